What follows belongs to an exercise in optimizing a design on an open flow for small area, a short achievable clock period and few clock cycles per item; a production flow would make more cautious choices. Only simulation tests tie the RTL to the original design; equivalence was not proved. Runs are listed by start time; runs that overlapped did not see each other's results, and the first one shown may already differ from the original design. Some runs may be left out. An edit can pass the tests and still lose a function that they never use. No activity file was given, so power comes from the tool's default toggle rates.

===== flow/run.sh =====
#!/bin/bash
# synth_recipe.tcl (not shown) runs the flow's synth.tcl, then flattens the netlist and writes it again
# the make line also repeats each setting of config.mk as NAME=value (left out here)
make -C /OpenROAD-flow-scripts/flow DESIGN_CONFIG=/design/flow/config.mk WORK_HOME=/design/flow/orfs CLKGATE_MAP_FILE= SYNTH_SCRIPT=/design/flow/synth_recipe.tcl finish

===== flow/config.mk =====
export PLATFORM = sky130hd
export DESIGN_NAME = sdc_comp
export DESIGN_NICKNAME = sdc_comp
export VERILOG_FILES = /design/flow/design.v
export SDC_FILE = /design/flow/constraint.sdc
export NUM_CORES = 4
export LEC_CHECK = 0
export ABC_CLOCK_PERIOD_IN_PS = 5000
export CAP_MARGIN = 20
export CORE_MARGIN = 2
export CORE_UTILIZATION = 40
export SETUP_SLACK_MARGIN = 5
export SLEW_MARGIN = 20

===== flow/constraint.sdc =====
create_clock -name core_clock -period 16.0 [get_ports {clk}]
set_input_delay 3.2000 -clock core_clock [delete_from_list [all_inputs] [get_ports {clk}]]
set_output_delay 3.2000 -clock core_clock [all_outputs]
set_load 0.01 [all_outputs]

===== flow/design.v =====
module sdc_comp (
    input  wire        clk,
    input  wire        rst,
    input  wire        start,
    output wire        ready,
    input  wire [19:0] adc_t,
    input  wire [19:0] adc_p,
    input  wire [15:0] dig_t1,
    input  wire [15:0] dig_t2,
    input  wire [15:0] dig_t3,
    input  wire [15:0] dig_p1,
    input  wire [15:0] dig_p2,
    input  wire [15:0] dig_p3,
    input  wire [15:0] dig_p4,
    input  wire [15:0] dig_p5,
    input  wire [15:0] dig_p6,
    input  wire [15:0] dig_p7,
    input  wire [15:0] dig_p8,
    input  wire [15:0] dig_p9,
    output reg         done,
    output wire [63:0] t_fine,
    output wire [63:0] temperature,
    output wire [63:0] pressure,
    output wire        degenerate,
    output wire        alt_invalid
);
    localparam LASTPH = 5'd28;
    reg  [4:0] ph;        
    reg         v0;        
    reg         v1;        
    reg         v2;        
    reg         v3;        
    reg         v4;        
    assign ready = (ph == LASTPH);
    wire accept = start && ready;
    always @(posedge clk) begin
        if (rst) begin
            ph <= 5'd0;
            v0 <= 1'b0; v1 <= 1'b0; v2 <= 1'b0; v3 <= 1'b0; v4 <= 1'b0; done <= 1'b0;
        end else begin
            done <= v4 && (ph == 5'd14);
            if (ph == LASTPH) begin
                ph <= 5'd0;
                v4 <= v3;
                v3 <= v2;
                v2 <= v1;
                v1 <= v0;
                v0 <= accept;
            end else begin
                ph <= ph + 5'd1;
            end
        end
    end
    reg  [21:0] at_q;
    reg  [19:0] ap_q0, ap_q1;
    reg  [15:0] t1_q;
    reg  [15:0] t2_q;
    reg  [15:0] t3_q;
    reg  [15:0] p1_q0, p1_q1;
    reg  [15:0] p2_q;
    reg  [15:0] p3_q0, p3_q1;
    reg  [15:0] p4_q0, p4_q1;
    reg  [15:0] p5_q;
    reg  [15:0] p6_q;
    reg  [15:0] p7_q0, p7_q1, p7_q2, p7_q3;
    reg  [15:0] p8_q0, p8_q1, p8_q2, p8_q3;
    reg  [15:0] p9_q0, p9_q1, p9_q2, p9_q3;
    always @(posedge clk) begin
        if (accept) begin
            at_q <= {2'b00, adc_t};
            t1_q <= dig_t1;
            t2_q <= dig_t2;
            t3_q <= dig_t3;
            p2_q <= dig_p2;
            p5_q <= dig_p5;
            p6_q <= dig_p6;
        end
        if (accept) begin
            ap_q0 <= adc_p;
            p1_q0 <= dig_p1;
            p3_q0 <= dig_p3;
            p4_q0 <= dig_p4;
            p7_q0 <= dig_p7;
            p8_q0 <= dig_p8;
            p9_q0 <= dig_p9;
        end
        if (ph == LASTPH) begin    
            ap_q1 <= ap_q0;
            p1_q1 <= p1_q0;
            p3_q1 <= p3_q0;
            p4_q1 <= p4_q0;
            p7_q1 <= p7_q0;
            p7_q2 <= p7_q1;
            p7_q3 <= p7_q2;
            p8_q1 <= p8_q0;
            p8_q2 <= p8_q1;
            p8_q3 <= p8_q2;
            p9_q1 <= p9_q0;
            p9_q2 <= p9_q1;
            p9_q3 <= p9_q2;
        end
    end
    reg  [63:0] r0;
    reg  [63:0] r1;
    reg  [63:0] r2_0, r2_1, r2_2, r2_3, r2_4;
    reg  [63:0] r3;
    reg  [63:0] r4;
    reg  [63:0] r5;
    reg         deg_1, deg_2, deg_3, deg_4;
    wire [1:0] m_xs_n;
    reg  [1:0] m_xs;
    wire [1:0] m_ys_n;
    reg  [1:0] m_ys;
    wire [3:0] m_ysi_n;
    reg  [3:0] m_ysi;
    wire [0:0] m_ld_n;
    reg  [0:0] m_ld;
    wire [1:0] m_n_n;
    reg  [1:0] m_n;
    wire [7:0] m_sc_n;
    reg  [7:0] m_sc;
    wire [0:0] r0_we_n;
    reg  [0:0] r0_we;
    wire [0:0] r1_we_n;
    reg  [0:0] r1_we;
    wire [2:0] a_xs_n;
    reg  [2:0] a_xs;
    wire [2:0] a_ys_n;
    reg  [2:0] a_ys;
    wire [0:0] a_nx_n;
    reg  [0:0] a_nx;
    wire [0:0] a_ny_n;
    reg  [0:0] a_ny;
    wire [7:0] a_sc_n;
    reg  [7:0] a_sc;
    wire [0:0] r2_we_n;
    reg  [0:0] r2_we;
    wire [0:0] q_xs_n;
    reg  [0:0] q_xs;
    wire [0:0] q_ld_n;
    reg  [0:0] q_ld;
    wire [0:0] q_25_n;
    reg  [0:0] q_25;
    wire [7:0] q_sc_n;
    reg  [7:0] q_sc;
    wire [0:0] r3_we_n;
    reg  [0:0] r3_we;
    wire [1:0] a_ysi_n;
    reg  [1:0] a_ysi;
    wire [0:0] r4_we_n;
    reg  [0:0] r4_we;
    wire [0:0] d_ld_n;
    reg  [0:0] d_ld;
    wire [7:0] d_sc_n;
    reg  [7:0] d_sc;
    wire [0:0] r5_we_n;
    reg  [0:0] r5_we;
    wire [0:0] r0_s_n;
    reg  [0:0] r0_s;
    wire [1:0] r1_s_n;
    reg  [1:0] r1_s;
    wire [0:0] r3_s_n;
    reg  [0:0] r3_s;
    wire [0:0] r4_s_n;
    reg  [0:0] r4_s;
    wire [0:0] r5_s_n;
    reg  [0:0] r5_s;
    wire [0:0] deg_we_n;
    reg  [0:0] deg_we;
    assign m_xs_n[0] = (v0 & ((ph == 5'd6) | (ph == 5'd20) | (ph == 5'd24) | (ph == 5'd25) | (ph == 5'd27) | (ph == 5'd28))) | (v3 & ((ph == 5'd4) | (ph == 5'd7) | (ph == 5'd14)));
    assign m_xs_n[1] = (v1 & ((ph == 5'd13) | (ph == 5'd26))) | (v3 & ((ph == 5'd4) | (ph == 5'd7)));
    assign m_ys_n[0] = (v0 & ((ph == 5'd20))) | (v3 & ((ph == 5'd7)));
    assign m_ys_n[1] = (v1 & ((ph == 5'd26))) | (v3 & ((ph == 5'd7)));
    assign m_ysi_n[0] = (v0 & ((ph == 5'd2) | (ph == 5'd26) | (ph == 5'd27))) | (v1 & ((ph == 5'd12))) | (v3 & ((ph == 5'd3)));
    assign m_ysi_n[1] = (v0 & ((ph == 5'd5) | (ph == 5'd24) | (ph == 5'd26))) | (v1 & ((ph == 5'd12)));
    assign m_ysi_n[2] = (v0 & ((ph == 5'd23) | (ph == 5'd24) | (ph == 5'd27))) | (v1 & ((ph == 5'd12)));
    assign m_ysi_n[3] = (v3 & ((ph == 5'd3) | (ph == 5'd13)));
    assign m_ld_n[0] = (v0 & ((ph == 5'd1) | (ph == 5'd3) | (ph == 5'd6) | (ph == 5'd20) | (ph == 5'd24) | (ph == 5'd25) | (ph == 5'd27) | (ph == 5'd28))) | (v1 & ((ph == 5'd13) | (ph == 5'd26))) | (v3 & ((ph == 5'd4) | (ph == 5'd7) | (ph == 5'd14)));
    assign m_n_n[0] = (v0 & ((ph == 5'd1)));
    assign m_n_n[1] = (v0 & ((ph == 5'd20))) | (v3 & ((ph == 5'd7)));
    assign m_sc_n[0] = (v0 & ((ph == 5'd24) | (ph == 5'd27) | (ph == 5'd28))) | (v3 & ((ph == 5'd4) | (ph == 5'd14)));
    assign m_sc_n[1] = (v0 & ((ph == 5'd3) | (ph == 5'd6)));
    assign m_sc_n[2] = (v0 & ((ph == 5'd6) | (ph == 5'd28)));
    assign m_sc_n[3] = (v0 & ((ph == 5'd6) | (ph == 5'd28)));
    assign m_sc_n[4] = (v0 & ((ph == 5'd3) | (ph == 5'd6) | (ph == 5'd27))) | (v3 & ((ph == 5'd4)));
    assign m_sc_n[5] = (v0 & ((ph == 5'd3) | (ph == 5'd27) | (ph == 5'd28))) | (v3 & ((ph == 5'd4) | (ph == 5'd14)));
    assign m_sc_n[6] = (v0 & ((ph == 5'd3) | (ph == 5'd6) | (ph == 5'd27) | (ph == 5'd28))) | (v3 & ((ph == 5'd4) | (ph == 5'd14)));
    assign m_sc_n[7] = (v0 & ((ph == 5'd3) | (ph == 5'd6) | (ph == 5'd27) | (ph == 5'd28))) | (v3 & ((ph == 5'd4) | (ph == 5'd14)));
    assign r0_we_n[0] = (v0 & ((ph == 5'd5) | (ph == 5'd6) | (ph == 5'd19) | (ph == 5'd26) | (ph == 5'd28))) | (v1 & ((ph == 5'd11))) | (v3 & ((ph == 5'd13) | (ph == 5'd17))) | (v4 & ((ph == 5'd3)));
    assign r1_we_n[0] = (v0 & ((ph == 5'd9) | (ph == 5'd27))) | (v1 & ((ph == 5'd2) | (ph == 5'd6) | (ph == 5'd7) | (ph == 5'd12) | (ph == 5'd17))) | (v4 & ((ph == 5'd13)));
    assign a_xs_n[0] = (v0 & ((ph == 5'd15))) | (v1 & ((ph == 5'd3) | (ph == 5'd7) | (ph == 5'd8))) | (v3 & ((ph == 5'd28)));
    assign a_xs_n[1] = (v1 & ((ph == 5'd2) | (ph == 5'd3) | (ph == 5'd7) | (ph == 5'd8)));
    assign a_xs_n[2] = (v3 & ((ph == 5'd23) | (ph == 5'd28)));
    assign a_ys_n[0] = (v0 & ((ph == 5'd10))) | (v1 & ((ph == 5'd2) | (ph == 5'd3))) | (v3 & ((ph == 5'd18) | (ph == 5'd28)));
    assign a_ys_n[1] = (v0 & ((ph == 5'd15))) | (v1 & ((ph == 5'd3)));
    assign a_ys_n[2] = (v1 & ((ph == 5'd8))) | (v3 & ((ph == 5'd18) | (ph == 5'd28)));
    assign a_nx_n[0] = (v1 & ((ph == 5'd13)));
    assign a_ny_n[0] = (v0 & ((ph == 5'd15)));
    assign a_sc_n[0] = (v0 & ((ph == 5'd15)));
    assign a_sc_n[1] = (v0 & ((ph == 5'd15))) | (v1 & ((ph == 5'd2) | (ph == 5'd3))) | (v3 & ((ph == 5'd28)));
    assign a_sc_n[2] = (v0 & ((ph == 5'd15))) | (v1 & ((ph == 5'd2) | (ph == 5'd3) | (ph == 5'd7))) | (v3 & ((ph == 5'd23) | (ph == 5'd28)));
    assign a_sc_n[3] = (v0 & ((ph == 5'd15))) | (v1 & ((ph == 5'd2) | (ph == 5'd3))) | (v3 & ((ph == 5'd23) | (ph == 5'd28)));
    assign a_sc_n[4] = (v0 & ((ph == 5'd15))) | (v1 & ((ph == 5'd3))) | (v3 & ((ph == 5'd23) | (ph == 5'd28)));
    assign a_sc_n[5] = (v0 & ((ph == 5'd15))) | (v1 & ((ph == 5'd2))) | (v3 & ((ph == 5'd23) | (ph == 5'd28)));
    assign a_sc_n[6] = (v0 & ((ph == 5'd15))) | (v1 & ((ph == 5'd2) | (ph == 5'd3))) | (v3 & ((ph == 5'd23) | (ph == 5'd28)));
    assign a_sc_n[7] = (v0 & ((ph == 5'd15))) | (v1 & ((ph == 5'd2) | (ph == 5'd3))) | (v3 & ((ph == 5'd23) | (ph == 5'd28)));
    assign r2_we_n[0] = (v0 & ((ph == 5'd14)));
    assign q_xs_n[0] = (v4 & ((ph == 5'd4)));
    assign q_ld_n[0] = (v3 & ((ph == 5'd24))) | (v4 & ((ph == 5'd4)));
    assign q_25_n[0] = (v4 & ((ph == 5'd4)));
    assign q_sc_n[0] = 1'b0;
    assign q_sc_n[1] = (v3 & ((ph == 5'd24)));
    assign q_sc_n[2] = (v3 & ((ph == 5'd24)));
    assign q_sc_n[3] = 1'b0;
    assign q_sc_n[4] = (v3 & ((ph == 5'd24)));
    assign q_sc_n[5] = (v3 & ((ph == 5'd24)));
    assign q_sc_n[6] = (v3 & ((ph == 5'd24)));
    assign q_sc_n[7] = (v3 & ((ph == 5'd24)));
    assign r3_we_n[0] = (v1 & ((ph == 5'd1) | (ph == 5'd16))) | (v4 & ((ph == 5'd4)));
    assign a_ysi_n[0] = (v1 & ((ph == 5'd12)));
    assign a_ysi_n[1] = (v3 & ((ph == 5'd22)));
    assign r4_we_n[0] = (v2 & ((ph == 5'd0))) | (v3 & ((ph == 5'd1)));
    assign d_ld_n[0] = (v2 & ((ph == 5'd1)));
    assign d_sc_n[0] = 1'b0;
    assign d_sc_n[1] = 1'b0;
    assign d_sc_n[2] = 1'b0;
    assign d_sc_n[3] = 1'b0;
    assign d_sc_n[4] = 1'b0;
    assign d_sc_n[5] = 1'b0;
    assign d_sc_n[6] = 1'b0;
    assign d_sc_n[7] = 1'b0;
    assign r5_we_n[0] = (v3 & ((ph == 5'd7) | (ph == 5'd22) | (ph == 5'd27)));
    assign r0_s_n[0] = (v0 & ((ph == 5'd19))) | (v1 & ((ph == 5'd11))) | (v4 & ((ph == 5'd3)));
    assign r1_s_n[0] = (v1 & ((ph == 5'd6) | (ph == 5'd7) | (ph == 5'd12) | (ph == 5'd17)));
    assign r1_s_n[1] = (v4 & ((ph == 5'd13)));
    assign r3_s_n[0] = (v1 & ((ph == 5'd1) | (ph == 5'd16)));
    assign r4_s_n[0] = (v3 & ((ph == 5'd1)));
    assign r5_s_n[0] = (v3 & ((ph == 5'd22) | (ph == 5'd27)));
    assign deg_we_n[0] = (v1 & ((ph == 5'd16)));
    always @(posedge clk) begin
        m_xs <= m_xs_n;
        m_ys <= m_ys_n;
        m_ysi <= m_ysi_n;
        m_ld <= m_ld_n;
        m_n <= m_n_n;
        m_sc <= m_sc_n;
        r0_we <= r0_we_n;
        r1_we <= r1_we_n;
        a_xs <= a_xs_n;
        a_ys <= a_ys_n;
        a_nx <= a_nx_n;
        a_ny <= a_ny_n;
        a_sc <= a_sc_n;
        r2_we <= r2_we_n;
        q_xs <= q_xs_n;
        q_ld <= q_ld_n;
        q_25 <= q_25_n;
        q_sc <= q_sc_n;
        r3_we <= r3_we_n;
        a_ysi <= a_ysi_n;
        r4_we <= r4_we_n;
        d_ld <= d_ld_n;
        d_sc <= d_sc_n;
        r5_we <= r5_we_n;
        r0_s <= r0_s_n;
        r1_s <= r1_s_n;
        r3_s <= r3_s_n;
        r4_s <= r4_s_n;
        r5_s <= r5_s_n;
        deg_we <= deg_we_n;
    end
    reg  [63:0] op_Mx;
    reg  [21:0] int_Mx;
    wire [63:0] cv_Mx;
    wire [63:0] cvc_Mx;
    reg  [31:0] cvq_Mx;    
    i2f u_i2f_Mx (.v(int_Mx), .f(cvc_Mx));
    always @(posedge clk) cvq_Mx <= cvc_Mx[63:32];
    assign cv_Mx = {cvq_Mx, 32'd0};
    always @* int_Mx = (at_q - {2'b00, t1_q, 4'd0});
    always @* begin
        case (m_xs)
            2'd0: op_Mx = cv_Mx;
            2'd1: op_Mx = r0;
            2'd2: op_Mx = r1;
            default: op_Mx = r4;
        endcase
    end
    reg  [63:0] op_My;
    reg  [21:0] int_My;
    wire [63:0] cv_My;
    wire [63:0] cvc_My;
    reg  [31:0] cvq_My;    
    i2f u_i2f_My (.v(int_My), .f(cvc_My));
    always @(posedge clk) cvq_My <= cvc_My[63:32];
    assign cv_My = {cvq_My, 32'd0};
    always @* begin
        case (m_ysi)
            4'd0: int_My = (at_q - {2'b00, t1_q, 4'd0});
            4'd1: int_My = {{6{t2_q[15]}}, t2_q};
            4'd2: int_My = {{6{t3_q[15]}}, t3_q};
            4'd3: int_My = {{6{p6_q[15]}}, p6_q};
            4'd4: int_My = {{6{p5_q[15]}}, p5_q};
            4'd5: int_My = {{6{p3_q0[15]}}, p3_q0};
            4'd6: int_My = {{6{p2_q[15]}}, p2_q};
            4'd7: int_My = {6'd0, p1_q1};
            4'd8: int_My = {{6{p9_q3[15]}}, p9_q3};
            default: int_My = {{6{p8_q3[15]}}, p8_q3};
        endcase
    end
    always @* begin
        case (m_ys)
            2'd0: op_My = cv_My;
            2'd1: op_My = r0;
            2'd2: op_My = 64'h40B86A0000000000;
            default: op_My = r4;
        endcase
    end
    reg  [63:0] op_Ax;
    always @* begin
        case (a_xs)
            3'd0: op_Ax = r0;
            3'd1: op_Ax = r2_0;
            3'd2: op_Ax = r3;
            3'd3: op_Ax = r1;
            3'd4: op_Ax = r5;
            default: op_Ax = r4;
        endcase
    end
    reg  [63:0] op_Ay;
    reg  [21:0] int_Ay;
    wire [63:0] cv_Ay;
    wire [63:0] cvc_Ay;
    reg  [31:0] cvq_Ay;    
    i2f u_i2f_Ay (.v(int_Ay), .f(cvc_Ay));
    always @(posedge clk) cvq_Ay <= cvc_Ay[63:32];
    assign cv_Ay = {cvq_Ay, 32'd0};
    always @* begin
        case (a_ysi)
            2'd0: int_Ay = {{6{p4_q1[15]}}, p4_q1};
            2'd1: int_Ay = {1'b0, 21'd1048576 - {1'b0, ap_q1}};
            default: int_Ay = {{6{p7_q3[15]}}, p7_q3};
        endcase
    end
    always @* begin
        case (a_ys)
            3'd0: op_Ay = cv_Ay;
            3'd1: op_Ay = r1;
            3'd2: op_Ay = 64'h40FF400000000000;
            3'd3: op_Ay = r0;
            3'd4: op_Ay = 64'h3FF0000000000000;
            default: op_Ay = r5;
        endcase
    end
    reg  [63:0] op_Qx;
    always @* begin
        case (q_xs)
            1'd0: op_Qx = r2_3;
            default: op_Qx = r0;
        endcase
    end
    reg  [63:0] op_Dx;
    always @* begin
        op_Dx = r4;
    end
    reg  [63:0] op_Dy;
    always @* begin
        op_Dy = r3;
    end
    wire [63:0] m_res, a_res, d_res, q_res;
    wire        m_zero;
    fp_mul_seq u_mul (.clk(clk), .ld(m_ld), .a(op_Mx), .b(op_My), .nsel(m_n), .scale(m_sc), .result(m_res), .zero(m_zero));
    fp_addsub u_add (.clk(clk), .a({op_Ax[63] ^ a_nx, op_Ax[62:0]}), .b({op_Ay[63] ^ a_ny, op_Ay[62:0]}), .scale(a_sc), .result(a_res));
    fp_div_seq u_div (.clk(clk), .ld(d_ld), .a(op_Dx), .b(op_Dy), .scale(d_sc), .result(d_res));
    fp_divc u_divc (.clk(clk), .ld(q_ld), .a(op_Qx), .by25(q_25), .scale(q_sc), .result(q_res));
    always @(posedge clk) begin
        if (r0_we) begin
            case (r0_s)
                1'd0: r0 <= m_res;
                1'd1: r0 <= a_res;
                default: r0 <= a_res;
            endcase
        end
        if (r1_we) begin
            case (r1_s)
                2'd0: r1 <= m_res;
                2'd1: r1 <= a_res;
                2'd2: r1 <= q_res;
                default: r1 <= q_res;
            endcase
        end
        if (r2_we) r2_0 <= a_res;
        if (r3_we) begin
            case (r3_s)
                1'd0: r3 <= q_res;
                1'd1: r3 <= m_res;
                default: r3 <= m_res;
            endcase
        end
        if (r4_we) begin
            case (r4_s)
                1'd0: r4 <= m_res;
                1'd1: r4 <= d_res;
                default: r4 <= d_res;
            endcase
        end
        if (r5_we) begin
            case (r5_s)
                1'd0: r5 <= m_res;
                1'd1: r5 <= a_res;
                default: r5 <= a_res;
            endcase
        end
        if (deg_we) deg_1 <= m_zero;
        if (ph == LASTPH) begin    
            r2_1 <= r2_0;
            r2_2 <= r2_1;
            r2_3 <= r2_2;
            r2_4 <= r2_3;
            deg_2 <= deg_1;
            deg_3 <= deg_2;
            deg_4 <= deg_3;
        end
    end
    assign t_fine      = r2_4;
    assign temperature = r3;
    assign degenerate  = deg_4;
    wire   [63:0] press_r = r1;
    assign pressure    = degenerate ? 64'd0 : press_r;
    assign alt_invalid = !degenerate && press_r[63] && (press_r[62:0] != 63'd0);
endmodule
module fp_addsub (
    input  wire        clk,
    input  wire [63:0] a,
    input  wire [63:0] b,
    input  wire [7:0]  scale,    
    output wire [63:0] result
);
    reg [63:0] x, y;
    reg [7:0]  sc0;
    always @(posedge clk) begin
        x <= a; y <= b; sc0 <= scale;
    end
    wire        sa = x[63], sb = y[63];
    wire [10:0] ea = x[62:52], eb = y[62:52];
    wire        za = (ea == 11'd0), zb = (eb == 11'd0);
    wire [52:0] ma = {1'b1, x[51:0]};
    wire [52:0] mb = {1'b1, y[51:0]};
    wire        swap    = {eb, mb} > {ea, ma};
    wire [10:0] dab     = ea - eb;
    wire [10:0] dba     = eb - ea;
    reg         s1_sign, s1_sub, s1_bz, s1_bzsign, s1_far;
    reg  [5:0]  s1_d;
    reg  [12:0] s1_exp;
    reg  [52:0] s1_big, s1_small;
    always @(posedge clk) begin
        s1_sign   <= swap ? sb : sa;
        s1_sub    <= sa ^ sb;
        s1_bz     <= za & zb;
        s1_bzsign <= sa & sb;
        s1_exp    <= {2'b00, swap ? eb : ea} + {{5{sc0[7]}}, sc0};
        s1_big    <= swap ? mb : ma;
        s1_small  <= (swap ? za : zb) ? 53'd0 : (swap ? ma : mb);
        s1_far    <= swap ? (dba > 11'd55) : (dab > 11'd55);
        s1_d      <= swap ? dba[5:0] : dab[5:0];
    end
    wire [55:0] sm_x  = {s1_small, 3'b000};
    wire [55:0] shd   = s1_far ? 56'd0 : (sm_x >> s1_d);
    reg  [55:0] lmask;           
    integer j;
    always @* for (j = 0; j < 56; j = j + 1) lmask[j] = s1_far || (j < s1_d);
    wire        sh_sticky = |(sm_x & lmask);
    reg         s2_sign, s2_sub, s2_bz, s2_bzsign;
    reg  [12:0] s2_exp;
    reg  [52:0] s2_big;
    reg  [55:0] s2_small;
    always @(posedge clk) begin
        s2_sign   <= s1_sign;
        s2_sub    <= s1_sub;
        s2_bz     <= s1_bz;
        s2_bzsign <= s1_bzsign;
        s2_exp    <= s1_exp;
        s2_big    <= s1_big;
        s2_small  <= {shd[55:1], shd[0] | sh_sticky};
    end
    wire [55:0] big_x = {s2_big, 3'b000};
    wire [56:0] sum   = {1'b0, big_x} + {1'b0, s2_small};
    wire [55:0] diff  = big_x - s2_small;
    reg  [5:0]  lz;
    integer i;
    always @* begin
        lz = 6'd56;
        for (i = 0; i < 56; i = i + 1)
            if (diff[i]) lz = 6'd55 - i[5:0];
    end
    reg         s3_sign, s3_zero, s3_sub;
    reg  [12:0] s3_exp;
    reg  [56:0] s3_v;
    reg  [5:0]  s3_lz;
    always @(posedge clk) begin
        s3_sub  <= s2_sub;
        s3_exp  <= s2_exp;
        s3_lz   <= lz;
        if (s2_bz) begin
            s3_zero <= 1'b1;  s3_sign <= s2_bzsign;
        end else if (s2_sub && diff == 56'd0) begin
            s3_zero <= 1'b1;  s3_sign <= 1'b0;
        end else begin
            s3_zero <= 1'b0;  s3_sign <= s2_sign;
        end
        s3_v    <= s2_sub ? {1'b0, diff} : sum;
    end
    reg  [12:0] n_exp;
    reg  [55:0] n_norm;
    always @* begin
        if (!s3_sub) begin
            if (s3_v[56]) begin
                n_norm = {s3_v[56:2], s3_v[1] | s3_v[0]};
                n_exp  = s3_exp + 13'd1;
            end else begin
                n_norm = s3_v[55:0];
                n_exp  = s3_exp;
            end
        end else begin
            n_norm = s3_v[55:0] << s3_lz;
            n_exp  = s3_exp - {7'd0, s3_lz};
        end
    end
    fp_round u_rnd (
        .sign(s3_sign), .zero(s3_zero), .exp(n_exp), .mant(n_norm[55:3]),
        .guard(n_norm[2]), .sticky(n_norm[1] | n_norm[0]), .result(result)
    );
endmodule
module fp_mul_seq (
    input  wire        clk,
    input  wire        ld,
    input  wire [63:0] a,
    input  wire [63:0] b,
    input  wire [1:0]  nsel,     
    input  wire [7:0]  scale,    
    output wire [63:0] result,
    output wire        zero      
);
    reg          sign_q, zero_q;
    reg  [10:0]  ea_q, eb_q;
    reg  [7:0]   sc_q;
    reg  [52:0]  ma;
    reg  [63:0]  mb;
    reg  [2:0]   cnt;
    reg          first;
    reg  [69:0]  ps, pc;
    reg          bv, bfirst, blast;
    reg          bsign, bzero;
    reg  [12:0]  bexp;
    reg  [52:0]  acc;
    reg  [1:0]   g;
    reg          st;
    reg          rsign, rzero;
    reg  [12:0]  rexp;
    wire [63:0]  bsig = {1'b1, b[51:0], 11'd0};
    wire [139:0] pp;
    booth_53x16 u_pp (.m(ma), .y(mb[15:0]), .sc(pp));
    wire [69:0]  accx = bfirst ? 70'd0 : {17'd0, acc};
    wire [69:0]  cs_s = accx ^ ps ^ pc;
    wire [69:0]  cs_c = ((accx & ps) | (accx & pc) | (ps & pc)) << 1;
    wire [69:0]  full = cs_s + cs_c;
    always @(posedge clk) begin
        if (ld) begin
            sign_q <= a[63] ^ b[63];
            zero_q <= (a[62:52] == 11'd0) || (b[62:52] == 11'd0);
            ea_q   <= a[62:52];
            eb_q   <= b[62:52];
            sc_q   <= scale;
            ma     <= {1'b1, a[51:0]};
            mb     <= (nsel == 2'd0) ? {48'd0, bsig[63:48]} :
                      (nsel == 2'd1) ? {32'd0, bsig[63:32]} : bsig;
            cnt    <= (nsel == 2'd0) ? 3'd1 : (nsel == 2'd1) ? 3'd2 : 3'd4;
            first  <= 1'b1;
        end else if (cnt != 3'd0) begin
            mb     <= {16'd0, mb[63:16]};
            cnt    <= cnt - 3'd1;
            first  <= 1'b0;
        end
        ps     <= pp[69:0];
        pc     <= pp[139:70];
        bv     <= (cnt != 3'd0);
        bfirst <= first;
        blast  <= (cnt == 3'd1);
        if (cnt == 3'd1) begin
            bsign <= sign_q;
            bzero <= zero_q;
            bexp  <= {2'b00, ea_q} + {2'b00, eb_q} + {{5{sc_q[7]}}, sc_q} - 13'd1023;
        end
        if (blast) begin
            rsign <= bsign;
            rzero <= bzero;
            rexp  <= bexp;
        end
        if (bv) begin
            acc <= full[68:16];
            g   <= full[15:14];
            st  <= (!bfirst && (st | (|g))) | (|full[13:0]);
        end
    end
    wire top = acc[52];
    assign zero = rzero;
    fp_round u_rnd (
        .sign(rsign), .zero(rzero), .exp(rexp + {12'd0, top}),
        .mant(top ? acc : {acc[51:0], g[1]}),
        .guard(top ? g[1] : g[0]),
        .sticky(top ? (g[0] | st) : st),
        .result(result)
    );
endmodule
module booth_53x16 (
    input  wire [52:0] m,
    input  wire [15:0] y,
    output wire [139:0] sc
);
    wire [17:0] yy = {1'b0, y, 1'b0};       
    wire [69:0] row [0:9];
    wire [8:0]  negs;
    reg  [69:0] nfix;                       
    genvar i;
    generate
        for (i = 0; i < 9; i = i + 1) begin : g_pp
            wire [2:0]  t    = (i == 8) ? {2'b00, y[15]} : yy[2*i+2:2*i];
            wire        neg  = t[2] & ~(t[1] & t[0]);
            wire        one  = t[1] ^ t[0];
            wire        two  = (t == 3'b011) | (t == 3'b100);
            wire [54:0] mag  = one ? {2'b00, m} : two ? {1'b0, m, 1'b0} : 55'd0;
            wire [54:0] pp   = neg ? ~mag : mag;
            wire [54:0] ppi  = {~pp[54], pp[53:0]};
            assign row[i] = {{15{1'b0}}, ppi} << (2 * i);
            assign negs[i] = neg;
        end
    endgenerate
    always @* begin
        nfix = 70'h2AAAC0000000000000;
        nfix[0] = negs[0]; nfix[2] = negs[1]; nfix[4] = negs[2]; nfix[6] = negs[3];
        nfix[8] = negs[4]; nfix[10] = negs[5]; nfix[12] = negs[6]; nfix[14] = negs[7];
        nfix[16] = negs[8];
    end
    assign row[9]  = nfix;
    function [139:0] csa;    
        input [69:0] a, b, c;
        begin
            csa[69:0]   = a ^ b ^ c;
            csa[139:70] = ((a & b) | (a & c) | (b & c)) << 1;
        end
    endfunction
    wire [139:0] l1a = csa(row[0], row[1], row[2]);
    wire [139:0] l1b = csa(row[3], row[4], row[5]);
    wire [139:0] l1c = csa(row[6], row[7], row[8]);
    wire [139:0] l2a = csa(l1a[69:0], l1a[139:70], l1b[69:0]);
    wire [139:0] l2b = csa(l1b[139:70], l1c[69:0], l1c[139:70]);
    wire [139:0] l3a = csa(l2a[69:0], l2a[139:70], l2b[69:0]);
    wire [139:0] l3b = csa(l2b[139:70], row[9], 70'd0);
    wire [139:0] l4  = csa(l3a[69:0], l3a[139:70], l3b[69:0]);
    wire [139:0] l5  = csa(l4[69:0], l4[139:70], l3b[139:70]);
    assign sc = l5;
endmodule
module fp_div_seq (
    input  wire        clk,
    input  wire        ld,
    input  wire [63:0] a,
    input  wire [63:0] b,
    input  wire [7:0]  scale,    
    output wire [63:0] result
);
    reg  [4:0]   cnt;
    reg          sign_q, zero_q;
    reg  [12:0]  exp_q;
    reg  [52:0]  dv;        
    reg  [54:0]  dv3;       
    reg  [53:0]  rem;       
    reg  [55:0]  quo;
    function [55:0] step;    
        input [53:0] r;
        input [52:0] d;
        input [54:0] d3;
        reg   [56:0] r4, t1, t2, t3;
        begin
            r4 = {1'b0, r, 2'b00};
            t1 = r4 - {3'b000, d, 1'b0};
            t2 = r4 - {2'b00, d, 2'b00};
            t3 = r4 - {1'b0, d3, 1'b0};
            if (!t3[56])      step = {2'd3, t3[53:0]};
            else if (!t2[56]) step = {2'd2, t2[53:0]};
            else if (!t1[56]) step = {2'd1, t1[53:0]};
            else              step = {2'd0, r4[53:0]};
        end
    endfunction
    wire [55:0] s1 = step(rem, dv, dv3);
    always @(posedge clk) begin
        if (ld) begin
            sign_q <= a[63] ^ b[63];
            zero_q <= (a[62:52] == 11'd0);
            exp_q  <= {2'b00, a[62:52]} - {2'b00, b[62:52]} + {{5{scale[7]}}, scale} + 13'd1022;
            dv     <= {1'b1, b[51:0]};
            dv3    <= {2'b01, b[51:0]} + {1'b1, b[51:0], 1'b0};
            rem    <= {1'b0, 1'b1, a[51:0]};
            quo    <= 56'd0;
            cnt    <= 5'd28;
        end else if (cnt != 5'd0) begin
            rem <= s1[53:0];
            quo <= {quo[53:0], s1[55:54]};
            cnt <= cnt - 5'd1;
        end
    end
    wire top = quo[55];
    wire rem_nz = |rem;
    fp_round u_rnd (
        .sign(sign_q), .zero(zero_q), .exp(exp_q + {12'd0, top}),
        .mant(top ? quo[55:3] : quo[54:2]),
        .guard(top ? quo[2] : quo[1]),
        .sticky(top ? (|quo[1:0] | rem_nz) : (quo[0] | rem_nz)),
        .result(result)
    );
endmodule
module fp_divc (
    input  wire        clk,
    input  wire        ld,
    input  wire [63:0] a,
    input  wire        by25,     
    input  wire [7:0]  scale,    
    output wire [63:0] result
);
    reg         sign_q, zero_q, m25;
    reg  [12:0] exp_q;
    reg  [63:0] dq;       
    reg  [24:0] r;        
    reg  [3:0]  cnt;
    function [28:0] dig;    
        input [24:0] ro;
        input [3:0]  nib;
        reg   [15:0] nh;
        begin
            nh = 16'd1 << nib;
            dig[0] = (ro[0] & nh[0]) | (ro[1] & nh[9]) | (ro[3] & nh[2]) | (ro[4] & nh[11]) | (ro[6] & nh[4]) | (ro[7] & nh[13]) | (ro[9] & nh[6]) | (ro[10] & nh[15]) | (ro[12] & nh[8]) | (ro[14] & nh[1]) | (ro[15] & nh[10]) | (ro[17] & nh[3]) | (ro[18] & nh[12]) | (ro[20] & nh[5]) | (ro[21] & nh[14]) | (ro[23] & nh[7]);
            dig[1] = (ro[0] & nh[1]) | (ro[1] & nh[10]) | (ro[3] & nh[3]) | (ro[4] & nh[12]) | (ro[6] & nh[5]) | (ro[7] & nh[14]) | (ro[9] & nh[7]) | (ro[11] & nh[0]) | (ro[12] & nh[9]) | (ro[14] & nh[2]) | (ro[15] & nh[11]) | (ro[17] & nh[4]) | (ro[18] & nh[13]) | (ro[20] & nh[6]) | (ro[21] & nh[15]) | (ro[23] & nh[8]);
            dig[2] = (ro[0] & nh[2]) | (ro[1] & nh[11]) | (ro[3] & nh[4]) | (ro[4] & nh[13]) | (ro[6] & nh[6]) | (ro[7] & nh[15]) | (ro[9] & nh[8]) | (ro[11] & nh[1]) | (ro[12] & nh[10]) | (ro[14] & nh[3]) | (ro[15] & nh[12]) | (ro[17] & nh[5]) | (ro[18] & nh[14]) | (ro[20] & nh[7]) | (ro[22] & nh[0]) | (ro[23] & nh[9]);
            dig[3] = (ro[0] & nh[3]) | (ro[1] & nh[12]) | (ro[3] & nh[5]) | (ro[4] & nh[14]) | (ro[6] & nh[7]) | (ro[8] & nh[0]) | (ro[9] & nh[9]) | (ro[11] & nh[2]) | (ro[12] & nh[11]) | (ro[14] & nh[4]) | (ro[15] & nh[13]) | (ro[17] & nh[6]) | (ro[18] & nh[15]) | (ro[20] & nh[8]) | (ro[22] & nh[1]) | (ro[23] & nh[10]);
            dig[4] = (ro[0] & nh[4]) | (ro[1] & nh[13]) | (ro[3] & nh[6]) | (ro[4] & nh[15]) | (ro[6] & nh[8]) | (ro[8] & nh[1]) | (ro[9] & nh[10]) | (ro[11] & nh[3]) | (ro[12] & nh[12]) | (ro[14] & nh[5]) | (ro[15] & nh[14]) | (ro[17] & nh[7]) | (ro[19] & nh[0]) | (ro[20] & nh[9]) | (ro[22] & nh[2]) | (ro[23] & nh[11]);
            dig[5] = (ro[0] & nh[5]) | (ro[1] & nh[14]) | (ro[3] & nh[7]) | (ro[5] & nh[0]) | (ro[6] & nh[9]) | (ro[8] & nh[2]) | (ro[9] & nh[11]) | (ro[11] & nh[4]) | (ro[12] & nh[13]) | (ro[14] & nh[6]) | (ro[15] & nh[15]) | (ro[17] & nh[8]) | (ro[19] & nh[1]) | (ro[20] & nh[10]) | (ro[22] & nh[3]) | (ro[23] & nh[12]);
            dig[6] = (ro[0] & nh[6]) | (ro[1] & nh[15]) | (ro[3] & nh[8]) | (ro[5] & nh[1]) | (ro[6] & nh[10]) | (ro[8] & nh[3]) | (ro[9] & nh[12]) | (ro[11] & nh[5]) | (ro[12] & nh[14]) | (ro[14] & nh[7]) | (ro[16] & nh[0]) | (ro[17] & nh[9]) | (ro[19] & nh[2]) | (ro[20] & nh[11]) | (ro[22] & nh[4]) | (ro[23] & nh[13]);
            dig[7] = (ro[0] & nh[7]) | (ro[2] & nh[0]) | (ro[3] & nh[9]) | (ro[5] & nh[2]) | (ro[6] & nh[11]) | (ro[8] & nh[4]) | (ro[9] & nh[13]) | (ro[11] & nh[6]) | (ro[12] & nh[15]) | (ro[14] & nh[8]) | (ro[16] & nh[1]) | (ro[17] & nh[10]) | (ro[19] & nh[3]) | (ro[20] & nh[12]) | (ro[22] & nh[5]) | (ro[23] & nh[14]);
            dig[8] = (ro[0] & nh[8]) | (ro[2] & nh[1]) | (ro[3] & nh[10]) | (ro[5] & nh[3]) | (ro[6] & nh[12]) | (ro[8] & nh[5]) | (ro[9] & nh[14]) | (ro[11] & nh[7]) | (ro[13] & nh[0]) | (ro[14] & nh[9]) | (ro[16] & nh[2]) | (ro[17] & nh[11]) | (ro[19] & nh[4]) | (ro[20] & nh[13]) | (ro[22] & nh[6]) | (ro[23] & nh[15]);
            dig[9] = (ro[0] & nh[9]) | (ro[2] & nh[2]) | (ro[3] & nh[11]) | (ro[5] & nh[4]) | (ro[6] & nh[13]) | (ro[8] & nh[6]) | (ro[9] & nh[15]) | (ro[11] & nh[8]) | (ro[13] & nh[1]) | (ro[14] & nh[10]) | (ro[16] & nh[3]) | (ro[17] & nh[12]) | (ro[19] & nh[5]) | (ro[20] & nh[14]) | (ro[22] & nh[7]) | (ro[24] & nh[0]);
            dig[10] = (ro[0] & nh[10]) | (ro[2] & nh[3]) | (ro[3] & nh[12]) | (ro[5] & nh[5]) | (ro[6] & nh[14]) | (ro[8] & nh[7]) | (ro[10] & nh[0]) | (ro[11] & nh[9]) | (ro[13] & nh[2]) | (ro[14] & nh[11]) | (ro[16] & nh[4]) | (ro[17] & nh[13]) | (ro[19] & nh[6]) | (ro[20] & nh[15]) | (ro[22] & nh[8]) | (ro[24] & nh[1]);
            dig[11] = (ro[0] & nh[11]) | (ro[2] & nh[4]) | (ro[3] & nh[13]) | (ro[5] & nh[6]) | (ro[6] & nh[15]) | (ro[8] & nh[8]) | (ro[10] & nh[1]) | (ro[11] & nh[10]) | (ro[13] & nh[3]) | (ro[14] & nh[12]) | (ro[16] & nh[5]) | (ro[17] & nh[14]) | (ro[19] & nh[7]) | (ro[21] & nh[0]) | (ro[22] & nh[9]) | (ro[24] & nh[2]);
            dig[12] = (ro[0] & nh[12]) | (ro[2] & nh[5]) | (ro[3] & nh[14]) | (ro[5] & nh[7]) | (ro[7] & nh[0]) | (ro[8] & nh[9]) | (ro[10] & nh[2]) | (ro[11] & nh[11]) | (ro[13] & nh[4]) | (ro[14] & nh[13]) | (ro[16] & nh[6]) | (ro[17] & nh[15]) | (ro[19] & nh[8]) | (ro[21] & nh[1]) | (ro[22] & nh[10]) | (ro[24] & nh[3]);
            dig[13] = (ro[0] & nh[13]) | (ro[2] & nh[6]) | (ro[3] & nh[15]) | (ro[5] & nh[8]) | (ro[7] & nh[1]) | (ro[8] & nh[10]) | (ro[10] & nh[3]) | (ro[11] & nh[12]) | (ro[13] & nh[5]) | (ro[14] & nh[14]) | (ro[16] & nh[7]) | (ro[18] & nh[0]) | (ro[19] & nh[9]) | (ro[21] & nh[2]) | (ro[22] & nh[11]) | (ro[24] & nh[4]);
            dig[14] = (ro[0] & nh[14]) | (ro[2] & nh[7]) | (ro[4] & nh[0]) | (ro[5] & nh[9]) | (ro[7] & nh[2]) | (ro[8] & nh[11]) | (ro[10] & nh[4]) | (ro[11] & nh[13]) | (ro[13] & nh[6]) | (ro[14] & nh[15]) | (ro[16] & nh[8]) | (ro[18] & nh[1]) | (ro[19] & nh[10]) | (ro[21] & nh[3]) | (ro[22] & nh[12]) | (ro[24] & nh[5]);
            dig[15] = (ro[0] & nh[15]) | (ro[2] & nh[8]) | (ro[4] & nh[1]) | (ro[5] & nh[10]) | (ro[7] & nh[3]) | (ro[8] & nh[12]) | (ro[10] & nh[5]) | (ro[11] & nh[14]) | (ro[13] & nh[7]) | (ro[15] & nh[0]) | (ro[16] & nh[9]) | (ro[18] & nh[2]) | (ro[19] & nh[11]) | (ro[21] & nh[4]) | (ro[22] & nh[13]) | (ro[24] & nh[6]);
            dig[16] = (ro[1] & nh[0]) | (ro[2] & nh[9]) | (ro[4] & nh[2]) | (ro[5] & nh[11]) | (ro[7] & nh[4]) | (ro[8] & nh[13]) | (ro[10] & nh[6]) | (ro[11] & nh[15]) | (ro[13] & nh[8]) | (ro[15] & nh[1]) | (ro[16] & nh[10]) | (ro[18] & nh[3]) | (ro[19] & nh[12]) | (ro[21] & nh[5]) | (ro[22] & nh[14]) | (ro[24] & nh[7]);
            dig[17] = (ro[1] & nh[1]) | (ro[2] & nh[10]) | (ro[4] & nh[3]) | (ro[5] & nh[12]) | (ro[7] & nh[5]) | (ro[8] & nh[14]) | (ro[10] & nh[7]) | (ro[12] & nh[0]) | (ro[13] & nh[9]) | (ro[15] & nh[2]) | (ro[16] & nh[11]) | (ro[18] & nh[4]) | (ro[19] & nh[13]) | (ro[21] & nh[6]) | (ro[22] & nh[15]) | (ro[24] & nh[8]);
            dig[18] = (ro[1] & nh[2]) | (ro[2] & nh[11]) | (ro[4] & nh[4]) | (ro[5] & nh[13]) | (ro[7] & nh[6]) | (ro[8] & nh[15]) | (ro[10] & nh[8]) | (ro[12] & nh[1]) | (ro[13] & nh[10]) | (ro[15] & nh[3]) | (ro[16] & nh[12]) | (ro[18] & nh[5]) | (ro[19] & nh[14]) | (ro[21] & nh[7]) | (ro[23] & nh[0]) | (ro[24] & nh[9]);
            dig[19] = (ro[1] & nh[3]) | (ro[2] & nh[12]) | (ro[4] & nh[5]) | (ro[5] & nh[14]) | (ro[7] & nh[7]) | (ro[9] & nh[0]) | (ro[10] & nh[9]) | (ro[12] & nh[2]) | (ro[13] & nh[11]) | (ro[15] & nh[4]) | (ro[16] & nh[13]) | (ro[18] & nh[6]) | (ro[19] & nh[15]) | (ro[21] & nh[8]) | (ro[23] & nh[1]) | (ro[24] & nh[10]);
            dig[20] = (ro[1] & nh[4]) | (ro[2] & nh[13]) | (ro[4] & nh[6]) | (ro[5] & nh[15]) | (ro[7] & nh[8]) | (ro[9] & nh[1]) | (ro[10] & nh[10]) | (ro[12] & nh[3]) | (ro[13] & nh[12]) | (ro[15] & nh[5]) | (ro[16] & nh[14]) | (ro[18] & nh[7]) | (ro[20] & nh[0]) | (ro[21] & nh[9]) | (ro[23] & nh[2]) | (ro[24] & nh[11]);
            dig[21] = (ro[1] & nh[5]) | (ro[2] & nh[14]) | (ro[4] & nh[7]) | (ro[6] & nh[0]) | (ro[7] & nh[9]) | (ro[9] & nh[2]) | (ro[10] & nh[11]) | (ro[12] & nh[4]) | (ro[13] & nh[13]) | (ro[15] & nh[6]) | (ro[16] & nh[15]) | (ro[18] & nh[8]) | (ro[20] & nh[1]) | (ro[21] & nh[10]) | (ro[23] & nh[3]) | (ro[24] & nh[12]);
            dig[22] = (ro[1] & nh[6]) | (ro[2] & nh[15]) | (ro[4] & nh[8]) | (ro[6] & nh[1]) | (ro[7] & nh[10]) | (ro[9] & nh[3]) | (ro[10] & nh[12]) | (ro[12] & nh[5]) | (ro[13] & nh[14]) | (ro[15] & nh[7]) | (ro[17] & nh[0]) | (ro[18] & nh[9]) | (ro[20] & nh[2]) | (ro[21] & nh[11]) | (ro[23] & nh[4]) | (ro[24] & nh[13]);
            dig[23] = (ro[1] & nh[7]) | (ro[3] & nh[0]) | (ro[4] & nh[9]) | (ro[6] & nh[2]) | (ro[7] & nh[11]) | (ro[9] & nh[4]) | (ro[10] & nh[13]) | (ro[12] & nh[6]) | (ro[13] & nh[15]) | (ro[15] & nh[8]) | (ro[17] & nh[1]) | (ro[18] & nh[10]) | (ro[20] & nh[3]) | (ro[21] & nh[12]) | (ro[23] & nh[5]) | (ro[24] & nh[14]);
            dig[24] = (ro[1] & nh[8]) | (ro[3] & nh[1]) | (ro[4] & nh[10]) | (ro[6] & nh[3]) | (ro[7] & nh[12]) | (ro[9] & nh[5]) | (ro[10] & nh[14]) | (ro[12] & nh[7]) | (ro[14] & nh[0]) | (ro[15] & nh[9]) | (ro[17] & nh[2]) | (ro[18] & nh[11]) | (ro[20] & nh[4]) | (ro[21] & nh[13]) | (ro[23] & nh[6]) | (ro[24] & nh[15]);
            dig[25] = (ro[1] & nh[9]) | (ro[1] & nh[10]) | (ro[1] & nh[11]) | (ro[1] & nh[12]) | (ro[1] & nh[13]) | (ro[1] & nh[14]) | (ro[1] & nh[15]) | (ro[2] & nh[0]) | (ro[2] & nh[1]) | (ro[2] & nh[2]) | (ro[2] & nh[3]) | (ro[2] & nh[4]) | (ro[2] & nh[5]) | (ro[2] & nh[6]) | (ro[2] & nh[7]) | (ro[2] & nh[8]) | (ro[2] & nh[9]) | (ro[2] & nh[10]) | (ro[2] & nh[11]) | (ro[2] & nh[12]) | (ro[2] & nh[13]) | (ro[2] & nh[14]) | (ro[2] & nh[15]) | (ro[3] & nh[0]) | (ro[3] & nh[1]) | (ro[4] & nh[11]) | (ro[4] & nh[12]) | (ro[4] & nh[13]) | (ro[4] & nh[14]) | (ro[4] & nh[15]) | (ro[5] & nh[0]) | (ro[5] & nh[1]) | (ro[5] & nh[2]) | (ro[5] & nh[3]) | (ro[5] & nh[4]) | (ro[5] & nh[5]) | (ro[5] & nh[6]) | (ro[5] & nh[7]) | (ro[5] & nh[8]) | (ro[5] & nh[9]) | (ro[5] & nh[10]) | (ro[5] & nh[11]) | (ro[5] & nh[12]) | (ro[5] & nh[13]) | (ro[5] & nh[14]) | (ro[5] & nh[15]) | (ro[6] & nh[0]) | (ro[6] & nh[1]) | (ro[6] & nh[2]) | (ro[6] & nh[3]) | (ro[7] & nh[13]) | (ro[7] & nh[14]) | (ro[7] & nh[15]) | (ro[8] & nh[0]) | (ro[8] & nh[1]) | (ro[8] & nh[2]) | (ro[8] & nh[3]) | (ro[8] & nh[4]) | (ro[8] & nh[5]) | (ro[8] & nh[6]) | (ro[8] & nh[7]) | (ro[8] & nh[8]) | (ro[8] & nh[9]) | (ro[8] & nh[10]) | (ro[8] & nh[11]) | (ro[8] & nh[12]) | (ro[8] & nh[13]) | (ro[8] & nh[14]) | (ro[8] & nh[15]) | (ro[9] & nh[0]) | (ro[9] & nh[1]) | (ro[9] & nh[2]) | (ro[9] & nh[3]) | (ro[9] & nh[4]) | (ro[9] & nh[5]) | (ro[10] & nh[15]) | (ro[11] & nh[0]) | (ro[11] & nh[1]) | (ro[11] & nh[2]) | (ro[11] & nh[3]) | (ro[11] & nh[4]) | (ro[11] & nh[5]) | (ro[11] & nh[6]) | (ro[11] & nh[7]) | (ro[11] & nh[8]) | (ro[11] & nh[9]) | (ro[11] & nh[10]) | (ro[11] & nh[11]) | (ro[11] & nh[12]) | (ro[11] & nh[13]) | (ro[11] & nh[14]) | (ro[11] & nh[15]) | (ro[12] & nh[0]) | (ro[12] & nh[1]) | (ro[12] & nh[2]) | (ro[12] & nh[3]) | (ro[12] & nh[4]) | (ro[12] & nh[5]) | (ro[12] & nh[6]) | (ro[12] & nh[7]) | (ro[14] & nh[1]) | (ro[14] & nh[2]) | (ro[14] & nh[3]) | (ro[14] & nh[4]) | (ro[14] & nh[5]) | (ro[14] & nh[6]) | (ro[14] & nh[7]) | (ro[14] & nh[8]) | (ro[14] & nh[9]) | (ro[14] & nh[10]) | (ro[14] & nh[11]) | (ro[14] & nh[12]) | (ro[14] & nh[13]) | (ro[14] & nh[14]) | (ro[14] & nh[15]) | (ro[15] & nh[0]) | (ro[15] & nh[1]) | (ro[15] & nh[2]) | (ro[15] & nh[3]) | (ro[15] & nh[4]) | (ro[15] & nh[5]) | (ro[15] & nh[6]) | (ro[15] & nh[7]) | (ro[15] & nh[8]) | (ro[15] & nh[9]) | (ro[17] & nh[3]) | (ro[17] & nh[4]) | (ro[17] & nh[5]) | (ro[17] & nh[6]) | (ro[17] & nh[7]) | (ro[17] & nh[8]) | (ro[17] & nh[9]) | (ro[17] & nh[10]) | (ro[17] & nh[11]) | (ro[17] & nh[12]) | (ro[17] & nh[13]) | (ro[17] & nh[14]) | (ro[17] & nh[15]) | (ro[18] & nh[0]) | (ro[18] & nh[1]) | (ro[18] & nh[2]) | (ro[18] & nh[3]) | (ro[18] & nh[4]) | (ro[18] & nh[5]) | (ro[18] & nh[6]) | (ro[18] & nh[7]) | (ro[18] & nh[8]) | (ro[18] & nh[9]) | (ro[18] & nh[10]) | (ro[18] & nh[11]) | (ro[20] & nh[5]) | (ro[20] & nh[6]) | (ro[20] & nh[7]) | (ro[20] & nh[8]) | (ro[20] & nh[9]) | (ro[20] & nh[10]) | (ro[20] & nh[11]) | (ro[20] & nh[12]) | (ro[20] & nh[13]) | (ro[20] & nh[14]) | (ro[20] & nh[15]) | (ro[21] & nh[0]) | (ro[21] & nh[1]) | (ro[21] & nh[2]) | (ro[21] & nh[3]) | (ro[21] & nh[4]) | (ro[21] & nh[5]) | (ro[21] & nh[6]) | (ro[21] & nh[7]) | (ro[21] & nh[8]) | (ro[21] & nh[9]) | (ro[21] & nh[10]) | (ro[21] & nh[11]) | (ro[21] & nh[12]) | (ro[21] & nh[13]) | (ro[23] & nh[7]) | (ro[23] & nh[8]) | (ro[23] & nh[9]) | (ro[23] & nh[10]) | (ro[23] & nh[11]) | (ro[23] & nh[12]) | (ro[23] & nh[13]) | (ro[23] & nh[14]) | (ro[23] & nh[15]) | (ro[24] & nh[0]) | (ro[24] & nh[1]) | (ro[24] & nh[2]) | (ro[24] & nh[3]) | (ro[24] & nh[4]) | (ro[24] & nh[5]) | (ro[24] & nh[6]) | (ro[24] & nh[7]) | (ro[24] & nh[8]) | (ro[24] & nh[9]) | (ro[24] & nh[10]) | (ro[24] & nh[11]) | (ro[24] & nh[12]) | (ro[24] & nh[13]) | (ro[24] & nh[14]) | (ro[24] & nh[15]);
            dig[26] = (ro[3] & nh[2]) | (ro[3] & nh[3]) | (ro[3] & nh[4]) | (ro[3] & nh[5]) | (ro[3] & nh[6]) | (ro[3] & nh[7]) | (ro[3] & nh[8]) | (ro[3] & nh[9]) | (ro[3] & nh[10]) | (ro[3] & nh[11]) | (ro[3] & nh[12]) | (ro[3] & nh[13]) | (ro[3] & nh[14]) | (ro[3] & nh[15]) | (ro[4] & nh[0]) | (ro[4] & nh[1]) | (ro[4] & nh[2]) | (ro[4] & nh[3]) | (ro[4] & nh[4]) | (ro[4] & nh[5]) | (ro[4] & nh[6]) | (ro[4] & nh[7]) | (ro[4] & nh[8]) | (ro[4] & nh[9]) | (ro[4] & nh[10]) | (ro[4] & nh[11]) | (ro[4] & nh[12]) | (ro[4] & nh[13]) | (ro[4] & nh[14]) | (ro[4] & nh[15]) | (ro[5] & nh[0]) | (ro[5] & nh[1]) | (ro[5] & nh[2]) | (ro[5] & nh[3]) | (ro[5] & nh[4]) | (ro[5] & nh[5]) | (ro[5] & nh[6]) | (ro[5] & nh[7]) | (ro[5] & nh[8]) | (ro[5] & nh[9]) | (ro[5] & nh[10]) | (ro[5] & nh[11]) | (ro[5] & nh[12]) | (ro[5] & nh[13]) | (ro[5] & nh[14]) | (ro[5] & nh[15]) | (ro[6] & nh[0]) | (ro[6] & nh[1]) | (ro[6] & nh[2]) | (ro[6] & nh[3]) | (ro[9] & nh[6]) | (ro[9] & nh[7]) | (ro[9] & nh[8]) | (ro[9] & nh[9]) | (ro[9] & nh[10]) | (ro[9] & nh[11]) | (ro[9] & nh[12]) | (ro[9] & nh[13]) | (ro[9] & nh[14]) | (ro[9] & nh[15]) | (ro[10] & nh[0]) | (ro[10] & nh[1]) | (ro[10] & nh[2]) | (ro[10] & nh[3]) | (ro[10] & nh[4]) | (ro[10] & nh[5]) | (ro[10] & nh[6]) | (ro[10] & nh[7]) | (ro[10] & nh[8]) | (ro[10] & nh[9]) | (ro[10] & nh[10]) | (ro[10] & nh[11]) | (ro[10] & nh[12]) | (ro[10] & nh[13]) | (ro[10] & nh[14]) | (ro[10] & nh[15]) | (ro[11] & nh[0]) | (ro[11] & nh[1]) | (ro[11] & nh[2]) | (ro[11] & nh[3]) | (ro[11] & nh[4]) | (ro[11] & nh[5]) | (ro[11] & nh[6]) | (ro[11] & nh[7]) | (ro[11] & nh[8]) | (ro[11] & nh[9]) | (ro[11] & nh[10]) | (ro[11] & nh[11]) | (ro[11] & nh[12]) | (ro[11] & nh[13]) | (ro[11] & nh[14]) | (ro[11] & nh[15]) | (ro[12] & nh[0]) | (ro[12] & nh[1]) | (ro[12] & nh[2]) | (ro[12] & nh[3]) | (ro[12] & nh[4]) | (ro[12] & nh[5]) | (ro[12] & nh[6]) | (ro[12] & nh[7]) | (ro[15] & nh[10]) | (ro[15] & nh[11]) | (ro[15] & nh[12]) | (ro[15] & nh[13]) | (ro[15] & nh[14]) | (ro[15] & nh[15]) | (ro[16] & nh[0]) | (ro[16] & nh[1]) | (ro[16] & nh[2]) | (ro[16] & nh[3]) | (ro[16] & nh[4]) | (ro[16] & nh[5]) | (ro[16] & nh[6]) | (ro[16] & nh[7]) | (ro[16] & nh[8]) | (ro[16] & nh[9]) | (ro[16] & nh[10]) | (ro[16] & nh[11]) | (ro[16] & nh[12]) | (ro[16] & nh[13]) | (ro[16] & nh[14]) | (ro[16] & nh[15]) | (ro[17] & nh[0]) | (ro[17] & nh[1]) | (ro[17] & nh[2]) | (ro[17] & nh[3]) | (ro[17] & nh[4]) | (ro[17] & nh[5]) | (ro[17] & nh[6]) | (ro[17] & nh[7]) | (ro[17] & nh[8]) | (ro[17] & nh[9]) | (ro[17] & nh[10]) | (ro[17] & nh[11]) | (ro[17] & nh[12]) | (ro[17] & nh[13]) | (ro[17] & nh[14]) | (ro[17] & nh[15]) | (ro[18] & nh[0]) | (ro[18] & nh[1]) | (ro[18] & nh[2]) | (ro[18] & nh[3]) | (ro[18] & nh[4]) | (ro[18] & nh[5]) | (ro[18] & nh[6]) | (ro[18] & nh[7]) | (ro[18] & nh[8]) | (ro[18] & nh[9]) | (ro[18] & nh[10]) | (ro[18] & nh[11]) | (ro[21] & nh[14]) | (ro[21] & nh[15]) | (ro[22] & nh[0]) | (ro[22] & nh[1]) | (ro[22] & nh[2]) | (ro[22] & nh[3]) | (ro[22] & nh[4]) | (ro[22] & nh[5]) | (ro[22] & nh[6]) | (ro[22] & nh[7]) | (ro[22] & nh[8]) | (ro[22] & nh[9]) | (ro[22] & nh[10]) | (ro[22] & nh[11]) | (ro[22] & nh[12]) | (ro[22] & nh[13]) | (ro[22] & nh[14]) | (ro[22] & nh[15]) | (ro[23] & nh[0]) | (ro[23] & nh[1]) | (ro[23] & nh[2]) | (ro[23] & nh[3]) | (ro[23] & nh[4]) | (ro[23] & nh[5]) | (ro[23] & nh[6]) | (ro[23] & nh[7]) | (ro[23] & nh[8]) | (ro[23] & nh[9]) | (ro[23] & nh[10]) | (ro[23] & nh[11]) | (ro[23] & nh[12]) | (ro[23] & nh[13]) | (ro[23] & nh[14]) | (ro[23] & nh[15]) | (ro[24] & nh[0]) | (ro[24] & nh[1]) | (ro[24] & nh[2]) | (ro[24] & nh[3]) | (ro[24] & nh[4]) | (ro[24] & nh[5]) | (ro[24] & nh[6]) | (ro[24] & nh[7]) | (ro[24] & nh[8]) | (ro[24] & nh[9]) | (ro[24] & nh[10]) | (ro[24] & nh[11]) | (ro[24] & nh[12]) | (ro[24] & nh[13]) | (ro[24] & nh[14]) | (ro[24] & nh[15]);
            dig[27] = (ro[6] & nh[4]) | (ro[6] & nh[5]) | (ro[6] & nh[6]) | (ro[6] & nh[7]) | (ro[6] & nh[8]) | (ro[6] & nh[9]) | (ro[6] & nh[10]) | (ro[6] & nh[11]) | (ro[6] & nh[12]) | (ro[6] & nh[13]) | (ro[6] & nh[14]) | (ro[6] & nh[15]) | (ro[7] & nh[0]) | (ro[7] & nh[1]) | (ro[7] & nh[2]) | (ro[7] & nh[3]) | (ro[7] & nh[4]) | (ro[7] & nh[5]) | (ro[7] & nh[6]) | (ro[7] & nh[7]) | (ro[7] & nh[8]) | (ro[7] & nh[9]) | (ro[7] & nh[10]) | (ro[7] & nh[11]) | (ro[7] & nh[12]) | (ro[7] & nh[13]) | (ro[7] & nh[14]) | (ro[7] & nh[15]) | (ro[8] & nh[0]) | (ro[8] & nh[1]) | (ro[8] & nh[2]) | (ro[8] & nh[3]) | (ro[8] & nh[4]) | (ro[8] & nh[5]) | (ro[8] & nh[6]) | (ro[8] & nh[7]) | (ro[8] & nh[8]) | (ro[8] & nh[9]) | (ro[8] & nh[10]) | (ro[8] & nh[11]) | (ro[8] & nh[12]) | (ro[8] & nh[13]) | (ro[8] & nh[14]) | (ro[8] & nh[15]) | (ro[9] & nh[0]) | (ro[9] & nh[1]) | (ro[9] & nh[2]) | (ro[9] & nh[3]) | (ro[9] & nh[4]) | (ro[9] & nh[5]) | (ro[9] & nh[6]) | (ro[9] & nh[7]) | (ro[9] & nh[8]) | (ro[9] & nh[9]) | (ro[9] & nh[10]) | (ro[9] & nh[11]) | (ro[9] & nh[12]) | (ro[9] & nh[13]) | (ro[9] & nh[14]) | (ro[9] & nh[15]) | (ro[10] & nh[0]) | (ro[10] & nh[1]) | (ro[10] & nh[2]) | (ro[10] & nh[3]) | (ro[10] & nh[4]) | (ro[10] & nh[5]) | (ro[10] & nh[6]) | (ro[10] & nh[7]) | (ro[10] & nh[8]) | (ro[10] & nh[9]) | (ro[10] & nh[10]) | (ro[10] & nh[11]) | (ro[10] & nh[12]) | (ro[10] & nh[13]) | (ro[10] & nh[14]) | (ro[10] & nh[15]) | (ro[11] & nh[0]) | (ro[11] & nh[1]) | (ro[11] & nh[2]) | (ro[11] & nh[3]) | (ro[11] & nh[4]) | (ro[11] & nh[5]) | (ro[11] & nh[6]) | (ro[11] & nh[7]) | (ro[11] & nh[8]) | (ro[11] & nh[9]) | (ro[11] & nh[10]) | (ro[11] & nh[11]) | (ro[11] & nh[12]) | (ro[11] & nh[13]) | (ro[11] & nh[14]) | (ro[11] & nh[15]) | (ro[12] & nh[0]) | (ro[12] & nh[1]) | (ro[12] & nh[2]) | (ro[12] & nh[3]) | (ro[12] & nh[4]) | (ro[12] & nh[5]) | (ro[12] & nh[6]) | (ro[12] & nh[7]) | (ro[18] & nh[12]) | (ro[18] & nh[13]) | (ro[18] & nh[14]) | (ro[18] & nh[15]) | (ro[19] & nh[0]) | (ro[19] & nh[1]) | (ro[19] & nh[2]) | (ro[19] & nh[3]) | (ro[19] & nh[4]) | (ro[19] & nh[5]) | (ro[19] & nh[6]) | (ro[19] & nh[7]) | (ro[19] & nh[8]) | (ro[19] & nh[9]) | (ro[19] & nh[10]) | (ro[19] & nh[11]) | (ro[19] & nh[12]) | (ro[19] & nh[13]) | (ro[19] & nh[14]) | (ro[19] & nh[15]) | (ro[20] & nh[0]) | (ro[20] & nh[1]) | (ro[20] & nh[2]) | (ro[20] & nh[3]) | (ro[20] & nh[4]) | (ro[20] & nh[5]) | (ro[20] & nh[6]) | (ro[20] & nh[7]) | (ro[20] & nh[8]) | (ro[20] & nh[9]) | (ro[20] & nh[10]) | (ro[20] & nh[11]) | (ro[20] & nh[12]) | (ro[20] & nh[13]) | (ro[20] & nh[14]) | (ro[20] & nh[15]) | (ro[21] & nh[0]) | (ro[21] & nh[1]) | (ro[21] & nh[2]) | (ro[21] & nh[3]) | (ro[21] & nh[4]) | (ro[21] & nh[5]) | (ro[21] & nh[6]) | (ro[21] & nh[7]) | (ro[21] & nh[8]) | (ro[21] & nh[9]) | (ro[21] & nh[10]) | (ro[21] & nh[11]) | (ro[21] & nh[12]) | (ro[21] & nh[13]) | (ro[21] & nh[14]) | (ro[21] & nh[15]) | (ro[22] & nh[0]) | (ro[22] & nh[1]) | (ro[22] & nh[2]) | (ro[22] & nh[3]) | (ro[22] & nh[4]) | (ro[22] & nh[5]) | (ro[22] & nh[6]) | (ro[22] & nh[7]) | (ro[22] & nh[8]) | (ro[22] & nh[9]) | (ro[22] & nh[10]) | (ro[22] & nh[11]) | (ro[22] & nh[12]) | (ro[22] & nh[13]) | (ro[22] & nh[14]) | (ro[22] & nh[15]) | (ro[23] & nh[0]) | (ro[23] & nh[1]) | (ro[23] & nh[2]) | (ro[23] & nh[3]) | (ro[23] & nh[4]) | (ro[23] & nh[5]) | (ro[23] & nh[6]) | (ro[23] & nh[7]) | (ro[23] & nh[8]) | (ro[23] & nh[9]) | (ro[23] & nh[10]) | (ro[23] & nh[11]) | (ro[23] & nh[12]) | (ro[23] & nh[13]) | (ro[23] & nh[14]) | (ro[23] & nh[15]) | (ro[24] & nh[0]) | (ro[24] & nh[1]) | (ro[24] & nh[2]) | (ro[24] & nh[3]) | (ro[24] & nh[4]) | (ro[24] & nh[5]) | (ro[24] & nh[6]) | (ro[24] & nh[7]) | (ro[24] & nh[8]) | (ro[24] & nh[9]) | (ro[24] & nh[10]) | (ro[24] & nh[11]) | (ro[24] & nh[12]) | (ro[24] & nh[13]) | (ro[24] & nh[14]) | (ro[24] & nh[15]);
            dig[28] = (ro[12] & nh[8]) | (ro[12] & nh[9]) | (ro[12] & nh[10]) | (ro[12] & nh[11]) | (ro[12] & nh[12]) | (ro[12] & nh[13]) | (ro[12] & nh[14]) | (ro[12] & nh[15]) | (ro[13] & nh[0]) | (ro[13] & nh[1]) | (ro[13] & nh[2]) | (ro[13] & nh[3]) | (ro[13] & nh[4]) | (ro[13] & nh[5]) | (ro[13] & nh[6]) | (ro[13] & nh[7]) | (ro[13] & nh[8]) | (ro[13] & nh[9]) | (ro[13] & nh[10]) | (ro[13] & nh[11]) | (ro[13] & nh[12]) | (ro[13] & nh[13]) | (ro[13] & nh[14]) | (ro[13] & nh[15]) | (ro[14] & nh[0]) | (ro[14] & nh[1]) | (ro[14] & nh[2]) | (ro[14] & nh[3]) | (ro[14] & nh[4]) | (ro[14] & nh[5]) | (ro[14] & nh[6]) | (ro[14] & nh[7]) | (ro[14] & nh[8]) | (ro[14] & nh[9]) | (ro[14] & nh[10]) | (ro[14] & nh[11]) | (ro[14] & nh[12]) | (ro[14] & nh[13]) | (ro[14] & nh[14]) | (ro[14] & nh[15]) | (ro[15] & nh[0]) | (ro[15] & nh[1]) | (ro[15] & nh[2]) | (ro[15] & nh[3]) | (ro[15] & nh[4]) | (ro[15] & nh[5]) | (ro[15] & nh[6]) | (ro[15] & nh[7]) | (ro[15] & nh[8]) | (ro[15] & nh[9]) | (ro[15] & nh[10]) | (ro[15] & nh[11]) | (ro[15] & nh[12]) | (ro[15] & nh[13]) | (ro[15] & nh[14]) | (ro[15] & nh[15]) | (ro[16] & nh[0]) | (ro[16] & nh[1]) | (ro[16] & nh[2]) | (ro[16] & nh[3]) | (ro[16] & nh[4]) | (ro[16] & nh[5]) | (ro[16] & nh[6]) | (ro[16] & nh[7]) | (ro[16] & nh[8]) | (ro[16] & nh[9]) | (ro[16] & nh[10]) | (ro[16] & nh[11]) | (ro[16] & nh[12]) | (ro[16] & nh[13]) | (ro[16] & nh[14]) | (ro[16] & nh[15]) | (ro[17] & nh[0]) | (ro[17] & nh[1]) | (ro[17] & nh[2]) | (ro[17] & nh[3]) | (ro[17] & nh[4]) | (ro[17] & nh[5]) | (ro[17] & nh[6]) | (ro[17] & nh[7]) | (ro[17] & nh[8]) | (ro[17] & nh[9]) | (ro[17] & nh[10]) | (ro[17] & nh[11]) | (ro[17] & nh[12]) | (ro[17] & nh[13]) | (ro[17] & nh[14]) | (ro[17] & nh[15]) | (ro[18] & nh[0]) | (ro[18] & nh[1]) | (ro[18] & nh[2]) | (ro[18] & nh[3]) | (ro[18] & nh[4]) | (ro[18] & nh[5]) | (ro[18] & nh[6]) | (ro[18] & nh[7]) | (ro[18] & nh[8]) | (ro[18] & nh[9]) | (ro[18] & nh[10]) | (ro[18] & nh[11]) | (ro[18] & nh[12]) | (ro[18] & nh[13]) | (ro[18] & nh[14]) | (ro[18] & nh[15]) | (ro[19] & nh[0]) | (ro[19] & nh[1]) | (ro[19] & nh[2]) | (ro[19] & nh[3]) | (ro[19] & nh[4]) | (ro[19] & nh[5]) | (ro[19] & nh[6]) | (ro[19] & nh[7]) | (ro[19] & nh[8]) | (ro[19] & nh[9]) | (ro[19] & nh[10]) | (ro[19] & nh[11]) | (ro[19] & nh[12]) | (ro[19] & nh[13]) | (ro[19] & nh[14]) | (ro[19] & nh[15]) | (ro[20] & nh[0]) | (ro[20] & nh[1]) | (ro[20] & nh[2]) | (ro[20] & nh[3]) | (ro[20] & nh[4]) | (ro[20] & nh[5]) | (ro[20] & nh[6]) | (ro[20] & nh[7]) | (ro[20] & nh[8]) | (ro[20] & nh[9]) | (ro[20] & nh[10]) | (ro[20] & nh[11]) | (ro[20] & nh[12]) | (ro[20] & nh[13]) | (ro[20] & nh[14]) | (ro[20] & nh[15]) | (ro[21] & nh[0]) | (ro[21] & nh[1]) | (ro[21] & nh[2]) | (ro[21] & nh[3]) | (ro[21] & nh[4]) | (ro[21] & nh[5]) | (ro[21] & nh[6]) | (ro[21] & nh[7]) | (ro[21] & nh[8]) | (ro[21] & nh[9]) | (ro[21] & nh[10]) | (ro[21] & nh[11]) | (ro[21] & nh[12]) | (ro[21] & nh[13]) | (ro[21] & nh[14]) | (ro[21] & nh[15]) | (ro[22] & nh[0]) | (ro[22] & nh[1]) | (ro[22] & nh[2]) | (ro[22] & nh[3]) | (ro[22] & nh[4]) | (ro[22] & nh[5]) | (ro[22] & nh[6]) | (ro[22] & nh[7]) | (ro[22] & nh[8]) | (ro[22] & nh[9]) | (ro[22] & nh[10]) | (ro[22] & nh[11]) | (ro[22] & nh[12]) | (ro[22] & nh[13]) | (ro[22] & nh[14]) | (ro[22] & nh[15]) | (ro[23] & nh[0]) | (ro[23] & nh[1]) | (ro[23] & nh[2]) | (ro[23] & nh[3]) | (ro[23] & nh[4]) | (ro[23] & nh[5]) | (ro[23] & nh[6]) | (ro[23] & nh[7]) | (ro[23] & nh[8]) | (ro[23] & nh[9]) | (ro[23] & nh[10]) | (ro[23] & nh[11]) | (ro[23] & nh[12]) | (ro[23] & nh[13]) | (ro[23] & nh[14]) | (ro[23] & nh[15]) | (ro[24] & nh[0]) | (ro[24] & nh[1]) | (ro[24] & nh[2]) | (ro[24] & nh[3]) | (ro[24] & nh[4]) | (ro[24] & nh[5]) | (ro[24] & nh[6]) | (ro[24] & nh[7]) | (ro[24] & nh[8]) | (ro[24] & nh[9]) | (ro[24] & nh[10]) | (ro[24] & nh[11]) | (ro[24] & nh[12]) | (ro[24] & nh[13]) | (ro[24] & nh[14]) | (ro[24] & nh[15]);
        end
    endfunction
    wire [28:0] d0 = dig(r,        dq[63:60]);
    wire [28:0] d1 = dig(d0[24:0], dq[59:56]);
    wire [52:0] sig  = {1'b1, a[51:0]};
    wire [55:0] sig5 = {3'b000, sig} + {1'b0, sig, 2'b00};
    always @(posedge clk) begin
        if (ld) begin
            sign_q <= a[63];
            zero_q <= (a[62:52] == 11'd0);
            m25    <= by25;
            exp_q  <= {2'b00, a[62:52]} + {{5{scale[7]}}, scale};
            dq     <= {by25 ? {3'b000, sig} : sig5, 8'd0};
            r      <= 25'd1;
            cnt    <= 4'd8;
        end else if (cnt != 4'd0) begin
            dq  <= {dq[55:0], d0[28:25], d1[28:25]};
            r   <= d1[24:0];
            cnt <= cnt - 4'd1;
        end
    end
    wire        rem_nz = !r[0];
    wire [63:0] qa = m25 ? {dq[61:0], 2'b00} : dq;    
    wire        top = qa[58];
    wire [12:0] e_adj = m25 ? (top ? 13'd4 : 13'd5) : (top ? 13'd2 : 13'd3);
    fp_round u_rnd (
        .sign(sign_q), .zero(zero_q), .exp(exp_q - e_adj),
        .mant(top ? qa[58:6] : qa[57:5]),
        .guard(top ? qa[5] : qa[4]),
        .sticky(top ? (|qa[4:0] | rem_nz) : (|qa[3:0] | rem_nz)),
        .result(result)
    );
endmodule
module fp_round (
    input  wire        sign,
    input  wire        zero,
    input  wire [12:0] exp,
    input  wire [52:0] mant,      
    input  wire        guard,
    input  wire        sticky,
    output wire [63:0] result
);
    wire        up = guard & (sticky | mant[0]);
    wire [53:0] m1 = {1'b0, mant} + {53'd0, up};
    wire [12:0] e1 = m1[53] ? exp + 13'd1 : exp;
    wire [51:0] f1 = m1[53] ? m1[52:1] : m1[51:0];
    assign result = zero ? {sign, 63'd0} : {sign, e1[10:0], f1};
endmodule
module i2f (
    input  wire [21:0] v,
    output wire [63:0] f
);
    wire        s   = v[21];
    wire [21:0] neg = -v;
    wire [20:0] mag = s ? neg[20:0] : v[20:0];
    reg [4:0] lz;
    integer i;
    always @* begin
        lz = 5'd21;
        for (i = 0; i < 21; i = i + 1)
            if (mag[i]) lz = 5'd20 - i[4:0];
    end
    wire [20:0] nm  = mag << lz;
    wire [10:0] e   = 11'd1023 + 11'd20 - {6'd0, lz};
    assign f = (mag == 21'd0) ? 64'd0 : {s, e, nm[19:0], 32'd0};
endmodule

==> flow_metrics.env, run 1 <==
export IMPL_worst_clock_skew_ns=0.0711
export IMPL_port_buffers=430
export IMPL_synth_edf_count=1544
export IMPL_grt_pass1_wl_um=974000
export IMPL_dr_first_iter_drc_count=20679
export IMPL_reg_top3="u_mul.ps: 69 flops, u_mul.pc: 65 flops"
export IMPL_tightest_slew_ns=1.35
export IMPL_final_cell_mix="1544 x edfxtp_1, 1372 x nor2_1, 1274 x nand2_1"
export IMPL_cts_buffer_depth=4
export IMPL_netlist_area_sq_mm=0.166
export IMPL_drc=0
export IMPL_area_growth_pct=11.1
export IMPL_crit_family="simple AND/OR/NAND/NOR gates"
export IMPL_track_usage_pct=31.8
export IMPL_rsz0062_at_grt="false"
export IMPL_core_region_area_sq_mm=0.413
export IMPL_synth_seq_area_share_pct=38.1
export IMPL_max_cap_violations=0
export IMPL_synth_area_per_cell_sq_um=9.55
export IMPL_numClockSinks=2389
export IMPL_grt_max_degree=153
export IMPL_ys_types=120
export IMPL_drt_total_wl_um=693000
export IMPL_overflow=0
export IMPL_wire_per_inst_um=30.2
export IMPL_rows=236
export IMPL_gp_congestion=1.08
export IMPL_setup_tns_final_ns=0
export IMPL_io_pin_count=431
export IMPL_insertion_delay_ns=1.00
export IMPL_hold_violations=0
export IMPL_cts_tree="done"
export IMPL_cp_end_kind="primary output"
export IMPL_final_area_sq_mm=0.184
export IMPL_outcome="complete, no violations"
export IMPL_path_buf_inv=1
export IMPL_top_register="u_mul.ps"
export IMPL_post_cts_repair_setup_buffers=0
export IMPL_holdCritPathClass="flip-flop to flip-flop"
export IMPL_initial_core_util_pct=40.2
export IMPL_criticalPathCategory="flip-flop to primary output"
export IMPL_setup_viol=0
export IMPL_min_period_over_period_pct=46.8
export IMPL_ctsHoldBuffers=0
export IMPL_slew_violations=0
export IMPL_dr_pass1_iters=9
export IMPL_ys_warn_count=7
export IMPL_placed_cell_area_sq_mm=0.175
export IMPL_antenna_found_initial=84
export IMPL_largest_reg_flops=69
export IMPL_clock_fmax_mhz=133
export IMPL_crit_chain="nor4_2 > nand4_1 > nor4_4 > nor2b_1 > clkdlybuf4s50_1"
export IMPL_cp_required_ns=12.80
export IMPL_critical_path_arrival_ns=4.29
export IMPL_die_h_um=648
export IMPL_synth_seq_cells=2389
export IMPL_synthCells=17389
export IMPL_dp_hpwl_um=514000
export IMPL_crit_path_start_kind="flip-flop"
export IMPL_die_w_um=648
export IMPL_htree_levels=5
export IMPL_async_flop_share_pct=0
export IMPL_cpMaxStageDelayCell="nor4_2"
export IMPL_cts_root_buf="clkbuf_16"
export IMPL_grt_pass1_vias=132607
export IMPL_cts_resized=0
export IMPL_crit_fanout=5
export IMPL_dieArea_sq_mm=0.420
export IMPL_period_minus_slack_ns=7.49
export IMPL_drive_gt1_share_pct=8.11
export IMPL_fin_nets=18650
export IMPL_synth_main_ff_cell="edfxtp_1"
export IMPL_relSlewSlack_pct=9.07
export IMPL_vias=144501
export IMPL_mostFrequentLayoutCell="edfxtp_1"
export IMPL_synth_nets=18825
export IMPL_vias_per_cell=6.29
export IMPL_cts_made_buffers=276
export IMPL_max_stage_delay_ns=0.95
export IMPL_final_antenna_net_count=0
export IMPL_clk_pin_slew_worst_paths_ns=0.06
-- layer usage --
| metal | vias to the layer above | GRT usage (%) | part of all wire [%] |
|---|---|---|---|
| met4 | 40 | 22.9 | 8.9 |
| met3 | 2214 | 8.68 | 12 |
| met2 | 9642 | 46.2 | 41 |
| met5 | - | 0 | 0.040 |
| met1 | 69991 | 40.7 | 38 |
| li1 | 62614 | - | - |
-- cell usage after synthesis (69+ instances only) --
library cell,instances,share of area (%)
edfxtp_1,1544,28
nor2_1,1398,3.2
nand2_1,1278,2.9
inv_1,1194,2.7
a21oi_1,1165,3.5
clkbuf_1,934,2.1
o21ai_0,884,2.7
dfxtp_1,845,10
ha_1,757,5.7
xnor2_1,754,4.0
mux2i_1,536,3.2
a22oi_1,509,2.3
fa_1,444,5.4
xor2_1,384,2.0
o22ai_1,357,1.3
nand3_1,303,0.91
nor2b_1,298,1.1
a21o_1,271,1.2
nor3_1,257,0.77
mux2_2,231,1.6
nand2b_1,227,0.86
a22o_1,207,1.1
mux4_2,204,2.8
a211oi_1,203,0.92
and2_1,151,0.57
buf_1,144,0.33
nor4_1,118,0.44
nand4_1,102,0.38
o21bai_1,100,0.45
o21a_1,99,0.45
a31oi_1,97,0.37
a221oi_1,96,0.51
o211ai_1,96,0.43
or3_1,91,0.34
and3_1,85,0.32
buf_2,69,0.21
-- cell type report --
type / count / area [sq um]
Antenna cell: 66 / 165
Clock buffer: 362 / 7630
Inverter: 1218 / 4600
Clock inverter: 139 / 1400
Multi-Input combinational cell: 12602 / 93900
Timing Repair Buffer: 727 / 6570
Fill cell: 39452 / 229000
Tap cell: 5474 / 6850
Sequential cell: 2389 / 63400
-- kinds of logic (layout without fill, tap and decap cells) --
logic type | Yosys count | count (layout) | share of synthesized area, %
buffers and inverters | 2398 | 2446 | 5.59
AOI/OAI and AO/OA | 4721 | 4721 | 18.6
xor gates and xnor gates | 1139 | 1139 | 6.01
and+or+nand+nor | 4569 | 4569 | 13.0
DFF | 2389 | 2389 | 38.1
muxes | 971 | 971 | 7.56
adders and majority gates | 1202 | 1202 | 11.1
other | 0 | 66 | 0
-- final timing paths --
check / cells after the start / slack, ns / end / start
worst min-delay path: 0 / 0.32 / u_add.s2_big[51] / u_add.s1_big[51]
worst max register to register: 19 / 8.66 / r3[7] / u_divc.dq[58]
worst max-delay path: 5 / 8.51 / alt_invalid / r1[6]
worst min register to register: 0 / 0.32 / u_add.s2_big[51] / u_add.s1_big[51]
-- worst register-to-register path, stage by stage (launching register included) --
cell       delay, ns
edfxtp_1        0.32
buf_4           0.46
mux2_2          0.26
buf_4           0.56
clkinv_1        0.94
a21oi_1         0.39
ha_1            0.24
nand2b_1        0.07
a2111oi_0       0.64
and4_1          0.34
and2_1          0.17
nand2_1         0.07
or4_1           0.51
nor3_1          0.46
nor2b_1         0.30
nand2_1         0.15
o21ai_0         0.33
a21oi_4         0.35
o21ai_0         0.33
mux2i_1         0.13
-- per-stage QoR --
step | util (%) | setup WS, ns | hold slack [ns] | std cells
4_1_cts | 44.6 | 8.61 | 0.321 | 22907
5_1_grt | 44.6 | 8.12 | 0.322 | 22917
3_5_place_dp | 42.4 | 8.95 | 0.312 | 22406
2_1_floorplan | - | 5.73 | 0.310 | 17389
3_3_place_gp | 42.4 | 9.10 | 0.311 | 22405
6_report | 44.7 | 8.51 | 0.321 | 22977
Testbench counts, summed over its fixed seeds: cycles 47,224, items 1,600.
Power of run 1 is not shown: the default activity estimate is doubtful for this run.
==> run 2, diff against run 1 <==
--- a/flow/design.v
+++ b/flow/design.v
@@ -24,23 +24,25 @@
     output wire        degenerate,
     output wire        alt_invalid
 );
-    localparam LASTPH = 5'd28;
+    localparam LASTPH = 5'd20;
     reg  [4:0] ph;        
     reg         v0;        
     reg         v1;        
     reg         v2;        
     reg         v3;        
     reg         v4;        
+    reg         v5;        
     assign ready = (ph == LASTPH);
     wire accept = start && ready;
     always @(posedge clk) begin
         if (rst) begin
             ph <= 5'd0;
-            v0 <= 1'b0; v1 <= 1'b0; v2 <= 1'b0; v3 <= 1'b0; v4 <= 1'b0; done <= 1'b0;
+            v0 <= 1'b0; v1 <= 1'b0; v2 <= 1'b0; v3 <= 1'b0; v4 <= 1'b0; v5 <= 1'b0; done <= 1'b0;
         end else begin
-            done <= v4 && (ph == 5'd14);
+            done <= v5 && (ph == 5'd18);
             if (ph == LASTPH) begin
                 ph <= 5'd0;
+                v5 <= v4;
                 v4 <= v3;
                 v3 <= v2;
                 v2 <= v1;
@@ -52,63 +54,74 @@
         end
     end
     reg  [21:0] at_q;
-    reg  [19:0] ap_q0, ap_q1;
+    reg  [19:0] ap_q0, ap_q1, ap_q2;
     reg  [15:0] t1_q;
     reg  [15:0] t2_q;
     reg  [15:0] t3_q;
-    reg  [15:0] p1_q0, p1_q1;
-    reg  [15:0] p2_q;
+    reg  [15:0] p1_q0, p1_q1, p1_q2;
+    reg  [15:0] p2_q0, p2_q1;
     reg  [15:0] p3_q0, p3_q1;
-    reg  [15:0] p4_q0, p4_q1;
-    reg  [15:0] p5_q;
-    reg  [15:0] p6_q;
-    reg  [15:0] p7_q0, p7_q1, p7_q2, p7_q3;
-    reg  [15:0] p8_q0, p8_q1, p8_q2, p8_q3;
-    reg  [15:0] p9_q0, p9_q1, p9_q2, p9_q3;
+    reg  [15:0] p4_q0, p4_q1, p4_q2;
+    reg  [15:0] p5_q0, p5_q1;
+    reg  [15:0] p6_q0, p6_q1;
+    reg  [15:0] p7_q0, p7_q1, p7_q2, p7_q3, p7_q4;
+    reg  [15:0] p8_q0, p8_q1, p8_q2, p8_q3, p8_q4;
+    reg  [15:0] p9_q0, p9_q1, p9_q2, p9_q3, p9_q4;
     always @(posedge clk) begin
         if (accept) begin
             at_q <= {2'b00, adc_t};
             t1_q <= dig_t1;
             t2_q <= dig_t2;
             t3_q <= dig_t3;
-            p2_q <= dig_p2;
-            p5_q <= dig_p5;
-            p6_q <= dig_p6;
         end
         if (accept) begin
             ap_q0 <= adc_p;
             p1_q0 <= dig_p1;
+            p2_q0 <= dig_p2;
             p3_q0 <= dig_p3;
             p4_q0 <= dig_p4;
+            p5_q0 <= dig_p5;
+            p6_q0 <= dig_p6;
             p7_q0 <= dig_p7;
             p8_q0 <= dig_p8;
             p9_q0 <= dig_p9;
         end
         if (ph == LASTPH) begin    
             ap_q1 <= ap_q0;
+            ap_q2 <= ap_q1;
             p1_q1 <= p1_q0;
+            p1_q2 <= p1_q1;
+            p2_q1 <= p2_q0;
             p3_q1 <= p3_q0;
             p4_q1 <= p4_q0;
+            p4_q2 <= p4_q1;
+            p5_q1 <= p5_q0;
+            p6_q1 <= p6_q0;
             p7_q1 <= p7_q0;
             p7_q2 <= p7_q1;
             p7_q3 <= p7_q2;
+            p7_q4 <= p7_q3;
             p8_q1 <= p8_q0;
             p8_q2 <= p8_q1;
             p8_q3 <= p8_q2;
+            p8_q4 <= p8_q3;
             p9_q1 <= p9_q0;
             p9_q2 <= p9_q1;
             p9_q3 <= p9_q2;
+            p9_q4 <= p9_q3;
         end
     end
     reg  [63:0] r0;
     reg  [63:0] r1;
-    reg  [63:0] r2_0, r2_1, r2_2, r2_3, r2_4;
+    reg  [63:0] r2_1, r2_2, r2_3, r2_4, r2_5;
     reg  [63:0] r3;
     reg  [63:0] r4;
     reg  [63:0] r5;
-    reg         deg_1, deg_2, deg_3, deg_4;
-    wire [1:0] m_xs_n;
-    reg  [1:0] m_xs;
+    reg  [63:0] r6_3, r6_4, r6_5;
+    reg  [63:0] r7;
+    reg         deg_2, deg_3, deg_4, deg_5;
+    wire [2:0] m_xs_n;
+    reg  [2:0] m_xs;
     wire [1:0] m_ys_n;
     reg  [1:0] m_ys;
     wire [3:0] m_ysi_n;
@@ -119,10 +132,10 @@
     reg  [1:0] m_n;
     wire [7:0] m_sc_n;
     reg  [7:0] m_sc;
-    wire [0:0] r0_we_n;
-    reg  [0:0] r0_we;
     wire [0:0] r1_we_n;
     reg  [0:0] r1_we;
+    wire [0:0] r0_we_n;
+    reg  [0:0] r0_we;
     wire [2:0] a_xs_n;
     reg  [2:0] a_xs;
     wire [2:0] a_ys_n;
@@ -143,84 +156,89 @@
     reg  [0:0] q_25;
     wire [7:0] q_sc_n;
     reg  [7:0] q_sc;
+    wire [0:0] r7_we_n;
+    reg  [0:0] r7_we;
     wire [0:0] r3_we_n;
     reg  [0:0] r3_we;
-    wire [1:0] a_ysi_n;
-    reg  [1:0] a_ysi;
     wire [0:0] r4_we_n;
     reg  [0:0] r4_we;
+    wire [1:0] a_ysi_n;
+    reg  [1:0] a_ysi;
+    wire [0:0] r5_we_n;
+    reg  [0:0] r5_we;
     wire [0:0] d_ld_n;
     reg  [0:0] d_ld;
     wire [7:0] d_sc_n;
     reg  [7:0] d_sc;
-    wire [0:0] r5_we_n;
-    reg  [0:0] r5_we;
+    wire [0:0] r6_we_n;
+    reg  [0:0] r6_we;
+    wire [0:0] r1_s_n;
+    reg  [0:0] r1_s;
     wire [0:0] r0_s_n;
     reg  [0:0] r0_s;
-    wire [1:0] r1_s_n;
-    reg  [1:0] r1_s;
     wire [0:0] r3_s_n;
     reg  [0:0] r3_s;
-    wire [0:0] r4_s_n;
-    reg  [0:0] r4_s;
     wire [0:0] r5_s_n;
     reg  [0:0] r5_s;
     wire [0:0] deg_we_n;
     reg  [0:0] deg_we;
-    assign m_xs_n[0] = (v0 & ((ph == 5'd6) | (ph == 5'd20) | (ph == 5'd24) | (ph == 5'd25) | (ph == 5'd27) | (ph == 5'd28))) | (v3 & ((ph == 5'd4) | (ph == 5'd7) | (ph == 5'd14)));
-    assign m_xs_n[1] = (v1 & ((ph == 5'd13) | (ph == 5'd26))) | (v3 & ((ph == 5'd4) | (ph == 5'd7)));
-    assign m_ys_n[0] = (v0 & ((ph == 5'd20))) | (v3 & ((ph == 5'd7)));
-    assign m_ys_n[1] = (v1 & ((ph == 5'd26))) | (v3 & ((ph == 5'd7)));
-    assign m_ysi_n[0] = (v0 & ((ph == 5'd2) | (ph == 5'd26) | (ph == 5'd27))) | (v1 & ((ph == 5'd12))) | (v3 & ((ph == 5'd3)));
-    assign m_ysi_n[1] = (v0 & ((ph == 5'd5) | (ph == 5'd24) | (ph == 5'd26))) | (v1 & ((ph == 5'd12)));
-    assign m_ysi_n[2] = (v0 & ((ph == 5'd23) | (ph == 5'd24) | (ph == 5'd27))) | (v1 & ((ph == 5'd12)));
-    assign m_ysi_n[3] = (v3 & ((ph == 5'd3) | (ph == 5'd13)));
-    assign m_ld_n[0] = (v0 & ((ph == 5'd1) | (ph == 5'd3) | (ph == 5'd6) | (ph == 5'd20) | (ph == 5'd24) | (ph == 5'd25) | (ph == 5'd27) | (ph == 5'd28))) | (v1 & ((ph == 5'd13) | (ph == 5'd26))) | (v3 & ((ph == 5'd4) | (ph == 5'd7) | (ph == 5'd14)));
-    assign m_n_n[0] = (v0 & ((ph == 5'd1)));
-    assign m_n_n[1] = (v0 & ((ph == 5'd20))) | (v3 & ((ph == 5'd7)));
-    assign m_sc_n[0] = (v0 & ((ph == 5'd24) | (ph == 5'd27) | (ph == 5'd28))) | (v3 & ((ph == 5'd4) | (ph == 5'd14)));
-    assign m_sc_n[1] = (v0 & ((ph == 5'd3) | (ph == 5'd6)));
-    assign m_sc_n[2] = (v0 & ((ph == 5'd6) | (ph == 5'd28)));
-    assign m_sc_n[3] = (v0 & ((ph == 5'd6) | (ph == 5'd28)));
-    assign m_sc_n[4] = (v0 & ((ph == 5'd3) | (ph == 5'd6) | (ph == 5'd27))) | (v3 & ((ph == 5'd4)));
-    assign m_sc_n[5] = (v0 & ((ph == 5'd3) | (ph == 5'd27) | (ph == 5'd28))) | (v3 & ((ph == 5'd4) | (ph == 5'd14)));
-    assign m_sc_n[6] = (v0 & ((ph == 5'd3) | (ph == 5'd6) | (ph == 5'd27) | (ph == 5'd28))) | (v3 & ((ph == 5'd4) | (ph == 5'd14)));
-    assign m_sc_n[7] = (v0 & ((ph == 5'd3) | (ph == 5'd6) | (ph == 5'd27) | (ph == 5'd28))) | (v3 & ((ph == 5'd4) | (ph == 5'd14)));
-    assign r0_we_n[0] = (v0 & ((ph == 5'd5) | (ph == 5'd6) | (ph == 5'd19) | (ph == 5'd26) | (ph == 5'd28))) | (v1 & ((ph == 5'd11))) | (v3 & ((ph == 5'd13) | (ph == 5'd17))) | (v4 & ((ph == 5'd3)));
-    assign r1_we_n[0] = (v0 & ((ph == 5'd9) | (ph == 5'd27))) | (v1 & ((ph == 5'd2) | (ph == 5'd6) | (ph == 5'd7) | (ph == 5'd12) | (ph == 5'd17))) | (v4 & ((ph == 5'd13)));
-    assign a_xs_n[0] = (v0 & ((ph == 5'd15))) | (v1 & ((ph == 5'd3) | (ph == 5'd7) | (ph == 5'd8))) | (v3 & ((ph == 5'd28)));
-    assign a_xs_n[1] = (v1 & ((ph == 5'd2) | (ph == 5'd3) | (ph == 5'd7) | (ph == 5'd8)));
-    assign a_xs_n[2] = (v3 & ((ph == 5'd23) | (ph == 5'd28)));
-    assign a_ys_n[0] = (v0 & ((ph == 5'd10))) | (v1 & ((ph == 5'd2) | (ph == 5'd3))) | (v3 & ((ph == 5'd18) | (ph == 5'd28)));
-    assign a_ys_n[1] = (v0 & ((ph == 5'd15))) | (v1 & ((ph == 5'd3)));
-    assign a_ys_n[2] = (v1 & ((ph == 5'd8))) | (v3 & ((ph == 5'd18) | (ph == 5'd28)));
-    assign a_nx_n[0] = (v1 & ((ph == 5'd13)));
-    assign a_ny_n[0] = (v0 & ((ph == 5'd15)));
-    assign a_sc_n[0] = (v0 & ((ph == 5'd15)));
-    assign a_sc_n[1] = (v0 & ((ph == 5'd15))) | (v1 & ((ph == 5'd2) | (ph == 5'd3))) | (v3 & ((ph == 5'd28)));
-    assign a_sc_n[2] = (v0 & ((ph == 5'd15))) | (v1 & ((ph == 5'd2) | (ph == 5'd3) | (ph == 5'd7))) | (v3 & ((ph == 5'd23) | (ph == 5'd28)));
-    assign a_sc_n[3] = (v0 & ((ph == 5'd15))) | (v1 & ((ph == 5'd2) | (ph == 5'd3))) | (v3 & ((ph == 5'd23) | (ph == 5'd28)));
-    assign a_sc_n[4] = (v0 & ((ph == 5'd15))) | (v1 & ((ph == 5'd3))) | (v3 & ((ph == 5'd23) | (ph == 5'd28)));
-    assign a_sc_n[5] = (v0 & ((ph == 5'd15))) | (v1 & ((ph == 5'd2))) | (v3 & ((ph == 5'd23) | (ph == 5'd28)));
-    assign a_sc_n[6] = (v0 & ((ph == 5'd15))) | (v1 & ((ph == 5'd2) | (ph == 5'd3))) | (v3 & ((ph == 5'd23) | (ph == 5'd28)));
-    assign a_sc_n[7] = (v0 & ((ph == 5'd15))) | (v1 & ((ph == 5'd2) | (ph == 5'd3))) | (v3 & ((ph == 5'd23) | (ph == 5'd28)));
-    assign r2_we_n[0] = (v0 & ((ph == 5'd14)));
-    assign q_xs_n[0] = (v4 & ((ph == 5'd4)));
-    assign q_ld_n[0] = (v3 & ((ph == 5'd24))) | (v4 & ((ph == 5'd4)));
-    assign q_25_n[0] = (v4 & ((ph == 5'd4)));
+    assign m_xs_n[0] = (v0 & ((ph == 5'd7))) | (v2 & ((ph == 5'd14))) | (v4 & ((ph == 5'd4)));
+    assign m_xs_n[1] = (v1 & ((ph == 5'd6) | (ph == 5'd8) | (ph == 5'd12) | (ph == 5'd15) | (ph == 5'd16))) | (v2 & ((ph == 5'd13) | (ph == 5'd14))) | (v4 & ((ph == 5'd5)));
+    assign m_xs_n[2] = (v3 & ((ph == 5'd18))) | (v4 & ((ph == 5'd4) | (ph == 5'd5)));
+    assign m_ys_n[0] = (v1 & ((ph == 5'd8))) | (v3 & ((ph == 5'd18)));
+    assign m_ys_n[1] = (v2 & ((ph == 5'd13))) | (v3 & ((ph == 5'd18)));
+    assign m_ysi_n[0] = (v0 & ((ph == 5'd0))) | (v1 & ((ph == 5'd14) | (ph == 5'd15))) | (v2 & ((ph == 5'd13))) | (v4 & ((ph == 5'd4)));
+    assign m_ysi_n[1] = (v0 & ((ph == 5'd6))) | (v1 & ((ph == 5'd11) | (ph == 5'd14))) | (v2 & ((ph == 5'd13)));
+    assign m_ysi_n[2] = (v1 & ((ph == 5'd5) | (ph == 5'd11) | (ph == 5'd15))) | (v2 & ((ph == 5'd13)));
+    assign m_ysi_n[3] = (v4 & ((ph == 5'd3) | (ph == 5'd4)));
+    assign m_ld_n[0] = (v0 & ((ph == 5'd1) | (ph == 5'd2) | (ph == 5'd7))) | (v1 & ((ph == 5'd6) | (ph == 5'd8) | (ph == 5'd12) | (ph == 5'd15) | (ph == 5'd16))) | (v2 & ((ph == 5'd13) | (ph == 5'd14))) | (v3 & ((ph == 5'd18))) | (v4 & ((ph == 5'd4) | (ph == 5'd5)));
+    assign m_n_n[0] = (v0 & ((ph == 5'd2)));
+    assign m_n_n[1] = (v1 & ((ph == 5'd8))) | (v3 & ((ph == 5'd18)));
+    assign m_sc_n[0] = (v1 & ((ph == 5'd6) | (ph == 5'd15) | (ph == 5'd16))) | (v4 & ((ph == 5'd4) | (ph == 5'd5)));
+    assign m_sc_n[1] = (v0 & ((ph == 5'd1) | (ph == 5'd7)));
+    assign m_sc_n[2] = (v0 & ((ph == 5'd7))) | (v1 & ((ph == 5'd16)));
+    assign m_sc_n[3] = (v0 & ((ph == 5'd7))) | (v1 & ((ph == 5'd16)));
+    assign m_sc_n[4] = (v0 & ((ph == 5'd1) | (ph == 5'd7))) | (v1 & ((ph == 5'd15))) | (v4 & ((ph == 5'd5)));
+    assign m_sc_n[5] = (v0 & ((ph == 5'd1))) | (v1 & ((ph == 5'd15) | (ph == 5'd16))) | (v4 & ((ph == 5'd4) | (ph == 5'd5)));
+    assign m_sc_n[6] = (v0 & ((ph == 5'd1) | (ph == 5'd7))) | (v1 & ((ph == 5'd15) | (ph == 5'd16))) | (v4 & ((ph == 5'd4) | (ph == 5'd5)));
+    assign m_sc_n[7] = (v0 & ((ph == 5'd1) | (ph == 5'd7))) | (v1 & ((ph == 5'd15) | (ph == 5'd16))) | (v4 & ((ph == 5'd4) | (ph == 5'd5)));
+    assign r1_we_n[0] = (v0 & ((ph == 5'd6) | (ph == 5'd10))) | (v1 & ((ph == 5'd18) | (ph == 5'd19))) | (v2 & ((ph == 5'd4) | (ph == 5'd7) | (ph == 5'd16))) | (v4 & ((ph == 5'd8)));
+    assign r0_we_n[0] = (v0 & ((ph == 5'd4))) | (v1 & ((ph == 5'd15))) | (v2 & ((ph == 5'd2))) | (v4 & ((ph == 5'd3)));
+    assign a_xs_n[0] = (v0 & ((ph == 5'd20))) | (v4 & ((ph == 5'd9))) | (v5 & ((ph == 5'd1)));
+    assign a_xs_n[1] = (v1 & ((ph == 5'd19))) | (v2 & ((ph == 5'd0) | (ph == 5'd5) | (ph == 5'd8))) | (v4 & ((ph == 5'd9)));
+    assign a_xs_n[2] = (v4 & ((ph == 5'd14))) | (v5 & ((ph == 5'd1)));
+    assign a_ys_n[0] = (v0 & ((ph == 5'd15))) | (v1 & ((ph == 5'd19))) | (v2 & ((ph == 5'd5))) | (v4 & ((ph == 5'd9)));
+    assign a_ys_n[1] = (v0 & ((ph == 5'd20))) | (v1 & ((ph == 5'd19))) | (v5 & ((ph == 5'd1)));
+    assign a_ys_n[2] = (v2 & ((ph == 5'd0) | (ph == 5'd5))) | (v5 & ((ph == 5'd1)));
+    assign a_nx_n[0] = (v2 & ((ph == 5'd8)));
+    assign a_ny_n[0] = (v0 & ((ph == 5'd20)));
+    assign a_sc_n[0] = (v0 & ((ph == 5'd20)));
+    assign a_sc_n[1] = (v0 & ((ph == 5'd20))) | (v1 & ((ph == 5'd19))) | (v2 & ((ph == 5'd0))) | (v5 & ((ph == 5'd1)));
+    assign a_sc_n[2] = (v0 & ((ph == 5'd20))) | (v1 & ((ph == 5'd19))) | (v2 & ((ph == 5'd0) | (ph == 5'd3))) | (v4 & ((ph == 5'd14))) | (v5 & ((ph == 5'd1)));
+    assign a_sc_n[3] = (v0 & ((ph == 5'd20))) | (v1 & ((ph == 5'd19))) | (v2 & ((ph == 5'd0))) | (v4 & ((ph == 5'd14))) | (v5 & ((ph == 5'd1)));
+    assign a_sc_n[4] = (v0 & ((ph == 5'd20))) | (v2 & ((ph == 5'd0))) | (v4 & ((ph == 5'd14))) | (v5 & ((ph == 5'd1)));
+    assign a_sc_n[5] = (v0 & ((ph == 5'd20))) | (v1 & ((ph == 5'd19))) | (v4 & ((ph == 5'd14))) | (v5 & ((ph == 5'd1)));
+    assign a_sc_n[6] = (v0 & ((ph == 5'd20))) | (v1 & ((ph == 5'd19))) | (v2 & ((ph == 5'd0))) | (v4 & ((ph == 5'd14))) | (v5 & ((ph == 5'd1)));
+    assign a_sc_n[7] = (v0 & ((ph == 5'd20))) | (v1 & ((ph == 5'd19))) | (v2 & ((ph == 5'd0))) | (v4 & ((ph == 5'd14))) | (v5 & ((ph == 5'd1)));
+    assign r2_we_n[0] = (v0 & ((ph == 5'd19)));
+    assign q_xs_n[0] = (v5 & ((ph == 5'd8)));
+    assign q_ld_n[0] = (v4 & ((ph == 5'd20))) | (v5 & ((ph == 5'd8)));
+    assign q_25_n[0] = (v5 & ((ph == 5'd8)));
     assign q_sc_n[0] = 1'b0;
-    assign q_sc_n[1] = (v3 & ((ph == 5'd24)));
-    assign q_sc_n[2] = (v3 & ((ph == 5'd24)));
+    assign q_sc_n[1] = (v4 & ((ph == 5'd20)));
+    assign q_sc_n[2] = (v4 & ((ph == 5'd20)));
     assign q_sc_n[3] = 1'b0;
-    assign q_sc_n[4] = (v3 & ((ph == 5'd24)));
-    assign q_sc_n[5] = (v3 & ((ph == 5'd24)));
-    assign q_sc_n[6] = (v3 & ((ph == 5'd24)));
-    assign q_sc_n[7] = (v3 & ((ph == 5'd24)));
-    assign r3_we_n[0] = (v1 & ((ph == 5'd1) | (ph == 5'd16))) | (v4 & ((ph == 5'd4)));
-    assign a_ysi_n[0] = (v1 & ((ph == 5'd12)));
-    assign a_ysi_n[1] = (v3 & ((ph == 5'd22)));
-    assign r4_we_n[0] = (v2 & ((ph == 5'd0))) | (v3 & ((ph == 5'd1)));
-    assign d_ld_n[0] = (v2 & ((ph == 5'd1)));
+    assign q_sc_n[4] = (v4 & ((ph == 5'd20)));
+    assign q_sc_n[5] = (v4 & ((ph == 5'd20)));
+    assign q_sc_n[6] = (v4 & ((ph == 5'd20)));
+    assign q_sc_n[7] = (v4 & ((ph == 5'd20)));
+    assign r7_we_n[0] = (v5 & ((ph == 5'd8)));
+    assign r3_we_n[0] = (v1 & ((ph == 5'd3) | (ph == 5'd14))) | (v2 & ((ph == 5'd12) | (ph == 5'd17))) | (v4 & ((ph == 5'd13) | (ph == 5'd18)));
+    assign r4_we_n[0] = (v1 & ((ph == 5'd9))) | (v4 & ((ph == 5'd7)));
+    assign a_ysi_n[0] = (v2 & ((ph == 5'd7)));
+    assign a_ysi_n[1] = (v4 & ((ph == 5'd13)));
+    assign r5_we_n[0] = (v2 & ((ph == 5'd9))) | (v5 & ((ph == 5'd5) | (ph == 5'd17)));
+    assign d_ld_n[0] = (v2 & ((ph == 5'd18)));
     assign d_sc_n[0] = 1'b0;
     assign d_sc_n[1] = 1'b0;
     assign d_sc_n[2] = 1'b0;
@@ -229,14 +247,12 @@
     assign d_sc_n[5] = 1'b0;
     assign d_sc_n[6] = 1'b0;
     assign d_sc_n[7] = 1'b0;
-    assign r5_we_n[0] = (v3 & ((ph == 5'd7) | (ph == 5'd22) | (ph == 5'd27)));
-    assign r0_s_n[0] = (v0 & ((ph == 5'd19))) | (v1 & ((ph == 5'd11))) | (v4 & ((ph == 5'd3)));
-    assign r1_s_n[0] = (v1 & ((ph == 5'd6) | (ph == 5'd7) | (ph == 5'd12) | (ph == 5'd17)));
-    assign r1_s_n[1] = (v4 & ((ph == 5'd13)));
-    assign r3_s_n[0] = (v1 & ((ph == 5'd1) | (ph == 5'd16)));
-    assign r4_s_n[0] = (v3 & ((ph == 5'd1)));
-    assign r5_s_n[0] = (v3 & ((ph == 5'd22) | (ph == 5'd27)));
-    assign deg_we_n[0] = (v1 & ((ph == 5'd16)));
+    assign r6_we_n[0] = (v3 & ((ph == 5'd17)));
+    assign r1_s_n[0] = (v2 & ((ph == 5'd4) | (ph == 5'd7)));
+    assign r0_s_n[0] = (v2 & ((ph == 5'd2)));
+    assign r3_s_n[0] = (v1 & ((ph == 5'd14))) | (v2 & ((ph == 5'd17)));
+    assign r5_s_n[0] = (v5 & ((ph == 5'd17)));
+    assign deg_we_n[0] = (v2 & ((ph == 5'd17)));
     always @(posedge clk) begin
         m_xs <= m_xs_n;
         m_ys <= m_ys_n;
@@ -244,8 +260,8 @@
         m_ld <= m_ld_n;
         m_n <= m_n_n;
         m_sc <= m_sc_n;
-        r0_we <= r0_we_n;
         r1_we <= r1_we_n;
+        r0_we <= r0_we_n;
         a_xs <= a_xs_n;
         a_ys <= a_ys_n;
         a_nx <= a_nx_n;
@@ -256,16 +272,17 @@
         q_ld <= q_ld_n;
         q_25 <= q_25_n;
         q_sc <= q_sc_n;
+        r7_we <= r7_we_n;
         r3_we <= r3_we_n;
-        a_ysi <= a_ysi_n;
         r4_we <= r4_we_n;
+        a_ysi <= a_ysi_n;
+        r5_we <= r5_we_n;
         d_ld <= d_ld_n;
         d_sc <= d_sc_n;
-        r5_we <= r5_we_n;
-        r0_s <= r0_s_n;
+        r6_we <= r6_we_n;
         r1_s <= r1_s_n;
+        r0_s <= r0_s_n;
         r3_s <= r3_s_n;
-        r4_s <= r4_s_n;
         r5_s <= r5_s_n;
         deg_we <= deg_we_n;
     end
@@ -280,10 +297,13 @@
     always @* int_Mx = (at_q - {2'b00, t1_q, 4'd0});
     always @* begin
         case (m_xs)
-            2'd0: op_Mx = cv_Mx;
-            2'd1: op_Mx = r0;
-            2'd2: op_Mx = r1;
-            default: op_Mx = r4;
+            3'd0: op_Mx = cv_Mx;
+            3'd1: op_Mx = r1;
+            3'd2: op_Mx = r3;
+            3'd3: op_Mx = r5;
+            3'd4: op_Mx = r6_3;
+            3'd5: op_Mx = r0;
+            default: op_Mx = r6_4;
         endcase
     end
     reg  [63:0] op_My;
@@ -299,32 +319,32 @@
             4'd0: int_My = (at_q - {2'b00, t1_q, 4'd0});
             4'd1: int_My = {{6{t2_q[15]}}, t2_q};
             4'd2: int_My = {{6{t3_q[15]}}, t3_q};
-            4'd3: int_My = {{6{p6_q[15]}}, p6_q};
-            4'd4: int_My = {{6{p5_q[15]}}, p5_q};
-            4'd5: int_My = {{6{p3_q0[15]}}, p3_q0};
-            4'd6: int_My = {{6{p2_q[15]}}, p2_q};
-            4'd7: int_My = {6'd0, p1_q1};
-            4'd8: int_My = {{6{p9_q3[15]}}, p9_q3};
-            default: int_My = {{6{p8_q3[15]}}, p8_q3};
+            4'd3: int_My = {{6{p6_q1[15]}}, p6_q1};
+            4'd4: int_My = {{6{p5_q1[15]}}, p5_q1};
+            4'd5: int_My = {{6{p3_q1[15]}}, p3_q1};
+            4'd6: int_My = {{6{p2_q1[15]}}, p2_q1};
+            4'd7: int_My = {6'd0, p1_q2};
+            4'd8: int_My = {{6{p9_q4[15]}}, p9_q4};
+            default: int_My = {{6{p8_q4[15]}}, p8_q4};
         endcase
     end
     always @* begin
         case (m_ys)
             2'd0: op_My = cv_My;
-            2'd1: op_My = r0;
+            2'd1: op_My = r3;
             2'd2: op_My = 64'h40B86A0000000000;
-            default: op_My = r4;
+            default: op_My = r6_3;
         endcase
     end
     reg  [63:0] op_Ax;
     always @* begin
         case (a_xs)
             3'd0: op_Ax = r0;
-            3'd1: op_Ax = r2_0;
-            3'd2: op_Ax = r3;
-            3'd3: op_Ax = r1;
-            3'd4: op_Ax = r5;
-            default: op_Ax = r4;
+            3'd1: op_Ax = r2_1;
+            3'd2: op_Ax = r1;
+            3'd3: op_Ax = r4;
+            3'd4: op_Ax = r3;
+            default: op_Ax = r6_5;
         endcase
     end
     reg  [63:0] op_Ay;
@@ -337,9 +357,9 @@
     assign cv_Ay = {cvq_Ay, 32'd0};
     always @* begin
         case (a_ysi)
-            2'd0: int_Ay = {{6{p4_q1[15]}}, p4_q1};
-            2'd1: int_Ay = {1'b0, 21'd1048576 - {1'b0, ap_q1}};
-            default: int_Ay = {{6{p7_q3[15]}}, p7_q3};
+            2'd0: int_Ay = {{6{p4_q2[15]}}, p4_q2};
+            2'd1: int_Ay = {1'b0, 21'd1048576 - {1'b0, ap_q2}};
+            default: int_Ay = {{6{p7_q4[15]}}, p7_q4};
         endcase
     end
     always @* begin
@@ -347,21 +367,22 @@
             3'd0: op_Ay = cv_Ay;
             3'd1: op_Ay = r1;
             3'd2: op_Ay = 64'h40FF400000000000;
-            3'd3: op_Ay = r0;
-            3'd4: op_Ay = 64'h3FF0000000000000;
-            default: op_Ay = r5;
+            3'd3: op_Ay = r4;
+            3'd4: op_Ay = r0;
+            3'd5: op_Ay = 64'h3FF0000000000000;
+            default: op_Ay = r3;
         endcase
     end
     reg  [63:0] op_Qx;
     always @* begin
         case (q_xs)
-            1'd0: op_Qx = r2_3;
-            default: op_Qx = r0;
+            1'd0: op_Qx = r2_5;
+            default: op_Qx = r5;
         endcase
     end
     reg  [63:0] op_Dx;
     always @* begin
-        op_Dx = r4;
+        op_Dx = r1;
     end
     reg  [63:0] op_Dy;
     always @* begin
@@ -383,49 +404,46 @@
         end
         if (r1_we) begin
             case (r1_s)
-                2'd0: r1 <= m_res;
-                2'd1: r1 <= a_res;
-                2'd2: r1 <= q_res;
-                default: r1 <= q_res;
+                1'd0: r1 <= m_res;
+                1'd1: r1 <= a_res;
+                default: r1 <= a_res;
             endcase
         end
-        if (r2_we) r2_0 <= a_res;
+        if (r2_we) r2_1 <= a_res;
         if (r3_we) begin
             case (r3_s)
-                1'd0: r3 <= q_res;
+                1'd0: r3 <= a_res;
                 1'd1: r3 <= m_res;
                 default: r3 <= m_res;
             endcase
         end
-        if (r4_we) begin
-            case (r4_s)
-                1'd0: r4 <= m_res;
-                1'd1: r4 <= d_res;
-                default: r4 <= d_res;
-            endcase
-        end
+        if (r4_we) r4 <= m_res;
         if (r5_we) begin
             case (r5_s)
-                1'd0: r5 <= m_res;
-                1'd1: r5 <= a_res;
-                default: r5 <= a_res;
+                1'd0: r5 <= a_res;
+                1'd1: r5 <= q_res;
+                default: r5 <= q_res;
             endcase
         end
-        if (deg_we) deg_1 <= m_zero;
+        if (r6_we) r6_3 <= d_res;
+        if (r7_we) r7 <= q_res;
+        if (deg_we) deg_2 <= m_zero;
         if (ph == LASTPH) begin    
-            r2_1 <= r2_0;
             r2_2 <= r2_1;
             r2_3 <= r2_2;
             r2_4 <= r2_3;
-            deg_2 <= deg_1;
+            r2_5 <= r2_4;
+            r6_4 <= r6_3;
+            r6_5 <= r6_4;
             deg_3 <= deg_2;
             deg_4 <= deg_3;
+            deg_5 <= deg_4;
         end
     end
-    assign t_fine      = r2_4;
-    assign temperature = r3;
-    assign degenerate  = deg_4;
-    wire   [63:0] press_r = r1;
+    assign t_fine      = r2_5;
+    assign temperature = r7;
+    assign degenerate  = deg_5;
+    wire   [63:0] press_r = r5;
     assign pressure    = degenerate ? 64'd0 : press_r;
     assign alt_invalid = !degenerate && press_r[63] && (press_r[62:0] != 63'd0);
 endmodule
@@ -673,48 +691,55 @@
     reg  [12:0]  exp_q;
     reg  [52:0]  dv;        
     reg  [54:0]  dv3;       
+    reg  [55:0]  dv5, dv7;  
     reg  [53:0]  rem;       
-    reg  [55:0]  quo;
-    function [55:0] step;    
-        input [53:0] r;
-        input [52:0] d;
-        input [54:0] d3;
-        reg   [56:0] r4, t1, t2, t3;
-        begin
-            r4 = {1'b0, r, 2'b00};
-            t1 = r4 - {3'b000, d, 1'b0};
-            t2 = r4 - {2'b00, d, 2'b00};
-            t3 = r4 - {1'b0, d3, 1'b0};
-            if (!t3[56])      step = {2'd3, t3[53:0]};
-            else if (!t2[56]) step = {2'd2, t2[53:0]};
-            else if (!t1[56]) step = {2'd1, t1[53:0]};
-            else              step = {2'd0, r4[53:0]};
-        end
-    endfunction
-    wire [55:0] s1 = step(rem, dv, dv3);
+    reg  [56:0]  quo;
+    wire [57:0] r8 = {1'b0, rem, 3'b000};
+    wire [57:0] t1 = r8 - {4'd0, dv, 1'b0};
+    wire [57:0] t2 = r8 - {3'd0, dv, 2'b00};
+    wire [57:0] t3 = r8 - {2'd0, dv3, 1'b0};
+    wire [57:0] t4 = r8 - {2'd0, dv, 3'b000};
+    wire [57:0] t5 = r8 - {1'd0, dv5, 1'b0};
+    wire [57:0] t6 = r8 - {1'd0, dv3, 2'b00};
+    wire [57:0] t7 = r8 - {1'd0, dv7, 1'b0};
+    reg  [2:0]  dg;
+    reg  [53:0] rn;
+    always @* begin
+        if      (!t7[57]) begin dg = 3'd7; rn = t7[53:0]; end
+        else if (!t6[57]) begin dg = 3'd6; rn = t6[53:0]; end
+        else if (!t5[57]) begin dg = 3'd5; rn = t5[53:0]; end
+        else if (!t4[57]) begin dg = 3'd4; rn = t4[53:0]; end
+        else if (!t3[57]) begin dg = 3'd3; rn = t3[53:0]; end
+        else if (!t2[57]) begin dg = 3'd2; rn = t2[53:0]; end
+        else if (!t1[57]) begin dg = 3'd1; rn = t1[53:0]; end
+        else              begin dg = 3'd0; rn = r8[53:0]; end
+    end
+    wire [52:0] my = {1'b1, b[51:0]};
     always @(posedge clk) begin
         if (ld) begin
             sign_q <= a[63] ^ b[63];
             zero_q <= (a[62:52] == 11'd0);
             exp_q  <= {2'b00, a[62:52]} - {2'b00, b[62:52]} + {{5{scale[7]}}, scale} + 13'd1022;
-            dv     <= {1'b1, b[51:0]};
-            dv3    <= {2'b01, b[51:0]} + {1'b1, b[51:0], 1'b0};
+            dv     <= my;
+            dv3    <= {2'b00, my} + {1'b0, my, 1'b0};
+            dv5    <= {3'b000, my} + {1'b0, my, 2'b00};
+            dv7    <= {my, 3'b000} - {3'b000, my};
             rem    <= {1'b0, 1'b1, a[51:0]};
-            quo    <= 56'd0;
-            cnt    <= 5'd28;
+            quo    <= 57'd0;
+            cnt    <= 5'd19;
         end else if (cnt != 5'd0) begin
-            rem <= s1[53:0];
-            quo <= {quo[53:0], s1[55:54]};
+            rem <= rn;
+            quo <= {quo[53:0], dg};
             cnt <= cnt - 5'd1;
         end
     end
-    wire top = quo[55];
+    wire top = quo[56];
     wire rem_nz = |rem;
     fp_round u_rnd (
         .sign(sign_q), .zero(zero_q), .exp(exp_q + {12'd0, top}),
-        .mant(top ? quo[55:3] : quo[54:2]),
-        .guard(top ? quo[2] : quo[1]),
-        .sticky(top ? (|quo[1:0] | rem_nz) : (quo[0] | rem_nz)),
+        .mant(top ? quo[56:4] : quo[55:3]),
+        .guard(top ? quo[3] : quo[2]),
+        .sticky(top ? (|quo[2:0] | rem_nz) : (|quo[1:0] | rem_nz)),
         .result(result)
     );
 endmodule
==> run 2 against run 1 <==
Still clean on timing, DRC and antenna. Worst setup slack worse by 0.11 ns. Core utilization is 0.050 points higher. Critical path depth is 14 higher. Synthesized cell count is 22% higher. Routed wire length is 25% higher. Non-clock buffer count is 101 higher. Flip-flop and latch count is 530 higher. Cell count is 22% higher. Register-to-register slack worse by 0.26 ns. Die area is 22% higher. Count of clock-buffer cells in the layout is 74 higher. Critical path type is now flip-flop to flip-flop.
==> flow_metrics.env, run 2 <==
export IMPL_outcome="complete, no violations"
export IMPL_reg_top3="u_mul.ps: 69 flops, u_mul.pc: 65 flops"
export IMPL_synth_seq_cells=2919
export IMPL_cts_root_buf="clkbuf_16"
export IMPL_clock_fmax_mhz=132
export IMPL_async_flop_share_pct=0
export IMPL_drt_total_wl_um=865000
export IMPL_vias_per_cell=6.25
export IMPL_path_common_cell="buf_4"
export IMPL_ctsHoldBuffers=0
export IMPL_rr_endpoint="u_div.rem[21]"
export IMPL_vias=175765
export IMPL_rows=261
export IMPL_synth_area_per_cell_sq_um=9.61
export IMPL_synth_nets=22890
export IMPL_area_growth_pct=11.3
export IMPL_gp_congestion=1.06
export IMPL_hp_start="a_sc[5]"
export IMPL_critical_path_arrival_ns=8.36
export IMPL_max_cap_violations=0
export IMPL_mostFrequentLayoutCell="edfxtp_1"
export IMPL_crit_chain="inv_1 > ha_1 > a211o_1 > a2111oi_0 > o31ai_1 > or3_1 > a211oi_1 > buf_4 > a21oi_1 > o21ai_1 > a311o_1 > o211ai_1 > a31oi_1 > o21a_1 > buf_4 > nand2_1 > nor2_1 > o21ai_0 > o211a_1"
export IMPL_reg2reg_from="u_div.dv7[0]"
export IMPL_cts_resized=0
export IMPL_top_register="u_mul.ps"
export IMPL_synthCells=21136
export IMPL_track_usage_pct=32.3
export IMPL_min_to="u_add.sc0[5]"
export IMPL_port_buffers=430
export IMPL_yosysTopAreaCell="edfxtp_1"
export IMPL_dr_pass1_iters=7
export IMPL_die_h_um=717
export IMPL_initial_core_util_pct=40.2
export IMPL_setup_tns_final_ns=0
export IMPL_final_area_sq_mm=0.226
export IMPL_period_minus_slack_ns=7.60
export IMPL_htree_levels=5
export IMPL_ir_drop_mv=0.439
export IMPL_overflow=0
export IMPL_slew_violations=0
export IMPL_rrSetupSlack_ns=8.40
export IMPL_clk_pin_slew_worst_paths_ns=0.06
export IMPL_ys_warn_count=7
export IMPL_netlist_area_sq_mm=0.203
export IMPL_setup_viol=0
export IMPL_cp_required_ns=16.76
export IMPL_cp_end_kind="flip-flop"
export IMPL_synth_top_area_share_pct=30.6
export IMPL_core_region_area_sq_mm=0.506
export IMPL_totalPowerFinal_mw=48.4
export IMPL_relSlewSlack_pct=8.75
export IMPL_cpMaxStageDelayCell="nor2_1"
export IMPL_synth_area_leaders="edfxtp_1 31%, dfxtp_1 8.3%, ha_1 6.6%"
export IMPL_cts_buffer_depth=4
export IMPL_hold_violations=0
export IMPL_tightest_slew_ns=1.36
export IMPL_worst_clock_skew_ns=0.0733
export IMPL_post_cts_repair_setup_buffers=0
export IMPL_grt_max_degree=112
export IMPL_placed_cell_area_sq_mm=0.214
export IMPL_wire_per_inst_um=30.8
export IMPL_max_stage_delay_ns=0.93
export IMPL_path_buf_inv=3
export IMPL_min_period_over_period_pct=47.5
export IMPL_largest_reg_flops=69
export IMPL_fin_nets=22776
export IMPL_ys_top_cells_by_count="2072 x edfxtp_1, 1628 x nand2_1, 1556 x nor2_1"
export IMPL_grt_pass1_vias=162376
export IMPL_crit_path_start_kind="flip-flop"
export IMPL_yosysMostFrequentCell="edfxtp_1"
export IMPL_final_cell_mix="2072 x edfxtp_1, 1625 x nand2_1, 1537 x nor2_1"
export IMPL_drive_gt1_share_pct=8.26
export IMPL_cts_tree="done"
export IMPL_cellLeakagePower_nw=87.5
export IMPL_insertion_delay_ns=1.01
export IMPL_ys_types=117
export IMPL_drc=0
export IMPL_post_route_util_pct=44.7
export IMPL_crit_family="compound AO/OA/AOI/OAI gates"
export IMPL_cts_made_buffers=334
export IMPL_dr_first_iter_drc_count=23772
export IMPL_io_pin_count=431
export IMPL_dieArea_sq_mm=0.513
export IMPL_synth_seq_area_share_pct=39.0
export IMPL_r2r_cells=19
export IMPL_final_antenna_net_count=0
export IMPL_crit_fanout=31
export IMPL_antenna_found_initial=154
export IMPL_synth_main_ff_cell="edfxtp_1"
export IMPL_whs_path_depth=0
export IMPL_synth_edf_count=2072
export IMPL_die_w_um=717
export IMPL_dp_hpwl_um=654000
export IMPL_grt_pass1_wl_um=1210000
export IMPL_holdCritPathClass="flip-flop to flip-flop"
export IMPL_rsz0062_at_grt="false"
export IMPL_numClockSinks=2919
export IMPL_power_density_mw_per_mm2=214
export IMPL_criticalPathCategory="flip-flop to flip-flop"
run 2: cell count changes in the layout (fill, tap and decap cells not counted), moves of 160 or more:
cell / change
a22oi_1: +160
edfxtp_1: +528
xnor2_1: +165
inv_1: +277
ha_1: +316
nand2_1: +351
a21o_1: +164
nor2_1: +165
a21oi_1: +324
run 2: final cells by class:
cell class                      instances  area [sq um]
Sequential cell                      2919         79300
Fill cell                           48290        279000
Inverter                             1493          5620
Clock buffer                          436          9260
Clock inverter                        177          2010
Multi-Input combinational cell      15446        114000
Tap cell                             6706          8390
Antenna cell                          110           275
Timing Repair Buffer                  828          7370
run 2: layer usage:
layer / share of wire [%] / vias up / track usage (%) / wire (um)
met3: 12 / 2146 / 9.83 / 103000
met5: 0.046 / - / 0.205 / 398
met1: 39 / 85680 / 42.3 / 341000
met2: 42 / 10825 / 47.5 / 363000
li1: - / 77052 / - / -
met4: 6.5 / 62 / 18.0 / 56600
run 2: how the worst max path moves through the flow:
stage / start / endpoint / slack, ns / depth (start not counted)
global placement: u_mul.acc[52] / r1[33] / 8.84 / 18
global route: u_div.dv7[0] / u_div.rem[21] / 8.03 / 19
detailed placement: u_div.dv7[0] / u_div.rem[21] / 8.71 / 19
floorplan: ph[0] / ap_q0[0] / 0.47 / 7
finish: u_div.dv7[0] / u_div.rem[21] / 8.40 / 19
CTS: r5[61] / alt_invalid / 8.57 / 5
run 2: stage by stage:
| stage | hold WS (ns) | cells | setup WS [ns] |
|---|---|---|---|
| global placement | 0.313 | 27385 | 8.84 |
| finish | 0.320 | 28115 | 8.40 |
| global route | 0.328 | 28032 | 8.03 |
| floorplan | 0.310 | 21136 | 0.471 |
| detailed placement | 0.312 | 27390 | 8.71 |
| CTS | 0.323 | 28003 | 8.57 |
run 2: cells by family (layout without fill, tap and decap cells):
group | Yosys count | after routing | share of synthesized area [%]
compound gates | 5851 | 5851 | 18.9
simple gates | 5488 | 5488 | 12.9
flops | 2919 | 2919 | 39.0
buf+inv | 2771 | 2934 | 5.24
fa+ha+maj | 1519 | 1519 | 11.0
xor+xnor | 1437 | 1437 | 6.20
mux | 1151 | 1151 | 6.82
other cells | 0 | 110 | 0
run 2: power by group:
group / switching, mW / leakage (nW) / internal (mW)
Clock: 3.43 / 5.45 / 4.57
Combinational: 18.4 / 56.0 / 11.5
Sequential: 0.746 / 26.0 / 9.64
Testbench counts for the RTL of run 2, summed over its fixed seeds: cycles 34,432, items 1,600.
==> run 3, diff against run 2 <==
--- a/flow/design.v
+++ b/flow/design.v
@@ -182,6 +182,8 @@
     reg  [0:0] r5_s;
     wire [0:0] deg_we_n;
     reg  [0:0] deg_we;
+    wire [0:0] pmask_n;
+    reg  [0:0] pmask;
     assign m_xs_n[0] = (v0 & ((ph == 5'd7))) | (v2 & ((ph == 5'd14))) | (v4 & ((ph == 5'd4)));
     assign m_xs_n[1] = (v1 & ((ph == 5'd6) | (ph == 5'd8) | (ph == 5'd12) | (ph == 5'd15) | (ph == 5'd16))) | (v2 & ((ph == 5'd13) | (ph == 5'd14))) | (v4 & ((ph == 5'd5)));
     assign m_xs_n[2] = (v3 & ((ph == 5'd18))) | (v4 & ((ph == 5'd4) | (ph == 5'd5)));
@@ -253,6 +255,7 @@
     assign r3_s_n[0] = (v1 & ((ph == 5'd14))) | (v2 & ((ph == 5'd17)));
     assign r5_s_n[0] = (v5 & ((ph == 5'd17)));
     assign deg_we_n[0] = (v2 & ((ph == 5'd17)));
+    assign pmask_n[0] = (v5 & ((ph == 5'd17)));
     always @(posedge clk) begin
         m_xs <= m_xs_n;
         m_ys <= m_ys_n;
@@ -285,6 +288,7 @@
         r3_s <= r3_s_n;
         r5_s <= r5_s_n;
         deg_we <= deg_we_n;
+        pmask <= pmask_n;
     end
     reg  [63:0] op_Mx;
     reg  [21:0] int_Mx;
@@ -389,11 +393,14 @@
         op_Dy = r3;
     end
     wire [63:0] m_res, a_res, d_res, q_res;
-    wire        m_zero;
+    wire        m_zero, q_zero;
+    reg         alt_q;
     fp_mul_seq u_mul (.clk(clk), .ld(m_ld), .a(op_Mx), .b(op_My), .nsel(m_n), .scale(m_sc), .result(m_res), .zero(m_zero));
     fp_addsub u_add (.clk(clk), .a({op_Ax[63] ^ a_nx, op_Ax[62:0]}), .b({op_Ay[63] ^ a_ny, op_Ay[62:0]}), .scale(a_sc), .result(a_res));
     fp_div_seq u_div (.clk(clk), .ld(d_ld), .a(op_Dx), .b(op_Dy), .scale(d_sc), .result(d_res));
-    fp_divc u_divc (.clk(clk), .ld(q_ld), .a(op_Qx), .by25(q_25), .scale(q_sc), .result(q_res));
+    fp_divc u_divc (.clk(clk), .ld(q_ld), .a(op_Qx), .by25(q_25), .scale(q_sc), .result(q_res), .zero(q_zero));
+    wire        pdeg = pmask & deg_5;
+    wire [63:0] q_resm = pdeg ? 64'd0 : q_res;
     always @(posedge clk) begin
         if (r0_we) begin
             case (r0_s)
@@ -421,13 +428,14 @@
         if (r5_we) begin
             case (r5_s)
                 1'd0: r5 <= a_res;
-                1'd1: r5 <= q_res;
-                default: r5 <= q_res;
+                1'd1: r5 <= q_resm;
+                default: r5 <= q_resm;
             endcase
         end
         if (r6_we) r6_3 <= d_res;
-        if (r7_we) r7 <= q_res;
+        if (r7_we) r7 <= q_resm;
         if (deg_we) deg_2 <= m_zero;
+        if (pmask) alt_q <= !pdeg && q_res[63] && !q_zero;    
         if (ph == LASTPH) begin    
             r2_2 <= r2_1;
             r2_3 <= r2_2;
@@ -443,9 +451,8 @@
     assign t_fine      = r2_5;
     assign temperature = r7;
     assign degenerate  = deg_5;
-    wire   [63:0] press_r = r5;
-    assign pressure    = degenerate ? 64'd0 : press_r;
-    assign alt_invalid = !degenerate && press_r[63] && (press_r[62:0] != 63'd0);
+    assign pressure    = r5;
+    assign alt_invalid = alt_q;
 endmodule
 module fp_addsub (
     input  wire        clk,
@@ -749,13 +756,15 @@
     input  wire [63:0] a,
     input  wire        by25,     
     input  wire [7:0]  scale,    
-    output wire [63:0] result
+    output wire [63:0] result,
+    output wire        zero      
 );
     reg         sign_q, zero_q, m25;
     reg  [12:0] exp_q;
     reg  [63:0] dq;       
     reg  [24:0] r;        
     reg  [3:0]  cnt;
+    reg         top;      
     function [28:0] dig;    
         input [24:0] ro;
         input [3:0]  nib;
@@ -803,18 +812,19 @@
             zero_q <= (a[62:52] == 11'd0);
             m25    <= by25;
             exp_q  <= {2'b00, a[62:52]} + {{5{scale[7]}}, scale};
-            dq     <= {by25 ? {3'b000, sig} : sig5, 8'd0};
+            dq     <= {by25 ? {1'b0, sig, 2'b00} : sig5, 8'd0};
             r      <= 25'd1;
             cnt    <= 4'd8;
         end else if (cnt != 4'd0) begin
             dq  <= {dq[55:0], d0[28:25], d1[28:25]};
             r   <= d1[24:0];
             cnt <= cnt - 4'd1;
+            top <= dq[50];    
         end
     end
     wire        rem_nz = !r[0];
-    wire [63:0] qa = m25 ? {dq[61:0], 2'b00} : dq;    
-    wire        top = qa[58];
+    wire [63:0] qa = dq;
+    assign zero = zero_q;
     wire [12:0] e_adj = m25 ? (top ? 13'd4 : 13'd5) : (top ? 13'd2 : 13'd3);
     fp_round u_rnd (
         .sign(sign_q), .zero(zero_q), .exp(exp_q - e_adj),
==> run 3 against run 2 <==
Critical path type unchanged. Maximum frequency grew 2.0%. Cell area shrank 0.37%. Largest cell class unchanged. Highest routed layer unchanged. Via count grew 0.26%. Routed wire length grew 2.8%. Die area fell by 0.48%. Synthesized cell count decreased by 0.40%. Clock skew fell by 0.014 ns. Clock power about the same. Worst setup slack improved by 0.15 ns. First-iteration DRC count grew 6.7%. Critical path depth unchanged. Flip-flop and latch count increased by 2.
==> flow_metrics.env, run 3 <==
export IMPL_crit_fanout=11
export IMPL_post_cts_repair_setup_buffers=0
export IMPL_cts_buffer_depth=4
export IMPL_die_w_um=715
export IMPL_seqCellArea_sq_mm=0.0794
export IMPL_criticalPathCategory="flip-flop to flip-flop"
export IMPL_cts_tree="done"
export IMPL_whs_path_depth=0
export IMPL_holdCritPathClass="flip-flop to flip-flop"
export IMPL_tightest_slew_ns=1.30
export IMPL_track_usage_pct=33.4
export IMPL_final_antenna_net_count=0
export IMPL_wl_met1_um=357000
export IMPL_largest_reg_flops=69
export IMPL_clock_fmax_mhz=134
export IMPL_area_growth_pct=11.4
export IMPL_grt_pass1_wl_um=1230000
export IMPL_synth_main_ff_cell="edfxtp_1"
export IMPL_top_layer="met5"
export IMPL_yosysTopAreaCell="edfxtp_1"
export IMPL_async_flop_share_pct=0
export IMPL_grt_pass1_vias=161184
export IMPL_worst_hold_slack_ns=0.325
export IMPL_placed_cell_area_sq_mm=0.214
export IMPL_synth_area_leaders="edfxtp_1 31%, dfxtp_1 8.4%, ha_1 6.6%"
export IMPL_die_h_um=715
export IMPL_max_cap_violations=0
export IMPL_ys_types=128
export IMPL_synth_seq_area_share_pct=39.2
export IMPL_cellLeakagePower_nw=87.3
export IMPL_synth_seq_cells=2921
export IMPL_slew_violations=0
export IMPL_outcome="complete, no violations"
export IMPL_synth_nets=22806
export IMPL_fill_cells=48344
export IMPL_antenna_found_initial=160
export IMPL_cts_root_buf="clkbuf_16"
export IMPL_rrSetupSlack_ns=8.55
export IMPL_final_cell_mix="2074 x edfxtp_1, 1610 x nand2_1, 1474 x inv_1"
export IMPL_setup_viol=0
export IMPL_vias=176227
export IMPL_insertion_delay_ns=1.04
export IMPL_synth_top_area_share_pct=30.8
export IMPL_synth_edf_count=2074
export IMPL_gp_congestion=1.03
export IMPL_min_period_over_period_pct=46.6
export IMPL_synth_area_per_cell_sq_um=9.60
export IMPL_cp_required_ns=16.72
export IMPL_drive_gt1_share_pct=8.15
export IMPL_io_pin_count=431
export IMPL_wl_met3_um=108000
export IMPL_worst_clock_skew_ns=0.0589
export IMPL_post_route_util_pct=44.7
export IMPL_cts_made_buffers=332
export IMPL_drc=0
export IMPL_cts_resized=0
export IMPL_ir_drop_mv=0.447
export IMPL_initial_core_util_pct=40.1
export IMPL_yosysMostFrequentCell="edfxtp_1"
export IMPL_totalPowerFinal_mw=49.0
export IMPL_drt_total_wl_um=888000
export IMPL_hold_violations=0
export IMPL_ys_top_cells_by_count="2074 x edfxtp_1, 1616 x nand2_1, 1479 x inv_1"
export IMPL_numClockSinks=2921
export IMPL_core_region_area_sq_mm=0.504
export IMPL_multiInputGateArea_sq_mm=0.113
export IMPL_period_minus_slack_ns=7.45
export IMPL_dr_first_iter_drc_count=25360
export IMPL_clk_pin_slew_worst_paths_ns=0.07
export IMPL_cp_end_kind="flip-flop"
export IMPL_power_density_mw_per_mm2=218
export IMPL_dp_hpwl_um=678000
export IMPL_fin_nets=22722
export IMPL_synthCells=21052
export IMPL_crit_path_start_kind="flip-flop"
export IMPL_relSlewSlack_pct=12.7
export IMPL_setup_tns_final_ns=0
export IMPL_rows=261
export IMPL_ctsHoldBuffers=0
export IMPL_netlist_area_sq_mm=0.202
export IMPL_grt_max_degree=164
export IMPL_dr_pass1_iters=10
export IMPL_r2r_cells=19
export IMPL_vias_per_cell=6.29
export IMPL_port_buffers=430
export IMPL_mostFrequentLayoutCell="edfxtp_1"
export IMPL_ys_warn_count=7
export IMPL_met2_length_um=363000
export IMPL_top_register="u_mul.ps"
export IMPL_rsz0062_at_grt="false"
export IMPL_critical_path_arrival_ns=8.17
export IMPL_final_area_sq_mm=0.225
export IMPL_wire_per_inst_um=31.7
export IMPL_dieArea_sq_mm=0.511
export IMPL_htree_levels=5
export IMPL_overflow=0
export IMPL_reg_top3="u_mul.ps: 69 flops, u_mul.pc: 65 flops"
run 3: changes by cell type after synthesis, moves of 65 or more:
cell	before	now
a21o_1	434	499
a21oi_1	1491	1418
mux2i_1	644	560
nor2_1	1556	1463
mux2_2	355	260
o21ai_0	1044	1140
run 3: power by group:
part	internal (mW)	leakage [nW]	switching (mW)
Clock	4.54	5.44	3.43
Combinational	11.8	55.8	18.9
Sequential	9.65	26.1	0.696
Total	26.0	87.3	23.0
run 3: kinds of logic after synthesis:
logic type,synth area share (%)
buffers and inverters,5.31
adders and majority gates,11.1
and+or+nand+nor,12.5
muxes,5.67
xor gates and xnor gates,6.40
DFF,39.2
AOI/OAI and AO/OA,19.9
run 3: routing by layer:
layer	up-vias	GRT usage (%)
li1	76849	-
met2	11093	47.7
met5	-	0
met3	2124	9.71
met1	86109	45.0
met4	52	18.9
run 3: final timing paths:
path / start / end
worst max register to register: u_div.dv7[0] / u_div.rem[49]
worst min register to register: a_sc[4] / u_add.sc0[4]
worst max-delay path: u_div.dv7[0] / u_div.rem[49]
worst min-delay path: a_sc[4] / u_add.sc0[4]
run 3: critical path: stages, from the launching register on:
cell and delay [ns]:
edfxtp_1 0.66, inv_1 0.21, ha_1 0.32, a21o_1 0.19, a21o_1 0.20, a2111oi_0 0.57, o21bai_1 0.33, a211oi_1 0.75
o31ai_1 0.39, o21ai_0 0.53, a31oi_1 0.35, a31o_2 0.37, a21oi_2 0.12, buf_4 0.18, nand3_1 0.66, buf_4 0.51
nor2_1 0.36, buf_4 0.27, a211o_1 0.15, a31oi_1 0.05
run 3: stage by stage:
step,worst slack (ns),cells
after CTS,8.90,27954
after global placement,9.01,27336
final,8.55,28033
after global routing,8.45,27974
after floorplan,0.475,21052
after detailed placement,9.08,27339
run 3: area by class of cell:
cell class | count | share of cell area [%]
Antenna cell | 78 | 0.0867
Clock buffer | 415 | 3.99
Clock inverter | 200 | 0.950
Inverter | 1502 | 2.51
Multi-Input combinational cell | 15334 | 50.1
Sequential cell | 2921 | 35.2
Tap cell | 6706 | 3.73
Timing Repair Buffer | 877 | 3.43
Testbench counts for the RTL of run 3, summed over its fixed seeds: cycles 34,432, items 1,600.
==> run 4, diff against run 3 <==
--- a/flow/design.v
+++ b/flow/design.v
@@ -24,7 +24,7 @@
     output wire        degenerate,
     output wire        alt_invalid
 );
-    localparam LASTPH = 5'd20;
+    localparam LASTPH = 5'd18;
     reg  [4:0] ph;        
     reg         v0;        
     reg         v1;        
@@ -32,16 +32,18 @@
     reg         v3;        
     reg         v4;        
     reg         v5;        
+    reg         v6;        
     assign ready = (ph == LASTPH);
     wire accept = start && ready;
     always @(posedge clk) begin
         if (rst) begin
             ph <= 5'd0;
-            v0 <= 1'b0; v1 <= 1'b0; v2 <= 1'b0; v3 <= 1'b0; v4 <= 1'b0; v5 <= 1'b0; done <= 1'b0;
+            v0 <= 1'b0; v1 <= 1'b0; v2 <= 1'b0; v3 <= 1'b0; v4 <= 1'b0; v5 <= 1'b0; v6 <= 1'b0; done <= 1'b0;
         end else begin
-            done <= v5 && (ph == 5'd18);
+            done <= v6 && (ph == 5'd15);
             if (ph == LASTPH) begin
                 ph <= 5'd0;
+                v6 <= v5;
                 v5 <= v4;
                 v4 <= v3;
                 v3 <= v2;
@@ -64,7 +66,7 @@
     reg  [15:0] p4_q0, p4_q1, p4_q2;
     reg  [15:0] p5_q0, p5_q1;
     reg  [15:0] p6_q0, p6_q1;
-    reg  [15:0] p7_q0, p7_q1, p7_q2, p7_q3, p7_q4;
+    reg  [15:0] p7_q0, p7_q1, p7_q2, p7_q3, p7_q4, p7_q5;
     reg  [15:0] p8_q0, p8_q1, p8_q2, p8_q3, p8_q4;
     reg  [15:0] p9_q0, p9_q1, p9_q2, p9_q3, p9_q4;
     always @(posedge clk) begin
@@ -101,6 +103,7 @@
             p7_q2 <= p7_q1;
             p7_q3 <= p7_q2;
             p7_q4 <= p7_q3;
+            p7_q5 <= p7_q4;
             p8_q1 <= p8_q0;
             p8_q2 <= p8_q1;
             p8_q3 <= p8_q2;
@@ -113,13 +116,13 @@
     end
     reg  [63:0] r0;
     reg  [63:0] r1;
-    reg  [63:0] r2_1, r2_2, r2_3, r2_4, r2_5;
+    reg  [63:0] r2_0, r2_1, r2_2, r2_3, r2_4, r2_5, r2_6;
     reg  [63:0] r3;
     reg  [63:0] r4;
     reg  [63:0] r5;
-    reg  [63:0] r6_3, r6_4, r6_5;
+    reg  [63:0] r6_4, r6_5;
     reg  [63:0] r7;
-    reg         deg_2, deg_3, deg_4, deg_5;
+    reg         deg_3, deg_4, deg_5, deg_6;
     wire [2:0] m_xs_n;
     reg  [2:0] m_xs;
     wire [1:0] m_ys_n;
@@ -132,10 +135,10 @@
     reg  [1:0] m_n;
     wire [7:0] m_sc_n;
     reg  [7:0] m_sc;
-    wire [0:0] r1_we_n;
-    reg  [0:0] r1_we;
     wire [0:0] r0_we_n;
     reg  [0:0] r0_we;
+    wire [0:0] r1_we_n;
+    reg  [0:0] r1_we;
     wire [2:0] a_xs_n;
     reg  [2:0] a_xs;
     wire [2:0] a_ys_n;
@@ -160,10 +163,10 @@
     reg  [0:0] r7_we;
     wire [0:0] r3_we_n;
     reg  [0:0] r3_we;
-    wire [0:0] r4_we_n;
-    reg  [0:0] r4_we;
     wire [1:0] a_ysi_n;
     reg  [1:0] a_ysi;
+    wire [0:0] r4_we_n;
+    reg  [0:0] r4_we;
     wire [0:0] r5_we_n;
     reg  [0:0] r5_we;
     wire [0:0] d_ld_n;
@@ -172,10 +175,12 @@
     reg  [7:0] d_sc;
     wire [0:0] r6_we_n;
     reg  [0:0] r6_we;
+    wire [1:0] r0_s_n;
+    reg  [1:0] r0_s;
     wire [0:0] r1_s_n;
     reg  [0:0] r1_s;
-    wire [0:0] r0_s_n;
-    reg  [0:0] r0_s;
+    wire [0:0] r7_s_n;
+    reg  [0:0] r7_s;
     wire [0:0] r3_s_n;
     reg  [0:0] r3_s;
     wire [0:0] r5_s_n;
@@ -184,63 +189,63 @@
     reg  [0:0] deg_we;
     wire [0:0] pmask_n;
     reg  [0:0] pmask;
-    assign m_xs_n[0] = (v0 & ((ph == 5'd7))) | (v2 & ((ph == 5'd14))) | (v4 & ((ph == 5'd4)));
-    assign m_xs_n[1] = (v1 & ((ph == 5'd6) | (ph == 5'd8) | (ph == 5'd12) | (ph == 5'd15) | (ph == 5'd16))) | (v2 & ((ph == 5'd13) | (ph == 5'd14))) | (v4 & ((ph == 5'd5)));
-    assign m_xs_n[2] = (v3 & ((ph == 5'd18))) | (v4 & ((ph == 5'd4) | (ph == 5'd5)));
-    assign m_ys_n[0] = (v1 & ((ph == 5'd8))) | (v3 & ((ph == 5'd18)));
-    assign m_ys_n[1] = (v2 & ((ph == 5'd13))) | (v3 & ((ph == 5'd18)));
-    assign m_ysi_n[0] = (v0 & ((ph == 5'd0))) | (v1 & ((ph == 5'd14) | (ph == 5'd15))) | (v2 & ((ph == 5'd13))) | (v4 & ((ph == 5'd4)));
-    assign m_ysi_n[1] = (v0 & ((ph == 5'd6))) | (v1 & ((ph == 5'd11) | (ph == 5'd14))) | (v2 & ((ph == 5'd13)));
-    assign m_ysi_n[2] = (v1 & ((ph == 5'd5) | (ph == 5'd11) | (ph == 5'd15))) | (v2 & ((ph == 5'd13)));
-    assign m_ysi_n[3] = (v4 & ((ph == 5'd3) | (ph == 5'd4)));
-    assign m_ld_n[0] = (v0 & ((ph == 5'd1) | (ph == 5'd2) | (ph == 5'd7))) | (v1 & ((ph == 5'd6) | (ph == 5'd8) | (ph == 5'd12) | (ph == 5'd15) | (ph == 5'd16))) | (v2 & ((ph == 5'd13) | (ph == 5'd14))) | (v3 & ((ph == 5'd18))) | (v4 & ((ph == 5'd4) | (ph == 5'd5)));
-    assign m_n_n[0] = (v0 & ((ph == 5'd2)));
-    assign m_n_n[1] = (v1 & ((ph == 5'd8))) | (v3 & ((ph == 5'd18)));
-    assign m_sc_n[0] = (v1 & ((ph == 5'd6) | (ph == 5'd15) | (ph == 5'd16))) | (v4 & ((ph == 5'd4) | (ph == 5'd5)));
-    assign m_sc_n[1] = (v0 & ((ph == 5'd1) | (ph == 5'd7)));
-    assign m_sc_n[2] = (v0 & ((ph == 5'd7))) | (v1 & ((ph == 5'd16)));
-    assign m_sc_n[3] = (v0 & ((ph == 5'd7))) | (v1 & ((ph == 5'd16)));
-    assign m_sc_n[4] = (v0 & ((ph == 5'd1) | (ph == 5'd7))) | (v1 & ((ph == 5'd15))) | (v4 & ((ph == 5'd5)));
-    assign m_sc_n[5] = (v0 & ((ph == 5'd1))) | (v1 & ((ph == 5'd15) | (ph == 5'd16))) | (v4 & ((ph == 5'd4) | (ph == 5'd5)));
-    assign m_sc_n[6] = (v0 & ((ph == 5'd1) | (ph == 5'd7))) | (v1 & ((ph == 5'd15) | (ph == 5'd16))) | (v4 & ((ph == 5'd4) | (ph == 5'd5)));
-    assign m_sc_n[7] = (v0 & ((ph == 5'd1) | (ph == 5'd7))) | (v1 & ((ph == 5'd15) | (ph == 5'd16))) | (v4 & ((ph == 5'd4) | (ph == 5'd5)));
-    assign r1_we_n[0] = (v0 & ((ph == 5'd6) | (ph == 5'd10))) | (v1 & ((ph == 5'd18) | (ph == 5'd19))) | (v2 & ((ph == 5'd4) | (ph == 5'd7) | (ph == 5'd16))) | (v4 & ((ph == 5'd8)));
-    assign r0_we_n[0] = (v0 & ((ph == 5'd4))) | (v1 & ((ph == 5'd15))) | (v2 & ((ph == 5'd2))) | (v4 & ((ph == 5'd3)));
-    assign a_xs_n[0] = (v0 & ((ph == 5'd20))) | (v4 & ((ph == 5'd9))) | (v5 & ((ph == 5'd1)));
-    assign a_xs_n[1] = (v1 & ((ph == 5'd19))) | (v2 & ((ph == 5'd0) | (ph == 5'd5) | (ph == 5'd8))) | (v4 & ((ph == 5'd9)));
-    assign a_xs_n[2] = (v4 & ((ph == 5'd14))) | (v5 & ((ph == 5'd1)));
-    assign a_ys_n[0] = (v0 & ((ph == 5'd15))) | (v1 & ((ph == 5'd19))) | (v2 & ((ph == 5'd5))) | (v4 & ((ph == 5'd9)));
-    assign a_ys_n[1] = (v0 & ((ph == 5'd20))) | (v1 & ((ph == 5'd19))) | (v5 & ((ph == 5'd1)));
-    assign a_ys_n[2] = (v2 & ((ph == 5'd0) | (ph == 5'd5))) | (v5 & ((ph == 5'd1)));
+    assign m_xs_n[0] = (v0 & ((ph == 5'd6))) | (v1 & ((ph == 5'd13) | (ph == 5'd14))) | (v2 & ((ph == 5'd15))) | (v4 & ((ph == 5'd17)));
+    assign m_xs_n[1] = (v1 & ((ph == 5'd4) | (ph == 5'd5) | (ph == 5'd7))) | (v2 & ((ph == 5'd15))) | (v3 & ((ph == 5'd0))) | (v4 & ((ph == 5'd17)));
+    assign m_xs_n[2] = (v4 & ((ph == 5'd10) | (ph == 5'd16)));
+    assign m_ys_n[0] = (v1 & ((ph == 5'd7))) | (v4 & ((ph == 5'd10)));
+    assign m_ys_n[1] = (v3 & ((ph == 5'd0))) | (v4 & ((ph == 5'd10)));
+    assign m_ysi_n[0] = (v0 & ((ph == 5'd2))) | (v1 & ((ph == 5'd12) | (ph == 5'd13))) | (v2 & ((ph == 5'd14))) | (v4 & ((ph == 5'd15)));
+    assign m_ysi_n[1] = (v0 & ((ph == 5'd5))) | (v1 & ((ph == 5'd4) | (ph == 5'd12))) | (v2 & ((ph == 5'd14)));
+    assign m_ysi_n[2] = (v1 & ((ph == 5'd3) | (ph == 5'd4) | (ph == 5'd13))) | (v2 & ((ph == 5'd14)));
+    assign m_ysi_n[3] = (v4 & ((ph == 5'd15) | (ph == 5'd16)));
+    assign m_ld_n[0] = (v0 & ((ph == 5'd1) | (ph == 5'd3) | (ph == 5'd6))) | (v1 & ((ph == 5'd4) | (ph == 5'd5) | (ph == 5'd7) | (ph == 5'd13) | (ph == 5'd14))) | (v2 & ((ph == 5'd15))) | (v3 & ((ph == 5'd0))) | (v4 & ((ph == 5'd10) | (ph == 5'd16) | (ph == 5'd17)));
+    assign m_n_n[0] = (v0 & ((ph == 5'd1)));
+    assign m_n_n[1] = (v1 & ((ph == 5'd7))) | (v4 & ((ph == 5'd10)));
+    assign m_sc_n[0] = (v1 & ((ph == 5'd4) | (ph == 5'd13) | (ph == 5'd14))) | (v4 & ((ph == 5'd16) | (ph == 5'd17)));
+    assign m_sc_n[1] = (v0 & ((ph == 5'd3) | (ph == 5'd6)));
+    assign m_sc_n[2] = (v0 & ((ph == 5'd6))) | (v1 & ((ph == 5'd14)));
+    assign m_sc_n[3] = (v0 & ((ph == 5'd6))) | (v1 & ((ph == 5'd14)));
+    assign m_sc_n[4] = (v0 & ((ph == 5'd3) | (ph == 5'd6))) | (v1 & ((ph == 5'd13))) | (v4 & ((ph == 5'd16)));
+    assign m_sc_n[5] = (v0 & ((ph == 5'd3))) | (v1 & ((ph == 5'd13) | (ph == 5'd14))) | (v4 & ((ph == 5'd16) | (ph == 5'd17)));
+    assign m_sc_n[6] = (v0 & ((ph == 5'd3) | (ph == 5'd6))) | (v1 & ((ph == 5'd13) | (ph == 5'd14))) | (v4 & ((ph == 5'd16) | (ph == 5'd17)));
+    assign m_sc_n[7] = (v0 & ((ph == 5'd3) | (ph == 5'd6))) | (v1 & ((ph == 5'd13) | (ph == 5'd14))) | (v4 & ((ph == 5'd16) | (ph == 5'd17)));
+    assign r0_we_n[0] = (v0 & ((ph == 5'd5) | (ph == 5'd6))) | (v1 & ((ph == 5'd12) | (ph == 5'd16) | (ph == 5'd17))) | (v2 & ((ph == 5'd2) | (ph == 5'd3))) | (v5 & ((ph == 5'd0) | (ph == 5'd11))) | (v6 & ((ph == 5'd14)));
+    assign r1_we_n[0] = (v0 & ((ph == 5'd9))) | (v1 & ((ph == 5'd0))) | (v2 & ((ph == 5'd7) | (ph == 5'd12)));
+    assign a_xs_n[0] = (v0 & ((ph == 5'd15))) | (v5 & ((ph == 5'd2) | (ph == 5'd12)));
+    assign a_xs_n[1] = (v2 & ((ph == 5'd8))) | (v5 & ((ph == 5'd2)));
+    assign a_xs_n[2] = (v5 & ((ph == 5'd7) | (ph == 5'd12)));
+    assign a_ys_n[0] = (v0 & ((ph == 5'd10))) | (v1 & ((ph == 5'd17))) | (v2 & ((ph == 5'd4)));
+    assign a_ys_n[1] = (v0 & ((ph == 5'd15))) | (v1 & ((ph == 5'd17))) | (v5 & ((ph == 5'd2) | (ph == 5'd12)));
+    assign a_ys_n[2] = (v1 & ((ph == 5'd18))) | (v2 & ((ph == 5'd4))) | (v5 & ((ph == 5'd2) | (ph == 5'd12)));
     assign a_nx_n[0] = (v2 & ((ph == 5'd8)));
-    assign a_ny_n[0] = (v0 & ((ph == 5'd20)));
-    assign a_sc_n[0] = (v0 & ((ph == 5'd20)));
-    assign a_sc_n[1] = (v0 & ((ph == 5'd20))) | (v1 & ((ph == 5'd19))) | (v2 & ((ph == 5'd0))) | (v5 & ((ph == 5'd1)));
-    assign a_sc_n[2] = (v0 & ((ph == 5'd20))) | (v1 & ((ph == 5'd19))) | (v2 & ((ph == 5'd0) | (ph == 5'd3))) | (v4 & ((ph == 5'd14))) | (v5 & ((ph == 5'd1)));
-    assign a_sc_n[3] = (v0 & ((ph == 5'd20))) | (v1 & ((ph == 5'd19))) | (v2 & ((ph == 5'd0))) | (v4 & ((ph == 5'd14))) | (v5 & ((ph == 5'd1)));
-    assign a_sc_n[4] = (v0 & ((ph == 5'd20))) | (v2 & ((ph == 5'd0))) | (v4 & ((ph == 5'd14))) | (v5 & ((ph == 5'd1)));
-    assign a_sc_n[5] = (v0 & ((ph == 5'd20))) | (v1 & ((ph == 5'd19))) | (v4 & ((ph == 5'd14))) | (v5 & ((ph == 5'd1)));
-    assign a_sc_n[6] = (v0 & ((ph == 5'd20))) | (v1 & ((ph == 5'd19))) | (v2 & ((ph == 5'd0))) | (v4 & ((ph == 5'd14))) | (v5 & ((ph == 5'd1)));
-    assign a_sc_n[7] = (v0 & ((ph == 5'd20))) | (v1 & ((ph == 5'd19))) | (v2 & ((ph == 5'd0))) | (v4 & ((ph == 5'd14))) | (v5 & ((ph == 5'd1)));
-    assign r2_we_n[0] = (v0 & ((ph == 5'd19)));
-    assign q_xs_n[0] = (v5 & ((ph == 5'd8)));
-    assign q_ld_n[0] = (v4 & ((ph == 5'd20))) | (v5 & ((ph == 5'd8)));
-    assign q_25_n[0] = (v5 & ((ph == 5'd8)));
+    assign a_ny_n[0] = (v0 & ((ph == 5'd15)));
+    assign a_sc_n[0] = (v0 & ((ph == 5'd15)));
+    assign a_sc_n[1] = (v0 & ((ph == 5'd15))) | (v1 & ((ph == 5'd17) | (ph == 5'd18))) | (v5 & ((ph == 5'd12)));
+    assign a_sc_n[2] = (v0 & ((ph == 5'd15))) | (v1 & ((ph == 5'd17) | (ph == 5'd18))) | (v2 & ((ph == 5'd3))) | (v5 & ((ph == 5'd7) | (ph == 5'd12)));
+    assign a_sc_n[3] = (v0 & ((ph == 5'd15))) | (v1 & ((ph == 5'd17) | (ph == 5'd18))) | (v5 & ((ph == 5'd7) | (ph == 5'd12)));
+    assign a_sc_n[4] = (v0 & ((ph == 5'd15))) | (v1 & ((ph == 5'd18))) | (v5 & ((ph == 5'd7) | (ph == 5'd12)));
+    assign a_sc_n[5] = (v0 & ((ph == 5'd15))) | (v1 & ((ph == 5'd17))) | (v5 & ((ph == 5'd7) | (ph == 5'd12)));
+    assign a_sc_n[6] = (v0 & ((ph == 5'd15))) | (v1 & ((ph == 5'd17) | (ph == 5'd18))) | (v5 & ((ph == 5'd7) | (ph == 5'd12)));
+    assign a_sc_n[7] = (v0 & ((ph == 5'd15))) | (v1 & ((ph == 5'd17) | (ph == 5'd18))) | (v5 & ((ph == 5'd7) | (ph == 5'd12)));
+    assign r2_we_n[0] = (v0 & ((ph == 5'd14)));
+    assign q_xs_n[0] = (v6 & ((ph == 5'd5)));
+    assign q_ld_n[0] = (v5 & ((ph == 5'd15))) | (v6 & ((ph == 5'd5)));
+    assign q_25_n[0] = (v6 & ((ph == 5'd5)));
     assign q_sc_n[0] = 1'b0;
-    assign q_sc_n[1] = (v4 & ((ph == 5'd20)));
-    assign q_sc_n[2] = (v4 & ((ph == 5'd20)));
+    assign q_sc_n[1] = (v5 & ((ph == 5'd15)));
+    assign q_sc_n[2] = (v5 & ((ph == 5'd15)));
     assign q_sc_n[3] = 1'b0;
-    assign q_sc_n[4] = (v4 & ((ph == 5'd20)));
-    assign q_sc_n[5] = (v4 & ((ph == 5'd20)));
-    assign q_sc_n[6] = (v4 & ((ph == 5'd20)));
-    assign q_sc_n[7] = (v4 & ((ph == 5'd20)));
-    assign r7_we_n[0] = (v5 & ((ph == 5'd8)));
-    assign r3_we_n[0] = (v1 & ((ph == 5'd3) | (ph == 5'd14))) | (v2 & ((ph == 5'd12) | (ph == 5'd17))) | (v4 & ((ph == 5'd13) | (ph == 5'd18)));
-    assign r4_we_n[0] = (v1 & ((ph == 5'd9))) | (v4 & ((ph == 5'd7)));
+    assign q_sc_n[4] = (v5 & ((ph == 5'd15)));
+    assign q_sc_n[5] = (v5 & ((ph == 5'd15)));
+    assign q_sc_n[6] = (v5 & ((ph == 5'd15)));
+    assign q_sc_n[7] = (v5 & ((ph == 5'd15)));
+    assign r7_we_n[0] = (v5 & ((ph == 5'd16))) | (v6 & ((ph == 5'd5)));
+    assign r3_we_n[0] = (v1 & ((ph == 5'd7))) | (v2 & ((ph == 5'd18))) | (v5 & ((ph == 5'd6)));
     assign a_ysi_n[0] = (v2 & ((ph == 5'd7)));
-    assign a_ysi_n[1] = (v4 & ((ph == 5'd13)));
-    assign r5_we_n[0] = (v2 & ((ph == 5'd9))) | (v5 & ((ph == 5'd5) | (ph == 5'd17)));
-    assign d_ld_n[0] = (v2 & ((ph == 5'd18)));
+    assign a_ysi_n[1] = (v5 & ((ph == 5'd6)));
+    assign r4_we_n[0] = (v1 & ((ph == 5'd8))) | (v3 & ((ph == 5'd3))) | (v5 & ((ph == 5'd1)));
+    assign r5_we_n[0] = (v2 & ((ph == 5'd8))) | (v4 & ((ph == 5'd15)));
+    assign d_ld_n[0] = (v3 & ((ph == 5'd4)));
     assign d_sc_n[0] = 1'b0;
     assign d_sc_n[1] = 1'b0;
     assign d_sc_n[2] = 1'b0;
@@ -249,13 +254,15 @@
     assign d_sc_n[5] = 1'b0;
     assign d_sc_n[6] = 1'b0;
     assign d_sc_n[7] = 1'b0;
-    assign r6_we_n[0] = (v3 & ((ph == 5'd17)));
-    assign r1_s_n[0] = (v2 & ((ph == 5'd4) | (ph == 5'd7)));
-    assign r0_s_n[0] = (v2 & ((ph == 5'd2)));
-    assign r3_s_n[0] = (v1 & ((ph == 5'd14))) | (v2 & ((ph == 5'd17)));
-    assign r5_s_n[0] = (v5 & ((ph == 5'd17)));
-    assign deg_we_n[0] = (v2 & ((ph == 5'd17)));
-    assign pmask_n[0] = (v5 & ((ph == 5'd17)));
+    assign r6_we_n[0] = (v4 & ((ph == 5'd4)));
+    assign r0_s_n[0] = (v2 & ((ph == 5'd2) | (ph == 5'd3))) | (v5 & ((ph == 5'd11)));
+    assign r0_s_n[1] = (v6 & ((ph == 5'd14)));
+    assign r1_s_n[0] = (v1 & ((ph == 5'd0))) | (v2 & ((ph == 5'd7) | (ph == 5'd12)));
+    assign r7_s_n[0] = (v5 & ((ph == 5'd16)));
+    assign r3_s_n[0] = (v5 & ((ph == 5'd6)));
+    assign r5_s_n[0] = (v4 & ((ph == 5'd15)));
+    assign deg_we_n[0] = (v2 & ((ph == 5'd18)));
+    assign pmask_n[0] = (v6 & ((ph == 5'd14)));
     always @(posedge clk) begin
         m_xs <= m_xs_n;
         m_ys <= m_ys_n;
@@ -263,8 +270,8 @@
         m_ld <= m_ld_n;
         m_n <= m_n_n;
         m_sc <= m_sc_n;
-        r1_we <= r1_we_n;
         r0_we <= r0_we_n;
+        r1_we <= r1_we_n;
         a_xs <= a_xs_n;
         a_ys <= a_ys_n;
         a_nx <= a_nx_n;
@@ -277,14 +284,15 @@
         q_sc <= q_sc_n;
         r7_we <= r7_we_n;
         r3_we <= r3_we_n;
-        r4_we <= r4_we_n;
         a_ysi <= a_ysi_n;
+        r4_we <= r4_we_n;
         r5_we <= r5_we_n;
         d_ld <= d_ld_n;
         d_sc <= d_sc_n;
         r6_we <= r6_we_n;
-        r1_s <= r1_s_n;
         r0_s <= r0_s_n;
+        r1_s <= r1_s_n;
+        r7_s <= r7_s_n;
         r3_s <= r3_s_n;
         r5_s <= r5_s_n;
         deg_we <= deg_we_n;
@@ -302,11 +310,9 @@
     always @* begin
         case (m_xs)
             3'd0: op_Mx = cv_Mx;
-            3'd1: op_Mx = r1;
-            3'd2: op_Mx = r3;
+            3'd1: op_Mx = r0;
+            3'd2: op_Mx = r1;
             3'd3: op_Mx = r5;
-            3'd4: op_Mx = r6_3;
-            3'd5: op_Mx = r0;
             default: op_Mx = r6_4;
         endcase
     end
@@ -335,16 +341,16 @@
     always @* begin
         case (m_ys)
             2'd0: op_My = cv_My;
-            2'd1: op_My = r3;
+            2'd1: op_My = r1;
             2'd2: op_My = 64'h40B86A0000000000;
-            default: op_My = r6_3;
+            default: op_My = r6_4;
         endcase
     end
     reg  [63:0] op_Ax;
     always @* begin
         case (a_xs)
             3'd0: op_Ax = r0;
-            3'd1: op_Ax = r2_1;
+            3'd1: op_Ax = r2_0;
             3'd2: op_Ax = r1;
             3'd3: op_Ax = r4;
             3'd4: op_Ax = r3;
@@ -363,7 +369,7 @@
         case (a_ysi)
             2'd0: int_Ay = {{6{p4_q2[15]}}, p4_q2};
             2'd1: int_Ay = {1'b0, 21'd1048576 - {1'b0, ap_q2}};
-            default: int_Ay = {{6{p7_q4[15]}}, p7_q4};
+            default: int_Ay = {{6{p7_q5[15]}}, p7_q5};
         endcase
     end
     always @* begin
@@ -371,22 +377,22 @@
             3'd0: op_Ay = cv_Ay;
             3'd1: op_Ay = r1;
             3'd2: op_Ay = 64'h40FF400000000000;
-            3'd3: op_Ay = r4;
-            3'd4: op_Ay = r0;
+            3'd3: op_Ay = r3;
+            3'd4: op_Ay = r4;
             3'd5: op_Ay = 64'h3FF0000000000000;
-            default: op_Ay = r3;
+            default: op_Ay = r0;
         endcase
     end
     reg  [63:0] op_Qx;
     always @* begin
         case (q_xs)
             1'd0: op_Qx = r2_5;
-            default: op_Qx = r5;
+            default: op_Qx = r7;
         endcase
     end
     reg  [63:0] op_Dx;
     always @* begin
-        op_Dx = r1;
+        op_Dx = r4;
     end
     reg  [63:0] op_Dy;
     always @* begin
@@ -399,14 +405,15 @@
     fp_addsub u_add (.clk(clk), .a({op_Ax[63] ^ a_nx, op_Ax[62:0]}), .b({op_Ay[63] ^ a_ny, op_Ay[62:0]}), .scale(a_sc), .result(a_res));
     fp_div_seq u_div (.clk(clk), .ld(d_ld), .a(op_Dx), .b(op_Dy), .scale(d_sc), .result(d_res));
     fp_divc u_divc (.clk(clk), .ld(q_ld), .a(op_Qx), .by25(q_25), .scale(q_sc), .result(q_res), .zero(q_zero));
-    wire        pdeg = pmask & deg_5;
+    wire        pdeg = pmask & deg_6;
     wire [63:0] q_resm = pdeg ? 64'd0 : q_res;
     always @(posedge clk) begin
         if (r0_we) begin
             case (r0_s)
-                1'd0: r0 <= m_res;
-                1'd1: r0 <= a_res;
-                default: r0 <= a_res;
+                2'd0: r0 <= m_res;
+                2'd1: r0 <= a_res;
+                2'd2: r0 <= q_resm;
+                default: r0 <= q_resm;
             endcase
         end
         if (r1_we) begin
@@ -416,42 +423,49 @@
                 default: r1 <= a_res;
             endcase
         end
-        if (r2_we) r2_1 <= a_res;
+        if (r2_we) r2_0 <= a_res;
         if (r3_we) begin
             case (r3_s)
-                1'd0: r3 <= a_res;
-                1'd1: r3 <= m_res;
-                default: r3 <= m_res;
+                1'd0: r3 <= m_res;
+                1'd1: r3 <= a_res;
+                default: r3 <= a_res;
             endcase
         end
         if (r4_we) r4 <= m_res;
         if (r5_we) begin
             case (r5_s)
                 1'd0: r5 <= a_res;
-                1'd1: r5 <= q_resm;
-                default: r5 <= q_resm;
+                1'd1: r5 <= m_res;
+                default: r5 <= m_res;
+            endcase
+        end
+        if (r6_we) r6_4 <= d_res;
+        if (r7_we) begin
+            case (r7_s)
+                1'd0: r7 <= q_resm;
+                1'd1: r7 <= a_res;
+                default: r7 <= a_res;
             endcase
         end
-        if (r6_we) r6_3 <= d_res;
-        if (r7_we) r7 <= q_resm;
-        if (deg_we) deg_2 <= m_zero;
+        if (deg_we) deg_3 <= m_zero;
         if (pmask) alt_q <= !pdeg && q_res[63] && !q_zero;    
         if (ph == LASTPH) begin    
+            r2_1 <= r2_0;
             r2_2 <= r2_1;
             r2_3 <= r2_2;
             r2_4 <= r2_3;
             r2_5 <= r2_4;
-            r6_4 <= r6_3;
+            r2_6 <= r2_5;
             r6_5 <= r6_4;
-            deg_3 <= deg_2;
             deg_4 <= deg_3;
             deg_5 <= deg_4;
+            deg_6 <= deg_5;
         end
     end
-    assign t_fine      = r2_5;
+    assign t_fine      = r2_6;
     assign temperature = r7;
-    assign degenerate  = deg_5;
-    assign pressure    = r5;
+    assign degenerate  = deg_6;
+    assign pressure    = r0;
     assign alt_invalid = alt_q;
 endmodule
 module fp_addsub (
@@ -570,10 +584,10 @@
     reg  [10:0]  ea_q, eb_q;
     reg  [7:0]   sc_q;
     reg  [52:0]  ma;
-    reg  [63:0]  mb;
-    reg  [2:0]   cnt;
+    reg  [53:0]  mb;
+    reg  [1:0]   cnt;
     reg          first;
-    reg  [69:0]  ps, pc;
+    reg  [71:0]  ps, pc;
     reg          bv, bfirst, blast;
     reg          bsign, bzero;
     reg  [12:0]  bexp;
@@ -582,13 +596,13 @@
     reg          st;
     reg          rsign, rzero;
     reg  [12:0]  rexp;
-    wire [63:0]  bsig = {1'b1, b[51:0], 11'd0};
-    wire [139:0] pp;
-    booth_53x16 u_pp (.m(ma), .y(mb[15:0]), .sc(pp));
-    wire [69:0]  accx = bfirst ? 70'd0 : {17'd0, acc};
-    wire [69:0]  cs_s = accx ^ ps ^ pc;
-    wire [69:0]  cs_c = ((accx & ps) | (accx & pc) | (ps & pc)) << 1;
-    wire [69:0]  full = cs_s + cs_c;
+    wire [53:0]  bsig = {1'b1, b[51:0], 1'b0};
+    wire [143:0] pp;
+    booth_53x18 u_pp (.m(ma), .y(mb[17:0]), .sc(pp));
+    wire [71:0]  accx = bfirst ? 72'd0 : {19'd0, acc};
+    wire [71:0]  cs_s = accx ^ ps ^ pc;
+    wire [71:0]  cs_c = ((accx & ps) | (accx & pc) | (ps & pc)) << 1;
+    wire [71:0]  full = cs_s + cs_c;
     always @(posedge clk) begin
         if (ld) begin
             sign_q <= a[63] ^ b[63];
@@ -597,21 +611,21 @@
             eb_q   <= b[62:52];
             sc_q   <= scale;
             ma     <= {1'b1, a[51:0]};
-            mb     <= (nsel == 2'd0) ? {48'd0, bsig[63:48]} :
-                      (nsel == 2'd1) ? {32'd0, bsig[63:32]} : bsig;
-            cnt    <= (nsel == 2'd0) ? 3'd1 : (nsel == 2'd1) ? 3'd2 : 3'd4;
+            mb     <= (nsel == 2'd0) ? {36'd0, bsig[53:36]} :
+                      (nsel == 2'd1) ? {18'd0, bsig[53:18]} : bsig;
+            cnt    <= (nsel == 2'd0) ? 2'd1 : (nsel == 2'd1) ? 2'd2 : 2'd3;
             first  <= 1'b1;
-        end else if (cnt != 3'd0) begin
-            mb     <= {16'd0, mb[63:16]};
-            cnt    <= cnt - 3'd1;
+        end else if (cnt != 2'd0) begin
+            mb     <= {18'd0, mb[53:18]};
+            cnt    <= cnt - 2'd1;
             first  <= 1'b0;
         end
-        ps     <= pp[69:0];
-        pc     <= pp[139:70];
-        bv     <= (cnt != 3'd0);
+        ps     <= pp[71:0];
+        pc     <= pp[143:72];
+        bv     <= (cnt != 2'd0);
         bfirst <= first;
-        blast  <= (cnt == 3'd1);
-        if (cnt == 3'd1) begin
+        blast  <= (cnt == 2'd1);
+        if (cnt == 2'd1) begin
             bsign <= sign_q;
             bzero <= zero_q;
             bexp  <= {2'b00, ea_q} + {2'b00, eb_q} + {{5{sc_q[7]}}, sc_q} - 13'd1023;
@@ -622,9 +636,9 @@
             rexp  <= bexp;
         end
         if (bv) begin
-            acc <= full[68:16];
-            g   <= full[15:14];
-            st  <= (!bfirst && (st | (|g))) | (|full[13:0]);
+            acc <= full[70:18];
+            g   <= full[17:16];
+            st  <= (!bfirst && (st | (|g))) | (|full[15:0]);
         end
     end
     wire top = acc[52];
@@ -637,52 +651,52 @@
         .result(result)
     );
 endmodule
-module booth_53x16 (
-    input  wire [52:0] m,
-    input  wire [15:0] y,
-    output wire [139:0] sc
+module booth_53x18 (
+    input  wire [52:0]  m,
+    input  wire [17:0]  y,
+    output wire [143:0] sc
 );
-    wire [17:0] yy = {1'b0, y, 1'b0};       
-    wire [69:0] row [0:9];
-    wire [8:0]  negs;
-    reg  [69:0] nfix;                       
+    wire [19:0] yy = {1'b0, y, 1'b0};       
+    wire [71:0] row [0:10];
+    wire [9:0]  negs;
+    reg  [71:0] nfix;                       
     genvar i;
     generate
-        for (i = 0; i < 9; i = i + 1) begin : g_pp
-            wire [2:0]  t    = (i == 8) ? {2'b00, y[15]} : yy[2*i+2:2*i];
+        for (i = 0; i < 10; i = i + 1) begin : g_pp
+            wire [2:0]  t    = (i == 9) ? {2'b00, y[17]} : yy[2*i+2:2*i];
             wire        neg  = t[2] & ~(t[1] & t[0]);
             wire        one  = t[1] ^ t[0];
             wire        two  = (t == 3'b011) | (t == 3'b100);
             wire [54:0] mag  = one ? {2'b00, m} : two ? {1'b0, m, 1'b0} : 55'd0;
             wire [54:0] pp   = neg ? ~mag : mag;
             wire [54:0] ppi  = {~pp[54], pp[53:0]};
-            assign row[i] = {{15{1'b0}}, ppi} << (2 * i);
+            assign row[i] = {{17{1'b0}}, ppi} << (2 * i);
             assign negs[i] = neg;
         end
     endgenerate
     always @* begin
-        nfix = 70'h2AAAC0000000000000;
+        nfix = 72'hAAAAC0000000000000;
         nfix[0] = negs[0]; nfix[2] = negs[1]; nfix[4] = negs[2]; nfix[6] = negs[3];
         nfix[8] = negs[4]; nfix[10] = negs[5]; nfix[12] = negs[6]; nfix[14] = negs[7];
-        nfix[16] = negs[8];
+        nfix[16] = negs[8]; nfix[18] = negs[9];
     end
-    assign row[9]  = nfix;
-    function [139:0] csa;    
-        input [69:0] a, b, c;
+    assign row[10] = nfix;
+    function [143:0] csa;    
+        input [71:0] a, b, c;
         begin
-            csa[69:0]   = a ^ b ^ c;
-            csa[139:70] = ((a & b) | (a & c) | (b & c)) << 1;
+            csa[71:0]   = a ^ b ^ c;
+            csa[143:72] = ((a & b) | (a & c) | (b & c)) << 1;
         end
     endfunction
-    wire [139:0] l1a = csa(row[0], row[1], row[2]);
-    wire [139:0] l1b = csa(row[3], row[4], row[5]);
-    wire [139:0] l1c = csa(row[6], row[7], row[8]);
-    wire [139:0] l2a = csa(l1a[69:0], l1a[139:70], l1b[69:0]);
-    wire [139:0] l2b = csa(l1b[139:70], l1c[69:0], l1c[139:70]);
-    wire [139:0] l3a = csa(l2a[69:0], l2a[139:70], l2b[69:0]);
-    wire [139:0] l3b = csa(l2b[139:70], row[9], 70'd0);
-    wire [139:0] l4  = csa(l3a[69:0], l3a[139:70], l3b[69:0]);
-    wire [139:0] l5  = csa(l4[69:0], l4[139:70], l3b[139:70]);
+    wire [143:0] l1a = csa(row[0], row[1], row[2]);
+    wire [143:0] l1b = csa(row[3], row[4], row[5]);
+    wire [143:0] l1c = csa(row[6], row[7], row[8]);
+    wire [143:0] l2a = csa(l1a[71:0], l1a[143:72], l1b[71:0]);
+    wire [143:0] l2b = csa(l1b[143:72], l1c[71:0], l1c[143:72]);
+    wire [143:0] l3a = csa(l2a[71:0], l2a[143:72], l2b[71:0]);
+    wire [143:0] l3b = csa(l2b[143:72], row[9], row[10]);
+    wire [143:0] l4  = csa(l3a[71:0], l3a[143:72], l3b[71:0]);
+    wire [143:0] l5  = csa(l4[71:0], l4[143:72], l3b[143:72]);
     assign sc = l5;
 endmodule
 module fp_div_seq (
@@ -699,29 +713,32 @@
     reg  [52:0]  dv;        
     reg  [54:0]  dv3;       
     reg  [55:0]  dv5, dv7;  
-    reg  [53:0]  rem;       
-    reg  [56:0]  quo;
-    wire [57:0] r8 = {1'b0, rem, 3'b000};
-    wire [57:0] t1 = r8 - {4'd0, dv, 1'b0};
-    wire [57:0] t2 = r8 - {3'd0, dv, 2'b00};
-    wire [57:0] t3 = r8 - {2'd0, dv3, 1'b0};
-    wire [57:0] t4 = r8 - {2'd0, dv, 3'b000};
-    wire [57:0] t5 = r8 - {1'd0, dv5, 1'b0};
-    wire [57:0] t6 = r8 - {1'd0, dv3, 2'b00};
-    wire [57:0] t7 = r8 - {1'd0, dv7, 1'b0};
+    reg  [52:0]  rem;       
+    reg  [54:0]  quo;
+    wire [56:0] r8 = {1'b0, rem, 3'b000};
+    wire [56:0] t1 = r8 - {4'd0, dv};
+    wire [56:0] t2 = r8 - {3'd0, dv, 1'b0};
+    wire [56:0] t3 = r8 - {2'd0, dv3};
+    wire [56:0] t4 = r8 - {2'd0, dv, 2'b00};
+    wire [56:0] t5 = r8 - {1'd0, dv5};
+    wire [56:0] t6 = r8 - {1'd0, dv3, 1'b0};
+    wire [56:0] t7 = r8 - {1'd0, dv7};
     reg  [2:0]  dg;
-    reg  [53:0] rn;
+    reg  [52:0] rn;
     always @* begin
-        if      (!t7[57]) begin dg = 3'd7; rn = t7[53:0]; end
-        else if (!t6[57]) begin dg = 3'd6; rn = t6[53:0]; end
-        else if (!t5[57]) begin dg = 3'd5; rn = t5[53:0]; end
-        else if (!t4[57]) begin dg = 3'd4; rn = t4[53:0]; end
-        else if (!t3[57]) begin dg = 3'd3; rn = t3[53:0]; end
-        else if (!t2[57]) begin dg = 3'd2; rn = t2[53:0]; end
-        else if (!t1[57]) begin dg = 3'd1; rn = t1[53:0]; end
-        else              begin dg = 3'd0; rn = r8[53:0]; end
+        if      (!t7[56]) begin dg = 3'd7; rn = t7[52:0]; end
+        else if (!t6[56]) begin dg = 3'd6; rn = t6[52:0]; end
+        else if (!t5[56]) begin dg = 3'd5; rn = t5[52:0]; end
+        else if (!t4[56]) begin dg = 3'd4; rn = t4[52:0]; end
+        else if (!t3[56]) begin dg = 3'd3; rn = t3[52:0]; end
+        else if (!t2[56]) begin dg = 3'd2; rn = t2[52:0]; end
+        else if (!t1[56]) begin dg = 3'd1; rn = t1[52:0]; end
+        else              begin dg = 3'd0; rn = r8[52:0]; end
     end
+    wire [52:0] mx = {1'b1, a[51:0]};
     wire [52:0] my = {1'b1, b[51:0]};
+    wire [53:0] d0 = {1'b0, mx} - {1'b0, my};
+    wire        q0 = !d0[53];
     always @(posedge clk) begin
         if (ld) begin
             sign_q <= a[63] ^ b[63];
@@ -731,22 +748,22 @@
             dv3    <= {2'b00, my} + {1'b0, my, 1'b0};
             dv5    <= {3'b000, my} + {1'b0, my, 2'b00};
             dv7    <= {my, 3'b000} - {3'b000, my};
-            rem    <= {1'b0, 1'b1, a[51:0]};
-            quo    <= 57'd0;
-            cnt    <= 5'd19;
+            rem    <= q0 ? d0[52:0] : mx;
+            quo    <= {54'd0, q0};
+            cnt    <= 5'd18;
         end else if (cnt != 5'd0) begin
             rem <= rn;
-            quo <= {quo[53:0], dg};
+            quo <= {quo[51:0], dg};
             cnt <= cnt - 5'd1;
         end
     end
-    wire top = quo[56];
+    wire top = quo[54];
     wire rem_nz = |rem;
     fp_round u_rnd (
         .sign(sign_q), .zero(zero_q), .exp(exp_q + {12'd0, top}),
-        .mant(top ? quo[56:4] : quo[55:3]),
-        .guard(top ? quo[3] : quo[2]),
-        .sticky(top ? (|quo[2:0] | rem_nz) : (|quo[1:0] | rem_nz)),
+        .mant(top ? quo[54:2] : quo[53:1]),
+        .guard(top ? quo[1] : quo[0]),
+        .sticky(top ? (quo[0] | rem_nz) : rem_nz),
         .result(result)
     );
 endmodule
@@ -845,8 +862,8 @@
 );
     wire        up = guard & (sticky | mant[0]);
     wire [53:0] m1 = {1'b0, mant} + {53'd0, up};
-    wire [12:0] e1 = m1[53] ? exp + 13'd1 : exp;
-    wire [51:0] f1 = m1[53] ? m1[52:1] : m1[51:0];
+    wire [12:0] e1 = exp + {12'd0, up & (&mant)};    
+    wire [51:0] f1 = m1[51:0];
     assign result = zero ? {sign, 63'd0} : {sign, e1[10:0], f1};
 endmodule
 module i2f (
==> run 4 against run 3 <==
Still clean. Maximum frequency down 2.3%. Register-to-register slack lost 0.18 ns. Cell area grew 2.8%. First-iteration DRC count decreased by 5.9%. Area after synthesis up 2.9%. Via count increased by 0.92%. Die area increased by 2.9%. Worst setup slack got worse by 0.18 ns. Highest routed layer unchanged.
==> flow_metrics.env, run 4 <==
export IMPL_core_region_area_sq_mm=0.518
export IMPL_cts_root_buf="clkbuf_16"
export IMPL_worst_hold_slack_ns=0.306
export IMPL_initial_core_util_pct=40.2
export IMPL_outcome="complete, no violations"
export IMPL_rrSetupSlack_ns=8.37
export IMPL_post_cts_repair_setup_buffers=0
export IMPL_vias_per_cell=6.21
export IMPL_min_period_over_period_pct=47.7
export IMPL_drive_gt1_share_pct=8.40
export IMPL_synthCells=21490
export IMPL_cts_tree="done"
export IMPL_io_pin_count=431
export IMPL_cts_buffer_depth=4
export IMPL_netlist_area_sq_mm=0.208
export IMPL_final_area_sq_mm=0.231
export IMPL_crit_family="compound AO/OA/AOI/OAI gates"
export IMPL_final_cell_mix="2145 x edfxtp_1, 1700 x nand2_1, 1564 x a21oi_1"
export IMPL_grt_pass1_vias=166153
export IMPL_max_cap_violations=0
export IMPL_cp_end_kind="flip-flop"
export IMPL_cp_required_ns=16.73
export IMPL_wire_per_inst_um=30.6
export IMPL_async_flop_share_pct=0
export IMPL_top_register="u_mul.ps"
export IMPL_reg2reg_from="u_div.rem[1]"
export IMPL_min_to="u_add.s2_exp[7]"
export IMPL_die_w_um=725
export IMPL_fin_nets=23238
export IMPL_largest_reg_flops=71
export IMPL_ys_types=124
export IMPL_ys_warn_count=7
export IMPL_synth_seq_cells=2994
export IMPL_overflow=0
export IMPL_die_h_um=725
export IMPL_critical_path_arrival_ns=8.35
export IMPL_antenna_found_initial=96
export IMPL_synth_edf_count=2145
export IMPL_dieArea_sq_mm=0.526
export IMPL_dr_first_iter_drc_count=23862
export IMPL_period_minus_slack_ns=7.63
export IMPL_dr_pass1_iters=11
export IMPL_cts_made_buffers=336
export IMPL_reg_top3="u_mul.ps: 71 flops, u_mul.pc: 67 flops"
export IMPL_setup_tns_final_ns=0
export IMPL_r2r_cells=18
export IMPL_area_growth_pct=11.3
export IMPL_drc=0
export IMPL_clk_pin_slew_worst_paths_ns=0.06
export IMPL_final_antenna_net_count=0
export IMPL_whs_path_depth=0
export IMPL_vias=177857
export IMPL_max_stage_delay_ns=0.91
export IMPL_tightest_slew_ns=1.33
export IMPL_synth_seq_area_share_pct=39.1
export IMPL_crit_fanout=43
export IMPL_worst_clock_skew_ns=0.113
export IMPL_path_common_cell="a211oi_1"
export IMPL_yosysTopAreaCell="edfxtp_1"
export IMPL_synth_area_per_cell_sq_um=9.68
export IMPL_path_buf_inv=2
export IMPL_gp_congestion=1.07
export IMPL_synth_nets=23364
export IMPL_synth_area_leaders="edfxtp_1 31%, dfxtp_1 8.2%, ha_1 6.9%"
export IMPL_rr_endpoint="u_div.rem[3]"
export IMPL_crit_path_start_kind="flip-flop"
export IMPL_relSlewSlack_pct=11.3
export IMPL_criticalPathCategory="flip-flop to flip-flop"
export IMPL_rsz0062_at_grt="false"
export IMPL_numClockSinks=2994
export IMPL_cts_resized=0
export IMPL_grt_pass1_wl_um=1230000
export IMPL_dp_hpwl_um=663000
export IMPL_drt_total_wl_um=877000
export IMPL_cpMaxStageDelayCell="a31oi_4"
export IMPL_hp_start="u_add.s1_exp[7]"
export IMPL_ctsHoldBuffers=0
export IMPL_placed_cell_area_sq_mm=0.220
export IMPL_holdCritPathClass="flip-flop to flip-flop"
export IMPL_clock_fmax_mhz=131
export IMPL_mostFrequentLayoutCell="edfxtp_1"
export IMPL_crit_chain="ha_1 > a21o_1 > a31o_2 > a221oi_1 > a211oi_1 > a31oi_1 > o21ai_0 > a21boi_0 > o21ai_1 > buf_4 > a211oi_1 > o31ai_1 > a31oi_4 > buf_4 > o21ai_0 > o221a_2 > a211oi_1 > a211oi_1"
export IMPL_track_usage_pct=31.9
export IMPL_grt_max_degree=135
export IMPL_ys_top_cells_by_count="2145 x edfxtp_1, 1703 x nand2_1, 1587 x nor2_1"
export IMPL_hold_violations=0
export IMPL_yosysMostFrequentCell="edfxtp_1"
export IMPL_slew_violations=0
export IMPL_place_ws_ns=8.76
export IMPL_synth_top_area_share_pct=31.0
export IMPL_setup_viol=0
export IMPL_rows=264
export IMPL_synth_main_ff_cell="edfxtp_1"
export IMPL_htree_levels=5
export IMPL_port_buffers=430
export IMPL_insertion_delay_ns=1.04
export IMPL_postLayoutSetupSlackWorst_ns=8.37
## run 4: cell types whose count changed after synthesis, moves of 71 or more
cell / previous run / this run
nand2_1: 1616 / 1703
mux2_2: 260 / 351
a21oi_1: 1418 / 1572
nor2_1: 1463 / 1587
edfxtp_1: 2074 / 2145
a22oi_1: 724 / 614
ha_1: 1074 / 1148
## run 4: cell families (layout without fill, tap and decap cells)
kind of cell | count (synthesis) | count (layout) | synth area share [%]
AOI/OAI and AO/OA | 5986 | 5986 | 18.8
and+or+nand+nor | 5566 | 5566 | 12.6
DFF | 2994 | 2994 | 39.1
buffers and inverters | 2757 | 2916 | 5.08
adders and majority gates | 1640 | 1640 | 11.6
xor gates and xnor gates | 1457 | 1457 | 6.13
muxes | 1090 | 1090 | 6.55
other | 0 | 68 | 0
## run 4: how the worst max path moves through the flow
stage / start / end / slack, ns / cells past startpoint
2_1_floorplan: ph[4] / ap_q0[0] / 5.68 / 6
6_report: u_div.rem[1] / u_div.rem[3] / 8.37 / 18
3_3_place_gp: u_div.rem[0] / u_div.rem[3] / 8.80 / 18
3_5_place_dp: u_div.rem[0] / u_div.rem[3] / 8.76 / 18
4_1_cts: u_div.rem[0] / u_div.rem[3] / 8.74 / 18
5_1_grt: u_div.rem[0] / u_div.rem[3] / 8.15 / 18
## run 4: layer usage
metal / part of all wire (%) / GRT usage, % / routed length [um]
met1: 39 / 40.8 / 343000
met2: 43 / 48.0 / 374000
met3: 11 / 9.19 / 96100
met4: 7.2 / 18.7 / 62800
met5: 0.084 / 0.263 / 738
## run 4: stage by stage
step	instances	utilization, %
after CTS	28555	44.6
after floorplan	21490	-
after global placement	27932	42.4
after global routing	28569	44.7
final	28633	44.7
after detailed placement	27932	42.4
## run 4: worst register-to-register path: stages, from the launching register on
cell	delay, ns
edfxtp_1	0.61
ha_1	0.46
a21o_1	0.18
a31o_2	0.22
a221oi_1	0.75
a211oi_1	0.32
a31oi_1	0.50
o21ai_0	0.41
a21boi_0	0.62
o21ai_1	0.15
buf_4	0.19
a211oi_1	0.29
o31ai_1	0.22
a31oi_4	0.92
buf_4	0.64
o21ai_0	0.23
o221a_2	0.31
a211oi_1	0.25
a211oi_1	0.09
## run 4: layout make-up
cell class              instances  area [sq um]
clock buffers                 430          9300
repair buffers                845          7520
well taps                    6916          8650
flip-flops and latches       2994         81500
diodes                         68           170
multi-input cells           15739        117000
fillers                     49476        286000
clock inverters               193          2190
inverters                    1448          5470
Testbench counts for the RTL of run 4, summed over its fixed seeds: cycles 31,296, items 1,600.
Power of run 4 is not shown: the default activity estimate is doubtful for this run.

-- port drivers added, routing unchanged --
The flow's constraints put no driver on any port. The routed layouts listed below were extracted and timed again, unchanged, in two steps.
Step 1 (the two cells are an assumption about what drives the block):
set clk [get_ports {clk}]
set_driving_cell -lib_cell sky130_fd_sc_hd__clkbuf_16 $clk
set_driving_cell -lib_cell sky130_fd_sc_hd__buf_2 [delete_from_list [all_inputs] $clk]
Step 2 adds t to the input delays and takes it off the output delays; t is the mean of the earliest and latest rising clock arrival at the registers after step 1. Input paths then give back, and output paths get back, about the clock's delay inside the block.
Three values: ideal, step 1, step 2; two values: the first two.
| run | t, ns | setup slack, ns | cell pins on the clock port's net |
|---|---|---|---|
| run 1 | 1.088 | 8.506 / 8.386 / 8.661 | 1 |
| run 2 | 1.098 | 8.401 / 8.354 / 8.401 | 1 |
| run 3 | 1.144 | 8.548 / 8.548 / 8.548 | 1 |
| run 4 | 1.111 | 8.373 / 8.373 / 8.373 | 1 |
After both steps every run listed still meets setup and hold.
